Background: an optimization exercise with open tools, aiming at small area, a short achievable clock period and few clock cycles per item. Do not read the settings as production practice. Function was checked by simulation only, so behaviour that the tests miss may differ from the original. The runs stand in the order in which they began. Some may have run side by side, so a run need not build on the results above it, and the first need not be the original design. Some runs may be left out. An edit can pass the tests and still lose a function that they never use.

[design/flow/design.v]
module htv_fmul (
    input  wire [31:0] a,
    input  wire [31:0] b,
    output reg  [31:0] z
);
    wire        sa = a[31];
    wire        sb = b[31];
    wire [7:0]  ea = a[30:23];
    wire [7:0]  eb = b[30:23];
    wire [22:0] fa = a[22:0];
    wire [22:0] fb = b[22:0];
    wire        sz = sa ^ sb;
    wire a_nan  = (ea == 8'hFF) && (fa != 0);
    wire b_nan  = (eb == 8'hFF) && (fb != 0);
    wire a_inf  = (ea == 8'hFF) && (fa == 0);
    wire b_inf  = (eb == 8'hFF) && (fb == 0);
    wire a_zero = (ea == 8'h00) && (fa == 0);
    wire b_zero = (eb == 8'h00) && (fb == 0);
    wire [23:0] ma = {ea != 0, fa};
    wire [23:0] mb = {eb != 0, fb};
    wire [9:0]  xa = (ea == 0) ? 10'd1 : {2'b00, ea};
    wire [9:0]  xb = (eb == 0) ? 10'd1 : {2'b00, eb};
    wire [47:0] p = ma * mb;
    reg  [5:0]  lead;
    integer     i;
    always @* begin
        lead = 6'd0;
        for (i = 0; i < 48; i = i + 1)
            if (p[i]) lead = i[5:0];
    end
    reg signed [10:0] e;        
    reg [47:0]        pn;       
    reg [47:0]        ps;       
    reg               sticky;
    reg [10:0]        rsh;
    reg [23:0]        mant;
    reg               g, st, rup;
    reg [31:0]        pk;
    integer           k;
    always @* begin
        pn = p << (6'd47 - lead);
        e  = $signed({1'b0, xa}) + $signed({1'b0, xb}) + $signed({5'b0, lead}) - 11'sd173;
        if (e < 11'sd1) begin
            rsh = 11'd1 - e;
            e   = 11'sd1;
        end else begin
            rsh = 11'd0;
        end
        if (rsh > 11'd48) rsh = 11'd48;
        ps     = pn >> rsh;
        sticky = 1'b0;
        for (k = 0; k < 48; k = k + 1)
            if (k < rsh && pn[k]) sticky = 1'b1;
        mant = ps[47:24];
        g    = ps[23];
        st   = (ps[22:0] != 0) || sticky;
        rup  = g && (st || mant[0]);
        pk = {1'b0, e[7:0] - 8'd1, 23'd0} + {8'd0, mant} + {31'd0, rup};
        if (a_nan || b_nan || (a_inf && b_zero) || (a_zero && b_inf))
            z = 32'h7FC00000;
        else if (a_inf || b_inf)
            z = {sz, 8'hFF, 23'd0};
        else if (a_zero || b_zero)
            z = {sz, 31'd0};
        else if (e > 11'sd254)
            z = {sz, 8'hFF, 23'd0};
        else
            z = {sz, pk[30:0]};
    end
endmodule
module htv_fadd (
    input  wire [31:0] a,
    input  wire [31:0] b,
    output reg  [31:0] z
);
    wire a_nan = (a[30:23] == 8'hFF) && (a[22:0] != 0);
    wire b_nan = (b[30:23] == 8'hFF) && (b[22:0] != 0);
    wire a_inf = (a[30:23] == 8'hFF) && (a[22:0] == 0);
    wire b_inf = (b[30:23] == 8'hFF) && (b[22:0] == 0);
    wire        swap = (b[30:0] > a[30:0]);
    wire [31:0] x = swap ? b : a;
    wire [31:0] y = swap ? a : b;
    wire [7:0]  ex = (x[30:23] == 0) ? 8'd1 : x[30:23];
    wire [7:0]  ey = (y[30:23] == 0) ? 8'd1 : y[30:23];
    wire [26:0] mx = {x[30:23] != 0, x[22:0], 3'b000};    
    wire [26:0] my = {y[30:23] != 0, y[22:0], 3'b000};
    wire [7:0]  d  = ex - ey;
    wire        sub = x[31] ^ y[31];
    reg [26:0] mys;
    reg        sh_st;
    reg [27:0] s;
    reg [9:0]  e;
    reg [4:0]  lz;
    reg [4:0]  sh;
    reg [23:0] mant;
    reg        g, st, rup;
    reg [31:0] pk;
    reg        zero_sign;
    integer    k;
    always @* begin
        if (d > 8'd26) begin
            mys   = 27'd0;
            sh_st = (my != 0);
        end else begin
            mys   = my >> d;
            sh_st = 1'b0;
            for (k = 0; k < 27; k = k + 1)
                if (k < d && my[k]) sh_st = 1'b1;
        end
        mys[0] = mys[0] | sh_st;
        s = sub ? ({1'b0, mx} - {1'b0, mys}) : ({1'b0, mx} + {1'b0, mys});
        e = {2'b00, ex};
        if (s[27]) begin
            s = {1'b0, s[27:2], s[1] | s[0]};
            e = e + 10'd1;
        end else begin
            lz = 5'd27;
            for (k = 0; k < 27; k = k + 1)
                if (s[k]) lz = 5'd26 - k[4:0];
            sh = (lz < e[4:0] || e > 10'd27) ? lz : (e[4:0] - 5'd1);
            if (lz == 5'd27) sh = 5'd0;
            s = s << sh;
            e = e - {5'd0, sh};
        end
        mant = s[26:3];
        g    = s[2];
        st   = s[1] | s[0];
        rup  = g && (st || mant[0]);
        pk = {1'b0, e[7:0] - 8'd1, 23'd0} + {8'd0, mant} + {31'd0, rup};
        zero_sign = x[31] & y[31];
        if (a_nan || b_nan || (a_inf && b_inf && (a[31] != b[31])))
            z = 32'h7FC00000;
        else if (a_inf)
            z = a;
        else if (b_inf)
            z = b;
        else if (s == 0)
            z = {zero_sign, 31'd0};
        else if (e > 10'd254)
            z = {x[31], 8'hFF, 23'd0};
        else
            z = {x[31], pk[30:0]};
    end
endmodule
module htv_yuv2rgb (
    input  wire        clk,
    input  wire        rst,
    input  wire        cfg_we,
    input  wire [4:0]  cfg_addr,
    input  wire [31:0] cfg_wdata,
    input  wire        in_valid,
    output wire        in_ready,
    input  wire [31:0] in_y,
    input  wire [31:0] in_u,
    input  wire [31:0] in_v,
    output wire        out_valid,
    input  wire        out_ready,
    output reg  [7:0]  out_r,
    output reg  [7:0]  out_g,
    output reg  [7:0]  out_b
);
    localparam [4:0] IDX_C_RV     = 5'd14;
    localparam [4:0] IDX_C_GU     = 5'd15;
    localparam [4:0] IDX_C_GV     = 5'd16;
    localparam [4:0] IDX_C_BU     = 5'd17;
    localparam [4:0] IDX_RGBSCALE = 5'd18;
    localparam [3:0] S_IDLE = 4'd0,
                     S_C1   = 4'd1,
                     S_C2   = 4'd2,
                     S_C3   = 4'd3,
                     S_C4   = 4'd4,
                     S_C5   = 4'd5,
                     S_C6   = 4'd6,
                     S_C7   = 4'd7,
                     S_DONE = 4'd8;
    reg [31:0] c_rv, c_gu, c_gv, c_bu, scale;
    always @(posedge clk) begin
        if (rst) begin
            c_rv  <= 32'h3F91E5F3;    
            c_gu  <= 32'hBECA0F91;    
            c_gv  <= 32'hBF14A234;    
            c_bu  <= 32'h40020E17;    
            scale <= 32'h437F0000;    
        end else if (cfg_we) begin
            case (cfg_addr)
                IDX_C_RV:     c_rv  <= cfg_wdata;
                IDX_C_GU:     c_gu  <= cfg_wdata;
                IDX_C_GV:     c_gv  <= cfg_wdata;
                IDX_C_BU:     c_bu  <= cfg_wdata;
                IDX_RGBSCALE: scale <= cfg_wdata;
                default: ;
            endcase
        end
    end
    reg [3:0]  state;
    reg [31:0] y, u, v;       
    reg [31:0] prod;          
    reg [31:0] sr, sg, sb;    
    reg  [31:0] mul_a, mul_b, add_a, add_b;
    wire [31:0] mul_z, add_z;
    htv_fmul u_mul (.a(mul_a), .b(mul_b), .z(mul_z));
    htv_fadd u_add (.a(add_a), .b(add_b), .z(add_z));
    always @* begin
        mul_a = c_rv;  mul_b = v;
        add_a = y;     add_b = prod;
        case (state)
            S_C1: begin mul_a = c_rv;  mul_b = v;  end
            S_C2: begin mul_a = c_gu;  mul_b = u;  add_a = y;  add_b = prod; end
            S_C3: begin mul_a = c_gv;  mul_b = v;  add_a = y;  add_b = prod; end
            S_C4: begin mul_a = c_bu;  mul_b = u;  add_a = sg; add_b = prod; end
            S_C5: begin mul_a = scale; mul_b = sr; add_a = y;  add_b = prod; end
            S_C6: begin mul_a = scale; mul_b = sg; end
            S_C7: begin mul_a = scale; mul_b = sb; end
            default: ;
        endcase
    end
    function [7:0] sat8;
        input [31:0] t;
        reg   [23:0] m;
        begin
            m = {1'b1, t[22:0]};
            if (t[30:23] == 8'hFF && t[22:0] != 0)
                sat8 = 8'd0;
            else if (t[31] || t[30:0] == 0)
                sat8 = 8'd0;
            else if (t[30:0] >= 31'h437F0000)
                sat8 = 8'd255;
            else if (t[30:23] < 8'd127)
                sat8 = 8'd0;
            else
                sat8 = m >> (8'd150 - t[30:23]);
        end
    endfunction
    assign in_ready  = (state == S_IDLE);
    assign out_valid = (state == S_DONE);
    always @(posedge clk) begin
        if (rst) begin
            state <= S_IDLE;
        end else begin
            case (state)
                S_IDLE: if (in_valid) begin
                    y <= in_y;
                    u <= in_u;
                    v <= in_v;
                    state <= S_C1;
                end
                S_C1: begin prod <= mul_z; state <= S_C2; end
                S_C2: begin sr <= add_z; prod <= mul_z; state <= S_C3; end
                S_C3: begin sg <= add_z; prod <= mul_z; state <= S_C4; end
                S_C4: begin sg <= add_z; prod <= mul_z; state <= S_C5; end
                S_C5: begin sb <= add_z; out_r <= sat8(mul_z); state <= S_C6; end
                S_C6: begin out_g <= sat8(mul_z); state <= S_C7; end
                S_C7: begin out_b <= sat8(mul_z); state <= S_DONE; end
                S_DONE: if (out_ready) state <= S_IDLE;
                default: state <= S_IDLE;
            endcase
        end
    end
endmodule
[design/flow/run.sh]
#!/bin/bash
# synth_recipe.tcl (not shown) runs the flow's synth.tcl, then flattens the netlist and writes it again
# the make line also repeats each setting of config.mk as NAME=value (left out here)
make -C /OpenROAD-flow-scripts/flow DESIGN_CONFIG=/design/flow/config.mk WORK_HOME=/design/flow/orfs CLKGATE_MAP_FILE= SYNTH_SCRIPT=/design/flow/synth_recipe.tcl finish
[design/flow/config.mk]
export PLATFORM = sky130hd
export DESIGN_NAME = htv_yuv2rgb
export DESIGN_NICKNAME = htv_yuv2rgb
export VERILOG_FILES = /design/flow/design.v
export SDC_FILE = /design/flow/constraint.sdc
export NUM_CORES = 4
export LEC_CHECK = 0
export CAP_MARGIN = 20
export CORE_MARGIN = 2
export CORE_UTILIZATION = 40
export SLEW_MARGIN = 20
[design/flow/constraint.sdc]
create_clock -name core_clock -period 20.0 [get_ports {clk}]
set_input_delay 4.0000 -clock core_clock [delete_from_list [all_inputs] [get_ports {clk}]]
set_output_delay 4.0000 -clock core_clock [all_outputs]
set_load 0.01 [all_outputs]
==> flow_summary_export.csv, run 1 <==
group,metric,value,unit
status,status,"finished clean",
clock_tree,cts_root_buffer,"clkbuf_16",
cells_and_area,synthToLayoutAreaGrowth,14.7,%
min_path,hold_class,"register to register",
detailed_routing,drt-initial-drc-count,7891,
synthesis,synth.top_cell.area_share,0.164,
global_routing,grt_pass1_vias,60300,
synthesis,synth_seq_cells,412,
cells_and_area,final_cells,10000,
placed_design,port_buffers,163,
worst_setup_path,worst-path-buf-inv,22,
worst_setup_path,max_stage_delay,0.82,ns
synthesis,syn_area_per_cell,7.82,µm²
timing,whs,0.455,ns
worst_setup_path,crit_fanout,24,
detailed_routing,wl_per_cell,28.3,µm
worst_setup_path,cp-end-kind,"register",
detailed_routing,avgViaCountPerCell,6.28,
floorplanning,placementRows,142,
placed_design,dp_hpwl,225000,µm
global_routing,use_met2,0.548,
global_routing,grt_max_degree,128,
synthesis,ys_warn_count,3,
cells_and_area,finalNetCount,8926,
global_routing,grtUsageMet3,0.0581,
worst_setup_path,cpMostUsedCell,"inv_1",
global_routing,grt_use_met1,0.504,
clock_tree,path_clk_slew,0.06,ns
floorplanning,start_util,0.402,
placed_design,place_inst,9922,
worst_setup_path,critical_path_class,"register to register",
floorplanning,die_h,391,µm
worst_setup_path,r2r_slack,0.71,ns
cells_and_area,drive_gt1_frac,0.121,
detailed_routing,firstDrtPassIters,7,
synthesis,seq_area_frac_synth,0.179,
floorplanning,dieArea,153000,µm²
detailed_routing,final_antenna_net_count,0,
timing,final_max_slew_viol_count,0,
synthesis,syn_inst,7681,
clock_tree,cts_max_level,2,
cells_and_area,final_common_cell,"nand2_1",
synthesis,yosys.area.top_type,"fa_1",
synthesis,synth_xor_area_frac,0.0162,
detailed_routing,post-route-drc-count,0,
timing,tightest_slew,1.20,ns
global_routing,grt_antenna_before_repair,7,
worst_setup_path,r2r-start,"state[0]",
timing,hold_viol_final,0,
global_routing,gr-total-overflow,0,
synthesis,synth_cell_type_count,132,
clock_tree,cts.hold.buffers_added,0,
timing,finalCritPeriodShare,0.964,
clock_tree,ctsLongestPathBuffers,3,
cells_and_area,layout_common_cells,"nand2_1, inv_1, nor2_1",
timing,fmaxAchievable,51.8,MHz
clock_tree,numCtsBuffers,49,
min_path,hold_start,"c_gu[1]",
synthesis,synthSimpleGateAreaFrac,0.228,
floorplanning,die_w,391,µm
worst_setup_path,startpoint_type,"register",
floorplanning,core_area,149000,µm²
worst_setup_path,startpoint,"state[0]",
worst_setup_path,required,20.49,ns
synthesis,synthArstFlopShare,0,
synthesis,synthesis.area,60000,µm²
global_routing,grt_most_used_layer,"met2",
timing,skew,0.0438,ns
placed_design,gp_congestion,1.05,
synthesis,synth_mux_area_frac,0.0512,
synthesis,synth_nets,8617,
global_routing,grt.total_usage,0.362,
detailed_routing,vias,63000,
worst_setup_path,arrival,19.78,ns
synthesis,synth_edf_count,248,
timing,relSlewSlack,0.200,
job,cap_violations,0,
detailed_routing,drt_wl_total,284000,µm
cells_and_area,num-fill-cells,15000,
clock_tree,cts_tree,"done",
floorplanning,io_pins,164,
global_routing,grt_pass1_wl,414000,µm
timing,finalCriticalPeriod,19.29,ns
synthesis,synth_area_leaders,"fa_1, edfxtp_1, nand2_1",
synthesis,synth_comb_area_leader,"simple AND/OR/NAND/NOR gates",
synthesis,dominantRegCellSynth,"edfxtp_1",
worst_setup_path,cpMaxStageDelayCell,"nor3_1",
timing,setup_viol,0,
synthesis,synth_compound_area_frac,0.221,
clock_tree,clk_latency,0.65,ns
clock_tree,clock-sinks,412,
worst_setup_path,cp_top_family,"adder cells",
synthesis,synth_adder_area_share,0.228,
-- cell type report --
class                      instances  area, µm²  share of cell area
sequential                       412      10700               0.156
inverter                         724       2730              0.0396
timing repair buffer             707       5920              0.0859
antenna                            2       5.00           0.0000727
clock buffer                      57       1270              0.0184
clock inverter                    27        364             0.00529
multi-input combinational       6096      45300               0.658
tap                             2016       2520              0.0366
-- state kept, by name, indices dropped and copies added, names as in the netlist, 8 cells and up --
signal / flops
c_bu: 32
c_gu: 32
c_gv: 32
c_rv: 32
prod: 32
sb: 32
scale: 32
sg: 32
sr: 32
u: 32
v: 32
y: 32
out_b: 8
out_g: 8
out_r: 8
-- cells in the mapped netlist (all sizes together) (20+ instances only) --
| library cell | instances |
|---|---|
| or4 | 26 |
| a2111oi | 30 |
| o2111ai | 44 |
| nand3b | 84 |
| and4 | 23 |
| dfxtp | 164 |
| a22oi | 132 |
| a21oi | 505 |
| a221oi | 56 |
| fa | 492 |
| o211ai | 84 |
| o21a | 48 |
| o31ai | 36 |
| nand4 | 97 |
| xor2 | 36 |
| a31oi | 60 |
| and2 | 77 |
| o211a | 22 |
| o22ai | 57 |
| or3 | 42 |
| nor3 | 164 |
| and3 | 50 |
| or2 | 35 |
| nor2 | 672 |
| mux4 | 20 |
| a32oi | 26 |
| clkbuf | 329 |
| inv | 723 |
| edfxtp | 248 |
| a211o | 20 |
| mux2 | 75 |
| nand2 | 1259 |
| nand2b | 54 |
| mux2i | 177 |
| buf | 122 |
| a211oi | 85 |
| nand3 | 220 |
| ha | 306 |
| nor4 | 72 |
| a21o | 73 |
| nor2b | 45 |
| o221ai | 42 |
| o21ai | 399 |
| xnor2 | 74 |
-- routing by layer --
metal	wire length, µm	up-vias
met4	15500	6
met2	122000	3586
li1	-	27800
met5	23	-
met1	120000	31000
met3	26600	621
-- worst min-delay path: cells and delay by family (launching register included) --
| kind | cells | cell delay [ns] |
|---|---|---|
| and+or+nand+nor | 1 | 0.05 |
| AOI/OAI and AO/OA | 1 | 0.05 |
| DFF | 1 | 0.31 |
-- logic make-up (layout without fill, tap and decap cells) --
| logic type | Yosys count | count (layout) |
|---|---|---|
| simple gates | 2960 | 2962 |
| mux | 272 | 272 |
| compound gates | 1953 | 1953 |
| buf+inv | 1175 | 1515 |
| other cells | 0 | 2 |
| flops | 412 | 412 |
| xor+xnor | 110 | 110 |
| fa+ha+maj | 799 | 799 |
-- path summary, 6_finish.rpt --
path	endpoint	depth (start not counted)
worst max register to register	out_b[3]	74
worst min-delay path	c_gu[1]	2
worst max-delay path	out_b[3]	74
worst min register to register	c_gu[1]	2
-- metrics by stage --
step | setup slack (ns) | TNS [ns] | cell area (µm²) | util
floorplan | 0.108 | 0 | 60000 | -
global placement | -0.0999 | -0.300 | 66500 | 0.445
detailed placement | -0.336 | -1.37 | 66500 | 0.445
CTS | 0.0406 | 0 | 68200 | 0.456
global route | -0.0514 | -0.577 | 68900 | 0.461
finish | 0.713 | 0 | 68900 | 0.461
-- timing repair --
action                     4_1_cts  5_1_grt
pin swaps                        0       17
gates resized for setup          8       97
setup endpoints to repair       24       24
setup buffers                    0       30
cloned                           0        2
Testbench counts, summed over its fixed seeds: cycles 43,200, pixels 4,800.
Power of run 1 is left out: the tool's default activity adds up to more than one toggle a clock period on the data nets, which glitch-free logic cannot reach.
==> inputs of run 2 (changes only) <==
==> design/flow/design.v (replaced) <==
module htv_fmul (
    input  wire [37:0] a,
    input  wire [37:0] b,
    output wire [40:0] z
);
    wire        nan  = a[37] | b[37] | (a[36] & b[35]) | (a[35] & b[36]);
    wire        inf  = ~nan & (a[36] | b[36]);
    wire        zero = ~nan & ~inf & (a[35] | b[35]);
    wire [9:0]  e    = a[33:24] + b[33:24] - 10'd127;
    wire [47:0] p    = a[23:0] * b[23:0];
    assign z = {nan, inf, zero, a[34] ^ b[34], e, p[47:22], |p[21:0]};
endmodule
module htv_fround (
    input  wire [40:0] p,
    output wire [37:0] z
);
    wire        nan  = p[40];
    wire        inf  = p[39];
    wire        zero = p[38];
    wire        n    = p[26];
    wire [25:0] w    = n ? {p[26:2], p[1] | p[0]} : p[25:0];
    wire signed [9:0] e1 = p[36:27] + {9'd0, n};
    wire        sub  = e1 < 10'sd1;
    wire signed [9:0] rr = 10'sd1 - e1;
    wire [4:0]  r    = !sub ? 5'd0 : (rr > 10'sd25 ? 5'd25 : rr[4:0]);
    wire [5:0]  l    = {1'b0, r} + 6'd2;           
    reg  [27:0] below;    
    reg  [27:0] lsbm;     
    integer i;
    always @* begin
        for (i = 0; i < 28; i = i + 1) begin
            below[i] = (i < l);
            lsbm[i]  = (i == l);
        end
    end
    wire [27:0] w28   = {2'b00, w};
    wire        lsb   = |(w28 & lsbm);
    wire        guard = |(w28 & (lsbm >> 1));
    wire        stk   = |(w28 & (below >> 1));
    wire        rup   = guard & (stk | lsb);
    wire [27:0] m     = (w28 & ~below) + (rup ? lsbm : 28'd0);
    wire        carry = m[26];
    wire [23:0] man   = carry ? 24'h800000 : m[25:2];
    wire signed [9:0] e2 = e1 + {9'd0, carry};
    wire        uflow = ~carry & ~m[25];
    wire        oflow = e2 > 10'sd254;
    wire        fin   = ~nan & ~inf & ~zero;
    wire        zz    = zero | (fin & uflow);
    wire        zi    = inf | (fin & ~uflow & oflow);
    assign z = {nan, zi, zz, p[37], e2, (zz | nan | zi) ? 24'd0 : man};
endmodule
module htv_fsat (
    input  wire [40:0] p,
    output reg  [7:0]  z
);
    wire        n  = p[26];
    wire [23:0] m  = n ? p[26:3] : p[25:2];
    wire        g  = n ? p[2] : p[1];
    wire        st = n ? (p[1] | p[0]) : p[0];
    wire        rup = g & (st | m[0]);
    wire [24:0] mr = {1'b0, m} + {24'd0, rup};
    wire signed [9:0] e2 = p[36:27] + {9'd0, n} + {9'd0, mr[24]};
    wire [7:0]  top = mr[24] ? 8'h80 : mr[23:16];
    wire [9:0]  sh  = 10'd134 - e2;
    always @* begin
        if (p[40] | p[37] | p[38])
            z = 8'd0;
        else if (p[39])
            z = 8'd255;
        else if (e2 > 10'sd134)
            z = 8'd255;
        else if (e2 == 10'sd134 && top == 8'hFF)
            z = 8'd255;
        else if (e2 < 10'sd127)
            z = 8'd0;
        else
            z = top >> sh[2:0];
    end
endmodule
module htv_fadd (
    input  wire [37:0] a,
    input  wire [37:0] b,
    output wire [66:0] z
);
    wire nan = a[37] | b[37] | (a[36] & b[36] & (a[34] ^ b[34]));
    wire inf = ~nan & (a[36] | b[36]);
    wire isg = a[36] ? a[34] : b[34];
    wire [33:0] ka = {~a[33], a[32:0]};
    wire [33:0] kb = {~b[33], b[32:0]};
    wire swap = a[35] ? 1'b1 : b[35] ? 1'b0 : (kb > ka);
    wire [37:0] x = swap ? b : a;
    wire [37:0] y = swap ? a : b;
    wire [9:0]  d  = x[33:24] - y[33:24];
    wire [26:0] my = {y[23:0], 3'b000};
    reg  [26:0] ys;
    reg         st;
    integer k;
    always @* begin
        st = 1'b0;
        if (d > 10'd26) begin
            ys = {26'd0, |my};
        end else begin
            ys = my >> d[4:0];
            st = 1'b0;
            for (k = 0; k < 27; k = k + 1)
                if (k < d[4:0] && my[k]) st = 1'b1;
            ys[0] = ys[0] | st;
        end
    end
    assign z = {nan, inf, isg, x[34] & y[34], x[34] ^ y[34], x[34], x[33:24], x[23:0], ys};
endmodule
module htv_fadd2 (
    input  wire [66:0] a,
    output wire [37:0] z
);
    wire        nan = a[66];
    wire        inf = a[65];
    wire        sub = a[62];
    wire [26:0] mx  = {a[50:27], 3'b000};
    wire [26:0] ys  = a[26:0];
    wire [27:0] s   = sub ? ({1'b0, mx} - {1'b0, ys}) : ({1'b0, mx} + {1'b0, ys});
    reg  [26:0] sn;
    reg  [4:0]  lz;
    reg  signed [9:0] e;
    integer k;
    always @* begin
        lz = 5'd0;
        if (s[27]) begin
            sn = {s[27:2], s[1] | s[0]};
            e  = a[60:51] + 10'd1;
        end else begin
            lz = 5'd0;
            for (k = 0; k < 27; k = k + 1)
                if (s[k]) lz = 5'd26 - k[4:0];
            sn = s[26:0] << lz;
            e  = a[60:51] - {5'd0, lz};
        end
    end
    wire        rup = sn[2] & (sn[1] | sn[0] | sn[3]);
    wire [24:0] mr  = {1'b0, sn[26:3]} + {24'd0, rup};
    wire signed [9:0] e2 = e + {9'd0, mr[24]};
    wire [23:0] man = mr[24] ? 24'h800000 : mr[23:0];
    wire        zs  = (s == 28'd0);
    wire        of  = e2 > 10'sd254;
    wire        zi  = inf | (~nan & ~zs & of);
    wire        zz  = ~nan & ~inf & zs;
    wire        sg  = inf ? a[64] : zs ? a[63] : a[61];
    assign z = {nan, zi, zz, sg, e2, (nan | zi | zz) ? 24'd0 : man};
endmodule
module htv_yuv2rgb (
    input  wire        clk,
    input  wire        rst,
    input  wire        cfg_we,
    input  wire [4:0]  cfg_addr,
    input  wire [31:0] cfg_wdata,
    input  wire        in_valid,
    output wire        in_ready,
    input  wire [31:0] in_y,
    input  wire [31:0] in_u,
    input  wire [31:0] in_v,
    output wire        out_valid,
    input  wire        out_ready,
    output wire [7:0]  out_r,
    output wire [7:0]  out_g,
    output wire [7:0]  out_b
);
    localparam [4:0] IDX_C_RV     = 5'd14;
    localparam [4:0] IDX_C_GU     = 5'd15;
    localparam [4:0] IDX_C_GV     = 5'd16;
    localparam [4:0] IDX_C_BU     = 5'd17;
    localparam [4:0] IDX_RGBSCALE = 5'd18;
    localparam [3:0] NCRED = 4'd9;
    function [37:0] unpack;
        input [31:0] x;
        reg ez, fz, emax;
        begin
            ez   = (x[30:23] == 8'd0);
            fz   = (x[22:0] == 23'd0);
            emax = (x[30:23] == 8'hFF);
            unpack = {emax & ~fz, emax & fz, ez & fz, x[31],
                      2'b00, ez ? 8'd1 : x[30:23], ~ez, x[22:0]};
        end
    endfunction
    function [37:0] nstep;
        input [37:0] x;
        begin
            if (x[23] | x[35])
                nstep = x;
            else
                nstep = {x[37:34], x[33:24] - 10'd1, x[22:0], 1'b0};
        end
    endfunction
    function [37:0] normalize;
        input [37:0] x;
        integer i;
        reg [4:0] lz;
        begin
            lz = 5'd0;
            for (i = 0; i < 24; i = i + 1)
                if (x[i]) lz = 5'd23 - i[4:0];
            if (x[35])
                normalize = x;
            else
                normalize = {x[37:34], x[33:24] - {5'd0, lz}, x[23:0] << lz};
        end
    endfunction
    reg        cw_we;
    reg [4:0]  cw_addr;
    reg [31:0] cw_data;
    reg [37:0] c_rv, c_gu, c_gv, c_bu, scale;
    wire [37:0] cw_n = normalize(unpack(cw_data));
    always @(posedge clk) begin
        if (rst) begin
            cw_we <= 1'b0;
            c_rv  <= 38'h007F91E5F3;    
            c_gu  <= 38'h047DCA0F91;    
            c_gv  <= 38'h047E94A234;    
            c_bu  <= 38'h0080820E17;    
            scale <= 38'h0086FF0000;    
        end else begin
            cw_we <= cfg_we;
            if (cw_we) begin
                case (cw_addr)
                    IDX_C_RV:     c_rv  <= cw_n;
                    IDX_C_GU:     c_gu  <= cw_n;
                    IDX_C_GV:     c_gv  <= cw_n;
                    IDX_C_BU:     c_bu  <= cw_n;
                    IDX_RGBSCALE: scale <= cw_n;
                    default: ;
                endcase
            end
        end
    end
    always @(posedge clk) begin
        cw_addr <= cfg_addr;
        cw_data <= cfg_wdata;
    end
    reg  [3:0]  cnt;
    reg         val0;
    reg  [37:0] y0, u0, v0;
    wire        norm0 = (y0[23] | y0[35]) & (u0[23] | u0[35]) & (v0[23] | v0[35]);
    wire        busy0 = val0 & ~norm0;
    assign in_ready = ~busy0 & (cnt < NCRED);
    wire        acc   = in_valid & in_ready;
    reg         ov;
    wire        take  = ov & out_ready;
    always @(posedge clk) begin
        if (rst) begin
            cnt  <= 4'd0;
            val0 <= 1'b0;
        end else begin
            cnt  <= cnt + {3'd0, acc} - {3'd0, take};
            if (in_ready)
                val0 <= in_valid;
            else if (norm0)
                val0 <= 1'b0;
        end
    end
    always @(posedge clk) begin
        if (in_ready) begin
            y0 <= unpack(in_y);
            u0 <= unpack(in_u);
            v0 <= unpack(in_v);
        end else begin
            y0 <= nstep(y0);
            u0 <= nstep(u0);
            v0 <= nstep(v0);
        end
    end
    reg         val1, val2, val3, val4, val5, val6;
    wire [40:0] m_rv, m_gu, m_gv, m_bu;
    htv_fmul u_m_rv (.a(c_rv), .b(v0), .z(m_rv));
    htv_fmul u_m_gu (.a(c_gu), .b(u0), .z(m_gu));
    htv_fmul u_m_gv (.a(c_gv), .b(v0), .z(m_gv));
    htv_fmul u_m_bu (.a(c_bu), .b(u0), .z(m_bu));
    reg  [40:0] p_rv1, p_gu1, p_gv1, p_bu1;
    reg  [37:0] y1;
    always @(posedge clk) begin
        p_rv1 <= m_rv;
        p_gu1 <= m_gu;
        p_gv1 <= m_gv;
        p_bu1 <= m_bu;
        y1    <= y0;
    end
    wire [37:0] q_rv, q_gu, q_gv, q_bu;
    htv_fround u_q_rv (.p(p_rv1), .z(q_rv));
    htv_fround u_q_gu (.p(p_gu1), .z(q_gu));
    htv_fround u_q_gv (.p(p_gv1), .z(q_gv));
    htv_fround u_q_bu (.p(p_bu1), .z(q_bu));
    wire [66:0] a_r, a_g, a_b;
    htv_fadd u_a_r (.a(y1), .b(q_rv), .z(a_r));
    htv_fadd u_a_g (.a(y1), .b(q_gu), .z(a_g));
    htv_fadd u_a_b (.a(y1), .b(q_bu), .z(a_b));
    reg  [66:0] a_r2, a_g2, a_b2;
    reg  [37:0] q_gv2;
    always @(posedge clk) begin
        a_r2  <= a_r;
        a_g2  <= a_g;
        a_b2  <= a_b;
        q_gv2 <= q_gv;
    end
    wire [37:0] s_r, s_g1, s_b;
    htv_fadd2 u_s_r  (.a(a_r2), .z(s_r));
    htv_fadd2 u_s_g1 (.a(a_g2), .z(s_g1));
    htv_fadd2 u_s_b  (.a(a_b2), .z(s_b));
    reg  [37:0] s_r3, s_g13, s_b3, q_gv3;
    always @(posedge clk) begin
        s_r3  <= s_r;
        s_g13 <= s_g1;
        s_b3  <= s_b;
        q_gv3 <= q_gv2;
    end
    wire [66:0] a_g4w;
    htv_fadd u_a_g4 (.a(s_g13), .b(q_gv3), .z(a_g4w));
    wire [40:0] m_r, m_b;
    htv_fmul u_m_r (.a(scale), .b(s_r3), .z(m_r));
    htv_fmul u_m_b (.a(scale), .b(s_b3), .z(m_b));
    reg  [66:0] a_g4;
    reg  [40:0] p_r4, p_b4;
    always @(posedge clk) begin
        a_g4 <= a_g4w;
        p_r4 <= m_r;
        p_b4 <= m_b;
    end
    wire [37:0] s_g;
    htv_fadd2 u_s_g (.a(a_g4), .z(s_g));
    wire [7:0]  r8, b8;
    htv_fsat u_t_r (.p(p_r4), .z(r8));
    htv_fsat u_t_b (.p(p_b4), .z(b8));
    reg  [37:0] s_g5;
    reg  [7:0]  r5, b5;
    always @(posedge clk) begin
        s_g5 <= s_g;
        r5   <= r8;
        b5   <= b8;
    end
    wire [40:0] m_g;
    htv_fmul u_m_g (.a(scale), .b(s_g5), .z(m_g));
    reg  [40:0] p_g6;
    reg  [7:0]  r6, b6;
    always @(posedge clk) begin
        p_g6 <= m_g;
        r6   <= r5;
        b6   <= b5;
    end
    wire [7:0]  g8;
    htv_fsat u_t_g (.p(p_g6), .z(g8));
    wire [23:0] res = {r6, g8, b6};
    always @(posedge clk) begin
        if (rst) begin
            val1 <= 1'b0; val2 <= 1'b0; val3 <= 1'b0;
            val4 <= 1'b0; val5 <= 1'b0; val6 <= 1'b0;
        end else begin
            val1 <= val0 & norm0;
            val2 <= val1; val3 <= val2; val4 <= val3;
            val5 <= val4; val6 <= val5;
        end
    end
    reg  [23:0] od;
    reg  [23:0] fifo [0:7];
    reg  [2:0]  wp, rp;
    reg  [3:0]  fc;
    wire        free = ~ov | out_ready;
    wire        pop  = free & (fc != 4'd0);
    wire        push = val6 & ~(free & (fc == 4'd0));
    always @(posedge clk) begin
        if (rst) begin
            ov <= 1'b0;
            wp <= 3'd0;
            rp <= 3'd0;
            fc <= 4'd0;
        end else begin
            if (free)
                ov <= (fc != 4'd0) | val6;
            if (pop)  rp <= rp + 3'd1;
            if (push) wp <= wp + 3'd1;
            fc <= fc + {3'd0, push} - {3'd0, pop};
        end
    end
    always @(posedge clk) begin
        if (free)
            od <= (fc != 4'd0) ? fifo[rp] : res;
        if (push)
            fifo[wp] <= res;
    end
    assign out_valid = ov;
    assign out_r = od[23:16];
    assign out_g = od[15:8];
    assign out_b = od[7:0];
endmodule
==> run 2 against run 1 <==
Still clean; setup slack improved by 0.46 ns; clock skew rose by 0.047 ns; non-clock buffer count grew 23; global-route usage down 9.2 points; routed wire length rose to 2.7 times the previous value; sequential cell count grew 1016; register-to-register slack better by 0.46 ns; hold slack lost 0.13 ns; via count grew to 2.9 times the previous value; final cell count grew to 3.3 times the previous value.
==> flow_summary_export.csv, run 2 <==
group,metric,value,unit
cells_and_area,synthToLayoutAreaGrowth,7.42,%
job,cap_violations,0,
global_routing,grt.total_usage,0.269,
floorplanning,placementRows,275,
synthesis,synthArstFlopShare,0,
placed_design,dpl-instance-area,235000,µm²
clock_tree,ctsLongestPathBuffers,4,
floorplanning,dieArea,568000,µm²
synthesis,synthTopCellsByCount,"inv_1, nand2_1, fa_1, ha_1, and2_1",
worst_setup_path,cpMaxStageDelayCell,"or4_1",
detailed_routing,firstDrtPassIters,6,
placed_design,port_buffers,163,
detailed_routing,final_antenna_net_count,0,
synthesis,synth_nets,31500,
detailed_routing,avgViaCountPerCell,5.54,
worst_setup_path,arrival,19.56,ns
floorplanning,die_w,753,µm
clock_tree,numCtsBuffers,173,
cells_and_area,largest-register,"fifo",
timing,layout_setup_ws,1.17,ns
global_routing,grt_pass1_vias,187000,
synthesis,synth.top_cell.area_share,0.302,
worst_setup_path,cp-end-kind,"register",
detailed_routing,drt-initial-drc-count,14800,
status,status,"finished clean",
clock_tree,path_clk_slew,0.07,ns
global_routing,grt_pass1_wl,1180000,µm
cells_and_area,num-fill-cells,55700,
global_routing,grt_max_degree,114,
placed_design,place_inst,32900,
synthesis,synthesis.area,225000,µm²
cells_and_area,largest_reg_flops,192,
timing,fmaxAchievable,53.1,MHz
synthesis,syn_area_per_cell,8.62,µm²
clock_tree,clock-sinks,1428,
timing,rsz0062_at_grt,"false",
worst_setup_path,startpoint_type,"register",
worst_setup_path,max_stage_delay,0.67,ns
worst_setup_path,critical_path_class,"register to register",
timing,finalCritPeriodShare,0.941,
timing,tightest_slew,1.24,ns
detailed_routing,wl_per_cell,23.3,µm
detailed_routing,vias,184000,
synthesis,ys_warn_count,5,
cells_and_area,drive_gt1_frac,0.0557,
synthesis,yosys.area.top_type,"fa_1",
cells_and_area,layout_common_cells,"inv_1, nand2_1, fa_1",
timing,final_max_slew_viol_count,0,
clock_tree,clk_latency,0.94,ns
placed_design,place_ws,0.662,ns
clock_tree,cts_max_level,4,
worst_setup_path,crit_fanout,50,
detailed_routing,drt_wl_total,776000,µm
global_routing,gr-total-overflow,0,
timing,setup-tns-final,0,ns
synthesis,synth_edf_count,324,
min_path,hold_class,"register to register",
timing,finalCriticalPeriod,18.83,ns
synthesis,synth_cell_type_count,131,
synthesis,dominantRegCellSynth,"dfxtp_1",
clock_tree,cts_root_buffer,"clkbuf_16",
global_routing,grt_antenna_before_repair,48,
timing,skew,0.0909,ns
clock_tree,cts_tree,"done",
worst_setup_path,r2r_slack,1.17,ns
cells_and_area,finalNetCount,31000,
floorplanning,core_area,560000,µm²
synthesis,syn_inst,26100,
synthesis,synth.most_common_cell,"inv_1",
placed_design,gp_congestion,1.00,
cells_and_area,final_area,241000,µm²
timing,setup_viol,0,
timing,hold_viol_final,0,
floorplanning,die_h,753,µm
synthesis,synth_seq_cells,1428,
worst_setup_path,cpMostUsedCell,"o21a_1",
synthesis,seq_area_frac_synth,0.142,
cells_and_area,final_cells,33300,
floorplanning,start_util,0.401,
timing,relSlewSlack,0.172,
synthesis,synth_area_leaders,"fa_1, ha_1, dfxtp_1",
placed_design,dp_hpwl,595000,µm
detailed_routing,post-route-drc-count,0,
floorplanning,io_pins,164,
cells_and_area,final_common_cell,"inv_1",
worst_setup_path,required,20.73,ns
run 2: cell count changes in the layout (fill, tap and decap cells not counted), sizes merged, moves of 566 or more:
cell / change
fa: +2899
inv: +3334
ha: +1593
nand2: +2657
a21oi: +566
nor2: +744
and2: +1442
dfxtp: +940
run 2: kinds of logic after synthesis:
logic type | count (synthesis) | synth area share
adders and majority gates | 5292 | 0.408
muxes | 734 | 0.0378
AOI/OAI and AO/OA | 3623 | 0.107
other | 1 | 0.0000167
DFF | 1428 | 0.142
xor gates and xnor gates | 818 | 0.0322
and+or+nand+nor | 8752 | 0.183
buffers and inverters | 5413 | 0.0911
run 2: worst paths after layout:
check / startpoint / cells past startpoint / end
min reg2reg: r5[4] / 0 / r6[4]
max: p_bu1[26] / 71 / a_b2[0]
max reg2reg: p_bu1[26] / 71 / a_b2[0]
min: r5[4] / 0 / r6[4]
run 2: critical path: cells and delay by family, from the launching register on:
family	cells	cell delay (ns)
adders and majority gates	6	2.06
buffers and inverters	9	2.60
AOI/OAI and AO/OA	31	6.79
DFF	1	0.33
and+or+nand+nor	21	5.88
xor gates and xnor gates	3	0.63
muxes	1	0.28
run 2: layout make-up:
class / count / area, µm² / share of cell area
diodes: 33 / 82.6 / 0.000342
repair buffers: 730 / 5990 / 0.0248
clock buffers: 213 / 4790 / 0.0198
inverters: 4047 / 15200 / 0.0630
well taps: 7479 / 9360 / 0.0388
clock inverters: 103 / 1210 / 0.00502
flip-flops and latches: 1428 / 31900 / 0.132
multi-input cells: 19200 / 173000 / 0.716
run 2: what timing repair did:
action,CTS,global route
setup endpoints to repair,0,81
setup buffers,0,4
hold buffers,0,0
resized for setup,0,28
run 2: metal layers:
metal	GRT usage	wire, µm	share of wire	vias up
li1	-	-	-	83000
met5	0.000421	116	0.00015	-
met2	0.430	349000	0.45	7104
met1	0.366	332000	0.43	92700
met3	0.0517	64300	0.083	1258
met4	0.0917	30400	0.039	14
run 2: through the flow:
stage | utilization | hold WS [ns]
final | 0.431 | 0.325
after global routing | 0.431 | 0.331
after CTS | 0.430 | 0.326
after detailed placement | 0.420 | 0.312
after global placement | 0.420 | 0.310
after floorplan | - | 0.310
Testbench counts for the RTL of run 2, summed over its fixed seeds: cycles 4,864, pixels 4,800.
Power of run 2 is left out for the same reason.
--- run 3: outline of the changes from run 2 ---
design/flow/design.v: 390 -> 1595 lines; modules unchanged: 0
  htv_fmul: edited, 12 -> 24 lines
  htv_pcpa: new, 7 lines
  htv_fround: edited, 39 -> 43 lines
  htv_fsat: edited, 28 -> 28 lines
  htv_mul24: new, 1162 lines, shown in part
  htv_fadd: edited, 32 -> 35 lines
  htv_fadd2: edited, 38 -> 35 lines
  htv_yuv2rgb: edited, 241 -> 261 lines
==> module htv_fmul as of run 3 <==
module htv_fmul (
    input  wire [37:0] a,
    input  wire [37:0] b,
    input  wire        binc,
    output wire [81:0] z
);
    wire        nan  = a[37] | b[37] | (a[36] & b[35]) | (a[35] & b[36]);
    wire        inf  = ~nan & (a[36] | b[36]);
    wire        zero = ~nan & ~inf & (a[35] | b[35]);
    wire signed [9:0] e = a[33:24] + b[33:24] - 10'd127;
    wire [47:0] ps, pc;
    htv_mul24 u_mul (.a(a[23:0]), .b(b[23:0]), .inc(binc), .z_s(ps), .z_c(pc));
    wire [22:0] lo   = {1'b0, ps[21:0]} + {1'b0, pc[21:0]};
    wire [21:0] lp   = ps[21:0] ^ pc[21:0];
    wire [21:0] lk   = {ps[20:0] | pc[20:0], 1'b0};
    wire        st   = |(lp ^ lk);
    wire signed [9:0] r0w = 10'sd1 - e;
    wire signed [9:0] r1w = -e;
    wire [4:0]  r0 = (r0w <= 10'sd0) ? 5'd0 : (r0w > 10'sd25) ? 5'd25 : r0w[4:0];
    wire [4:0]  r1 = (r1w <= 10'sd0) ? 5'd0 : (r1w > 10'sd25) ? 5'd25 : r1w[4:0];
    assign z = {nan, inf, zero, a[34] ^ b[34], e, r0, r1,
                e >= 10'sd255, e == 10'sd254, e >= 10'sd254, e == 10'sd253,
                ps[47:22], pc[47:22], lo[22], st};
endmodule
==> module htv_pcpa as of run 3 <==
module htv_pcpa (
    input  wire [81:0] c,
    output wire [54:0] p
);
    wire [25:0] s = c[53:28] + c[27:2] + {25'd0, c[1]};
    assign p = {c[81:54], s, c[0]};
endmodule
==> module htv_fround as of run 3 <==
module htv_fround (
    input  wire [54:0] p,
    output wire [37:0] z
);
    wire        nan  = p[54];
    wire        inf  = p[53];
    wire        zero = p[52];
    wire        n    = p[26];
    wire [25:0] w    = n ? {p[26:2], p[1] | p[0]} : p[25:0];
    wire [4:0]  r    = n ? p[35:31] : p[40:36];
    wire [9:0]  e0   = p[50:41];
    wire [9:0]  ea   = e0 + 10'd1;
    wire [9:0]  eb   = e0 + 10'd2;
    wire [9:0]  e1   = n ? ea : e0;
    wire [9:0]  e1p  = n ? eb : ea;
    reg  [27:0] le;       
    reg  [27:0] lt;       
    reg  [27:0] oh;       
    integer i;
    always @* begin
        for (i = 0; i < 28; i = i + 1) begin
            le[i] = (i <= r);
            lt[i] = (i < r);
            oh[i] = (i == r);
        end
    end
    wire [27:0] w28   = {2'b00, w};
    wire        stk   = |(w28 & le);
    wire        guard = |(w28 & (oh << 1));
    wire        lsb   = |(w28 & (oh << 2));
    wire        rup   = guard & (stk | lsb);
    wire [27:0] below = {lt[25:0], 2'b11};
    wire [27:0] m     = ((w28 | below) + {27'd0, rup}) & ~below;
    wire        carry = m[26];
    wire [23:0] man   = carry ? 24'h800000 : m[25:2];
    wire [9:0]  e2    = carry ? e1p : e1;
    wire        uflow = ~carry & ~m[25];
    wire        oflow = n ? (p[28] | (p[27] & carry)) : (p[30] | (p[29] & carry));
    wire        fin   = ~nan & ~inf & ~zero;
    wire        zz    = zero | (fin & uflow);
    wire        zi    = inf | (fin & ~uflow & oflow);
    assign z = {nan, zi, zz, p[51], e2, man};
endmodule
==> module htv_fsat as of run 3 <==
module htv_fsat (
    input  wire [54:0] p,
    output reg  [7:0]  z
);
    wire        n  = p[26];
    wire [23:0] m  = n ? p[26:3] : p[25:2];
    wire        g  = n ? p[2] : p[1];
    wire        st = n ? (p[1] | p[0]) : p[0];
    wire        rup = g & (st | m[0]);
    wire [24:0] mr = {1'b0, m} + {24'd0, rup};
    wire signed [9:0] e2 = p[50:41] + {9'd0, n} + {9'd0, mr[24]};
    wire [7:0]  top = mr[24] ? 8'h80 : mr[23:16];
    wire [9:0]  sh  = 10'd134 - e2;
    always @* begin
        if (p[54] | p[51] | p[52])
            z = 8'd0;
        else if (p[53])
            z = 8'd255;
        else if (e2 > 10'sd134)
            z = 8'd255;
        else if (e2 == 10'sd134 && top == 8'hFF)
            z = 8'd255;
        else if (e2 < 10'sd127)
            z = 8'd0;
        else
            z = top >> sh[2:0];
    end
endmodule
==> module htv_mul24 as of run 3, first 28 of 1162 lines <==
module htv_mul24 (
    input  wire [23:0] a,
    input  wire [23:0] b,
    input  wire        inc,
    output wire [47:0] z_s,
    output wire [47:0] z_c
);
    wire t1 = (a[18] & b[0]) ^ (a[17] & b[1]);
    wire t2 = (a[18] & b[0]) & (a[17] & b[1]);
    wire t3 = (a[19] & b[0]) ^ (a[18] & b[1]) ^ (a[17] & b[2]);
    wire t4 = ((a[19] & b[0]) & (a[18] & b[1])) | ((a[19] & b[0]) & (a[17] & b[2])) | ((a[18] & b[1]) & (a[17] & b[2]));
    wire t5 = (a[16] & b[3]) ^ (a[15] & b[4]);
    wire t6 = (a[16] & b[3]) & (a[15] & b[4]);
    wire t7 = (a[20] & b[0]) ^ (a[19] & b[1]) ^ (a[18] & b[2]);
    wire t8 = ((a[20] & b[0]) & (a[19] & b[1])) | ((a[20] & b[0]) & (a[18] & b[2])) | ((a[19] & b[1]) & (a[18] & b[2]));
    wire t9 = (a[17] & b[3]) ^ (a[16] & b[4]) ^ (a[15] & b[5]);
    wire t10 = ((a[17] & b[3]) & (a[16] & b[4])) | ((a[17] & b[3]) & (a[15] & b[5])) | ((a[16] & b[4]) & (a[15] & b[5]));
    wire t11 = (a[14] & b[6]) ^ (a[13] & b[7]);
    wire t12 = (a[14] & b[6]) & (a[13] & b[7]);
    wire t13 = (a[21] & b[0]) ^ (a[20] & b[1]) ^ (a[19] & b[2]);
    wire t14 = ((a[21] & b[0]) & (a[20] & b[1])) | ((a[21] & b[0]) & (a[19] & b[2])) | ((a[20] & b[1]) & (a[19] & b[2]));
    wire t15 = (a[18] & b[3]) ^ (a[17] & b[4]) ^ (a[16] & b[5]);
    wire t16 = ((a[18] & b[3]) & (a[17] & b[4])) | ((a[18] & b[3]) & (a[16] & b[5])) | ((a[17] & b[4]) & (a[16] & b[5]));
    wire t17 = (a[15] & b[6]) ^ (a[14] & b[7]) ^ (a[13] & b[8]);
    wire t18 = ((a[15] & b[6]) & (a[14] & b[7])) | ((a[15] & b[6]) & (a[13] & b[8])) | ((a[14] & b[7]) & (a[13] & b[8]));
    wire t19 = (a[12] & b[9]) ^ (a[11] & b[10]);
    wire t20 = (a[12] & b[9]) & (a[11] & b[10]);
    wire t21 = (a[22] & b[0]) ^ (a[21] & b[1]) ^ (a[20] & b[2]);
==> module htv_fadd as of run 3 <==
module htv_fadd (
    input  wire [37:0] a0,
    input  wire        ar,
    input  wire [37:0] b,
    output wire [66:0] z
);
    wire [24:0] ai = {1'b0, a0[23:0]} + {24'd0, ar};
    wire [37:0] a  = {a0[37:34], ai[24] ? a0[33:24] + 10'd1 : a0[33:24],
                      ai[24] ? 24'h800000 : ai[23:0]};
    wire nan = a[37] | b[37] | (a[36] & b[36] & (a[34] ^ b[34]));
    wire inf = ~nan & (a[36] | b[36]);
    wire isg = a[36] ? a[34] : b[34];
    wire [33:0] ka = {~a0[33], a0[32:0]};
    wire [33:0] kb = {~b[33], b[32:0]};
    wire swap = a[35] ? 1'b1 : b[35] ? 1'b0 : (kb > ka);
    wire [37:0] x = swap ? b : a;
    wire [23:0] my = swap ? a[23:0] : b[23:0];
    wire [9:0]  dab = a[33:24] - b[33:24];
    wire [9:0]  dba = b[33:24] - a[33:24];
    wire [9:0]  d   = swap ? dba : dab;
    wire        far = (d[9:5] != 5'd0) || (d[4:0] > 5'd26);
    wire [4:0]  ds  = d[4:0];
    reg  [26:0] lo;       
    integer k;
    always @* begin
        for (k = 0; k < 27; k = k + 1)
            lo[k] = (k < ds);
    end
    wire [26:0] my3 = {my, 3'b000};
    wire        st  = |(my3 & lo);
    wire [26:0] sh  = my3 >> ds;
    wire [26:0] ys  = far ? {26'd0, |my} : {sh[26:1], sh[0] | st};
    wire        ysg = swap ? a[34] : b[34];
    assign z = {nan, inf, isg, x[34] & ysg, x[34] ^ ysg, x[34], x[33:24], x[23:0], ys};
endmodule
==> module htv_fadd2 as of run 3 <==
module htv_fadd2 (
    input  wire [66:0] a,
    output wire [38:0] z
);
    wire        nan = a[66];
    wire        inf = a[65];
    wire        sub = a[62];
    wire [26:0] mx  = {a[50:27], 3'b000};
    wire [26:0] ys  = a[26:0];
    wire [27:0] s   = sub ? ({1'b0, mx} - {1'b0, ys}) : ({1'b0, mx} + {1'b0, ys});
    wire [26:0] t0 = s[26:0];
    wire        z16 = (t0[26:11] == 16'd0);
    wire [26:0] t1 = z16 ? {t0[10:0], 16'd0} : t0;
    wire        z8  = (t1[26:19] == 8'd0);
    wire [26:0] t2 = z8 ? {t1[18:0], 8'd0} : t1;
    wire        z4  = (t2[26:23] == 4'd0);
    wire [26:0] t3 = z4 ? {t2[22:0], 4'd0} : t2;
    wire        z2  = (t3[26:25] == 2'd0);
    wire [26:0] t4 = z2 ? {t3[24:0], 2'd0} : t3;
    wire        z1  = ~t4[26];
    wire [26:0] t5 = z1 ? {t4[25:0], 1'b0} : t4;
    wire [4:0]  lz = {z16, z8, z4, z2, z1};
    wire [26:0] sn = s[27] ? {s[27:2], s[1] | s[0]} : t5;
    wire [9:0]  e  = s[27] ? a[60:51] + 10'd1 : a[60:51] - {5'd0, lz};
    wire        rup = sn[2] & (sn[1] | sn[0] | sn[3]);
    wire        ones = &sn[26:3];
    wire        zs  = (s == 28'd0);
    wire [9:0]  xe  = a[60:51];
    wire        of  = s[27] ? ((xe == 10'd254) | ((xe == 10'd253) & ones & rup))
                            : ((lz == 5'd0) & (xe == 10'd254) & ones & rup);
    wire        zi  = inf | (~nan & ~zs & of);
    wire        zz  = ~nan & ~inf & zs;
    wire        sg  = inf ? a[64] : zs ? a[63] : a[61];
    assign z = {rup, nan, zi, zz, sg, e, sn[26:3]};
endmodule
==> module htv_yuv2rgb as of run 3 <==
module htv_yuv2rgb (
    input  wire        clk,
    input  wire        rst,
    input  wire        cfg_we,
    input  wire [4:0]  cfg_addr,
    input  wire [31:0] cfg_wdata,
    input  wire        in_valid,
    output wire        in_ready,
    input  wire [31:0] in_y,
    input  wire [31:0] in_u,
    input  wire [31:0] in_v,
    output wire        out_valid,
    input  wire        out_ready,
    output wire [7:0]  out_r,
    output wire [7:0]  out_g,
    output wire [7:0]  out_b
);
    localparam [4:0] IDX_C_RV     = 5'd14;
    localparam [4:0] IDX_C_GU     = 5'd15;
    localparam [4:0] IDX_C_GV     = 5'd16;
    localparam [4:0] IDX_C_BU     = 5'd17;
    localparam [4:0] IDX_RGBSCALE = 5'd18;
    localparam [3:0] NCRED = 4'd10;
    localparam integer NFIFO = 9;     
    function [37:0] unpack;
        input [31:0] x;
        reg ez, fz, emax;
        begin
            ez   = (x[30:23] == 8'd0);
            fz   = (x[22:0] == 23'd0);
            emax = (x[30:23] == 8'hFF);
            unpack = {emax & ~fz, emax & fz, ez & fz, x[31],
                      2'b00, ez ? 8'd1 : x[30:23], ~ez, x[22:0]};
        end
    endfunction
    function [37:0] nstep;
        input [37:0] x;
        begin
            if (x[23] | x[35])
                nstep = x;
            else
                nstep = {x[37:34], x[33:24] - 10'd1, x[22:0], 1'b0};
        end
    endfunction
    function [37:0] normalize;
        input [37:0] x;
        integer i;
        reg [4:0] lz;
        begin
            lz = 5'd0;
            for (i = 0; i < 24; i = i + 1)
                if (x[i]) lz = 5'd23 - i[4:0];
            if (x[35])
                normalize = x;
            else
                normalize = {x[37:34], x[33:24] - {5'd0, lz}, x[23:0] << lz};
        end
    endfunction
    reg        cw_we;
    reg [4:0]  cw_addr;
    reg [31:0] cw_data;
    reg [37:0] c_rv, c_gu, c_gv, c_bu, scale;
    wire [37:0] cw_n = normalize(unpack(cw_data));
    always @(posedge clk) begin
        if (rst) begin
            cw_we <= 1'b0;
            c_rv  <= 38'h007F91E5F3;    
            c_gu  <= 38'h047DCA0F91;    
            c_gv  <= 38'h047E94A234;    
            c_bu  <= 38'h0080820E17;    
            scale <= 38'h0086FF0000;    
        end else begin
            cw_we <= cfg_we;
            if (cw_we) begin
                case (cw_addr)
                    IDX_C_RV:     c_rv  <= cw_n;
                    IDX_C_GU:     c_gu  <= cw_n;
                    IDX_C_GV:     c_gv  <= cw_n;
                    IDX_C_BU:     c_bu  <= cw_n;
                    IDX_RGBSCALE: scale <= cw_n;
                    default: ;
                endcase
            end
        end
    end
    always @(posedge clk) begin
        cw_addr <= cfg_addr;
        cw_data <= cfg_wdata;
    end
    reg  [3:0]  cnt;
    reg         val0;
    reg  [37:0] y0, u0, v0;
    wire        norm0 = (y0[23] | y0[35]) & (u0[23] | u0[35]) & (v0[23] | v0[35]);
    wire        busy0 = val0 & ~norm0;
    assign in_ready = ~busy0 & (cnt < NCRED);
    wire        acc   = in_valid & in_ready;
    reg         ov;
    wire        take  = ov & out_ready;
    always @(posedge clk) begin
        if (rst) begin
            cnt  <= 4'd0;
            val0 <= 1'b0;
        end else begin
            cnt  <= cnt + {3'd0, acc} - {3'd0, take};
            if (in_ready)
                val0 <= in_valid;
            else if (norm0)
                val0 <= 1'b0;
        end
    end
    always @(posedge clk) begin
        if (in_ready) begin
            y0 <= unpack(in_y);
            u0 <= unpack(in_u);
            v0 <= unpack(in_v);
        end else begin
            y0 <= nstep(y0);
            u0 <= nstep(u0);
            v0 <= nstep(v0);
        end
    end
    reg         val1, val2, val2a, val3, val4, val5, val6;
    wire [81:0] m_rv, m_gu, m_gv, m_bu;
    htv_fmul u_m_rv (.a(c_rv), .b(v0), .binc(1'b0), .z(m_rv));
    htv_fmul u_m_gu (.a(c_gu), .b(u0), .binc(1'b0), .z(m_gu));
    htv_fmul u_m_gv (.a(c_gv), .b(v0), .binc(1'b0), .z(m_gv));
    htv_fmul u_m_bu (.a(c_bu), .b(u0), .binc(1'b0), .z(m_bu));
    reg  [81:0] p_rv1, p_gu1, p_gv1, p_bu1;
    reg  [37:0] y1;
    always @(posedge clk) begin
        p_rv1 <= m_rv;
        p_gu1 <= m_gu;
        p_gv1 <= m_gv;
        p_bu1 <= m_bu;
        y1    <= y0;
    end
    wire [54:0] c_rvw, c_guw, c_gvw, c_buw;
    htv_pcpa u_c_rv (.c(p_rv1), .p(c_rvw));
    htv_pcpa u_c_gu (.c(p_gu1), .p(c_guw));
    htv_pcpa u_c_gv (.c(p_gv1), .p(c_gvw));
    htv_pcpa u_c_bu (.c(p_bu1), .p(c_buw));
    wire [37:0] q_rv, q_gu, q_gv, q_bu;
    htv_fround u_q_rv (.p(c_rvw), .z(q_rv));
    htv_fround u_q_gu (.p(c_guw), .z(q_gu));
    htv_fround u_q_gv (.p(c_gvw), .z(q_gv));
    htv_fround u_q_bu (.p(c_buw), .z(q_bu));
    reg  [37:0] q_rv2, q_gu2, q_gv2, q_bu2, y2;
    always @(posedge clk) begin
        q_rv2 <= q_rv;
        q_gu2 <= q_gu;
        q_gv2 <= q_gv;
        q_bu2 <= q_bu;
        y2    <= y1;
    end
    wire [66:0] a_r, a_g, a_b;
    htv_fadd u_a_r (.a0(y2), .ar(1'b0), .b(q_rv2), .z(a_r));
    htv_fadd u_a_g (.a0(y2), .ar(1'b0), .b(q_gu2), .z(a_g));
    htv_fadd u_a_b (.a0(y2), .ar(1'b0), .b(q_bu2), .z(a_b));
    reg  [66:0] a_r2, a_g2, a_b2;
    reg  [37:0] q_gv2a;
    always @(posedge clk) begin
        a_r2   <= a_r;
        a_g2   <= a_g;
        a_b2   <= a_b;
        q_gv2a <= q_gv2;
    end
    wire [38:0] s_r, s_g1, s_b;
    htv_fadd2 u_s_r  (.a(a_r2), .z(s_r));
    htv_fadd2 u_s_g1 (.a(a_g2), .z(s_g1));
    htv_fadd2 u_s_b  (.a(a_b2), .z(s_b));
    reg  [38:0] s_r3, s_g13, s_b3;
    reg  [37:0] q_gv3;
    always @(posedge clk) begin
        s_r3  <= s_r;
        s_g13 <= s_g1;
        s_b3  <= s_b;
        q_gv3 <= q_gv2a;
    end
    wire [66:0] a_g4w;
    htv_fadd u_a_g4 (.a0(s_g13[37:0]), .ar(s_g13[38]), .b(q_gv3), .z(a_g4w));
    wire [81:0] m_r, m_b;
    htv_fmul u_m_r (.a(scale), .b(s_r3[37:0]), .binc(s_r3[38]), .z(m_r));
    htv_fmul u_m_b (.a(scale), .b(s_b3[37:0]), .binc(s_b3[38]), .z(m_b));
    reg  [66:0] a_g4;
    reg  [81:0] p_r4, p_b4;
    always @(posedge clk) begin
        a_g4 <= a_g4w;
        p_r4 <= m_r;
        p_b4 <= m_b;
    end
    wire [38:0] s_g;
    htv_fadd2 u_s_g (.a(a_g4), .z(s_g));
    wire [7:0]  r8, b8;
    wire [54:0] c_r, c_b;
    htv_pcpa u_c_r (.c(p_r4), .p(c_r));
    htv_pcpa u_c_b (.c(p_b4), .p(c_b));
    htv_fsat u_t_r (.p(c_r), .z(r8));
    htv_fsat u_t_b (.p(c_b), .z(b8));
    reg  [38:0] s_g5;
    reg  [7:0]  r5, b5;
    always @(posedge clk) begin
        s_g5 <= s_g;
        r5   <= r8;
        b5   <= b8;
    end
    wire [81:0] m_g;
    htv_fmul u_m_g (.a(scale), .b(s_g5[37:0]), .binc(s_g5[38]), .z(m_g));
    reg  [81:0] p_g6;
    reg  [7:0]  r6, b6;
    always @(posedge clk) begin
        p_g6 <= m_g;
        r6   <= r5;
        b6   <= b5;
    end
    wire [7:0]  g8;
    wire [54:0] c_g;
    htv_pcpa u_c_g (.c(p_g6), .p(c_g));
    htv_fsat u_t_g (.p(c_g), .z(g8));
    wire [23:0] res = {r6, g8, b6};
    always @(posedge clk) begin
        if (rst) begin
            val1 <= 1'b0; val2 <= 1'b0; val2a <= 1'b0; val3 <= 1'b0;
            val4 <= 1'b0; val5 <= 1'b0; val6 <= 1'b0;
        end else begin
            val1 <= val0 & norm0;
            val2 <= val1; val2a <= val2; val3 <= val2a; val4 <= val3;
            val5 <= val4; val6 <= val5;
        end
    end
    reg  [23:0] od;
    reg  [23:0] fifo [0:NFIFO-1];
    reg  [3:0]  wp, rp;
    reg  [3:0]  fc;
    wire        free = ~ov | out_ready;
    wire        pop  = free & (fc != 4'd0);
    wire        push = val6 & ~(free & (fc == 4'd0));
    always @(posedge clk) begin
        if (rst) begin
            ov <= 1'b0;
            wp <= 4'd0;
            rp <= 4'd0;
            fc <= 4'd0;
        end else begin
            if (free)
                ov <= (fc != 4'd0) | val6;
            if (pop)  rp <= (rp == NFIFO - 1) ? 4'd0 : rp + 4'd1;
            if (push) wp <= (wp == NFIFO - 1) ? 4'd0 : wp + 4'd1;
            fc <= fc + {3'd0, push} - {3'd0, pop};
        end
    end
    always @(posedge clk) begin
        if (free)
            od <= (fc != 4'd0) ? fifo[rp] : res;
        if (push)
            fifo[wp] <= res;
    end
    assign out_valid = ov;
    assign out_r = od[23:16];
    assign out_g = od[15:8];
    assign out_b = od[7:0];
endmodule
removed: design/flow/run.sh
==> design/flow/flow/run.sh (new file) <==
#!/bin/bash
# The standard layout (standard.sh, unchanged synthesis), with timing
# repair asked to leave extra setup margin so that the design runs at a
# shorter period than the clock constraint requires. The ORFS logs stay under
# orfs/logs; make's own output goes to flow.log here.
set -euo pipefail
bash standard.sh SETUP_SLACK_MARGIN=13.5 finish > flow.log 2>&1
==> design/flow/standard.sh (new file) <==
#!/bin/bash
# synth_recipe.tcl (not shown) runs the flow's synth.tcl, then flattens the netlist and writes it again
# the make line also repeats each setting of config.mk as NAME=value (left out here)
make -C /OpenROAD-flow-scripts/flow DESIGN_CONFIG=/design/flow/config.mk WORK_HOME=/design/flow/orfs CLKGATE_MAP_FILE= SYNTH_SCRIPT=/design/flow/synth_recipe.tcl "${@:-finish}"
==> run 3 against run 2 <==
Global-route usage increased by 0.37 points; clock skew decreased by 0.016 ns; register-to-register slack improved by 12 ns; count of clock-buffer cells in the layout increased by 63; utilization increased by 1.3 points; hold slack got worse by 0.033 ns; still clean; final area increased by 7.5%; routed wire length increased by 6.4%; area after synthesis increased by 4.4%; via count increased by 2.7%; sequential share of layout area increased by 2.7 points.
==> flow_summary_export.csv, run 3 <==
group,metric,value,unit
worst_setup_path,startpoint_type,"register",
global_routing,gr-total-overflow,0,
cells_and_area,synthToLayoutAreaGrowth,10.7,%
placed_design,dp_hpwl,594000,µm
floorplanning,core_area,585000,µm²
floorplanning,die_w,770,µm
clock_tree,cts.hold.buffers_added,0,
detailed_routing,avgViaCountPerCell,5.54,
synthesis,synth_edf_count,348,
synthesis,synth.top_cell.area_share,0.298,
clock_tree,clock-sinks,1881,
synthesis,ys_warn_count,4,
worst_setup_path,crit_fanout,5,
global_routing,grt.total_usage,0.273,
cells_and_area,drive_gt1_frac,0.0864,
synthesis,seq_area_frac_synth,0.175,
min_path,hold_class,"register to register",
cells_and_area,final_util,0.444,
timing,setup-tns-final,0,ns
clock_tree,ctsLongestPathBuffers,4,
detailed_routing,vias,189000,
timing,tightest_slew,1.24,ns
cells_and_area,largest_reg_flops,216,
timing,setup_viol,0,
worst_setup_path,critical_path_class,"register to register",
status,status,"finished clean",
synthesis,syn_inst,26200,
job,cap_violations,0,
cells_and_area,final_common_cell,"inv_1",
synthesis,synth_nets,31100,
synthesis,synthArstFlopShare,0,
detailed_routing,drt-initial-drc-count,15900,
synthesis,yosys.area.top_type,"fa_1",
timing,skew,0.0744,ns
cells_and_area,layout_common_cells,"inv_1, and2_1, fa_1",
synthesis,syn_area_per_cell,8.95,µm²
worst_setup_path,required,20.79,ns
global_routing,grt_max_degree,135,
clock_tree,cts_tree,"done",
floorplanning,start_util,0.401,
worst_setup_path,r2r_slack,13.35,ns
detailed_routing,final_antenna_net_count,0,
synthesis,synthTopCellsByCount,"inv_1, and2_1, fa_1, nand2_1, dfxtp_1",
cells_and_area,finalNetCount,30900,
worst_setup_path,max_stage_delay,0.42,ns
timing,finalCritPeriodShare,0.333,
timing,finalCriticalPeriod,6.65,ns
detailed_routing,wl_per_cell,24.2,µm
clock_tree,cts_root_buffer,"clkbuf_16",
timing,hold_viol_final,0,
detailed_routing,firstDrtPassIters,10,
synthesis,synthesis.area,234000,µm²
cells_and_area,num-fill-cells,56800,
global_routing,grt_pass1_wl,1230000,µm
clock_tree,clk_latency,0.99,ns
timing,fmaxAchievable,150,MHz
synthesis,dominantRegCellSynth,"dfxtp_1",
clock_tree,cts_max_level,4,
floorplanning,dieArea,592000,µm²
synthesis,synth_cell_type_count,137,
global_routing,grt_antenna_before_repair,83,
cells_and_area,multi_input_area,176000,µm²
clock_tree,numCtsBuffers,221,
timing,relSlewSlack,0.167,
timing,rsz0062_at_grt,"true",
worst_setup_path,cpMaxStageDelayCell,"a2111o_1",
timing,final_max_slew_viol_count,0,
floorplanning,placementRows,281,
placed_design,port_buffers,163,
synthesis,synth_seq_cells,1881,
placed_design,gp_congestion,0.979,
clock_tree,path_clk_slew,0.07,ns
synthesis,synth_area_leaders,"fa_1, dfxtp_1, and2_1",
timing,whs,0.291,ns
global_routing,grt_pass1_vias,193000,
floorplanning,die_h,770,µm
synthesis,synth.most_common_cell,"inv_1",
floorplanning,io_pins,164,
cells_and_area,regArea,41300,µm²
worst_setup_path,arrival,7.44,ns
detailed_routing,drt_wl_total,825000,µm
worst_setup_path,cp-end-kind,"register",
detailed_routing,post-route-drc-count,0,
cells_and_area,largest-register,"fifo",
## run 3: cell count changes after synthesis, moves of 58 or more
cell	before	now
o21ai_0	637	726
a21oi_1	1068	984
xnor2_1	549	412
mux2_2	187	128
dfxtp_1	1104	1533
nor2b_1	130	190
nor2_1	1415	1159
nand2_1	3916	1886
and2_1	1517	3661
ha_1	1899	1258
fa_1	3391	3496
inv_1	4029	4188
a21o_1	212	270
mux2i_1	471	539
## run 3: final cells by class
cell class / count / share of cell area
sequential: 1881 / 0.159
inverter: 4205 / 0.0611
timing repair buffer: 964 / 0.0321
clock buffer: 276 / 0.0233
clock inverter: 137 / 0.00617
antenna: 132 / 0.00127
multi-input combinational: 18700 / 0.680
tap: 7782 / 0.0375
timing repair inverter: 2 / 0.0000675
## run 3: through the flow
stage	worst slack (ns)	cells	area (µm²)
after CTS	13.30	33800	255000
after detailed placement	11.07	33200	245000
final	13.35	34100	259000
after global routing	13.06	34100	259000
after global placement	10.96	33200	245000
after floorplan	13.51	26200	235000
## run 3: logic make-up (layout without fill, tap and decap cells)
group	Yosys count	after routing	share of synthesized area
and+or+nand+nor	8813	8818	0.201
xor gates and xnor gates	649	649	0.0242
AOI/OAI and AO/OA	3755	3759	0.106
muxes	743	743	0.0364
adders and majority gates	4757	4757	0.366
other	1	133	0.0000160
buffers and inverters	5612	5584	0.0904
DFF	1881	1881	0.175
## run 3: path summary, 6_finish.rpt
path | start | end | depth (start not counted)
worst max-delay path | a_g4[27] | s_g5[33] | 31
worst min register to register | y1[32] | y2[32] | 0
worst max register to register | a_g4[27] | s_g5[33] | 31
worst min-delay path | y1[32] | y2[32] | 0
## run 3: what timing repair did
action / CTS / global route
endpoints found under the setup margin: 342 / 309
setup buffers: 146 / 161
resized for setup: 401 / 510
pin swaps: 119 / 245
gates cloned: 9 / 10
## run 3: metal layers
metal / vias up / part of all wire / global-route usage / wire (µm)
met3: 1911 / 0.081 / 0.0504 / 66500
met2: 8030 / 0.45 / 0.435 / 372000
met1: 95300 / 0.42 / 0.362 / 343000
met4: 46 / 0.053 / 0.122 / 43600
li1: 83600 / - / - / -
met5: - / 0.00035 / 0 / 285
## run 3: worst max-delay path: cells and delay by family (launching register included)
kind                       cells  cell delay, ns
AOI/OAI and AO/OA             15            3.32
xor gates and xnor gates       3            0.41
adders and majority gates      4            1.00
buffers and inverters          3            0.23
DFF                            1            0.36
and+or+nand+nor                6            1.16
Testbench counts for the RTL of run 3, summed over its fixed seeds: cycles 4,872, pixels 4,800.
Power of run 3 is left out for the same reason.
==> inputs of run 4 (changes only) <==
==> design/flow/design.v (replaced) <==
module htv_fmul (
    input  wire [37:0] a,
    input  wire [37:0] b,
    input  wire        binc,
    output wire [67:0] z
);
    wire        nan  = a[37] | b[37] | (a[36] & b[35]) | (a[35] & b[36]);
    wire        inf  = ~nan & (a[36] | b[36]);
    wire        zero = ~nan & ~inf & (a[35] | b[35]);
    wire [9:0]  e    = a[33:24] + b[33:24] - 10'd127;
    wire [47:0] ps, pc;
    htv_mul24 u_mul (.a(a[23:0]), .b(b[23:0]), .inc(binc), .z_s(ps), .z_c(pc));
    wire [22:0] lo   = {1'b0, ps[21:0]} + {1'b0, pc[21:0]};
    wire [21:0] lp   = ps[21:0] ^ pc[21:0];
    wire [21:0] lk   = {ps[20:0] | pc[20:0], 1'b0};
    wire        st   = |(lp ^ lk);
    assign z = {nan, inf, zero, a[34] ^ b[34], e,
                ps[47:22], pc[47:22], lo[22], st};
endmodule
module htv_pcpa (
    input  wire [67:0] c,
    output wire [54:0] p
);
    wire signed [9:0] e = c[63:54];
    wire [25:0] s = c[53:28] + c[27:2] + {25'd0, c[1]};
    wire signed [9:0] r0w = 10'sd1 - e;
    wire signed [9:0] r1w = -e;
    wire [4:0]  r0 = (r0w <= 10'sd0) ? 5'd0 : (r0w > 10'sd25) ? 5'd25 : r0w[4:0];
    wire [4:0]  r1 = (r1w <= 10'sd0) ? 5'd0 : (r1w > 10'sd25) ? 5'd25 : r1w[4:0];
    assign p = {c[67:54], r0, r1,
                e >= 10'sd255, e == 10'sd254, e >= 10'sd254, e == 10'sd253,
                s, c[0]};
endmodule
module htv_fround (
    input  wire [54:0] p,
    output wire [37:0] z
);
    wire        nan  = p[54];
    wire        inf  = p[53];
    wire        zero = p[52];
    wire        n    = p[26];
    wire [25:0] w    = n ? {p[26:2], p[1] | p[0]} : p[25:0];
    wire [4:0]  r    = n ? p[35:31] : p[40:36];
    wire [9:0]  e0   = p[50:41];
    wire [9:0]  ea   = e0 + 10'd1;
    wire [9:0]  eb   = e0 + 10'd2;
    wire [9:0]  e1   = n ? ea : e0;
    wire [9:0]  e1p  = n ? eb : ea;
    reg  [27:0] le;       
    reg  [27:0] lt;       
    reg  [27:0] oh;       
    integer i;
    always @* begin
        for (i = 0; i < 28; i = i + 1) begin
            le[i] = (i <= r);
            lt[i] = (i < r);
            oh[i] = (i == r);
        end
    end
    wire [27:0] w28   = {2'b00, w};
    wire        stk   = |(w28 & le);
    wire        guard = |(w28 & (oh << 1));
    wire        lsb   = |(w28 & (oh << 2));
    wire        rup   = guard & (stk | lsb);
    wire [27:0] below = {lt[25:0], 2'b11};
    wire [27:0] m     = ((w28 | below) + {27'd0, rup}) & ~below;
    wire        carry = m[26];
    wire [23:0] man   = carry ? 24'h800000 : m[25:2];
    wire [9:0]  e2    = carry ? e1p : e1;
    wire        uflow = ~carry & ~m[25];
    wire        oflow = n ? (p[28] | (p[27] & carry)) : (p[30] | (p[29] & carry));
    wire        fin   = ~nan & ~inf & ~zero;
    wire        zz    = zero | (fin & uflow);
    wire        zi    = inf | (fin & ~uflow & oflow);
    assign z = {nan, zi, zz, p[51], e2, man};
endmodule
module htv_fsat (
    input  wire [54:0] p,
    output reg  [7:0]  z
);
    wire        n  = p[26];
    wire [23:0] m  = n ? p[26:3] : p[25:2];
    wire        g  = n ? p[2] : p[1];
    wire        st = n ? (p[1] | p[0]) : p[0];
    wire        rup = g & (st | m[0]);
    wire        c16 = rup & (&m[15:0]);
    wire [8:0]  mt  = {1'b0, m[23:16]} + {8'd0, c16};
    wire        co  = mt[8];
    wire [7:0]  top = co ? 8'h80 : mt[7:0];
    wire signed [9:0] e = p[50:41];
    wire [1:0]  k   = {1'b0, n} + {1'b0, co};
    wire        big = (k == 2'd0) ? (e > 10'sd134) : (k == 2'd1) ? (e > 10'sd133) : (e > 10'sd132);
    wire        at  = (k == 2'd0) ? (e == 10'sd134) : (k == 2'd1) ? (e == 10'sd133) : (e == 10'sd132);
    wire        sml = (k == 2'd0) ? (e < 10'sd127) : (k == 2'd1) ? (e < 10'sd126) : (e < 10'sd125);
    wire [2:0]  sh0 = 3'd6 - e[2:0];
    wire [2:0]  sh1 = 3'd5 - e[2:0];
    wire [2:0]  sh2 = 3'd4 - e[2:0];
    wire [2:0]  sh  = (k == 2'd0) ? sh0 : (k == 2'd1) ? sh1 : sh2;
    always @* begin
        if (p[54] | p[51] | p[52])
            z = 8'd0;
        else if (p[53])
            z = 8'd255;
        else if (big)
            z = 8'd255;
        else if (at && top == 8'hFF)
            z = 8'd255;
        else if (sml)
            z = 8'd0;
        else
            z = top >> sh;
    end
endmodule
module htv_mul24 (
    input  wire [23:0] a,
    input  wire [23:0] b,
    input  wire        inc,
    output wire [47:0] z_s,
    output wire [47:0] z_c
);
    wire t1, t2;
    assign {t2, t1} = {1'b0, (a[18] & b[0])} + {1'b0, (a[17] & b[1])};
    wire t3, t4;
    assign {t4, t3} = {1'b0, (a[19] & b[0])} + {1'b0, (a[18] & b[1])} + {1'b0, (a[17] & b[2])};
    wire t5, t6;
    assign {t6, t5} = {1'b0, (a[16] & b[3])} + {1'b0, (a[15] & b[4])};
    wire t7, t8;
    assign {t8, t7} = {1'b0, (a[20] & b[0])} + {1'b0, (a[19] & b[1])} + {1'b0, (a[18] & b[2])};
    wire t9, t10;
    assign {t10, t9} = {1'b0, (a[17] & b[3])} + {1'b0, (a[16] & b[4])} + {1'b0, (a[15] & b[5])};
    wire t11, t12;
    assign {t12, t11} = {1'b0, (a[14] & b[6])} + {1'b0, (a[13] & b[7])};
    wire t13, t14;
    assign {t14, t13} = {1'b0, (a[21] & b[0])} + {1'b0, (a[20] & b[1])} + {1'b0, (a[19] & b[2])};
    wire t15, t16;
    assign {t16, t15} = {1'b0, (a[18] & b[3])} + {1'b0, (a[17] & b[4])} + {1'b0, (a[16] & b[5])};
    wire t17, t18;
    assign {t18, t17} = {1'b0, (a[15] & b[6])} + {1'b0, (a[14] & b[7])} + {1'b0, (a[13] & b[8])};
    wire t19, t20;
    assign {t20, t19} = {1'b0, (a[12] & b[9])} + {1'b0, (a[11] & b[10])};
    wire t21, t22;
    assign {t22, t21} = {1'b0, (a[22] & b[0])} + {1'b0, (a[21] & b[1])} + {1'b0, (a[20] & b[2])};
    wire t23, t24;
    assign {t24, t23} = {1'b0, (a[19] & b[3])} + {1'b0, (a[18] & b[4])} + {1'b0, (a[17] & b[5])};
    wire t25, t26;
    assign {t26, t25} = {1'b0, (a[16] & b[6])} + {1'b0, (a[15] & b[7])} + {1'b0, (a[14] & b[8])};
    wire t27, t28;
    assign {t28, t27} = {1'b0, (a[13] & b[9])} + {1'b0, (a[12] & b[10])} + {1'b0, (a[11] & b[11])};
    wire t29, t30;
    assign {t30, t29} = {1'b0, (a[10] & b[12])} + {1'b0, (a[9] & b[13])};
    wire t31, t32;
    assign {t32, t31} = {1'b0, (a[23] & b[0])} + {1'b0, (a[22] & b[1])} + {1'b0, (a[21] & b[2])};
    wire t33, t34;
    assign {t34, t33} = {1'b0, (a[20] & b[3])} + {1'b0, (a[19] & b[4])} + {1'b0, (a[18] & b[5])};
    wire t35, t36;
    assign {t36, t35} = {1'b0, (a[17] & b[6])} + {1'b0, (a[16] & b[7])} + {1'b0, (a[15] & b[8])};
    wire t37, t38;
    assign {t38, t37} = {1'b0, (a[14] & b[9])} + {1'b0, (a[13] & b[10])} + {1'b0, (a[12] & b[11])};
    wire t39, t40;
    assign {t40, t39} = {1'b0, (a[11] & b[12])} + {1'b0, (a[10] & b[13])} + {1'b0, (a[9] & b[14])};
    wire t41, t42;
    assign {t42, t41} = {1'b0, (a[8] & b[15])} + {1'b0, (a[7] & b[16])};
    wire t43, t44;
    assign {t44, t43} = {1'b0, (a[23] & b[1])} + {1'b0, (a[22] & b[2])} + {1'b0, (a[21] & b[3])};
    wire t45, t46;
    assign {t46, t45} = {1'b0, (a[20] & b[4])} + {1'b0, (a[19] & b[5])} + {1'b0, (a[18] & b[6])};
    wire t47, t48;
    assign {t48, t47} = {1'b0, (a[17] & b[7])} + {1'b0, (a[16] & b[8])} + {1'b0, (a[15] & b[9])};
    wire t49, t50;
    assign {t50, t49} = {1'b0, (a[14] & b[10])} + {1'b0, (a[13] & b[11])} + {1'b0, (a[12] & b[12])};
    wire t51, t52;
    assign {t52, t51} = {1'b0, (a[11] & b[13])} + {1'b0, (a[10] & b[14])} + {1'b0, (a[9] & b[15])};
    wire t53, t54;
    assign {t54, t53} = {1'b0, (a[23] & b[2])} + {1'b0, (a[22] & b[3])} + {1'b0, (a[21] & b[4])};
    wire t55, t56;
    assign {t56, t55} = {1'b0, (a[20] & b[5])} + {1'b0, (a[19] & b[6])} + {1'b0, (a[18] & b[7])};
    wire t57, t58;
    assign {t58, t57} = {1'b0, (a[17] & b[8])} + {1'b0, (a[16] & b[9])} + {1'b0, (a[15] & b[10])};
    wire t59, t60;
    assign {t60, t59} = {1'b0, (a[14] & b[11])} + {1'b0, (a[13] & b[12])} + {1'b0, (a[12] & b[13])};
    wire t61, t62;
    assign {t62, t61} = {1'b0, (a[23] & b[3])} + {1'b0, (a[22] & b[4])} + {1'b0, (a[21] & b[5])};
    wire t63, t64;
    assign {t64, t63} = {1'b0, (a[20] & b[6])} + {1'b0, (a[19] & b[7])} + {1'b0, (a[18] & b[8])};
    wire t65, t66;
    assign {t66, t65} = {1'b0, (a[17] & b[9])} + {1'b0, (a[16] & b[10])} + {1'b0, (a[15] & b[11])};
    wire t67, t68;
    assign {t68, t67} = {1'b0, (a[23] & b[4])} + {1'b0, (a[22] & b[5])} + {1'b0, (a[21] & b[6])};
    wire t69, t70;
    assign {t70, t69} = {1'b0, (a[20] & b[7])} + {1'b0, (a[19] & b[8])} + {1'b0, (a[18] & b[9])};
    wire t71, t72;
    assign {t72, t71} = {1'b0, (a[23] & b[5])} + {1'b0, (a[22] & b[6])} + {1'b0, (a[21] & b[7])};
    wire t73, t74;
    assign {t74, t73} = {1'b0, (a[12] & b[0])} + {1'b0, (a[11] & b[1])};
    wire t75, t76;
    assign {t76, t75} = {1'b0, (a[13] & b[0])} + {1'b0, (a[12] & b[1])} + {1'b0, (a[11] & b[2])};
    wire t77, t78;
    assign {t78, t77} = {1'b0, (a[10] & b[3])} + {1'b0, (a[9] & b[4])};
    wire t79, t80;
    assign {t80, t79} = {1'b0, (a[14] & b[0])} + {1'b0, (a[13] & b[1])} + {1'b0, (a[12] & b[2])};
    wire t81, t82;
    assign {t82, t81} = {1'b0, (a[11] & b[3])} + {1'b0, (a[10] & b[4])} + {1'b0, (a[9] & b[5])};
    wire t83, t84;
    assign {t84, t83} = {1'b0, (a[8] & b[6])} + {1'b0, (a[7] & b[7])};
    wire t85, t86;
    assign {t86, t85} = {1'b0, (a[15] & b[0])} + {1'b0, (a[14] & b[1])} + {1'b0, (a[13] & b[2])};
    wire t87, t88;
    assign {t88, t87} = {1'b0, (a[12] & b[3])} + {1'b0, (a[11] & b[4])} + {1'b0, (a[10] & b[5])};
    wire t89, t90;
    assign {t90, t89} = {1'b0, (a[9] & b[6])} + {1'b0, (a[8] & b[7])} + {1'b0, (a[7] & b[8])};
    wire t91, t92;
    assign {t92, t91} = {1'b0, (a[6] & b[9])} + {1'b0, (a[5] & b[10])};
    wire t93, t94;
    assign {t94, t93} = {1'b0, (a[16] & b[0])} + {1'b0, (a[15] & b[1])} + {1'b0, (a[14] & b[2])};
    wire t95, t96;
    assign {t96, t95} = {1'b0, (a[13] & b[3])} + {1'b0, (a[12] & b[4])} + {1'b0, (a[11] & b[5])};
    wire t97, t98;
    assign {t98, t97} = {1'b0, (a[10] & b[6])} + {1'b0, (a[9] & b[7])} + {1'b0, (a[8] & b[8])};
    wire t99, t100;
    assign {t100, t99} = {1'b0, (a[7] & b[9])} + {1'b0, (a[6] & b[10])} + {1'b0, (a[5] & b[11])};
    wire t101, t102;
    assign {t102, t101} = {1'b0, (a[4] & b[12])} + {1'b0, (a[3] & b[13])};
    wire t103, t104;
    assign {t104, t103} = {1'b0, (a[17] & b[0])} + {1'b0, (a[16] & b[1])} + {1'b0, (a[15] & b[2])};
    wire t105, t106;
    assign {t106, t105} = {1'b0, (a[14] & b[3])} + {1'b0, (a[13] & b[4])} + {1'b0, (a[12] & b[5])};
    wire t107, t108;
    assign {t108, t107} = {1'b0, (a[11] & b[6])} + {1'b0, (a[10] & b[7])} + {1'b0, (a[9] & b[8])};
    wire t109, t110;
    assign {t110, t109} = {1'b0, (a[8] & b[9])} + {1'b0, (a[7] & b[10])} + {1'b0, (a[6] & b[11])};
    wire t111, t112;
    assign {t112, t111} = {1'b0, (a[5] & b[12])} + {1'b0, (a[4] & b[13])} + {1'b0, (a[3] & b[14])};
    wire t113, t114;
    assign {t114, t113} = {1'b0, (a[2] & b[15])} + {1'b0, (a[1] & b[16])};
    wire t115, t116;
    assign {t116, t115} = {1'b0, t1} + {1'b0, (a[16] & b[2])} + {1'b0, (a[15] & b[3])};
    wire t117, t118;
    assign {t118, t117} = {1'b0, (a[14] & b[4])} + {1'b0, (a[13] & b[5])} + {1'b0, (a[12] & b[6])};
    wire t119, t120;
    assign {t120, t119} = {1'b0, (a[11] & b[7])} + {1'b0, (a[10] & b[8])} + {1'b0, (a[9] & b[9])};
    wire t121, t122;
    assign {t122, t121} = {1'b0, (a[8] & b[10])} + {1'b0, (a[7] & b[11])} + {1'b0, (a[6] & b[12])};
    wire t123, t124;
    assign {t124, t123} = {1'b0, (a[5] & b[13])} + {1'b0, (a[4] & b[14])} + {1'b0, (a[3] & b[15])};
    wire t125, t126;
    assign {t126, t125} = {1'b0, (a[2] & b[16])} + {1'b0, (a[1] & b[17])} + {1'b0, (a[0] & b[18])};
    wire t127, t128;
    assign {t128, t127} = {1'b0, t3} + {1'b0, t5} + {1'b0, (a[14] & b[5])};
    wire t129, t130;
    assign {t130, t129} = {1'b0, (a[13] & b[6])} + {1'b0, (a[12] & b[7])} + {1'b0, (a[11] & b[8])};
    wire t131, t132;
    assign {t132, t131} = {1'b0, (a[10] & b[9])} + {1'b0, (a[9] & b[10])} + {1'b0, (a[8] & b[11])};
    wire t133, t134;
    assign {t134, t133} = {1'b0, (a[7] & b[12])} + {1'b0, (a[6] & b[13])} + {1'b0, (a[5] & b[14])};
    wire t135, t136;
    assign {t136, t135} = {1'b0, (a[4] & b[15])} + {1'b0, (a[3] & b[16])} + {1'b0, (a[2] & b[17])};
    wire t137, t138;
    assign {t138, t137} = {1'b0, (a[1] & b[18])} + {1'b0, (a[0] & b[19])} + {1'b0, (a[19] & inc)};
    wire t139, t140;
    assign {t140, t139} = {1'b0, t7} + {1'b0, t9} + {1'b0, t11};
    wire t141, t142;
    assign {t142, t141} = {1'b0, (a[12] & b[8])} + {1'b0, (a[11] & b[9])} + {1'b0, (a[10] & b[10])};
    wire t143, t144;
    assign {t144, t143} = {1'b0, (a[9] & b[11])} + {1'b0, (a[8] & b[12])} + {1'b0, (a[7] & b[13])};
    wire t145, t146;
    assign {t146, t145} = {1'b0, (a[6] & b[14])} + {1'b0, (a[5] & b[15])} + {1'b0, (a[4] & b[16])};
    wire t147, t148;
    assign {t148, t147} = {1'b0, (a[3] & b[17])} + {1'b0, (a[2] & b[18])} + {1'b0, (a[1] & b[19])};
    wire t149, t150;
    assign {t150, t149} = {1'b0, (a[0] & b[20])} + {1'b0, (a[20] & inc)} + {1'b0, t4};
    wire t151, t152;
    assign {t152, t151} = {1'b0, t13} + {1'b0, t15} + {1'b0, t17};
    wire t153, t154;
    assign {t154, t153} = {1'b0, t19} + {1'b0, (a[10] & b[11])} + {1'b0, (a[9] & b[12])};
    wire t155, t156;
    assign {t156, t155} = {1'b0, (a[8] & b[13])} + {1'b0, (a[7] & b[14])} + {1'b0, (a[6] & b[15])};
    wire t157, t158;
    assign {t158, t157} = {1'b0, (a[5] & b[16])} + {1'b0, (a[4] & b[17])} + {1'b0, (a[3] & b[18])};
    wire t159, t160;
    assign {t160, t159} = {1'b0, (a[2] & b[19])} + {1'b0, (a[1] & b[20])} + {1'b0, (a[0] & b[21])};
    wire t161, t162;
    assign {t162, t161} = {1'b0, (a[21] & inc)} + {1'b0, t8} + {1'b0, t10};
    wire t163, t164;
    assign {t164, t163} = {1'b0, t21} + {1'b0, t23} + {1'b0, t25};
    wire t165, t166;
    assign {t166, t165} = {1'b0, t27} + {1'b0, t29} + {1'b0, (a[8] & b[14])};
    wire t167, t168;
    assign {t168, t167} = {1'b0, (a[7] & b[15])} + {1'b0, (a[6] & b[16])} + {1'b0, (a[5] & b[17])};
    wire t169, t170;
    assign {t170, t169} = {1'b0, (a[4] & b[18])} + {1'b0, (a[3] & b[19])} + {1'b0, (a[2] & b[20])};
    wire t171, t172;
    assign {t172, t171} = {1'b0, (a[1] & b[21])} + {1'b0, (a[0] & b[22])} + {1'b0, (a[22] & inc)};
    wire t173, t174;
    assign {t174, t173} = {1'b0, t14} + {1'b0, t16} + {1'b0, t18};
    wire t175, t176;
    assign {t176, t175} = {1'b0, t31} + {1'b0, t33} + {1'b0, t35};
    wire t177, t178;
    assign {t178, t177} = {1'b0, t37} + {1'b0, t39} + {1'b0, t41};
    wire t179, t180;
    assign {t180, t179} = {1'b0, (a[6] & b[17])} + {1'b0, (a[5] & b[18])} + {1'b0, (a[4] & b[19])};
    wire t181, t182;
    assign {t182, t181} = {1'b0, (a[3] & b[20])} + {1'b0, (a[2] & b[21])} + {1'b0, (a[1] & b[22])};
    wire t183, t184;
    assign {t184, t183} = {1'b0, (a[0] & b[23])} + {1'b0, (a[23] & inc)} + {1'b0, t22};
    wire t185, t186;
    assign {t186, t185} = {1'b0, t24} + {1'b0, t26} + {1'b0, t28};
    wire t187, t188;
    assign {t188, t187} = {1'b0, t43} + {1'b0, t45} + {1'b0, t47};
    wire t189, t190;
    assign {t190, t189} = {1'b0, t49} + {1'b0, t51} + {1'b0, (a[8] & b[16])};
    wire t191, t192;
    assign {t192, t191} = {1'b0, (a[7] & b[17])} + {1'b0, (a[6] & b[18])} + {1'b0, (a[5] & b[19])};
    wire t193, t194;
    assign {t194, t193} = {1'b0, (a[4] & b[20])} + {1'b0, (a[3] & b[21])} + {1'b0, (a[2] & b[22])};
    wire t195, t196;
    assign {t196, t195} = {1'b0, (a[1] & b[23])} + {1'b0, t32} + {1'b0, t34};
    wire t197, t198;
    assign {t198, t197} = {1'b0, t36} + {1'b0, t38} + {1'b0, t40};
    wire t199, t200;
    assign {t200, t199} = {1'b0, t53} + {1'b0, t55} + {1'b0, t57};
    wire t201, t202;
    assign {t202, t201} = {1'b0, t59} + {1'b0, (a[11] & b[14])} + {1'b0, (a[10] & b[15])};
    wire t203, t204;
    assign {t204, t203} = {1'b0, (a[9] & b[16])} + {1'b0, (a[8] & b[17])} + {1'b0, (a[7] & b[18])};
    wire t205, t206;
    assign {t206, t205} = {1'b0, (a[6] & b[19])} + {1'b0, (a[5] & b[20])} + {1'b0, (a[4] & b[21])};
    wire t207, t208;
    assign {t208, t207} = {1'b0, (a[3] & b[22])} + {1'b0, (a[2] & b[23])} + {1'b0, t44};
    wire t209, t210;
    assign {t210, t209} = {1'b0, t46} + {1'b0, t48} + {1'b0, t50};
    wire t211, t212;
    assign {t212, t211} = {1'b0, t61} + {1'b0, t63} + {1'b0, t65};
    wire t213, t214;
    assign {t214, t213} = {1'b0, (a[14] & b[12])} + {1'b0, (a[13] & b[13])} + {1'b0, (a[12] & b[14])};
    wire t215, t216;
    assign {t216, t215} = {1'b0, (a[11] & b[15])} + {1'b0, (a[10] & b[16])} + {1'b0, (a[9] & b[17])};
    wire t217, t218;
    assign {t218, t217} = {1'b0, (a[8] & b[18])} + {1'b0, (a[7] & b[19])} + {1'b0, (a[6] & b[20])};
    wire t219, t220;
    assign {t220, t219} = {1'b0, (a[5] & b[21])} + {1'b0, (a[4] & b[22])} + {1'b0, (a[3] & b[23])};
    wire t221, t222;
    assign {t222, t221} = {1'b0, t54} + {1'b0, t56} + {1'b0, t58};
    wire t223, t224;
    assign {t224, t223} = {1'b0, t67} + {1'b0, t69} + {1'b0, (a[17] & b[10])};
    wire t225, t226;
    assign {t226, t225} = {1'b0, (a[16] & b[11])} + {1'b0, (a[15] & b[12])} + {1'b0, (a[14] & b[13])};
    wire t227, t228;
    assign {t228, t227} = {1'b0, (a[13] & b[14])} + {1'b0, (a[12] & b[15])} + {1'b0, (a[11] & b[16])};
    wire t229, t230;
    assign {t230, t229} = {1'b0, (a[10] & b[17])} + {1'b0, (a[9] & b[18])} + {1'b0, (a[8] & b[19])};
    wire t231, t232;
    assign {t232, t231} = {1'b0, (a[7] & b[20])} + {1'b0, (a[6] & b[21])} + {1'b0, (a[5] & b[22])};
    wire t233, t234;
    assign {t234, t233} = {1'b0, (a[4] & b[23])} + {1'b0, t62} + {1'b0, t64};
    wire t235, t236;
    assign {t236, t235} = {1'b0, t71} + {1'b0, (a[20] & b[8])} + {1'b0, (a[19] & b[9])};
    wire t237, t238;
    assign {t238, t237} = {1'b0, (a[18] & b[10])} + {1'b0, (a[17] & b[11])} + {1'b0, (a[16] & b[12])};
    wire t239, t240;
    assign {t240, t239} = {1'b0, (a[15] & b[13])} + {1'b0, (a[14] & b[14])} + {1'b0, (a[13] & b[15])};
    wire t241, t242;
    assign {t242, t241} = {1'b0, (a[12] & b[16])} + {1'b0, (a[11] & b[17])} + {1'b0, (a[10] & b[18])};
    wire t243, t244;
    assign {t244, t243} = {1'b0, (a[9] & b[19])} + {1'b0, (a[8] & b[20])} + {1'b0, (a[7] & b[21])};
    wire t245, t246;
    assign {t246, t245} = {1'b0, (a[6] & b[22])} + {1'b0, (a[5] & b[23])} + {1'b0, t68};
    wire t247, t248;
    assign {t248, t247} = {1'b0, (a[23] & b[6])} + {1'b0, (a[22] & b[7])} + {1'b0, (a[21] & b[8])};
    wire t249, t250;
    assign {t250, t249} = {1'b0, (a[20] & b[9])} + {1'b0, (a[19] & b[10])} + {1'b0, (a[18] & b[11])};
    wire t251, t252;
    assign {t252, t251} = {1'b0, (a[17] & b[12])} + {1'b0, (a[16] & b[13])} + {1'b0, (a[15] & b[14])};
    wire t253, t254;
    assign {t254, t253} = {1'b0, (a[14] & b[15])} + {1'b0, (a[13] & b[16])} + {1'b0, (a[12] & b[17])};
    wire t255, t256;
    assign {t256, t255} = {1'b0, (a[11] & b[18])} + {1'b0, (a[10] & b[19])} + {1'b0, (a[9] & b[20])};
    wire t257, t258;
    assign {t258, t257} = {1'b0, (a[8] & b[21])} + {1'b0, (a[7] & b[22])} + {1'b0, (a[6] & b[23])};
    wire t259, t260;
    assign {t260, t259} = {1'b0, (a[23] & b[7])} + {1'b0, (a[22] & b[8])} + {1'b0, (a[21] & b[9])};
    wire t261, t262;
    assign {t262, t261} = {1'b0, (a[20] & b[10])} + {1'b0, (a[19] & b[11])} + {1'b0, (a[18] & b[12])};
    wire t263, t264;
    assign {t264, t263} = {1'b0, (a[17] & b[13])} + {1'b0, (a[16] & b[14])} + {1'b0, (a[15] & b[15])};
    wire t265, t266;
    assign {t266, t265} = {1'b0, (a[14] & b[16])} + {1'b0, (a[13] & b[17])} + {1'b0, (a[12] & b[18])};
    wire t267, t268;
    assign {t268, t267} = {1'b0, (a[11] & b[19])} + {1'b0, (a[10] & b[20])} + {1'b0, (a[9] & b[21])};
    wire t269, t270;
    assign {t270, t269} = {1'b0, (a[23] & b[8])} + {1'b0, (a[22] & b[9])} + {1'b0, (a[21] & b[10])};
    wire t271, t272;
    assign {t272, t271} = {1'b0, (a[20] & b[11])} + {1'b0, (a[19] & b[12])} + {1'b0, (a[18] & b[13])};
    wire t273, t274;
    assign {t274, t273} = {1'b0, (a[17] & b[14])} + {1'b0, (a[16] & b[15])} + {1'b0, (a[15] & b[16])};
    wire t275, t276;
    assign {t276, t275} = {1'b0, (a[14] & b[17])} + {1'b0, (a[13] & b[18])} + {1'b0, (a[12] & b[19])};
    wire t277, t278;
    assign {t278, t277} = {1'b0, (a[23] & b[9])} + {1'b0, (a[22] & b[10])} + {1'b0, (a[21] & b[11])};
    wire t279, t280;
    assign {t280, t279} = {1'b0, (a[20] & b[12])} + {1'b0, (a[19] & b[13])} + {1'b0, (a[18] & b[14])};
    wire t281, t282;
    assign {t282, t281} = {1'b0, (a[17] & b[15])} + {1'b0, (a[16] & b[16])} + {1'b0, (a[15] & b[17])};
    wire t283, t284;
    assign {t284, t283} = {1'b0, (a[23] & b[10])} + {1'b0, (a[22] & b[11])} + {1'b0, (a[21] & b[12])};
    wire t285, t286;
    assign {t286, t285} = {1'b0, (a[20] & b[13])} + {1'b0, (a[19] & b[14])} + {1'b0, (a[18] & b[15])};
    wire t287, t288;
    assign {t288, t287} = {1'b0, (a[23] & b[11])} + {1'b0, (a[22] & b[12])} + {1'b0, (a[21] & b[13])};
    wire t289, t290;
    assign {t290, t289} = {1'b0, (a[8] & b[0])} + {1'b0, (a[7] & b[1])};
    wire t291, t292;
    assign {t292, t291} = {1'b0, (a[9] & b[0])} + {1'b0, (a[8] & b[1])} + {1'b0, (a[7] & b[2])};
    wire t293, t294;
    assign {t294, t293} = {1'b0, (a[6] & b[3])} + {1'b0, (a[5] & b[4])};
    wire t295, t296;
    assign {t296, t295} = {1'b0, (a[10] & b[0])} + {1'b0, (a[9] & b[1])} + {1'b0, (a[8] & b[2])};
    wire t297, t298;
    assign {t298, t297} = {1'b0, (a[7] & b[3])} + {1'b0, (a[6] & b[4])} + {1'b0, (a[5] & b[5])};
    wire t299, t300;
    assign {t300, t299} = {1'b0, (a[4] & b[6])} + {1'b0, (a[3] & b[7])};
    wire t301, t302;
    assign {t302, t301} = {1'b0, (a[11] & b[0])} + {1'b0, (a[10] & b[1])} + {1'b0, (a[9] & b[2])};
    wire t303, t304;
    assign {t304, t303} = {1'b0, (a[8] & b[3])} + {1'b0, (a[7] & b[4])} + {1'b0, (a[6] & b[5])};
    wire t305, t306;
    assign {t306, t305} = {1'b0, (a[5] & b[6])} + {1'b0, (a[4] & b[7])} + {1'b0, (a[3] & b[8])};
    wire t307, t308;
    assign {t308, t307} = {1'b0, (a[2] & b[9])} + {1'b0, (a[1] & b[10])};
    wire t309, t310;
    assign {t310, t309} = {1'b0, t73} + {1'b0, (a[10] & b[2])} + {1'b0, (a[9] & b[3])};
    wire t311, t312;
    assign {t312, t311} = {1'b0, (a[8] & b[4])} + {1'b0, (a[7] & b[5])} + {1'b0, (a[6] & b[6])};
    wire t313, t314;
    assign {t314, t313} = {1'b0, (a[5] & b[7])} + {1'b0, (a[4] & b[8])} + {1'b0, (a[3] & b[9])};
    wire t315, t316;
    assign {t316, t315} = {1'b0, (a[2] & b[10])} + {1'b0, (a[1] & b[11])} + {1'b0, (a[0] & b[12])};
    wire t317, t318;
    assign {t318, t317} = {1'b0, t75} + {1'b0, t77} + {1'b0, (a[8] & b[5])};
    wire t319, t320;
    assign {t320, t319} = {1'b0, (a[7] & b[6])} + {1'b0, (a[6] & b[7])} + {1'b0, (a[5] & b[8])};
    wire t321, t322;
    assign {t322, t321} = {1'b0, (a[4] & b[9])} + {1'b0, (a[3] & b[10])} + {1'b0, (a[2] & b[11])};
    wire t323, t324;
    assign {t324, t323} = {1'b0, (a[1] & b[12])} + {1'b0, (a[0] & b[13])} + {1'b0, (a[13] & inc)};
    wire t325, t326;
    assign {t326, t325} = {1'b0, t79} + {1'b0, t81} + {1'b0, t83};
    wire t327, t328;
    assign {t328, t327} = {1'b0, (a[6] & b[8])} + {1'b0, (a[5] & b[9])} + {1'b0, (a[4] & b[10])};
    wire t329, t330;
    assign {t330, t329} = {1'b0, (a[3] & b[11])} + {1'b0, (a[2] & b[12])} + {1'b0, (a[1] & b[13])};
    wire t331, t332;
    assign {t332, t331} = {1'b0, (a[0] & b[14])} + {1'b0, (a[14] & inc)} + {1'b0, t76};
    wire t333, t334;
    assign {t334, t333} = {1'b0, t85} + {1'b0, t87} + {1'b0, t89};
    wire t335, t336;
    assign {t336, t335} = {1'b0, t91} + {1'b0, (a[4] & b[11])} + {1'b0, (a[3] & b[12])};
    wire t337, t338;
    assign {t338, t337} = {1'b0, (a[2] & b[13])} + {1'b0, (a[1] & b[14])} + {1'b0, (a[0] & b[15])};
    wire t339, t340;
    assign {t340, t339} = {1'b0, (a[15] & inc)} + {1'b0, t80} + {1'b0, t82};
    wire t341, t342;
    assign {t342, t341} = {1'b0, t93} + {1'b0, t95} + {1'b0, t97};
    wire t343, t344;
    assign {t344, t343} = {1'b0, t99} + {1'b0, t101} + {1'b0, (a[2] & b[14])};
    wire t345, t346;
    assign {t346, t345} = {1'b0, (a[1] & b[15])} + {1'b0, (a[0] & b[16])} + {1'b0, (a[16] & inc)};
    wire t347, t348;
    assign {t348, t347} = {1'b0, t86} + {1'b0, t88} + {1'b0, t90};
    wire t349, t350;
    assign {t350, t349} = {1'b0, t103} + {1'b0, t105} + {1'b0, t107};
    wire t351, t352;
    assign {t352, t351} = {1'b0, t109} + {1'b0, t111} + {1'b0, t113};
    wire t353, t354;
    assign {t354, t353} = {1'b0, (a[0] & b[17])} + {1'b0, (a[17] & inc)} + {1'b0, t94};
    wire t355, t356;
    assign {t356, t355} = {1'b0, t96} + {1'b0, t98} + {1'b0, t100};
    wire t357, t358;
    assign {t358, t357} = {1'b0, t115} + {1'b0, t117} + {1'b0, t119};
    wire t359, t360;
    assign {t360, t359} = {1'b0, t121} + {1'b0, t123} + {1'b0, t125};
    wire t361, t362;
    assign {t362, t361} = {1'b0, (a[18] & inc)} + {1'b0, t104} + {1'b0, t106};
    wire t363, t364;
    assign {t364, t363} = {1'b0, t108} + {1'b0, t110} + {1'b0, t112};
    wire t365, t366;
    assign {t366, t365} = {1'b0, t127} + {1'b0, t129} + {1'b0, t131};
    wire t367, t368;
    assign {t368, t367} = {1'b0, t133} + {1'b0, t135} + {1'b0, t137};
    wire t369, t370;
    assign {t370, t369} = {1'b0, t2} + {1'b0, t116} + {1'b0, t118};
    wire t371, t372;
    assign {t372, t371} = {1'b0, t120} + {1'b0, t122} + {1'b0, t124};
    wire t373, t374;
    assign {t374, t373} = {1'b0, t139} + {1'b0, t141} + {1'b0, t143};
    wire t375, t376;
    assign {t376, t375} = {1'b0, t145} + {1'b0, t147} + {1'b0, t149};
    wire t377, t378;
    assign {t378, t377} = {1'b0, t6} + {1'b0, t128} + {1'b0, t130};
    wire t379, t380;
    assign {t380, t379} = {1'b0, t132} + {1'b0, t134} + {1'b0, t136};
    wire t381, t382;
    assign {t382, t381} = {1'b0, t151} + {1'b0, t153} + {1'b0, t155};
    wire t383, t384;
    assign {t384, t383} = {1'b0, t157} + {1'b0, t159} + {1'b0, t161};
    wire t385, t386;
    assign {t386, t385} = {1'b0, t12} + {1'b0, t140} + {1'b0, t142};
    wire t387, t388;
    assign {t388, t387} = {1'b0, t144} + {1'b0, t146} + {1'b0, t148};
    wire t389, t390;
    assign {t390, t389} = {1'b0, t163} + {1'b0, t165} + {1'b0, t167};
    wire t391, t392;
    assign {t392, t391} = {1'b0, t169} + {1'b0, t171} + {1'b0, t173};
    wire t393, t394;
    assign {t394, t393} = {1'b0, t20} + {1'b0, t152} + {1'b0, t154};
    wire t395, t396;
    assign {t396, t395} = {1'b0, t156} + {1'b0, t158} + {1'b0, t160};
    wire t397, t398;
    assign {t398, t397} = {1'b0, t175} + {1'b0, t177} + {1'b0, t179};
    wire t399, t400;
    assign {t400, t399} = {1'b0, t181} + {1'b0, t183} + {1'b0, t185};
    wire t401, t402;
    assign {t402, t401} = {1'b0, t30} + {1'b0, t164} + {1'b0, t166};
    wire t403, t404;
    assign {t404, t403} = {1'b0, t168} + {1'b0, t170} + {1'b0, t172};
    wire t405, t406;
    assign {t406, t405} = {1'b0, t187} + {1'b0, t189} + {1'b0, t191};
    wire t407, t408;
    assign {t408, t407} = {1'b0, t193} + {1'b0, t195} + {1'b0, t197};
    wire t409, t410;
    assign {t410, t409} = {1'b0, t42} + {1'b0, t176} + {1'b0, t178};
    wire t411, t412;
    assign {t412, t411} = {1'b0, t180} + {1'b0, t182} + {1'b0, t184};
    wire t413, t414;
    assign {t414, t413} = {1'b0, t199} + {1'b0, t201} + {1'b0, t203};
    wire t415, t416;
    assign {t416, t415} = {1'b0, t205} + {1'b0, t207} + {1'b0, t209};
    wire t417, t418;
    assign {t418, t417} = {1'b0, t52} + {1'b0, t188} + {1'b0, t190};
    wire t419, t420;
    assign {t420, t419} = {1'b0, t192} + {1'b0, t194} + {1'b0, t196};
    wire t421, t422;
    assign {t422, t421} = {1'b0, t211} + {1'b0, t213} + {1'b0, t215};
    wire t423, t424;
    assign {t424, t423} = {1'b0, t217} + {1'b0, t219} + {1'b0, t221};
    wire t425, t426;
    assign {t426, t425} = {1'b0, t60} + {1'b0, t200} + {1'b0, t202};
    wire t427, t428;
    assign {t428, t427} = {1'b0, t204} + {1'b0, t206} + {1'b0, t208};
    wire t429, t430;
    assign {t430, t429} = {1'b0, t223} + {1'b0, t225} + {1'b0, t227};
    wire t431, t432;
    assign {t432, t431} = {1'b0, t229} + {1'b0, t231} + {1'b0, t233};
    wire t433, t434;
    assign {t434, t433} = {1'b0, t66} + {1'b0, t212} + {1'b0, t214};
    wire t435, t436;
    assign {t436, t435} = {1'b0, t216} + {1'b0, t218} + {1'b0, t220};
    wire t437, t438;
    assign {t438, t437} = {1'b0, t235} + {1'b0, t237} + {1'b0, t239};
    wire t439, t440;
    assign {t440, t439} = {1'b0, t241} + {1'b0, t243} + {1'b0, t245};
    wire t441, t442;
    assign {t442, t441} = {1'b0, t70} + {1'b0, t224} + {1'b0, t226};
    wire t443, t444;
    assign {t444, t443} = {1'b0, t228} + {1'b0, t230} + {1'b0, t232};
    wire t445, t446;
    assign {t446, t445} = {1'b0, t247} + {1'b0, t249} + {1'b0, t251};
    wire t447, t448;
    assign {t448, t447} = {1'b0, t253} + {1'b0, t255} + {1'b0, t257};
    wire t449, t450;
    assign {t450, t449} = {1'b0, t72} + {1'b0, t236} + {1'b0, t238};
    wire t451, t452;
    assign {t452, t451} = {1'b0, t240} + {1'b0, t242} + {1'b0, t244};
    wire t453, t454;
    assign {t454, t453} = {1'b0, t259} + {1'b0, t261} + {1'b0, t263};
    wire t455, t456;
    assign {t456, t455} = {1'b0, t265} + {1'b0, t267} + {1'b0, (a[8] & b[22])};
    wire t457, t458;
    assign {t458, t457} = {1'b0, (a[7] & b[23])} + {1'b0, t248} + {1'b0, t250};
    wire t459, t460;
    assign {t460, t459} = {1'b0, t252} + {1'b0, t254} + {1'b0, t256};
    wire t461, t462;
    assign {t462, t461} = {1'b0, t269} + {1'b0, t271} + {1'b0, t273};
    wire t463, t464;
    assign {t464, t463} = {1'b0, t275} + {1'b0, (a[11] & b[20])} + {1'b0, (a[10] & b[21])};
    wire t465, t466;
    assign {t466, t465} = {1'b0, (a[9] & b[22])} + {1'b0, (a[8] & b[23])} + {1'b0, t260};
    wire t467, t468;
    assign {t468, t467} = {1'b0, t262} + {1'b0, t264} + {1'b0, t266};
    wire t469, t470;
    assign {t470, t469} = {1'b0, t277} + {1'b0, t279} + {1'b0, t281};
    wire t471, t472;
    assign {t472, t471} = {1'b0, (a[14] & b[18])} + {1'b0, (a[13] & b[19])} + {1'b0, (a[12] & b[20])};
    wire t473, t474;
    assign {t474, t473} = {1'b0, (a[11] & b[21])} + {1'b0, (a[10] & b[22])} + {1'b0, (a[9] & b[23])};
    wire t475, t476;
    assign {t476, t475} = {1'b0, t270} + {1'b0, t272} + {1'b0, t274};
    wire t477, t478;
    assign {t478, t477} = {1'b0, t283} + {1'b0, t285} + {1'b0, (a[17] & b[16])};
    wire t479, t480;
    assign {t480, t479} = {1'b0, (a[16] & b[17])} + {1'b0, (a[15] & b[18])} + {1'b0, (a[14] & b[19])};
    wire t481, t482;
    assign {t482, t481} = {1'b0, (a[13] & b[20])} + {1'b0, (a[12] & b[21])} + {1'b0, (a[11] & b[22])};
    wire t483, t484;
    assign {t484, t483} = {1'b0, (a[10] & b[23])} + {1'b0, t278} + {1'b0, t280};
    wire t485, t486;
    assign {t486, t485} = {1'b0, t287} + {1'b0, (a[20] & b[14])} + {1'b0, (a[19] & b[15])};
    wire t487, t488;
    assign {t488, t487} = {1'b0, (a[18] & b[16])} + {1'b0, (a[17] & b[17])} + {1'b0, (a[16] & b[18])};
    wire t489, t490;
    assign {t490, t489} = {1'b0, (a[15] & b[19])} + {1'b0, (a[14] & b[20])} + {1'b0, (a[13] & b[21])};
    wire t491, t492;
    assign {t492, t491} = {1'b0, (a[12] & b[22])} + {1'b0, (a[11] & b[23])} + {1'b0, t284};
    wire t493, t494;
    assign {t494, t493} = {1'b0, (a[23] & b[12])} + {1'b0, (a[22] & b[13])} + {1'b0, (a[21] & b[14])};
    wire t495, t496;
    assign {t496, t495} = {1'b0, (a[20] & b[15])} + {1'b0, (a[19] & b[16])} + {1'b0, (a[18] & b[17])};
    wire t497, t498;
    assign {t498, t497} = {1'b0, (a[17] & b[18])} + {1'b0, (a[16] & b[19])} + {1'b0, (a[15] & b[20])};
    wire t499, t500;
    assign {t500, t499} = {1'b0, (a[14] & b[21])} + {1'b0, (a[13] & b[22])} + {1'b0, (a[12] & b[23])};
    wire t501, t502;
    assign {t502, t501} = {1'b0, (a[23] & b[13])} + {1'b0, (a[22] & b[14])} + {1'b0, (a[21] & b[15])};
    wire t503, t504;
    assign {t504, t503} = {1'b0, (a[20] & b[16])} + {1'b0, (a[19] & b[17])} + {1'b0, (a[18] & b[18])};
    wire t505, t506;
    assign {t506, t505} = {1'b0, (a[17] & b[19])} + {1'b0, (a[16] & b[20])} + {1'b0, (a[15] & b[21])};
    wire t507, t508;
    assign {t508, t507} = {1'b0, (a[23] & b[14])} + {1'b0, (a[22] & b[15])} + {1'b0, (a[21] & b[16])};
    wire t509, t510;
    assign {t510, t509} = {1'b0, (a[20] & b[17])} + {1'b0, (a[19] & b[18])} + {1'b0, (a[18] & b[19])};
    wire t511, t512;
    assign {t512, t511} = {1'b0, (a[23] & b[15])} + {1'b0, (a[22] & b[16])} + {1'b0, (a[21] & b[17])};
    wire t513, t514;
    assign {t514, t513} = {1'b0, (a[5] & b[0])} + {1'b0, (a[4] & b[1])};
    wire t515, t516;
    assign {t516, t515} = {1'b0, (a[6] & b[0])} + {1'b0, (a[5] & b[1])} + {1'b0, (a[4] & b[2])};
    wire t517, t518;
    assign {t518, t517} = {1'b0, (a[3] & b[3])} + {1'b0, (a[2] & b[4])};
    wire t519, t520;
    assign {t520, t519} = {1'b0, (a[7] & b[0])} + {1'b0, (a[6] & b[1])} + {1'b0, (a[5] & b[2])};
    wire t521, t522;
    assign {t522, t521} = {1'b0, (a[4] & b[3])} + {1'b0, (a[3] & b[4])} + {1'b0, (a[2] & b[5])};
    wire t523, t524;
    assign {t524, t523} = {1'b0, (a[1] & b[6])} + {1'b0, (a[0] & b[7])};
    wire t525, t526;
    assign {t526, t525} = {1'b0, t289} + {1'b0, (a[6] & b[2])} + {1'b0, (a[5] & b[3])};
    wire t527, t528;
    assign {t528, t527} = {1'b0, (a[4] & b[4])} + {1'b0, (a[3] & b[5])} + {1'b0, (a[2] & b[6])};
    wire t529, t530;
    assign {t530, t529} = {1'b0, (a[1] & b[7])} + {1'b0, (a[0] & b[8])} + {1'b0, (a[8] & inc)};
    wire t531, t532;
    assign {t532, t531} = {1'b0, t291} + {1'b0, t293} + {1'b0, (a[4] & b[5])};
    wire t533, t534;
    assign {t534, t533} = {1'b0, (a[3] & b[6])} + {1'b0, (a[2] & b[7])} + {1'b0, (a[1] & b[8])};
    wire t535, t536;
    assign {t536, t535} = {1'b0, (a[0] & b[9])} + {1'b0, (a[9] & inc)} + {1'b0, t290};
    wire t537, t538;
    assign {t538, t537} = {1'b0, t295} + {1'b0, t297} + {1'b0, t299};
    wire t539, t540;
    assign {t540, t539} = {1'b0, (a[2] & b[8])} + {1'b0, (a[1] & b[9])} + {1'b0, (a[0] & b[10])};
    wire t541, t542;
    assign {t542, t541} = {1'b0, (a[10] & inc)} + {1'b0, t292} + {1'b0, t294};
    wire t543, t544;
    assign {t544, t543} = {1'b0, t301} + {1'b0, t303} + {1'b0, t305};
    wire t545, t546;
    assign {t546, t545} = {1'b0, t307} + {1'b0, (a[0] & b[11])} + {1'b0, (a[11] & inc)};
    wire t547, t548;
    assign {t548, t547} = {1'b0, t296} + {1'b0, t298} + {1'b0, t300};
    wire t549, t550;
    assign {t550, t549} = {1'b0, t309} + {1'b0, t311} + {1'b0, t313};
    wire t551, t552;
    assign {t552, t551} = {1'b0, t315} + {1'b0, (a[12] & inc)} + {1'b0, t302};
    wire t553, t554;
    assign {t554, t553} = {1'b0, t304} + {1'b0, t306} + {1'b0, t308};
    wire t555, t556;
    assign {t556, t555} = {1'b0, t317} + {1'b0, t319} + {1'b0, t321};
    wire t557, t558;
    assign {t558, t557} = {1'b0, t323} + {1'b0, t74} + {1'b0, t310};
    wire t559, t560;
    assign {t560, t559} = {1'b0, t312} + {1'b0, t314} + {1'b0, t316};
    wire t561, t562;
    assign {t562, t561} = {1'b0, t325} + {1'b0, t327} + {1'b0, t329};
    wire t563, t564;
    assign {t564, t563} = {1'b0, t331} + {1'b0, t78} + {1'b0, t318};
    wire t565, t566;
    assign {t566, t565} = {1'b0, t320} + {1'b0, t322} + {1'b0, t324};
    wire t567, t568;
    assign {t568, t567} = {1'b0, t333} + {1'b0, t335} + {1'b0, t337};
    wire t569, t570;
    assign {t570, t569} = {1'b0, t339} + {1'b0, t84} + {1'b0, t326};
    wire t571, t572;
    assign {t572, t571} = {1'b0, t328} + {1'b0, t330} + {1'b0, t332};
    wire t573, t574;
    assign {t574, t573} = {1'b0, t341} + {1'b0, t343} + {1'b0, t345};
    wire t575, t576;
    assign {t576, t575} = {1'b0, t347} + {1'b0, t92} + {1'b0, t334};
    wire t577, t578;
    assign {t578, t577} = {1'b0, t336} + {1'b0, t338} + {1'b0, t340};
    wire t579, t580;
    assign {t580, t579} = {1'b0, t349} + {1'b0, t351} + {1'b0, t353};
    wire t581, t582;
    assign {t582, t581} = {1'b0, t355} + {1'b0, t102} + {1'b0, t342};
    wire t583, t584;
    assign {t584, t583} = {1'b0, t344} + {1'b0, t346} + {1'b0, t348};
    wire t585, t586;
    assign {t586, t585} = {1'b0, t357} + {1'b0, t359} + {1'b0, t361};
    wire t587, t588;
    assign {t588, t587} = {1'b0, t363} + {1'b0, t114} + {1'b0, t350};
    wire t589, t590;
    assign {t590, t589} = {1'b0, t352} + {1'b0, t354} + {1'b0, t356};
    wire t591, t592;
    assign {t592, t591} = {1'b0, t365} + {1'b0, t367} + {1'b0, t369};
    wire t593, t594;
    assign {t594, t593} = {1'b0, t371} + {1'b0, t126} + {1'b0, t358};
    wire t595, t596;
    assign {t596, t595} = {1'b0, t360} + {1'b0, t362} + {1'b0, t364};
    wire t597, t598;
    assign {t598, t597} = {1'b0, t373} + {1'b0, t375} + {1'b0, t377};
    wire t599, t600;
    assign {t600, t599} = {1'b0, t379} + {1'b0, t138} + {1'b0, t366};
    wire t601, t602;
    assign {t602, t601} = {1'b0, t368} + {1'b0, t370} + {1'b0, t372};
    wire t603, t604;
    assign {t604, t603} = {1'b0, t381} + {1'b0, t383} + {1'b0, t385};
    wire t605, t606;
    assign {t606, t605} = {1'b0, t387} + {1'b0, t150} + {1'b0, t374};
    wire t607, t608;
    assign {t608, t607} = {1'b0, t376} + {1'b0, t378} + {1'b0, t380};
    wire t609, t610;
    assign {t610, t609} = {1'b0, t389} + {1'b0, t391} + {1'b0, t393};
    wire t611, t612;
    assign {t612, t611} = {1'b0, t395} + {1'b0, t162} + {1'b0, t382};
    wire t613, t614;
    assign {t614, t613} = {1'b0, t384} + {1'b0, t386} + {1'b0, t388};
    wire t615, t616;
    assign {t616, t615} = {1'b0, t397} + {1'b0, t399} + {1'b0, t401};
    wire t617, t618;
    assign {t618, t617} = {1'b0, t403} + {1'b0, t174} + {1'b0, t390};
    wire t619, t620;
    assign {t620, t619} = {1'b0, t392} + {1'b0, t394} + {1'b0, t396};
    wire t621, t622;
    assign {t622, t621} = {1'b0, t405} + {1'b0, t407} + {1'b0, t409};
    wire t623, t624;
    assign {t624, t623} = {1'b0, t411} + {1'b0, t186} + {1'b0, t398};
    wire t625, t626;
    assign {t626, t625} = {1'b0, t400} + {1'b0, t402} + {1'b0, t404};
    wire t627, t628;
    assign {t628, t627} = {1'b0, t413} + {1'b0, t415} + {1'b0, t417};
    wire t629, t630;
    assign {t630, t629} = {1'b0, t419} + {1'b0, t198} + {1'b0, t406};
    wire t631, t632;
    assign {t632, t631} = {1'b0, t408} + {1'b0, t410} + {1'b0, t412};
    wire t633, t634;
    assign {t634, t633} = {1'b0, t421} + {1'b0, t423} + {1'b0, t425};
    wire t635, t636;
    assign {t636, t635} = {1'b0, t427} + {1'b0, t210} + {1'b0, t414};
    wire t637, t638;
    assign {t638, t637} = {1'b0, t416} + {1'b0, t418} + {1'b0, t420};
    wire t639, t640;
    assign {t640, t639} = {1'b0, t429} + {1'b0, t431} + {1'b0, t433};
    wire t641, t642;
    assign {t642, t641} = {1'b0, t435} + {1'b0, t222} + {1'b0, t422};
    wire t643, t644;
    assign {t644, t643} = {1'b0, t424} + {1'b0, t426} + {1'b0, t428};
    wire t645, t646;
    assign {t646, t645} = {1'b0, t437} + {1'b0, t439} + {1'b0, t441};
    wire t647, t648;
    assign {t648, t647} = {1'b0, t443} + {1'b0, t234} + {1'b0, t430};
    wire t649, t650;
    assign {t650, t649} = {1'b0, t432} + {1'b0, t434} + {1'b0, t436};
    wire t651, t652;
    assign {t652, t651} = {1'b0, t445} + {1'b0, t447} + {1'b0, t449};
    wire t653, t654;
    assign {t654, t653} = {1'b0, t451} + {1'b0, t246} + {1'b0, t438};
    wire t655, t656;
    assign {t656, t655} = {1'b0, t440} + {1'b0, t442} + {1'b0, t444};
    wire t657, t658;
    assign {t658, t657} = {1'b0, t453} + {1'b0, t455} + {1'b0, t457};
    wire t659, t660;
    assign {t660, t659} = {1'b0, t459} + {1'b0, t258} + {1'b0, t446};
    wire t661, t662;
    assign {t662, t661} = {1'b0, t448} + {1'b0, t450} + {1'b0, t452};
    wire t663, t664;
    assign {t664, t663} = {1'b0, t461} + {1'b0, t463} + {1'b0, t465};
    wire t665, t666;
    assign {t666, t665} = {1'b0, t467} + {1'b0, t268} + {1'b0, t454};
    wire t667, t668;
    assign {t668, t667} = {1'b0, t456} + {1'b0, t458} + {1'b0, t460};
    wire t669, t670;
    assign {t670, t669} = {1'b0, t469} + {1'b0, t471} + {1'b0, t473};
    wire t671, t672;
    assign {t672, t671} = {1'b0, t475} + {1'b0, t276} + {1'b0, t462};
    wire t673, t674;
    assign {t674, t673} = {1'b0, t464} + {1'b0, t466} + {1'b0, t468};
    wire t675, t676;
    assign {t676, t675} = {1'b0, t477} + {1'b0, t479} + {1'b0, t481};
    wire t677, t678;
    assign {t678, t677} = {1'b0, t483} + {1'b0, t282} + {1'b0, t470};
    wire t679, t680;
    assign {t680, t679} = {1'b0, t472} + {1'b0, t474} + {1'b0, t476};
    wire t681, t682;
    assign {t682, t681} = {1'b0, t485} + {1'b0, t487} + {1'b0, t489};
    wire t683, t684;
    assign {t684, t683} = {1'b0, t491} + {1'b0, t286} + {1'b0, t478};
    wire t685, t686;
    assign {t686, t685} = {1'b0, t480} + {1'b0, t482} + {1'b0, t484};
    wire t687, t688;
    assign {t688, t687} = {1'b0, t493} + {1'b0, t495} + {1'b0, t497};
    wire t689, t690;
    assign {t690, t689} = {1'b0, t499} + {1'b0, t288} + {1'b0, t486};
    wire t691, t692;
    assign {t692, t691} = {1'b0, t488} + {1'b0, t490} + {1'b0, t492};
    wire t693, t694;
    assign {t694, t693} = {1'b0, t501} + {1'b0, t503} + {1'b0, t505};
    wire t695, t696;
    assign {t696, t695} = {1'b0, (a[14] & b[22])} + {1'b0, (a[13] & b[23])} + {1'b0, t494};
    wire t697, t698;
    assign {t698, t697} = {1'b0, t496} + {1'b0, t498} + {1'b0, t500};
    wire t699, t700;
    assign {t700, t699} = {1'b0, t507} + {1'b0, t509} + {1'b0, (a[17] & b[20])};
    wire t701, t702;
    assign {t702, t701} = {1'b0, (a[16] & b[21])} + {1'b0, (a[15] & b[22])} + {1'b0, (a[14] & b[23])};
    wire t703, t704;
    assign {t704, t703} = {1'b0, t502} + {1'b0, t504} + {1'b0, t506};
    wire t705, t706;
    assign {t706, t705} = {1'b0, t511} + {1'b0, (a[20] & b[18])} + {1'b0, (a[19] & b[19])};
    wire t707, t708;
    assign {t708, t707} = {1'b0, (a[18] & b[20])} + {1'b0, (a[17] & b[21])} + {1'b0, (a[16] & b[22])};
    wire t709, t710;
    assign {t710, t709} = {1'b0, (a[15] & b[23])} + {1'b0, t508} + {1'b0, t510};
    wire t711, t712;
    assign {t712, t711} = {1'b0, (a[23] & b[16])} + {1'b0, (a[22] & b[17])} + {1'b0, (a[21] & b[18])};
    wire t713, t714;
    assign {t714, t713} = {1'b0, (a[20] & b[19])} + {1'b0, (a[19] & b[20])} + {1'b0, (a[18] & b[21])};
    wire t715, t716;
    assign {t716, t715} = {1'b0, (a[17] & b[22])} + {1'b0, (a[16] & b[23])} + {1'b0, t512};
    wire t717, t718;
    assign {t718, t717} = {1'b0, (a[23] & b[17])} + {1'b0, (a[22] & b[18])} + {1'b0, (a[21] & b[19])};
    wire t719, t720;
    assign {t720, t719} = {1'b0, (a[20] & b[20])} + {1'b0, (a[19] & b[21])} + {1'b0, (a[18] & b[22])};
    wire t721, t722;
    assign {t722, t721} = {1'b0, (a[23] & b[18])} + {1'b0, (a[22] & b[19])} + {1'b0, (a[21] & b[20])};
    wire t723, t724;
    assign {t724, t723} = {1'b0, (a[3] & b[0])} + {1'b0, (a[2] & b[1])};
    wire t725, t726;
    assign {t726, t725} = {1'b0, (a[4] & b[0])} + {1'b0, (a[3] & b[1])} + {1'b0, (a[2] & b[2])};
    wire t727, t728;
    assign {t728, t727} = {1'b0, (a[1] & b[3])} + {1'b0, (a[0] & b[4])};
    wire t729, t730;
    assign {t730, t729} = {1'b0, t513} + {1'b0, (a[3] & b[2])} + {1'b0, (a[2] & b[3])};
    wire t731, t732;
    assign {t732, t731} = {1'b0, (a[1] & b[4])} + {1'b0, (a[0] & b[5])} + {1'b0, (a[5] & inc)};
    wire t733, t734;
    assign {t734, t733} = {1'b0, t515} + {1'b0, t517} + {1'b0, (a[1] & b[5])};
    wire t735, t736;
    assign {t736, t735} = {1'b0, (a[0] & b[6])} + {1'b0, (a[6] & inc)} + {1'b0, t514};
    wire t737, t738;
    assign {t738, t737} = {1'b0, t519} + {1'b0, t521} + {1'b0, t523};
    wire t739, t740;
    assign {t740, t739} = {1'b0, (a[7] & inc)} + {1'b0, t516} + {1'b0, t518};
    wire t741, t742;
    assign {t742, t741} = {1'b0, t525} + {1'b0, t527} + {1'b0, t529};
    wire t743, t744;
    assign {t744, t743} = {1'b0, t520} + {1'b0, t522} + {1'b0, t524};
    wire t745, t746;
    assign {t746, t745} = {1'b0, t531} + {1'b0, t533} + {1'b0, t535};
    wire t747, t748;
    assign {t748, t747} = {1'b0, t526} + {1'b0, t528} + {1'b0, t530};
    wire t749, t750;
    assign {t750, t749} = {1'b0, t537} + {1'b0, t539} + {1'b0, t541};
    wire t751, t752;
    assign {t752, t751} = {1'b0, t532} + {1'b0, t534} + {1'b0, t536};
    wire t753, t754;
    assign {t754, t753} = {1'b0, t543} + {1'b0, t545} + {1'b0, t547};
    wire t755, t756;
    assign {t756, t755} = {1'b0, t538} + {1'b0, t540} + {1'b0, t542};
    wire t757, t758;
    assign {t758, t757} = {1'b0, t549} + {1'b0, t551} + {1'b0, t553};
    wire t759, t760;
    assign {t760, t759} = {1'b0, t544} + {1'b0, t546} + {1'b0, t548};
    wire t761, t762;
    assign {t762, t761} = {1'b0, t555} + {1'b0, t557} + {1'b0, t559};
    wire t763, t764;
    assign {t764, t763} = {1'b0, t550} + {1'b0, t552} + {1'b0, t554};
    wire t765, t766;
    assign {t766, t765} = {1'b0, t561} + {1'b0, t563} + {1'b0, t565};
    wire t767, t768;
    assign {t768, t767} = {1'b0, t556} + {1'b0, t558} + {1'b0, t560};
    wire t769, t770;
    assign {t770, t769} = {1'b0, t567} + {1'b0, t569} + {1'b0, t571};
    wire t771, t772;
    assign {t772, t771} = {1'b0, t562} + {1'b0, t564} + {1'b0, t566};
    wire t773, t774;
    assign {t774, t773} = {1'b0, t573} + {1'b0, t575} + {1'b0, t577};
    wire t775, t776;
    assign {t776, t775} = {1'b0, t568} + {1'b0, t570} + {1'b0, t572};
    wire t777, t778;
    assign {t778, t777} = {1'b0, t579} + {1'b0, t581} + {1'b0, t583};
    wire t779, t780;
    assign {t780, t779} = {1'b0, t574} + {1'b0, t576} + {1'b0, t578};
    wire t781, t782;
    assign {t782, t781} = {1'b0, t585} + {1'b0, t587} + {1'b0, t589};
    wire t783, t784;
    assign {t784, t783} = {1'b0, t580} + {1'b0, t582} + {1'b0, t584};
    wire t785, t786;
    assign {t786, t785} = {1'b0, t591} + {1'b0, t593} + {1'b0, t595};
    wire t787, t788;
    assign {t788, t787} = {1'b0, t586} + {1'b0, t588} + {1'b0, t590};
    wire t789, t790;
    assign {t790, t789} = {1'b0, t597} + {1'b0, t599} + {1'b0, t601};
    wire t791, t792;
    assign {t792, t791} = {1'b0, t592} + {1'b0, t594} + {1'b0, t596};
    wire t793, t794;
    assign {t794, t793} = {1'b0, t603} + {1'b0, t605} + {1'b0, t607};
    wire t795, t796;
    assign {t796, t795} = {1'b0, t598} + {1'b0, t600} + {1'b0, t602};
    wire t797, t798;
    assign {t798, t797} = {1'b0, t609} + {1'b0, t611} + {1'b0, t613};
    wire t799, t800;
    assign {t800, t799} = {1'b0, t604} + {1'b0, t606} + {1'b0, t608};
    wire t801, t802;
    assign {t802, t801} = {1'b0, t615} + {1'b0, t617} + {1'b0, t619};
    wire t803, t804;
    assign {t804, t803} = {1'b0, t610} + {1'b0, t612} + {1'b0, t614};
    wire t805, t806;
    assign {t806, t805} = {1'b0, t621} + {1'b0, t623} + {1'b0, t625};
    wire t807, t808;
    assign {t808, t807} = {1'b0, t616} + {1'b0, t618} + {1'b0, t620};
    wire t809, t810;
    assign {t810, t809} = {1'b0, t627} + {1'b0, t629} + {1'b0, t631};
    wire t811, t812;
    assign {t812, t811} = {1'b0, t622} + {1'b0, t624} + {1'b0, t626};
    wire t813, t814;
    assign {t814, t813} = {1'b0, t633} + {1'b0, t635} + {1'b0, t637};
    wire t815, t816;
    assign {t816, t815} = {1'b0, t628} + {1'b0, t630} + {1'b0, t632};
    wire t817, t818;
    assign {t818, t817} = {1'b0, t639} + {1'b0, t641} + {1'b0, t643};
    wire t819, t820;
    assign {t820, t819} = {1'b0, t634} + {1'b0, t636} + {1'b0, t638};
    wire t821, t822;
    assign {t822, t821} = {1'b0, t645} + {1'b0, t647} + {1'b0, t649};
    wire t823, t824;
    assign {t824, t823} = {1'b0, t640} + {1'b0, t642} + {1'b0, t644};
    wire t825, t826;
    assign {t826, t825} = {1'b0, t651} + {1'b0, t653} + {1'b0, t655};
    wire t827, t828;
    assign {t828, t827} = {1'b0, t646} + {1'b0, t648} + {1'b0, t650};
    wire t829, t830;
    assign {t830, t829} = {1'b0, t657} + {1'b0, t659} + {1'b0, t661};
    wire t831, t832;
    assign {t832, t831} = {1'b0, t652} + {1'b0, t654} + {1'b0, t656};
    wire t833, t834;
    assign {t834, t833} = {1'b0, t663} + {1'b0, t665} + {1'b0, t667};
    wire t835, t836;
    assign {t836, t835} = {1'b0, t658} + {1'b0, t660} + {1'b0, t662};
    wire t837, t838;
    assign {t838, t837} = {1'b0, t669} + {1'b0, t671} + {1'b0, t673};
    wire t839, t840;
    assign {t840, t839} = {1'b0, t664} + {1'b0, t666} + {1'b0, t668};
    wire t841, t842;
    assign {t842, t841} = {1'b0, t675} + {1'b0, t677} + {1'b0, t679};
    wire t843, t844;
    assign {t844, t843} = {1'b0, t670} + {1'b0, t672} + {1'b0, t674};
    wire t845, t846;
    assign {t846, t845} = {1'b0, t681} + {1'b0, t683} + {1'b0, t685};
    wire t847, t848;
    assign {t848, t847} = {1'b0, t676} + {1'b0, t678} + {1'b0, t680};
    wire t849, t850;
    assign {t850, t849} = {1'b0, t687} + {1'b0, t689} + {1'b0, t691};
    wire t851, t852;
    assign {t852, t851} = {1'b0, t682} + {1'b0, t684} + {1'b0, t686};
    wire t853, t854;
    assign {t854, t853} = {1'b0, t693} + {1'b0, t695} + {1'b0, t697};
    wire t855, t856;
    assign {t856, t855} = {1'b0, t688} + {1'b0, t690} + {1'b0, t692};
    wire t857, t858;
    assign {t858, t857} = {1'b0, t699} + {1'b0, t701} + {1'b0, t703};
    wire t859, t860;
    assign {t860, t859} = {1'b0, t694} + {1'b0, t696} + {1'b0, t698};
    wire t861, t862;
    assign {t862, t861} = {1'b0, t705} + {1'b0, t707} + {1'b0, t709};
    wire t863, t864;
    assign {t864, t863} = {1'b0, t700} + {1'b0, t702} + {1'b0, t704};
    wire t865, t866;
    assign {t866, t865} = {1'b0, t711} + {1'b0, t713} + {1'b0, t715};
    wire t867, t868;
    assign {t868, t867} = {1'b0, t706} + {1'b0, t708} + {1'b0, t710};
    wire t869, t870;
    assign {t870, t869} = {1'b0, t717} + {1'b0, t719} + {1'b0, (a[17] & b[23])};
    wire t871, t872;
    assign {t872, t871} = {1'b0, t712} + {1'b0, t714} + {1'b0, t716};
    wire t873, t874;
    assign {t874, t873} = {1'b0, t721} + {1'b0, (a[20] & b[21])} + {1'b0, (a[19] & b[22])};
    wire t875, t876;
    assign {t876, t875} = {1'b0, (a[18] & b[23])} + {1'b0, t718} + {1'b0, t720};
    wire t877, t878;
    assign {t878, t877} = {1'b0, (a[23] & b[19])} + {1'b0, (a[22] & b[20])} + {1'b0, (a[21] & b[21])};
    wire t879, t880;
    assign {t880, t879} = {1'b0, (a[20] & b[22])} + {1'b0, (a[19] & b[23])} + {1'b0, t722};
    wire t881, t882;
    assign {t882, t881} = {1'b0, (a[23] & b[20])} + {1'b0, (a[22] & b[21])} + {1'b0, (a[21] & b[22])};
    wire t883, t884;
    assign {t884, t883} = {1'b0, (a[2] & b[0])} + {1'b0, (a[1] & b[1])};
    wire t885, t886;
    assign {t886, t885} = {1'b0, t723} + {1'b0, (a[1] & b[2])} + {1'b0, (a[0] & b[3])};
    wire t887, t888;
    assign {t888, t887} = {1'b0, t725} + {1'b0, t727} + {1'b0, (a[4] & inc)};
    wire t889, t890;
    assign {t890, t889} = {1'b0, t729} + {1'b0, t731} + {1'b0, t726};
    wire t891, t892;
    assign {t892, t891} = {1'b0, t733} + {1'b0, t735} + {1'b0, t730};
    wire t893, t894;
    assign {t894, t893} = {1'b0, t737} + {1'b0, t739} + {1'b0, t734};
    wire t895, t896;
    assign {t896, t895} = {1'b0, t741} + {1'b0, t743} + {1'b0, t738};
    wire t897, t898;
    assign {t898, t897} = {1'b0, t745} + {1'b0, t747} + {1'b0, t742};
    wire t899, t900;
    assign {t900, t899} = {1'b0, t749} + {1'b0, t751} + {1'b0, t746};
    wire t901, t902;
    assign {t902, t901} = {1'b0, t753} + {1'b0, t755} + {1'b0, t750};
    wire t903, t904;
    assign {t904, t903} = {1'b0, t757} + {1'b0, t759} + {1'b0, t754};
    wire t905, t906;
    assign {t906, t905} = {1'b0, t761} + {1'b0, t763} + {1'b0, t758};
    wire t907, t908;
    assign {t908, t907} = {1'b0, t765} + {1'b0, t767} + {1'b0, t762};
    wire t909, t910;
    assign {t910, t909} = {1'b0, t769} + {1'b0, t771} + {1'b0, t766};
    wire t911, t912;
    assign {t912, t911} = {1'b0, t773} + {1'b0, t775} + {1'b0, t770};
    wire t913, t914;
    assign {t914, t913} = {1'b0, t777} + {1'b0, t779} + {1'b0, t774};
    wire t915, t916;
    assign {t916, t915} = {1'b0, t781} + {1'b0, t783} + {1'b0, t778};
    wire t917, t918;
    assign {t918, t917} = {1'b0, t785} + {1'b0, t787} + {1'b0, t782};
    wire t919, t920;
    assign {t920, t919} = {1'b0, t789} + {1'b0, t791} + {1'b0, t786};
    wire t921, t922;
    assign {t922, t921} = {1'b0, t793} + {1'b0, t795} + {1'b0, t790};
    wire t923, t924;
    assign {t924, t923} = {1'b0, t797} + {1'b0, t799} + {1'b0, t794};
    wire t925, t926;
    assign {t926, t925} = {1'b0, t801} + {1'b0, t803} + {1'b0, t798};
    wire t927, t928;
    assign {t928, t927} = {1'b0, t805} + {1'b0, t807} + {1'b0, t802};
    wire t929, t930;
    assign {t930, t929} = {1'b0, t809} + {1'b0, t811} + {1'b0, t806};
    wire t931, t932;
    assign {t932, t931} = {1'b0, t813} + {1'b0, t815} + {1'b0, t810};
    wire t933, t934;
    assign {t934, t933} = {1'b0, t817} + {1'b0, t819} + {1'b0, t814};
    wire t935, t936;
    assign {t936, t935} = {1'b0, t821} + {1'b0, t823} + {1'b0, t818};
    wire t937, t938;
    assign {t938, t937} = {1'b0, t825} + {1'b0, t827} + {1'b0, t822};
    wire t939, t940;
    assign {t940, t939} = {1'b0, t829} + {1'b0, t831} + {1'b0, t826};
    wire t941, t942;
    assign {t942, t941} = {1'b0, t833} + {1'b0, t835} + {1'b0, t830};
    wire t943, t944;
    assign {t944, t943} = {1'b0, t837} + {1'b0, t839} + {1'b0, t834};
    wire t945, t946;
    assign {t946, t945} = {1'b0, t841} + {1'b0, t843} + {1'b0, t838};
    wire t947, t948;
    assign {t948, t947} = {1'b0, t845} + {1'b0, t847} + {1'b0, t842};
    wire t949, t950;
    assign {t950, t949} = {1'b0, t849} + {1'b0, t851} + {1'b0, t846};
    wire t951, t952;
    assign {t952, t951} = {1'b0, t853} + {1'b0, t855} + {1'b0, t850};
    wire t953, t954;
    assign {t954, t953} = {1'b0, t857} + {1'b0, t859} + {1'b0, t854};
    wire t955, t956;
    assign {t956, t955} = {1'b0, t861} + {1'b0, t863} + {1'b0, t858};
    wire t957, t958;
    assign {t958, t957} = {1'b0, t865} + {1'b0, t867} + {1'b0, t862};
    wire t959, t960;
    assign {t960, t959} = {1'b0, t869} + {1'b0, t871} + {1'b0, t866};
    wire t961, t962;
    assign {t962, t961} = {1'b0, t873} + {1'b0, t875} + {1'b0, t870};
    wire t963, t964;
    assign {t964, t963} = {1'b0, t877} + {1'b0, t879} + {1'b0, t874};
    wire t965, t966;
    assign {t966, t965} = {1'b0, t881} + {1'b0, (a[20] & b[23])} + {1'b0, t878};
    wire t967, t968;
    assign {t968, t967} = {1'b0, (a[23] & b[21])} + {1'b0, (a[22] & b[22])} + {1'b0, (a[21] & b[23])};
    wire t969, t970;
    assign {t970, t969} = {1'b0, (a[1] & b[0])} + {1'b0, (a[0] & b[1])};
    wire t971, t972;
    assign {t972, t971} = {1'b0, t883} + {1'b0, (a[0] & b[2])} + {1'b0, (a[2] & inc)};
    wire t973, t974;
    assign {t974, t973} = {1'b0, t885} + {1'b0, (a[3] & inc)} + {1'b0, t884};
    wire t975, t976;
    assign {t976, t975} = {1'b0, t887} + {1'b0, t724} + {1'b0, t886};
    wire t977, t978;
    assign {t978, t977} = {1'b0, t889} + {1'b0, t728} + {1'b0, t888};
    wire t979, t980;
    assign {t980, t979} = {1'b0, t891} + {1'b0, t732} + {1'b0, t890};
    wire t981, t982;
    assign {t982, t981} = {1'b0, t893} + {1'b0, t736} + {1'b0, t892};
    wire t983, t984;
    assign {t984, t983} = {1'b0, t895} + {1'b0, t740} + {1'b0, t894};
    wire t985, t986;
    assign {t986, t985} = {1'b0, t897} + {1'b0, t744} + {1'b0, t896};
    wire t987, t988;
    assign {t988, t987} = {1'b0, t899} + {1'b0, t748} + {1'b0, t898};
    wire t989, t990;
    assign {t990, t989} = {1'b0, t901} + {1'b0, t752} + {1'b0, t900};
    wire t991, t992;
    assign {t992, t991} = {1'b0, t903} + {1'b0, t756} + {1'b0, t902};
    wire t993, t994;
    assign {t994, t993} = {1'b0, t905} + {1'b0, t760} + {1'b0, t904};
    wire t995, t996;
    assign {t996, t995} = {1'b0, t907} + {1'b0, t764} + {1'b0, t906};
    wire t997, t998;
    assign {t998, t997} = {1'b0, t909} + {1'b0, t768} + {1'b0, t908};
    wire t999, t1000;
    assign {t1000, t999} = {1'b0, t911} + {1'b0, t772} + {1'b0, t910};
    wire t1001, t1002;
    assign {t1002, t1001} = {1'b0, t913} + {1'b0, t776} + {1'b0, t912};
    wire t1003, t1004;
    assign {t1004, t1003} = {1'b0, t915} + {1'b0, t780} + {1'b0, t914};
    wire t1005, t1006;
    assign {t1006, t1005} = {1'b0, t917} + {1'b0, t784} + {1'b0, t916};
    wire t1007, t1008;
    assign {t1008, t1007} = {1'b0, t919} + {1'b0, t788} + {1'b0, t918};
    wire t1009, t1010;
    assign {t1010, t1009} = {1'b0, t921} + {1'b0, t792} + {1'b0, t920};
    wire t1011, t1012;
    assign {t1012, t1011} = {1'b0, t923} + {1'b0, t796} + {1'b0, t922};
    wire t1013, t1014;
    assign {t1014, t1013} = {1'b0, t925} + {1'b0, t800} + {1'b0, t924};
    wire t1015, t1016;
    assign {t1016, t1015} = {1'b0, t927} + {1'b0, t804} + {1'b0, t926};
    wire t1017, t1018;
    assign {t1018, t1017} = {1'b0, t929} + {1'b0, t808} + {1'b0, t928};
    wire t1019, t1020;
    assign {t1020, t1019} = {1'b0, t931} + {1'b0, t812} + {1'b0, t930};
    wire t1021, t1022;
    assign {t1022, t1021} = {1'b0, t933} + {1'b0, t816} + {1'b0, t932};
    wire t1023, t1024;
    assign {t1024, t1023} = {1'b0, t935} + {1'b0, t820} + {1'b0, t934};
    wire t1025, t1026;
    assign {t1026, t1025} = {1'b0, t937} + {1'b0, t824} + {1'b0, t936};
    wire t1027, t1028;
    assign {t1028, t1027} = {1'b0, t939} + {1'b0, t828} + {1'b0, t938};
    wire t1029, t1030;
    assign {t1030, t1029} = {1'b0, t941} + {1'b0, t832} + {1'b0, t940};
    wire t1031, t1032;
    assign {t1032, t1031} = {1'b0, t943} + {1'b0, t836} + {1'b0, t942};
    wire t1033, t1034;
    assign {t1034, t1033} = {1'b0, t945} + {1'b0, t840} + {1'b0, t944};
    wire t1035, t1036;
    assign {t1036, t1035} = {1'b0, t947} + {1'b0, t844} + {1'b0, t946};
    wire t1037, t1038;
    assign {t1038, t1037} = {1'b0, t949} + {1'b0, t848} + {1'b0, t948};
    wire t1039, t1040;
    assign {t1040, t1039} = {1'b0, t951} + {1'b0, t852} + {1'b0, t950};
    wire t1041, t1042;
    assign {t1042, t1041} = {1'b0, t953} + {1'b0, t856} + {1'b0, t952};
    wire t1043, t1044;
    assign {t1044, t1043} = {1'b0, t955} + {1'b0, t860} + {1'b0, t954};
    wire t1045, t1046;
    assign {t1046, t1045} = {1'b0, t957} + {1'b0, t864} + {1'b0, t956};
    wire t1047, t1048;
    assign {t1048, t1047} = {1'b0, t959} + {1'b0, t868} + {1'b0, t958};
    wire t1049, t1050;
    assign {t1050, t1049} = {1'b0, t961} + {1'b0, t872} + {1'b0, t960};
    wire t1051, t1052;
    assign {t1052, t1051} = {1'b0, t963} + {1'b0, t876} + {1'b0, t962};
    wire t1053, t1054;
    assign {t1054, t1053} = {1'b0, t965} + {1'b0, t880} + {1'b0, t964};
    wire t1055, t1056;
    assign {t1056, t1055} = {1'b0, t967} + {1'b0, t882} + {1'b0, t966};
    wire t1057, t1058;
    assign {t1058, t1057} = {1'b0, (a[23] & b[22])} + {1'b0, (a[22] & b[23])} + {1'b0, t968};
    assign z_s[0] = (a[0] & b[0]);
    assign z_c[0] = (a[0] & inc);
    assign z_s[1] = t969;
    assign z_c[1] = (a[1] & inc);
    assign z_s[2] = t971;
    assign z_c[2] = t970;
    assign z_s[3] = t973;
    assign z_c[3] = t972;
    assign z_s[4] = t975;
    assign z_c[4] = t974;
    assign z_s[5] = t977;
    assign z_c[5] = t976;
    assign z_s[6] = t979;
    assign z_c[6] = t978;
    assign z_s[7] = t981;
    assign z_c[7] = t980;
    assign z_s[8] = t983;
    assign z_c[8] = t982;
    assign z_s[9] = t985;
    assign z_c[9] = t984;
    assign z_s[10] = t987;
    assign z_c[10] = t986;
    assign z_s[11] = t989;
    assign z_c[11] = t988;
    assign z_s[12] = t991;
    assign z_c[12] = t990;
    assign z_s[13] = t993;
    assign z_c[13] = t992;
    assign z_s[14] = t995;
    assign z_c[14] = t994;
    assign z_s[15] = t997;
    assign z_c[15] = t996;
    assign z_s[16] = t999;
    assign z_c[16] = t998;
    assign z_s[17] = t1001;
    assign z_c[17] = t1000;
    assign z_s[18] = t1003;
    assign z_c[18] = t1002;
    assign z_s[19] = t1005;
    assign z_c[19] = t1004;
    assign z_s[20] = t1007;
    assign z_c[20] = t1006;
    assign z_s[21] = t1009;
    assign z_c[21] = t1008;
    assign z_s[22] = t1011;
    assign z_c[22] = t1010;
    assign z_s[23] = t1013;
    assign z_c[23] = t1012;
    assign z_s[24] = t1015;
    assign z_c[24] = t1014;
    assign z_s[25] = t1017;
    assign z_c[25] = t1016;
    assign z_s[26] = t1019;
    assign z_c[26] = t1018;
    assign z_s[27] = t1021;
    assign z_c[27] = t1020;
    assign z_s[28] = t1023;
    assign z_c[28] = t1022;
    assign z_s[29] = t1025;
    assign z_c[29] = t1024;
    assign z_s[30] = t1027;
    assign z_c[30] = t1026;
    assign z_s[31] = t1029;
    assign z_c[31] = t1028;
    assign z_s[32] = t1031;
    assign z_c[32] = t1030;
    assign z_s[33] = t1033;
    assign z_c[33] = t1032;
    assign z_s[34] = t1035;
    assign z_c[34] = t1034;
    assign z_s[35] = t1037;
    assign z_c[35] = t1036;
    assign z_s[36] = t1039;
    assign z_c[36] = t1038;
    assign z_s[37] = t1041;
    assign z_c[37] = t1040;
    assign z_s[38] = t1043;
    assign z_c[38] = t1042;
    assign z_s[39] = t1045;
    assign z_c[39] = t1044;
    assign z_s[40] = t1047;
    assign z_c[40] = t1046;
    assign z_s[41] = t1049;
    assign z_c[41] = t1048;
    assign z_s[42] = t1051;
    assign z_c[42] = t1050;
    assign z_s[43] = t1053;
    assign z_c[43] = t1052;
    assign z_s[44] = t1055;
    assign z_c[44] = t1054;
    assign z_s[45] = t1057;
    assign z_c[45] = t1056;
    assign z_s[46] = (a[23] & b[23]);
    assign z_c[46] = t1058;
    assign z_s[47] = 1'b0;
    assign z_c[47] = 1'b0;
endmodule
module htv_fadd (
    input  wire [37:0] a0,
    input  wire        ar,
    input  wire [37:0] b,
    output wire [66:0] z
);
    wire [24:0] ai = {1'b0, a0[23:0]} + {24'd0, ar};
    wire [37:0] a  = {a0[37:34], ai[24] ? a0[33:24] + 10'd1 : a0[33:24],
                      ai[24] ? 24'h800000 : ai[23:0]};
    wire nan = a[37] | b[37] | (a[36] & b[36] & (a[34] ^ b[34]));
    wire inf = ~nan & (a[36] | b[36]);
    wire isg = a[36] ? a[34] : b[34];
    wire [33:0] ka = {~a0[33], a0[32:0]};
    wire [33:0] kb = {~b[33], b[32:0]};
    wire swap = a[35] ? 1'b1 : b[35] ? 1'b0 : (kb > ka);
    wire [37:0] x = swap ? b : a;
    wire [23:0] my = swap ? a[23:0] : b[23:0];
    wire [9:0]  dab = a[33:24] - b[33:24];
    wire [9:0]  dba = b[33:24] - a[33:24];
    wire [9:0]  d   = swap ? dba : dab;
    wire        far = (d[9:5] != 5'd0) || (d[4:0] > 5'd26);
    wire [4:0]  ds  = d[4:0];
    reg  [26:0] lo;       
    integer k;
    always @* begin
        for (k = 0; k < 27; k = k + 1)
            lo[k] = (k < ds);
    end
    wire [26:0] my3 = {my, 3'b000};
    wire        st  = |(my3 & lo);
    wire [26:0] sh  = my3 >> ds;
    wire [26:0] ys  = far ? {26'd0, |my} : {sh[26:1], sh[0] | st};
    wire        ysg = swap ? a[34] : b[34];
    assign z = {nan, inf, isg, x[34] & ysg, x[34] ^ ysg, x[34], x[33:24], x[23:0], ys};
endmodule
module htv_fadd2 (
    input  wire [66:0] a,
    output wire [38:0] z
);
    wire        nan = a[66];
    wire        inf = a[65];
    wire        sub = a[62];
    wire [26:0] mx  = {a[50:27], 3'b000};
    wire [26:0] ys  = a[26:0];
    wire [27:0] s   = sub ? ({1'b0, mx} - {1'b0, ys}) : ({1'b0, mx} + {1'b0, ys});
    wire [26:0] t0 = s[26:0];
    wire        z16 = (t0[26:11] == 16'd0);
    wire [26:0] t1 = z16 ? {t0[10:0], 16'd0} : t0;
    wire        z8  = (t1[26:19] == 8'd0);
    wire [26:0] t2 = z8 ? {t1[18:0], 8'd0} : t1;
    wire        z4  = (t2[26:23] == 4'd0);
    wire [26:0] t3 = z4 ? {t2[22:0], 4'd0} : t2;
    wire        z2  = (t3[26:25] == 2'd0);
    wire [26:0] t4 = z2 ? {t3[24:0], 2'd0} : t3;
    wire        z1  = ~t4[26];
    wire [26:0] t5 = z1 ? {t4[25:0], 1'b0} : t4;
    wire [4:0]  lz = {z16, z8, z4, z2, z1};
    wire [26:0] sn = s[27] ? {s[27:2], s[1] | s[0]} : t5;
    wire [9:0]  xe  = a[60:51];
    wire [9:0]  eh  = xe - {5'd0, z16, z8, z4, 2'b00};
    wire [9:0]  el  = {z2, z1} == 2'd0 ? eh : {z2, z1} == 2'd1 ? eh - 10'd1 :
                      {z2, z1} == 2'd2 ? eh - 10'd2 : eh - 10'd3;
    wire [9:0]  e   = s[27] ? xe + 10'd1 : el;
    wire        rup = sn[2] & (sn[1] | sn[0] | sn[3]);
    wire        zs  = (s == 28'd0);
    wire        rupc = s[3] & (s[2] | s[1] | s[0] | s[4]);
    wire        rup0 = s[2] & (s[1] | s[0] | s[3]);
    wire        of  = s[27] ? ((xe == 10'd254) | ((xe == 10'd253) & (&s[27:4]) & rupc))
                            : (s[26] & (xe == 10'd254) & (&s[26:3]) & rup0);
    wire        zi  = inf | (~nan & ~zs & of);
    wire        zz  = ~nan & ~inf & zs;
    wire        sg  = inf ? a[64] : zs ? a[63] : a[61];
    assign z = {rup, nan, zi, zz, sg, e, sn[26:3]};
endmodule
module htv_yuv2rgb (
    input  wire        clk,
    input  wire        rst,
    input  wire        cfg_we,
    input  wire [4:0]  cfg_addr,
    input  wire [31:0] cfg_wdata,
    input  wire        in_valid,
    output wire        in_ready,
    input  wire [31:0] in_y,
    input  wire [31:0] in_u,
    input  wire [31:0] in_v,
    output wire        out_valid,
    input  wire        out_ready,
    output wire [7:0]  out_r,
    output wire [7:0]  out_g,
    output wire [7:0]  out_b
);
    localparam [4:0] IDX_C_RV     = 5'd14;
    localparam [4:0] IDX_C_GU     = 5'd15;
    localparam [4:0] IDX_C_GV     = 5'd16;
    localparam [4:0] IDX_C_BU     = 5'd17;
    localparam [4:0] IDX_RGBSCALE = 5'd18;
    localparam [3:0] NCRED = 4'd11;
    localparam integer NFIFO = 10;    
    function [37:0] unpack;
        input [31:0] x;
        reg ez, fz, emax;
        begin
            ez   = (x[30:23] == 8'd0);
            fz   = (x[22:0] == 23'd0);
            emax = (x[30:23] == 8'hFF);
            unpack = {emax & ~fz, emax & fz, ez & fz, x[31],
                      2'b00, ez ? 8'd1 : x[30:23], ~ez, x[22:0]};
        end
    endfunction
    function [37:0] nstep;
        input [37:0] x;
        begin
            if (x[23] | x[35])
                nstep = x;
            else
                nstep = {x[37:34], x[33:24] - 10'd1, x[22:0], 1'b0};
        end
    endfunction
    function [37:0] normalize;
        input [37:0] x;
        integer i;
        reg [4:0] lz;
        begin
            lz = 5'd0;
            for (i = 0; i < 24; i = i + 1)
                if (x[i]) lz = 5'd23 - i[4:0];
            if (x[35])
                normalize = x;
            else
                normalize = {x[37:34], x[33:24] - {5'd0, lz}, x[23:0] << lz};
        end
    endfunction
    reg        cw_we;
    reg [4:0]  cw_addr;
    reg [31:0] cw_data;
    reg [37:0] c_rv, c_gu, c_gv, c_bu, scale;
    wire [37:0] cw_n = normalize(unpack(cw_data));
    always @(posedge clk) begin
        if (rst) begin
            cw_we <= 1'b0;
            c_rv  <= 38'h007F91E5F3;    
            c_gu  <= 38'h047DCA0F91;    
            c_gv  <= 38'h047E94A234;    
            c_bu  <= 38'h0080820E17;    
            scale <= 38'h0086FF0000;    
        end else begin
            cw_we <= cfg_we;
            if (cw_we) begin
                case (cw_addr)
                    IDX_C_RV:     c_rv  <= cw_n;
                    IDX_C_GU:     c_gu  <= cw_n;
                    IDX_C_GV:     c_gv  <= cw_n;
                    IDX_C_BU:     c_bu  <= cw_n;
                    IDX_RGBSCALE: scale <= cw_n;
                    default: ;
                endcase
            end
        end
    end
    always @(posedge clk) begin
        cw_addr <= cfg_addr;
        cw_data <= cfg_wdata;
    end
    reg  [3:0]  cnt;
    reg         val0;
    reg  [37:0] y0, u0, v0;
    wire        norm0 = (y0[23] | y0[35]) & (u0[23] | u0[35]) & (v0[23] | v0[35]);
    reg         ird;
    assign in_ready = ird;
    wire        acc   = in_valid & ird;
    reg         ov;
    wire        take  = ov & out_ready;
    wire [3:0]  cnt_n = cnt + {3'd0, acc} - {3'd0, take};
    reg         val0_n;
    reg  [37:0] y0_n, u0_n, v0_n;
    always @* begin
        if (ird) begin
            val0_n = in_valid;
            y0_n   = unpack(in_y);
            u0_n   = unpack(in_u);
            v0_n   = unpack(in_v);
        end else begin
            val0_n = val0 & ~norm0;
            y0_n   = nstep(y0);
            u0_n   = nstep(u0);
            v0_n   = nstep(v0);
        end
    end
    wire        norm0_n = (y0_n[23] | y0_n[35]) & (u0_n[23] | u0_n[35]) & (v0_n[23] | v0_n[35]);
    always @(posedge clk) begin
        if (rst) begin
            cnt  <= 4'd0;
            val0 <= 1'b0;
            ird  <= 1'b1;
        end else begin
            cnt  <= cnt_n;
            val0 <= val0_n;
            ird  <= ~(val0_n & ~norm0_n) & (cnt_n < NCRED);
        end
    end
    always @(posedge clk) begin
        y0 <= y0_n;
        u0 <= u0_n;
        v0 <= v0_n;
    end
    reg         val1, val2, val2a, val3, val4, val5, val6, val7;
    wire [67:0] m_rv, m_gu, m_gv, m_bu;
    htv_fmul u_m_rv (.a(c_rv), .b(v0), .binc(1'b0), .z(m_rv));
    htv_fmul u_m_gu (.a(c_gu), .b(u0), .binc(1'b0), .z(m_gu));
    htv_fmul u_m_gv (.a(c_gv), .b(v0), .binc(1'b0), .z(m_gv));
    htv_fmul u_m_bu (.a(c_bu), .b(u0), .binc(1'b0), .z(m_bu));
    reg  [67:0] p_rv1, p_gu1, p_gv1, p_bu1;
    reg  [37:0] y1;
    always @(posedge clk) begin
        p_rv1 <= m_rv;
        p_gu1 <= m_gu;
        p_gv1 <= m_gv;
        p_bu1 <= m_bu;
        y1    <= y0;
    end
    wire [54:0] c_rvw, c_guw, c_gvw, c_buw;
    htv_pcpa u_c_rv (.c(p_rv1), .p(c_rvw));
    htv_pcpa u_c_gu (.c(p_gu1), .p(c_guw));
    htv_pcpa u_c_gv (.c(p_gv1), .p(c_gvw));
    htv_pcpa u_c_bu (.c(p_bu1), .p(c_buw));
    wire [37:0] q_rv, q_gu, q_gv, q_bu;
    htv_fround u_q_rv (.p(c_rvw), .z(q_rv));
    htv_fround u_q_gu (.p(c_guw), .z(q_gu));
    htv_fround u_q_gv (.p(c_gvw), .z(q_gv));
    htv_fround u_q_bu (.p(c_buw), .z(q_bu));
    reg  [37:0] q_rv2, q_gu2, q_gv2, q_bu2, y2;
    always @(posedge clk) begin
        q_rv2 <= q_rv;
        q_gu2 <= q_gu;
        q_gv2 <= q_gv;
        q_bu2 <= q_bu;
        y2    <= y1;
    end
    wire [66:0] a_r, a_g, a_b;
    htv_fadd u_a_r (.a0(y2), .ar(1'b0), .b(q_rv2), .z(a_r));
    htv_fadd u_a_g (.a0(y2), .ar(1'b0), .b(q_gu2), .z(a_g));
    htv_fadd u_a_b (.a0(y2), .ar(1'b0), .b(q_bu2), .z(a_b));
    reg  [66:0] a_r2, a_g2, a_b2;
    reg  [37:0] q_gv2a;
    always @(posedge clk) begin
        a_r2   <= a_r;
        a_g2   <= a_g;
        a_b2   <= a_b;
        q_gv2a <= q_gv2;
    end
    wire [38:0] s_r, s_g1, s_b;
    htv_fadd2 u_s_r  (.a(a_r2), .z(s_r));
    htv_fadd2 u_s_g1 (.a(a_g2), .z(s_g1));
    htv_fadd2 u_s_b  (.a(a_b2), .z(s_b));
    reg  [38:0] s_r3, s_g13, s_b3;
    reg  [37:0] q_gv3;
    always @(posedge clk) begin
        s_r3  <= s_r;
        s_g13 <= s_g1;
        s_b3  <= s_b;
        q_gv3 <= q_gv2a;
    end
    wire [66:0] a_g4w;
    htv_fadd u_a_g4 (.a0(s_g13[37:0]), .ar(s_g13[38]), .b(q_gv3), .z(a_g4w));
    wire [67:0] m_r, m_b;
    htv_fmul u_m_r (.a(scale), .b(s_r3[37:0]), .binc(s_r3[38]), .z(m_r));
    htv_fmul u_m_b (.a(scale), .b(s_b3[37:0]), .binc(s_b3[38]), .z(m_b));
    reg  [66:0] a_g4;
    reg  [67:0] p_r4, p_b4;
    always @(posedge clk) begin
        a_g4 <= a_g4w;
        p_r4 <= m_r;
        p_b4 <= m_b;
    end
    wire [38:0] s_g;
    htv_fadd2 u_s_g (.a(a_g4), .z(s_g));
    wire [54:0] c_r, c_b;
    htv_pcpa u_c_r (.c(p_r4), .p(c_r));
    htv_pcpa u_c_b (.c(p_b4), .p(c_b));
    reg  [38:0] s_g5;
    reg  [54:0] c_r5, c_b5;
    always @(posedge clk) begin
        s_g5 <= s_g;
        c_r5 <= c_r;
        c_b5 <= c_b;
    end
    wire [67:0] m_g;
    htv_fmul u_m_g (.a(scale), .b(s_g5[37:0]), .binc(s_g5[38]), .z(m_g));
    reg  [67:0] p_g6;
    wire [7:0]  r8, b8;
    htv_fsat u_t_r (.p(c_r5), .z(r8));
    htv_fsat u_t_b (.p(c_b5), .z(b8));
    reg  [7:0]  r6, b6;
    always @(posedge clk) begin
        p_g6 <= m_g;
        r6   <= r8;
        b6   <= b8;
    end
    wire [7:0]  g8;
    wire [54:0] c_g;
    htv_pcpa u_c_g (.c(p_g6), .p(c_g));
    htv_fsat u_t_g (.p(c_g), .z(g8));
    reg  [7:0]  r7, g7, b7;
    always @(posedge clk) begin
        r7 <= r6;
        g7 <= g8;
        b7 <= b6;
    end
    wire [23:0] res = {r7, g7, b7};
    always @(posedge clk) begin
        if (rst) begin
            val1 <= 1'b0; val2 <= 1'b0; val2a <= 1'b0; val3 <= 1'b0;
            val4 <= 1'b0; val5 <= 1'b0; val6 <= 1'b0; val7 <= 1'b0;
        end else begin
            val1 <= val0 & norm0;
            val2 <= val1; val2a <= val2; val3 <= val2a; val4 <= val3;
            val5 <= val4; val6 <= val5; val7 <= val6;
        end
    end
    reg  [23:0] od;
    reg  [23:0] fifo [0:NFIFO-1];
    reg  [3:0]  wp, rp;
    reg  [3:0]  fc;                       
    wire        free = ~ov | out_ready;
    wire        fne  = (fc != 4'd0);
    wire        pop  = free & (fne | val7);
    always @(posedge clk) begin
        if (rst) begin
            ov <= 1'b0;
            wp <= 4'd0;
            rp <= 4'd0;
            fc <= 4'd0;
        end else begin
            if (free)
                ov <= fne | val7;
            if (pop)  rp <= (rp == NFIFO - 1) ? 4'd0 : rp + 4'd1;
            if (val7) wp <= (wp == NFIFO - 1) ? 4'd0 : wp + 4'd1;
            fc <= fc + {3'd0, val7} - {3'd0, pop};
        end
    end
    always @(posedge clk) begin
        if (free)
            od <= fne ? fifo[rp] : res;
        if (val7)
            fifo[wp] <= res;
    end
    assign out_valid = ov;
    assign out_r = od[23:16];
    assign out_g = od[15:8];
    assign out_b = od[7:0];
endmodule
--- a/design/flow/flow/run.sh
+++ b/design/flow/flow/run.sh
@@ -5,3 +5,3 @@
 # orfs/logs; make's own output goes to flow.log here.
 set -euo pipefail
-bash standard.sh SETUP_SLACK_MARGIN=13.5 finish > flow.log 2>&1
+bash standard.sh SETUP_SLACK_MARGIN=14.5 finish > flow.log 2>&1
==> run 4 against run 3 <==
Count of clock-buffer cells in the layout rose by 19; sequential share of layout area down 0.28 points; final cell count is 2.0% higher; utilization rose by 1.9 points; register-to-register slack better by 0.42 ns; highest routed layer unchanged.
==> flow_summary_export.csv, run 4 <==
group,metric,value,unit
status,status,"finished clean",
worst_setup_path,arrival,7.11,ns
timing,relSlewSlack,0.150,
synthesis,synth_xor_area_frac,0.0257,
worst_setup_path,max_stage_delay,0.52,ns
cells_and_area,final_common_cell,"inv_1",
synthesis,ys_warn_count,4,
synthesis,seq_area_frac_synth,0.179,
placed_design,port_buffers,163,
detailed_routing,wl_per_cell,24.8,µm
timing,final_max_slew_viol_count,0,
detailed_routing,drt-initial-drc-count,16800,
synthesis,dominantRegCellSynth,"dfxtp_1",
timing,finalCriticalPeriod,6.23,ns
cells_and_area,finalNetCount,31700,
synthesis,synthTopCellsByCount,"inv_1, and2_1, fa_1, nand2_1, dfxtp_1",
synthesis,synth_adder_area_share,0.361,
synthesis,yosys.area.top_type,"fa_1",
timing,setup_viol,0,
detailed_routing,firstDrtPassIters,6,
cells_and_area,layout_common_cells,"inv_1, and2_1, fa_1",
synthesis,synth.most_common_cell,"inv_1",
floorplanning,start_util,0.402,
synthesis,synthSimpleGateAreaFrac,0.197,
synthesis,synth_area_leaders,"fa_1, dfxtp_1, and2_1",
cells_and_area,largest_reg_flops,240,
worst_setup_path,startpoint_type,"register",
detailed_routing,drt_wl_total,862000,µm
global_routing,grt_antenna_before_repair,57,
cells_and_area,synthToLayoutAreaGrowth,15.2,%
worst_setup_path,cp_top_family,"simple AND/OR/NAND/NOR gates",
worst_setup_path,critical_path_class,"register to register",
clock_tree,cts.hold.buffers_added,0,
clock_tree,numCtsBuffers,230,
worst_setup_path,worst-path-buf-inv,5,
timing,whs,0.324,ns
timing,fmaxAchievable,161,MHz
synthesis,syn_inst,26500,
synthesis,synth_mux_area_frac,0.0396,
clock_tree,cts_tree,"done",
cells_and_area,largest-register,"fifo",
timing,setup-tns-final,0,ns
global_routing,grt.total_usage,0.280,
synthesis,synth_cell_type_count,126,
floorplanning,dieArea,600000,µm²
timing,rsz0062_at_grt,"true",
synthesis,synth.top_cell.area_share,0.294,
placed_design,gp_congestion,0.988,
clock_tree,ctsLongestPathBuffers,4,
cells_and_area,regArea,42700,µm²
clock_tree,cts_max_level,4,
synthesis,synth_comb_area_leader,"adder cells",
floorplanning,io_pins,164,
floorplanning,die_w,774,µm
global_routing,grt_max_degree,107,
floorplanning,core_area,591000,µm²
timing,skew,0.0753,ns
clock_tree,clock-sinks,1939,
min_path,hold_class,"register to register",
detailed_routing,vias,195000,
cells_and_area,multi_input_area,182000,µm²
detailed_routing,final_antenna_net_count,0,
synthesis,synthArstFlopShare,0,
worst_setup_path,crit_fanout,8,
synthesis,synth_compound_area_frac,0.107,
timing,hold_viol_final,0,
timing,tightest_slew,1.27,ns
clock_tree,cts_root_buffer,"clkbuf_16",
floorplanning,placementRows,282,
detailed_routing,post-route-drc-count,0,
global_routing,gr-total-overflow,0,
placed_design,dp_hpwl,596000,µm
cells_and_area,drive_gt1_frac,0.131,
cells_and_area,final_util,0.463,
synthesis,synth_seq_cells,1939,
job,cap_violations,0,
global_routing,grt_pass1_vias,199000,
cells_and_area,num-fill-cells,56500,
clock_tree,path_clk_slew,0.06,ns
worst_setup_path,cp-end-kind,"register",
detailed_routing,avgViaCountPerCell,5.60,
synthesis,syn_area_per_cell,8.95,µm²
clock_tree,clk_latency,1.01,ns
global_routing,grt_pass1_wl,1280000,µm
worst_setup_path,cpMaxStageDelayCell,"or4_4",
synthesis,synthesis.area,237000,µm²
floorplanning,die_h,774,µm
synthesis,synth_nets,31400,
synthesis,synth_edf_count,366,
worst_setup_path,required,20.88,ns
timing,finalCritPeriodShare,0.311,
-- run 4: cell families (layout without fill, tap and decap cells) --
kind of cell / Yosys count / in the layout
compound gates: 3955 / 3959
xor+xnor: 697 / 697
fa+ha+maj: 4764 / 4764
buf+inv: 5688 / 6110
flops: 1939 / 1939
mux: 823 / 823
other cells: 1 / 25
simple gates: 8660 / 8665
-- run 4: path summary, 6_finish.rpt --
check / startpoint / to / slack (ns) / cells after the start
worst min-delay path: r6[6] / r7[6] / 0.32 / 0
worst max register to register: a_b2[0] / s_b3[32] / 13.77 / 29
worst min register to register: r6[6] / r7[6] / 0.32 / 0
worst max-delay path: a_b2[0] / s_b3[32] / 13.77 / 29
-- run 4: layout make-up --
cell class,count,area share
clock buffers,295,0.0235
repair inverters,4,0.000105
diodes,24,0.000220
well taps,7810,0.0357
clock inverters,132,0.00603
repair buffers,1472,0.0549
inverters,4207,0.0582
flip-flops and latches,1939,0.156
multi-input cells,18900,0.665
-- run 4: timing repair --
| action | 4_1_cts | 5_1_grt |
|---|---|---|
| pin swaps | 533 | 468 |
| setup buffers | 419 | 317 |
| resized for setup | 1352 | 892 |
| cloned | 61 | 19 |
| setup endpoints to repair | 501 | 389 |
-- run 4: layer usage --
metal / up-vias / GRT usage / share of wire
li1: 85600 / - / -
met5: - / 0 / 0.00033
met4: 42 / 0.140 / 0.062
met1: 98200 / 0.362 / 0.40
met2: 8652 / 0.452 / 0.45
met3: 2227 / 0.0490 / 0.082
-- run 4: per-stage QoR --
step                      worst slack (ns)  instances  area (µm²)
after CTS                            13.77      34400      267000
after global placement               12.67      33500      248000
after global routing                 13.55      34800      274000
after floorplan                      13.64      26500      239000
final                                13.77      34800      274000
after detailed placement             12.51      33500      248000
Testbench counts for the RTL of run 4, summed over its fixed seeds: cycles 4,880, pixels 4,800.
Power of run 4 is left out for the same reason.
==> inputs of run 5 (changes only) <==
--- a/design/flow/design.v
+++ b/design/flow/design.v
@@ -3,5 +3,5 @@
     input  wire [37:0] b,
     input  wire        binc,
-    output wire [67:0] z
+    output wire [72:0] z
 );
     wire        nan  = a[37] | b[37] | (a[36] & b[35]) | (a[35] & b[36]);
@@ -14,21 +14,22 @@
     wire [21:0] lp   = ps[21:0] ^ pc[21:0];
     wire [21:0] lk   = {ps[20:0] | pc[20:0], 1'b0};
-    wire        st   = |(lp ^ lk);
+    wire [21:0] lz   = lp ^ lk;           
+    wire [5:0]  stp  = {|lz[21:18], |lz[17:14], |lz[13:10], |lz[9:6], |lz[5:3], |lz[2:0]};
     assign z = {nan, inf, zero, a[34] ^ b[34], e,
-                ps[47:22], pc[47:22], lo[22], st};
+                ps[47:22], pc[47:22], lo[22], stp};
 endmodule
 module htv_pcpa (
-    input  wire [67:0] c,
+    input  wire [72:0] c,
     output wire [54:0] p
 );
-    wire signed [9:0] e = c[63:54];
-    wire [25:0] s = c[53:28] + c[27:2] + {25'd0, c[1]};
+    wire signed [9:0] e = c[68:59];
+    wire [25:0] s = c[58:33] + c[32:7] + {25'd0, c[6]};
     wire signed [9:0] r0w = 10'sd1 - e;
     wire signed [9:0] r1w = -e;
     wire [4:0]  r0 = (r0w <= 10'sd0) ? 5'd0 : (r0w > 10'sd25) ? 5'd25 : r0w[4:0];
     wire [4:0]  r1 = (r1w <= 10'sd0) ? 5'd0 : (r1w > 10'sd25) ? 5'd25 : r1w[4:0];
-    assign p = {c[67:54], r0, r1,
+    assign p = {c[72:59], r0, r1,
                 e >= 10'sd255, e == 10'sd254, e >= 10'sd254, e == 10'sd253,
-                s, c[0]};
+                s, |c[5:0]};
 endmodule
 module htv_fround (
@@ -1311,5 +1312,5 @@
 module htv_fadd2 (
     input  wire [66:0] a,
-    output wire [38:0] z
+    output wire [44:0] z
 );
     wire        nan = a[66];
@@ -1333,8 +1334,5 @@
     wire [26:0] sn = s[27] ? {s[27:2], s[1] | s[0]} : t5;
     wire [9:0]  xe  = a[60:51];
-    wire [9:0]  eh  = xe - {5'd0, z16, z8, z4, 2'b00};
-    wire [9:0]  el  = {z2, z1} == 2'd0 ? eh : {z2, z1} == 2'd1 ? eh - 10'd1 :
-                      {z2, z1} == 2'd2 ? eh - 10'd2 : eh - 10'd3;
-    wire [9:0]  e   = s[27] ? xe + 10'd1 : el;
+    wire [5:0]  sh  = s[27] ? 6'h3F : {1'b0, lz};
     wire        rup = sn[2] & (sn[1] | sn[0] | sn[3]);
     wire        zs  = (s == 28'd0);
@@ -1346,5 +1344,11 @@
     wire        zz  = ~nan & ~inf & zs;
     wire        sg  = inf ? a[64] : zs ? a[63] : a[61];
-    assign z = {rup, nan, zi, zz, sg, e, sn[26:3]};
+    assign z = {rup, nan, zi, zz, sg, xe, sn[26:3], sh};
+endmodule
+module htv_ufix (
+    input  wire [44:0] u,
+    output wire [38:0] z
+);
+    assign z = {u[44:40], u[39:30] - {{4{u[5]}}, u[5:0]}, u[29:6]};
 endmodule
 module htv_yuv2rgb (
@@ -1370,6 +1374,6 @@
     localparam [4:0] IDX_C_BU     = 5'd17;
     localparam [4:0] IDX_RGBSCALE = 5'd18;
-    localparam [3:0] NCRED = 4'd11;
-    localparam integer NFIFO = 10;    
+    localparam [3:0] NCRED = 4'd12;
+    localparam integer NFIFO = 11;    
     function [37:0] unpack;
         input [31:0] x;
@@ -1479,11 +1483,11 @@
         v0 <= v0_n;
     end
-    reg         val1, val2, val2a, val3, val4, val5, val6, val7;
-    wire [67:0] m_rv, m_gu, m_gv, m_bu;
+    reg         val1, val2, val2a, val3, val4, val5, val6, val7, val8;
+    wire [72:0] m_rv, m_gu, m_gv, m_bu;
     htv_fmul u_m_rv (.a(c_rv), .b(v0), .binc(1'b0), .z(m_rv));
     htv_fmul u_m_gu (.a(c_gu), .b(u0), .binc(1'b0), .z(m_gu));
     htv_fmul u_m_gv (.a(c_gv), .b(v0), .binc(1'b0), .z(m_gv));
     htv_fmul u_m_bu (.a(c_bu), .b(u0), .binc(1'b0), .z(m_bu));
-    reg  [67:0] p_rv1, p_gu1, p_gv1, p_bu1;
+    reg  [72:0] p_rv1, p_gu1, p_gv1, p_bu1;
     reg  [37:0] y1;
     always @(posedge clk) begin
@@ -1524,23 +1528,27 @@
         q_gv2a <= q_gv2;
     end
-    wire [38:0] s_r, s_g1, s_b;
+    wire [44:0] s_r, s_g1, s_b;
     htv_fadd2 u_s_r  (.a(a_r2), .z(s_r));
     htv_fadd2 u_s_g1 (.a(a_g2), .z(s_g1));
     htv_fadd2 u_s_b  (.a(a_b2), .z(s_b));
-    reg  [38:0] s_r3, s_g13, s_b3;
+    reg  [44:0] s_r3u, s_g13u, s_b3u;
     reg  [37:0] q_gv3;
     always @(posedge clk) begin
-        s_r3  <= s_r;
-        s_g13 <= s_g1;
-        s_b3  <= s_b;
+        s_r3u  <= s_r;
+        s_g13u <= s_g1;
+        s_b3u  <= s_b;
         q_gv3 <= q_gv2a;
     end
+    wire [38:0] s_r3, s_g13, s_b3;
+    htv_ufix u_f_r  (.u(s_r3u),  .z(s_r3));
+    htv_ufix u_f_g1 (.u(s_g13u), .z(s_g13));
+    htv_ufix u_f_b  (.u(s_b3u),  .z(s_b3));
     wire [66:0] a_g4w;
     htv_fadd u_a_g4 (.a0(s_g13[37:0]), .ar(s_g13[38]), .b(q_gv3), .z(a_g4w));
-    wire [67:0] m_r, m_b;
+    wire [72:0] m_r, m_b;
     htv_fmul u_m_r (.a(scale), .b(s_r3[37:0]), .binc(s_r3[38]), .z(m_r));
     htv_fmul u_m_b (.a(scale), .b(s_b3[37:0]), .binc(s_b3[38]), .z(m_b));
     reg  [66:0] a_g4;
-    reg  [67:0] p_r4, p_b4;
+    reg  [72:0] p_r4, p_b4;
     always @(posedge clk) begin
         a_g4 <= a_g4w;
@@ -1548,19 +1556,21 @@
         p_b4 <= m_b;
     end
-    wire [38:0] s_g;
+    wire [44:0] s_g;
     htv_fadd2 u_s_g (.a(a_g4), .z(s_g));
     wire [54:0] c_r, c_b;
     htv_pcpa u_c_r (.c(p_r4), .p(c_r));
     htv_pcpa u_c_b (.c(p_b4), .p(c_b));
-    reg  [38:0] s_g5;
+    reg  [44:0] s_g5u;
     reg  [54:0] c_r5, c_b5;
     always @(posedge clk) begin
-        s_g5 <= s_g;
+        s_g5u <= s_g;
         c_r5 <= c_r;
         c_b5 <= c_b;
     end
-    wire [67:0] m_g;
+    wire [38:0] s_g5;
+    htv_ufix u_f_g (.u(s_g5u), .z(s_g5));
+    wire [72:0] m_g;
     htv_fmul u_m_g (.a(scale), .b(s_g5[37:0]), .binc(s_g5[38]), .z(m_g));
-    reg  [67:0] p_g6;
+    reg  [72:0] p_g6;
     wire [7:0]  r8, b8;
     htv_fsat u_t_r (.p(c_r5), .z(r8));
@@ -1572,23 +1582,30 @@
         b6   <= b8;
     end
-    wire [7:0]  g8;
     wire [54:0] c_g;
     htv_pcpa u_c_g (.c(p_g6), .p(c_g));
-    htv_fsat u_t_g (.p(c_g), .z(g8));
-    reg  [7:0]  r7, g7, b7;
+    reg  [54:0] c_g7;
+    reg  [7:0]  r7, b7;
+    always @(posedge clk) begin
+        c_g7 <= c_g;
+        r7   <= r6;
+        b7   <= b6;
+    end
+    wire [7:0]  g8;
+    htv_fsat u_t_g (.p(c_g7), .z(g8));
+    reg  [7:0]  r8q, g8q, b8q;
     always @(posedge clk) begin
-        r7 <= r6;
-        g7 <= g8;
-        b7 <= b6;
+        r8q <= r7;
+        g8q <= g8;
+        b8q <= b7;
     end
-    wire [23:0] res = {r7, g7, b7};
+    wire [23:0] res = {r8q, g8q, b8q};
     always @(posedge clk) begin
         if (rst) begin
             val1 <= 1'b0; val2 <= 1'b0; val2a <= 1'b0; val3 <= 1'b0;
-            val4 <= 1'b0; val5 <= 1'b0; val6 <= 1'b0; val7 <= 1'b0;
+            val4 <= 1'b0; val5 <= 1'b0; val6 <= 1'b0; val7 <= 1'b0; val8 <= 1'b0;
         end else begin
             val1 <= val0 & norm0;
             val2 <= val1; val2a <= val2; val3 <= val2a; val4 <= val3;
-            val5 <= val4; val6 <= val5; val7 <= val6;
+            val5 <= val4; val6 <= val5; val7 <= val6; val8 <= val7;
         end
     end
@@ -1599,5 +1616,5 @@
     wire        free = ~ov | out_ready;
     wire        fne  = (fc != 4'd0);
-    wire        pop  = free & (fne | val7);
+    wire        pop  = free & (fne | val8);
     always @(posedge clk) begin
         if (rst) begin
@@ -1608,8 +1625,8 @@
         end else begin
             if (free)
-                ov <= fne | val7;
+                ov <= fne | val8;
             if (pop)  rp <= (rp == NFIFO - 1) ? 4'd0 : rp + 4'd1;
-            if (val7) wp <= (wp == NFIFO - 1) ? 4'd0 : wp + 4'd1;
-            fc <= fc + {3'd0, val7} - {3'd0, pop};
+            if (val8) wp <= (wp == NFIFO - 1) ? 4'd0 : wp + 4'd1;
+            fc <= fc + {3'd0, val8} - {3'd0, pop};
         end
     end
@@ -1617,5 +1634,5 @@
         if (free)
             od <= fne ? fifo[rp] : res;
-        if (val7)
+        if (val8)
             fifo[wp] <= res;
     end
--- a/design/flow/flow/run.sh
+++ b/design/flow/flow/run.sh
@@ -5,3 +5,3 @@
 # orfs/logs; make's own output goes to flow.log here.
 set -euo pipefail
-bash standard.sh SETUP_SLACK_MARGIN=14.5 finish > flow.log 2>&1
+bash standard.sh SETUP_SLACK_MARGIN=14.3 finish > flow.log 2>&1
--- a/design/flow/config.mk
+++ b/design/flow/config.mk
@@ -8,4 +8,4 @@
 export CAP_MARGIN = 20
 export CORE_MARGIN = 2
-export CORE_UTILIZATION = 40
+export CORE_UTILIZATION = 55
 export SLEW_MARGIN = 20
==> run 5 against run 4 <==
Sequential cell count grew 125; final cell count shrank 8.4%; fmax grew 7.6%; critical path type unchanged; routed wire length shrank 3.4%; setup slack gained 0.44 ns; sequential share of layout area grew 1.7 points; synthesized cell count shrank 1.8%; utilization grew 15 points; first-iteration DRC count grew 3.3%.
==> flow_summary_export.csv, run 5 <==
group,metric,value,unit
status,status,"finished clean",
global_routing,grt_max_degree,116,
detailed_routing,vias,190000,
placed_design,port_buffers,163,
clock_tree,path_clk_slew,0.06,ns
synthesis,synthArstFlopShare,0,
floorplanning,dieArea,438000,µm²
timing,relSlewSlack,0.0227,
cells_and_area,largest_reg_flops,264,
job,cap_violations,0,
cells_and_area,regArea,45400,µm²
synthesis,synth_cell_type_count,123,
synthesis,synth_area_leaders,"fa_1, dfxtp_1, and2_1",
synthesis,yosys.area.top_type,"fa_1",
timing,skew,0.172,ns
synthesis,synthesis.area,238000,µm²
synthesis,dominantRegCellSynth,"dfxtp_1",
min_path,hold_class,"register to register",
synthesis,seq_area_frac_synth,0.190,
timing,tightest_slew,1.47,ns
worst_setup_path,critical_path_class,"register to register",
floorplanning,placementRows,241,
global_routing,grt_antenna_before_repair,76,
synthesis,synth_seq_cells,2064,
cells_and_area,multi_input_area,175000,µm²
cells_and_area,num-fill-cells,37500,
worst_setup_path,cp-end-kind,"register",
clock_tree,cts_max_level,4,
clock_tree,clk_latency,1.07,ns
detailed_routing,firstDrtPassIters,7,
timing,hold_viol_final,0,
detailed_routing,avgViaCountPerCell,5.96,
placed_design,gp_congestion,1.05,
synthesis,syn_area_per_cell,9.13,µm²
global_routing,grt_pass1_wl,1220000,µm
synthesis,synth_edf_count,390,
floorplanning,start_util,0.552,
clock_tree,cts_tree,"done",
cells_and_area,largest-register,"fifo",
global_routing,gr-total-overflow,0,
cells_and_area,drive_gt1_frac,0.0937,
global_routing,grt_pass1_vias,191000,
clock_tree,numCtsBuffers,243,
synthesis,ys_warn_count,4,
timing,final_max_slew_viol_count,0,
detailed_routing,drt_wl_total,833000,µm
synthesis,synth.most_common_cell,"inv_1",
timing,rsz0062_at_grt,"true",
cells_and_area,synthToLayoutAreaGrowth,10.6,%
worst_setup_path,arrival,6.66,ns
detailed_routing,post-route-drc-count,0,
detailed_routing,wl_per_cell,26.1,µm
timing,fmaxAchievable,173,MHz
cells_and_area,finalNetCount,30800,
synthesis,synth_nets,30900,
cells_and_area,final_common_cell,"inv_1",
floorplanning,io_pins,164,
clock_tree,ctsLongestPathBuffers,4,
clock_tree,cts_root_buffer,"clkbuf_16",
placed_design,place_ws,12.68,ns
worst_setup_path,startpoint_type,"register",
floorplanning,die_h,662,µm
cells_and_area,layout_common_cells,"inv_1, and2_1, fa_1",
timing,layout_setup_ws,14.21,ns
synthesis,syn_inst,26000,
worst_setup_path,crit_fanout,42,
worst_setup_path,required,20.87,ns
cells_and_area,final_cells,31900,
synthesis,synthTopCellsByCount,"inv_1, and2_1, fa_1, dfxtp_1, nand2_1",
synthesis,synth.top_cell.area_share,0.296,
detailed_routing,drt-initial-drc-count,17400,
timing,setup-tns-final,0,ns
detailed_routing,final_antenna_net_count,0,
placed_design,place_inst,31000,
global_routing,grt.total_usage,0.373,
timing,finalCritPeriodShare,0.289,
placed_design,dp_hpwl,579000,µm
cells_and_area,final_util,0.611,
floorplanning,die_w,662,µm
floorplanning,core_area,431000,µm²
timing,finalCriticalPeriod,5.79,ns
timing,setup_viol,0,
clock_tree,clock-sinks,2064,
## run 5: what timing repair did
item / 4_1_cts / 5_1_grt
endpoints found under the setup margin: 420 / 322
resized for setup: 625 / 589
hold buffers: 0 / 0
pin swaps: 80 / 214
endpoints found under the hold margin: 0 / 0
gates cloned: 26 / 35
setup buffers: 119 / 194
## run 5: critical path, stage by stage, from the launching register on
cell and delay [ns]:
edfxtp_1 0.72, buf_6 0.48, and2_1 0.22, fa_1 0.40, inv_1 0.07, fa_1 0.44
fa_1 0.60, fa_2 0.47, fa_1 0.58, inv_2 0.05, fa_1 0.57, ha_4 0.22
a2111o_1 0.40, nor2_1 0.16, a211oi_2 0.07, buf_6 0.14
## run 5: path summary, 6_finish.rpt
check / cells past startpoint / endpoint / slack, ns / from
max: 15 / p_rv1[6] / 14.21 / v0[18]
max reg2reg: 15 / p_rv1[6] / 14.21 / v0[18]
min: 0 / s_b3u[35] / 0.27 / a_b2[56]
min reg2reg: 0 / s_b3u[35] / 0.27 / a_b2[56]
## run 5: area by class of cell
| class | instances | share of cell area |
|---|---|---|
| Antenna cell | 68 | 0.000647 |
| Clock buffer | 308 | 0.0256 |
| Clock inverter | 150 | 0.00780 |
| Inverter | 4195 | 0.0600 |
| Multi-Input combinational cell | 18300 | 0.667 |
| Sequential cell | 2064 | 0.173 |
| Tap cell | 5710 | 0.0272 |
| Timing Repair Buffer | 1018 | 0.0394 |
## run 5: metal layers
layer,routed length [µm],vias to the layer above,part of all wire,global-route usage
met5,220,-,0.00026,0
li1,-,83100,-,-
met4,53900,34,0.065,0.189
met1,330000,95500,0.40,0.493
met3,78800,2312,0.095,0.0749
met2,369000,9105,0.44,0.585
## run 5: cells by family after synthesis
| family | count (synthesis) | share of synthesized area |
|---|---|---|
| other | 1 | 0.0000158 |
| adder cells (fa/ha/maj) | 4750 | 0.361 |
| AND/OR/NAND/NOR | 8384 | 0.192 |
| AO/OA/AOI/OAI | 3695 | 0.102 |
| buffers and inverters | 5644 | 0.0896 |
| flip-flops | 2064 | 0.190 |
| multiplexers | 869 | 0.0421 |
| XOR/XNOR | 638 | 0.0236 |
## run 5: through the flow
| stage | hold slack (ns) | area, µm² |
|---|---|---|
| after floorplan | 0.310 | 238000 |
| after global placement | 0.310 | 245000 |
| after detailed placement | 0.312 | 245000 |
| after CTS | 0.278 | 258000 |
| after global routing | 0.283 | 263000 |
| final | 0.273 | 263000 |
Testbench counts for the RTL of run 5, summed over its fixed seeds: cycles 4,888, pixels 4,800.
Power of run 5 is left out for the same reason.

[port drivers added, routing unchanged]
No port has a modelled driver above. Below, the same layouts with a new extraction and two added sets of constraints. Step 1, drivers: a clkbuf_16 drives clk and a buf_2 each remaining input, both assumed. Step 2 also shifts input and output timing later by t, the mid clock arrival at the registers, as if the neighbouring blocks saw the same clock. Three values: ideal, step 1, step 2; two values: the first two.
| run | shift t [ns] | slack for setup (ns) | hold WS [ns] | worst setup path after step 2 |
|---|---|---|---|---|
| run 1 | 0.694 | 0.713 / 0.713 / 0.713 | 0.455 / 0.455 / 0.455 | register to register |
| run 2 | 1.031 | 1.170 / 1.170 / 1.170 | 0.325 / 0.325 / 0.325 | register to register |
| run 3 | 1.084 | 13.350 / 13.350 / 13.052 | 0.291 / 0.291 / 0.291 | input to register |
| run 4 | 1.095 | 13.774 / 13.774 / 13.628 | 0.324 / 0.324 / 0.324 | input to register |
| run 5 | 1.113 | 14.214 / 14.145 / 13.361 | 0.273 / 0.273 / 0.273 | input to register |
After both steps every run listed still meets setup and hold. For run 5, which loses most, drivers alone change the setup slack by -0.069 ns; drivers and shift together by -0.853 ns.
